This design comes from an exercise in tuning for small area, a short achievable clock period and few clock cycles on the open sky130 flow, not from production work. RTL that was checked went through simulation tests only; none was proved equivalent to the original. Order is by start time. A run may have started before the one above it ended, and the first run may already hold edits. Not every run is shown, and edits may drop behaviour that the tests do not exercise. The RTL of runs 1, 2, 4 and 5 was laid out without a check of its function. Power figures rest on the tool's default switching activity, not on a simulated workload.

--- design/flow/run.sh ---
#!/bin/bash
# synth_recipe.tcl (not shown) runs the flow's synth.tcl, then flattens the netlist and writes it again
# the make line also repeats each setting of config.mk as NAME=value (left out here)
make -C /OpenROAD-flow-scripts/flow DESIGN_CONFIG=/design/flow/config.mk WORK_HOME=/design/flow/orfs CLKGATE_MAP_FILE= SYNTH_SCRIPT=/design/flow/synth_recipe.tcl finish
--- design/flow/config.mk ---
export PLATFORM = sky130hd
export DESIGN_NAME = l2w_crypt
export DESIGN_NICKNAME = l2w_crypt
export VERILOG_FILES = /design/flow/design.v
export SDC_FILE = /design/flow/constraint.sdc
export NUM_CORES = 4
export LEC_CHECK = 0
export CAP_MARGIN = 20
export CORE_MARGIN = 2
export CORE_UTILIZATION = 40
export SLEW_MARGIN = 20
--- design/flow/constraint.sdc ---
create_clock -name core_clock -period 10.0 [get_ports {clk}]
set_input_delay 2.0000 -clock core_clock [delete_from_list [all_inputs] [get_ports {clk}]]
set_output_delay 2.0000 -clock core_clock [all_outputs]
set_load 0.01 [all_outputs]
--- design/flow/design.v ---
module l2w_crypt (
    input  wire        clk,
    input  wire        rst,       
    input  wire        req,       
    input  wire        we,        
    input  wire        wide,      
    input  wire [12:0] addr,      
    input  wire [31:0] wdata,
    output reg  [31:0] rdata,
    output reg         err,
    output wire        irq
);
    localparam [31:0] DELTA     = 32'h9E37_79B9;
    localparam [31:0] DEC_SUM0  = 32'hC6EF_3720;   
    localparam [127:0] FALLBACK = 128'h4473_7003_2E8A_1913_D308_A385_886A_3F24;
    localparam [3:0] R_OK = 4'd0, R_RANGE = 4'd1, R_VALID = 4'd2, R_BADCMD = 4'd3,
                     R_NOSESS = 4'd4, R_ACTIVE = 4'd5, R_KEYLEN = 4'd6;
    localparam [4:0] S_IDLE  = 5'd0,  S_CHECK = 5'd1,  S_KEY   = 5'd2,  S_CKF   = 5'd3,
                     S_CKC   = 5'd4,  S_CKW   = 5'd5,  S_OSEED = 5'd6,  S_ORD   = 5'd7,
                     S_OCALC = 5'd8,  S_OWR   = 5'd9,  S_OTAIL = 5'd10, S_XA    = 5'd11,
                     S_XB    = 5'd12, S_SA    = 5'd13, S_SB    = 5'd14, S_SC    = 5'd15,
                     S_BRD   = 5'd16, S_BRND  = 5'd17, S_BWR   = 5'd18;
    reg         ie;
    reg         busy, done, ck_ok, haz;
    reg  [3:0]  result;
    reg  [31:0] cmd, offset, size, obf_key;
    reg  [1:0]  valid;
    reg  [127:0] key0, key1;
    reg  [2047:0] ram;            
    reg  [4:0]  state;
    reg  [7:0]  pa, pb;           
    reg  [8:0]  cnt;              
    reg  [5:0]  jcnt;             
    reg  [2:0]  bcnt;             
    reg  [1:0]  step;             
    reg  [5:0]  rnd;              
    reg  [31:0] chk, acc, w, sum;
    reg  [63:0] blk;
    reg  [7:0]  tmp, tmp2;
    reg         mism;
    wire is_reg = (addr < 13'h01C);
    wire is_ram = (addr[12:8] == 5'h10);
    wire bad    = is_reg ? (!wide || addr[1:0] != 2'b00)
                : is_ram ? (wide && addr[1:0] != 2'b00)
                : 1'b1;
    wire acc_ok = req && !bad;
    wire [7:0] ra = addr[7:0];
    reg [31:0] reg_rd;
    always @(*) begin
        case (addr[4:2])
            3'd0: reg_rd = {31'b0, ie};
            3'd1: reg_rd = {24'b0, result, haz, ck_ok, done, busy};
            3'd2: reg_rd = cmd;
            3'd3: reg_rd = offset;
            3'd4: reg_rd = size;
            3'd5: reg_rd = obf_key;
            default: reg_rd = {30'b0, valid};
        endcase
    end
    wire [7:0]  e_addr;
    wire [7:0]  rd_addr = busy ? e_addr : ra;
    wire [31:0] rd_word = ram[32*rd_addr[7:2] +: 32];
    wire [7:0]  rd_byte = rd_word[8*rd_addr[1:0] +: 8];
    wire [31:0] ram_rd  = wide ? rd_word : {24'b0, rd_byte};
    always @(posedge clk) begin
        if (rst) begin
            rdata <= 32'b0;
            err   <= 1'b0;
        end else begin
            err <= req && bad;
            if (acc_ok && !we)
                rdata <= is_reg ? reg_rd : ram_rd;
        end
    end
    assign irq = done & ie;
    wire [3:0] op   = cmd[3:0];
    wire [3:0] slot = cmd[11:8];
    wire well_formed = (cmd[31:12] == 20'b0) && (cmd[7:4] == 4'b0) &&
                       (op >= 4'd1) && (op <= 4'd10) &&
                       ((op <= 4'd5) ? (slot < 4'd2) : (slot == 4'd0));
    wire uses_win  = (op == 4'd1) || (op >= 4'd4);
    wire [32:0] win_end = {1'b0, offset} + {1'b0, size};
    wire range_bad = (win_end > 33'd256);
    wire        s     = cmd[8];
    wire        s_val = s ? valid[1] : valid[0];
    wire [127:0] skey = s ? key1 : key0;
    wire [7:0]  off8  = offset[7:0];
    wire [8:0]  sz    = size[8:0];
    wire [8:0]  nobf9 = (sz - 9'd9) >> 2;    
    wire [5:0]  nobf  = nobf9[5:0];
    assign     e_addr = (state == S_XB || state == S_SB) ? pb : pa;
    wire [7:0] e_rd   = rd_byte;
    reg        e_we;
    reg  [7:0] e_wd;
    always @(*) begin
        e_we = 1'b0;
        e_wd = 8'b0;
        case (state)
            S_CKW:   begin e_we = 1'b1; e_wd = chk[8*bcnt[1:0] +: 8]; end
            S_OWR:   begin e_we = 1'b1; e_wd = w[8*bcnt[1:0] +: 8]; end
            S_OTAIL: begin e_we = 1'b1; e_wd = acc[8*bcnt[1:0] +: 8]; end
            S_XB:    begin e_we = 1'b1; e_wd = e_rd ^ tmp; end
            S_SB:    begin e_we = 1'b1; e_wd = tmp; end
            S_SC:    begin e_we = 1'b1; e_wd = tmp2; end
            S_BWR:   begin e_we = 1'b1; e_wd = blk[8*bcnt +: 8]; end
            default: ;
        endcase
    end
    wire h_ram_we = acc_ok && we && is_ram && !busy;
    wire [7:0]  wr_addr = h_ram_we ? ra : e_addr;
    wire [31:0] wr_data = h_ram_we ? (wide ? wdata : {4{wdata[7:0]}}) : {4{e_wd}};
    wire [3:0]  wr_lane = h_ram_we ? (wide ? 4'b1111 : (4'b0001 << ra[1:0]))
                        : (e_we ? (4'b0001 << e_addr[1:0]) : 4'b0000);
    genvar gw, gl;
    generate
        for (gw = 0; gw < 64; gw = gw + 1) begin : g_word
            for (gl = 0; gl < 4; gl = gl + 1) begin : g_lane
                always @(posedge clk)
                    if (wr_lane[gl] && wr_addr[7:2] == gw)
                        ram[32*gw + 8*gl +: 8] <= wr_data[8*gl +: 8];
            end
        end
    endgenerate
    wire [31:0] v0 = blk[31:0];
    wire [31:0] v1 = blk[63:32];
    wire        enc = (op == 4'd4);
    wire        upd_v0 = enc ? !rnd[0] : rnd[0];
    wire [31:0] fin    = upd_v0 ? v1 : v0;
    wire [1:0]  kidx   = upd_v0 ? sum[1:0] : sum[12:11];
    wire [31:0] kw     = skey[32*kidx +: 32];
    wire [31:0] fmix   = (((fin << 4) ^ (fin >> 5)) + fin) ^ (sum + kw);
    wire [31:0] vold   = upd_v0 ? v0 : v1;
    wire [31:0] vnew   = enc ? (vold + fmix) : (vold - fmix);
    task finish(input [3:0] code, input ok_flag);
        begin
            busy   <= 1'b0;
            done   <= 1'b1;
            result <= code;
            ck_ok  <= ok_flag;
            state  <= S_IDLE;
        end
    endtask
    always @(posedge clk) begin
        if (rst) begin
            ie <= 1'b0; busy <= 1'b0; done <= 1'b0; ck_ok <= 1'b0; haz <= 1'b0;
            result <= 4'd0; cmd <= 32'b0; offset <= 32'b0; size <= 32'b0;
            obf_key <= 32'b0; valid <= 2'b00; state <= S_IDLE;
        end else begin
            if (acc_ok) begin
                if (is_reg && we) begin
                    case (addr[4:2])
                        3'd0: ie <= wdata[0];
                        3'd1: begin
                            if (wdata[1]) done <= 1'b0;
                            if (wdata[3]) haz  <= 1'b0;
                        end
                        3'd2: if (busy) haz <= 1'b1;
                              else begin
                                  cmd <= wdata; busy <= 1'b1; done <= 1'b0;
                                  ck_ok <= 1'b0; result <= 4'd0; state <= S_CHECK;
                              end
                        3'd3: if (busy) haz <= 1'b1; else offset  <= wdata;
                        3'd4: if (busy) haz <= 1'b1; else size    <= wdata;
                        3'd5: if (busy) haz <= 1'b1; else obf_key <= wdata;
                        default: ;
                    endcase
                end else if (is_ram && busy) begin
                    haz <= 1'b1;
                end
            end
            case (state)
            S_CHECK: begin
                pa <= off8; cnt <= 9'd0; bcnt <= 3'd0;
                if (!well_formed) finish(R_BADCMD, 1'b0);
                else if (uses_win && range_bad) finish(R_RANGE, 1'b0);
                else case (op)
                4'd1: if (s_val) finish(R_ACTIVE, 1'b0);
                      else if (size == 32'd0 || size > 32'd16) finish(R_KEYLEN, 1'b0);
                      else begin
                          if (s) key1 <= 128'b0; else key0 <= 128'b0;
                          state <= S_KEY;
                      end
                4'd2: if (s_val) finish(R_ACTIVE, 1'b0);
                      else begin
                          if (s) begin key1 <= FALLBACK; valid[1] <= 1'b1; end
                          else   begin key0 <= FALLBACK; valid[0] <= 1'b1; end
                          finish(R_OK, 1'b0);
                      end
                4'd3: begin
                          if (s) valid[1] <= 1'b0; else valid[0] <= 1'b0;
                          finish(R_OK, 1'b0);
                      end
                4'd4, 4'd5:
                      if (!s_val) finish(R_NOSESS, 1'b0);
                      else if (sz[8:3] == 6'd0) finish(R_OK, 1'b0);
                      else begin jcnt <= sz[8:3]; state <= S_BRD; end
                4'd6, 4'd7:
                      if (sz[1:0] != 2'b00 || sz <= 9'd4) finish(R_VALID, 1'b0);
                      else begin chk <= 32'b0; state <= S_CKF; end
                4'd8: if (sz < 9'd9) finish(R_RANGE, 1'b0);
                      else begin
                          acc <= obf_key; jcnt <= nobf;
                          if (nobf == 6'd0) begin pa <= off8 + sz[7:0] - 8'd4; state <= S_OTAIL; end
                          else begin pa <= off8 + 8'd4; state <= S_ORD; end
                      end
                4'd9: if (sz < 9'd9) finish(R_RANGE, 1'b0);
                      else begin
                          jcnt <= nobf; pa <= off8 + sz[7:0] - 8'd4; state <= S_OSEED;
                      end
                default:  
                      if (sz != 9'd128) finish(R_VALID, 1'b0);
                      else begin
                          step <= 2'd0; pa <= off8; pb <= off8 + 8'd64; cnt <= 9'd64;
                          state <= S_XA;
                      end
                endcase
            end
            S_KEY: begin
                if (s) key1[8*cnt[3:0] +: 8] <= e_rd; else key0[8*cnt[3:0] +: 8] <= e_rd;
                pa <= pa + 8'd1; cnt <= cnt + 9'd1;
                if (cnt == sz - 9'd1) begin
                    if (s) valid[1] <= 1'b1; else valid[0] <= 1'b1;
                    finish(R_OK, 1'b0);
                end
            end
            S_CKF: begin
                chk[8*cnt[1:0] +: 8] <= chk[8*cnt[1:0] +: 8] ^ e_rd;
                pa <= pa + 8'd1; cnt <= cnt + 9'd1;
                if (cnt == sz - 9'd5) begin
                    mism <= 1'b0;
                    state <= (op == 4'd6) ? S_CKC : S_CKW;
                end
            end
            S_CKC: begin
                pa <= pa + 8'd1; bcnt <= bcnt + 3'd1;
                if (e_rd != chk[8*bcnt[1:0] +: 8]) mism <= 1'b1;
                if (bcnt == 3'd3)
                    finish(R_OK, !(mism || (e_rd != chk[31:24])));
            end
            S_CKW: begin
                pa <= pa + 8'd1; bcnt <= bcnt + 3'd1;
                if (bcnt == 3'd3) finish(R_OK, 1'b0);
            end
            S_OSEED: begin
                acc[8*bcnt[1:0] +: 8] <= e_rd;
                bcnt <= bcnt + 3'd1;
                if (bcnt == 3'd3) begin
                    bcnt <= 3'd0;
                    if (jcnt == 6'd0) finish(R_OK, 1'b0);
                    else begin pa <= off8 + {jcnt, 2'b00}; state <= S_ORD; end
                end else
                    pa <= pa + 8'd1;
            end
            S_ORD: begin
                w[8*bcnt[1:0] +: 8] <= e_rd;
                bcnt <= bcnt + 3'd1;
                if (bcnt == 3'd3) begin
                    bcnt <= 3'd0; pa <= pa - 8'd3; state <= S_OCALC;
                end else
                    pa <= pa + 8'd1;
            end
            S_OCALC: begin
                if (op == 4'd8) begin
                    acc <= acc + w;
                    w   <= w ^ (acc + w);
                end else begin
                    acc <= acc - (w ^ acc);
                    w   <= w ^ acc;
                end
                state <= S_OWR;
            end
            S_OWR: begin
                pa <= pa + 8'd1; bcnt <= bcnt + 3'd1;
                if (bcnt == 3'd3) begin
                    bcnt <= 3'd0; jcnt <= jcnt - 6'd1;
                    if (op == 4'd8) begin
                        if (jcnt == 6'd1) begin pa <= off8 + sz[7:0] - 8'd4; state <= S_OTAIL; end
                        else state <= S_ORD;
                    end else begin
                        if (jcnt == 6'd1) finish(R_OK, 1'b0);
                        else begin pa <= pa - 8'd7; state <= S_ORD; end
                    end
                end
            end
            S_OTAIL: begin
                pa <= pa + 8'd1; bcnt <= bcnt + 3'd1;
                if (bcnt == 3'd3) finish(R_OK, 1'b0);
            end
            S_XA: begin
                tmp <= e_rd; state <= S_XB;
            end
            S_XB: begin
                pa <= pa + 8'd1; pb <= pb + 8'd1; cnt <= cnt - 9'd1;
                state <= S_XA;
                if (cnt == 9'd1) begin
                    step <= step + 2'd1;
                    case (step)
                        2'd0: begin pa <= off8 + 8'd52; pb <= off8 + 8'd13; cnt <= 9'd4; end
                        2'd1: begin pa <= off8 + 8'd64; pb <= off8;         cnt <= 9'd64; end
                        default: begin
                            pa <= off8; pb <= off8 + 8'd77; cnt <= 9'd4; state <= S_SA;
                        end
                    endcase
                end
            end
            S_SA: begin tmp <= e_rd; state <= S_SB; end
            S_SB: begin tmp2 <= e_rd; state <= S_SC; end
            S_SC: begin
                pa <= pa + 8'd1; pb <= pb + 8'd1; cnt <= cnt - 9'd1;
                if (cnt == 9'd1) finish(R_OK, 1'b0);
                else state <= S_SA;
            end
            S_BRD: begin
                blk[8*bcnt +: 8] <= e_rd;
                bcnt <= bcnt + 3'd1;
                if (bcnt == 3'd7) begin
                    pa <= pa - 8'd7; rnd <= 6'd0;
                    sum <= enc ? 32'd0 : DEC_SUM0;
                    state <= S_BRND;
                end else
                    pa <= pa + 8'd1;
            end
            S_BRND: begin
                if (upd_v0) blk[31:0] <= vnew; else blk[63:32] <= vnew;
                if (enc && !rnd[0])  sum <= sum + DELTA;
                if (!enc && !rnd[0]) sum <= sum - DELTA;
                rnd <= rnd + 6'd1;
                if (rnd == 6'd63) begin bcnt <= 3'd0; state <= S_BWR; end
            end
            S_BWR: begin
                pa <= pa + 8'd1; bcnt <= bcnt + 3'd1;
                if (bcnt == 3'd7) begin
                    jcnt <= jcnt - 6'd1;
                    if (jcnt == 6'd1) finish(R_OK, 1'b0);
                    else state <= S_BRD;
                end
            end
            default: ;
            endcase
        end
    end
endmodule
==> impl_metrics.ini, run 1 <==
[status]
status = timing/DRC/antenna clean

[global_route]
grt_pass1_wl_um = 795000
grt_overflow_total = 0
grt_max_degree = 129
grt_usage = 0.308
grt_pass1_vias = 104000
antenna_found_initial = 53

[yosys]
synth.mux.area_fraction = 0.0557
synthArstFlopShare = 0
syn_avg_cell_area_sq_um = 11.3
yosys.area_share.simple = 0.122
ys_seq_area_frac = 0.571
syn_inst = 12400
synth_xor_area_frac = 0.0282
syn_nets = 12800
synth_cell_types = 108
ys.flop_type = edfxtp_1
yosys_warnings = 1
synthAdderAreaFrac = 0.0239
synth_edf_count = 2555
synth-compound-area-share = 0.165
synth_comb_area_leader = compound AO/OA/AOI/OAI gates
synth_seq_cells = 2732
synth_area_sq_mm = 0.141

[timing]
slew_viol_final = 0
hold_viol = 0
period_share = 0.934
max_slew.worst_pin.slew_ns = 1.43
skew_ns = 0.113
min_period_ns = 9.34
relSlewSlack = 0.0482
final-setup-viol-count = 0
tns_ns = 0
fmax_ghz = 0.107
rsz0062_at_grt = no

[worst_setup_path]
worstSetupPathType = flop to flop
cpPeakStageDelay_ns = 0.65
crit_family = simple AND/OR/NAND/NOR gates
r2r_setup_slack_ns = 0.66
arrival_ns = 9.95
critPathBufInv = 1
start_kind = flop
path_max_fanout = 18
cpMostUsedCell = xnor2_1
required_ns = 10.61
slowest_stage = nor4_1
endpoint_kind = flop

[placed_design]
place.gp.congestion = 0.966
port_buffers = 83
dp_hpwl_um = 375000

[power]
finalPower_mw = 32.0
pwr_density_cell_mw_per_mm2 = 203
peakVddDrop_mv = 0.217
p_leak_nw = 56.7

[clocking]
cts-root-buf = clkbuf_16
cts_buffer_depth = 4
clk_pin_slew_ns = 0.06
worstSkewPairLatency_ns = 0.98
cts_hold_buffers = 0
cts_htree_levels = 5
cts_tree = built
cts.sinks = 2732
cts_buffers = 306

[floorplanning]
die_w_um = 597
fp.dieH_um = 597
rows = 217
io_pins = 84
dieArea_sq_mm = 0.356
start_util = 0.402
core_sq_mm = 0.350

[cells_and_area]
regMostFlops = ram
mostFrequentLayoutCell = edfxtp_1
largest_reg_flops = 2048
reg_top3 = ram: 2048 flops, key0: 128 flops, key1: 128 flops
final_nets = 12600
nFillCells = 32200
layout_common_cells = edfxtp_1, nand2_1, nor2_1
drive_above_1_share = 0.108
fin_util = 0.451
areaGrowthSynthToFinish_pct = 12.2

[worst_hold_path]
hp-class = flop to flop

[route]
drt-wirelength-per-cell_um = 33.1
drc = 0
drt_iter0_drc = 19500
vias = 114000
drt-vias-per-instance = 6.63
ant_nets = 0
dr.pass1.iters = 10
drt_wl_total_um = 570000

[run]
maxCapViolCount = 0
[worst reg2reg max path, stage by stage, from the launching register on]
cell	delay, ns
dfxtp_1	0.32
nor2b_1	0.28
nand2_1	0.20
ha_2	0.48
mux2i_4	0.65
buf_4	0.41
mux4_2	0.34
mux2_2	0.32
ha_1	0.36
a21oi_1	0.30
nor2_1	0.08
a221oi_1	0.41
xnor2_1	0.22
nor4_1	0.65
nand4_1	0.22
or3_1	0.48
nor4bb_2	0.63
nor2_1	0.11
xnor2_1	0.17
ha_1	0.40
nand3_1	0.10
o211ai_1	0.14
a221o_1	0.39
a311o_1	0.41
a31oi_1	0.18
xnor3_1	0.42
xnor2_1	0.24
a21oi_1	0.11
[cell type report]
type / instances / area (sq um) / area share
inverter: 183 / 693 / 0.00439
multi-input combinational: 8619 / 56600 / 0.359
timing repair buffer: 488 / 4460 / 0.0282
antenna: 51 / 128 / 0.000809
clock buffer: 377 / 8100 / 0.0514
tap: 4599 / 5750 / 0.0365
clock inverter: 175 / 1740 / 0.0110
sequential: 2732 / 80300 / 0.509
[Yosys cell counts, types with 140 or more instances]
master,instances,share of area
a221oi_1,151,0.0094
xor2_1,166,0.010
nand3_1,357,0.013
a21oi_1,1092,0.039
clkbuf_1,554,0.015
ha_1,253,0.023
nand2_1,1402,0.037
a22oi_1,140,0.0075
o21ai_0,538,0.019
a211oi_1,265,0.014
a31oi_1,179,0.0080
and3_1,147,0.0065
mux2i_1,228,0.016
dfxtp_1,177,0.025
xnor2_1,276,0.017
inv_1,177,0.0047
mux4_2,187,0.030
nor3_1,185,0.0066
edfxtp_1,2555,0.55
buf_2,183,0.0065
nor2_1,1213,0.032
[per-layer routing]
metal,wire (um),GRT usage,share of wire
met5,258,0,0.00045
met4,36700,0.169,0.064
met3,81900,0.107,0.14
met2,235000,0.437,0.41
met1,216000,0.412,0.38
[where the power goes]
| group | switching [mW] | leakage [nW] | internal (mW) |
|---|---|---|---|
| Sequential | 0.256 | 29.2 | 12.7 |
| Clock | 4.95 | 4.80 | 6.46 |
| Combinational | 5.25 | 22.7 | 2.42 |
| Total | 10.5 | 56.7 | 21.6 |
[kinds of logic after synthesis]
group / count (synthesis)
adders and majority gates: 264
muxes: 530
and+or+nand+nor: 3846
AOI/OAI and AO/OA: 3533
xor gates and xnor gates: 446
buffers and inverters: 1090
DFF: 2732
[final timing paths]
kind / start / cells past startpoint / end
worst max-delay path: cmd[2] / 27 / blk[31]
worst min-delay path: rdata[21] / 2 / rdata[21]
worst max register to register: cmd[2] / 27 / blk[31]
worst min register to register: rdata[21] / 2 / rdata[21]
[through the flow]
step	cell area, sq um	hold WS, ns	instances	setup slack [ns]
4_1_cts	158000	0.472	17200	0.496
6_report	158000	0.471	17200	0.664
3_5_place_dp	148000	0.464	16600	0.509
2_1_floorplan	141000	0.440	12400	1.07
5_1_grt	158000	0.484	17200	0.180
3_3_place_gp	148000	0.453	16600	0.567
[timing repair]
action | in CTS | in global routing
endpoints found under the setup margin | 0 | 2
resized for setup | 0 | 1
setup buffers | 0 | 0
==> inputs of run 2 (changes only) <==
==> design/flow/design.v (replaced) <==
module l2w_crypt (
    input  wire        clk,
    input  wire        rst,       
    input  wire        req,       
    input  wire        we,        
    input  wire        wide,      
    input  wire [12:0] addr,      
    input  wire [31:0] wdata,
    output reg  [31:0] rdata,
    output reg         err,
    output wire        irq
);
    localparam integer NCORE = 8;             
    localparam integer NW    = 2 * NCORE;     
    localparam [31:0] DELTA     = 32'h9E37_79B9;
    localparam [31:0] DEC_SUM0  = 32'hC6EF_3720;   
    localparam [31:0] DEC_SUM1  = 32'h28B7_BD67;   
    localparam [127:0] FALLBACK = 128'h4473_7003_2E8A_1913_D308_A385_886A_3F24;
    localparam [3:0] R_OK = 4'd0, R_RANGE = 4'd1, R_VALID = 4'd2, R_BADCMD = 4'd3,
                     R_NOSESS = 4'd4, R_ACTIVE = 4'd5, R_KEYLEN = 4'd6;
    localparam [3:0] S_IDLE = 4'd0,  S_CHECK = 4'd1,  S_KEY = 4'd2,  S_CKF = 4'd3,
                     S_CKE  = 4'd4,  S_XSH   = 4'd5,  S_XCP = 4'd6,  S_OER = 4'd7,
                     S_OEL  = 4'd8,  S_OTL   = 4'd9,  S_ODT = 4'd10, S_ODR = 4'd11,
                     S_ODL  = 4'd12, S_MPRE  = 4'd13, S_ME  = 4'd14, S_MO  = 4'd15;
    reg         ie;
    reg         busy, done, ck_ok, haz;
    reg  [3:0]  result;
    reg  [31:0] cmd, offset, size, obf_key;
    reg  [1:0]  valid;
    reg  [127:0] key0, key1;
    reg  [2047:0] ram;            
    reg  [3:0]  state;
    reg  [7:0]  e_ra, e_wa;       
    reg  [6:0]  cnt;              
    reg  [6:0]  xs;               
    reg  [5:0]  xc;               
    reg  [1:0]  mph;              
    reg  [31:0] acc, ra_w, rb_w, rt_w;
    reg         dec;              
    reg  [31:0] kx;               
    reg  [31:0] ks_sum;
    reg         ks_par;
    wire is_reg = (addr < 13'h01C);
    wire is_ram = (addr[12:8] == 5'h10);
    wire bad    = is_reg ? (!wide || addr[1:0] != 2'b00)
                : is_ram ? (wide && addr[1:0] != 2'b00)
                : 1'b1;
    wire acc_ok = req && !bad;
    reg [31:0] reg_rd;
    always @(*) begin
        case (addr[4:2])
            3'd0: reg_rd = {31'b0, ie};
            3'd1: reg_rd = {24'b0, result, haz, ck_ok, done, busy};
            3'd2: reg_rd = cmd;
            3'd3: reg_rd = offset;
            3'd4: reg_rd = size;
            3'd5: reg_rd = obf_key;
            default: reg_rd = {30'b0, valid};
        endcase
    end
    wire [5:0] e_rq  = e_ra[7:2];
    wire [5:0] e_rq1 = e_ra[7:2] + 6'd1;
    wire [1:0] rd_r  = busy ? e_ra[1:0] : addr[1:0];
    wire [7:0] lane_rd [0:3];
    genvar gp;
    generate
        for (gp = 0; gp < 4; gp = gp + 1) begin : g_rl
            wire [5:0] q = busy ? ((gp < e_ra[1:0]) ? e_rq1 : e_rq) : addr[7:2];
            assign lane_rd[gp] = ram[32*q + 8*gp +: 8];
        end
    endgenerate
    wire [31:0] pw = {lane_rd[3], lane_rd[2], lane_rd[1], lane_rd[0]};
    reg  [31:0] rw;               
    always @(*) begin
        case (rd_r)
            2'd0: rw = pw;
            2'd1: rw = {pw[7:0],   pw[31:8]};
            2'd2: rw = {pw[15:0],  pw[31:16]};
            default: rw = {pw[23:0], pw[31:24]};
        endcase
    end
    always @(posedge clk) begin
        if (rst) begin
            rdata <= 32'b0;
            err   <= 1'b0;
        end else begin
            err <= req && bad;
            if (acc_ok && !we)
                rdata <= is_reg ? reg_rd : (wide ? rw : {24'b0, rw[7:0]});
        end
    end
    assign irq = done & ie;
    wire [3:0] op   = cmd[3:0];
    wire [3:0] slot = cmd[11:8];
    wire well_formed = (cmd[31:12] == 20'b0) && (cmd[7:4] == 4'b0) &&
                       (op >= 4'd1) && (op <= 4'd10) &&
                       ((op <= 4'd5) ? (slot < 4'd2) : (slot == 4'd0));
    wire uses_win  = (op == 4'd1) || (op >= 4'd4);
    wire [32:0] win_end = {1'b0, offset} + {1'b0, size};
    wire range_bad = (win_end > 33'd256);
    wire        s     = cmd[8];
    wire        s_val = s ? valid[1] : valid[0];
    wire [127:0] skey = s ? key1 : key0;
    wire [7:0]  off8  = offset[7:0];
    wire [8:0]  sz    = size[8:0];
    wire [8:0]  nobf9 = (sz - 9'd9) >> 2;    
    wire [5:0]  nobf  = nobf9[5:0];
    wire [5:0]  nblk  = sz[8:3];             
    wire [6:0]  nwrd  = {nblk, 1'b0};        
    wire [6:0]  xc0_w = ((nwrd - 7'd1) & (NW - 1)) + 7'd1;
    wire [5:0]  xc0   = xc0_w[5:0];          
    reg         e_we;
    reg  [31:0] e_wd;
    reg  [3:0]  e_wm;
    wire [31:0] chain_out;
    wire [31:0] m_hi = ra_w ^ rb_w;
    reg  [31:0] m_hi_p, m_lo_p;
    always @(*) begin
        m_hi_p = m_hi;
        if (cnt == 7'd4) m_hi_p[31:8] = acc[23:0];      
        if (cnt == 7'd5) m_hi_p[7:0]  = acc[31:24];     
        m_lo_p = rb_w;
        if (cnt == 7'd1) m_lo_p = acc;                   
        if (cnt == 7'd4) m_lo_p[31:8] = rb_w[31:8] ^ rt_w[23:0];
        if (cnt == 7'd5) m_lo_p[7:0]  = rb_w[7:0] ^ rt_w[31:24];
    end
    wire [31:0] oe_acc = acc + ra_w;
    wire [31:0] od_w   = ra_w ^ acc;
    always @(*) begin
        e_we = 1'b0;
        e_wd = 32'b0;
        e_wm = 4'b1111;
        case (state)
            S_CKE:   begin e_we = (op == 4'd7); e_wd = acc; end
            S_OEL:   begin e_we = 1'b1; e_wd = ra_w ^ oe_acc; end
            S_OTL:   begin e_we = 1'b1; e_wd = acc; end
            S_ODL:   begin e_we = 1'b1; e_wd = od_w; end
            S_XSH:   begin e_we = (xs >= NW); e_wd = chain_out; end
            S_ME:    begin e_we = (cnt != 7'd0); e_wd = m_hi_p; end
            S_MO:    begin e_we = (cnt != 7'd0); e_wd = m_lo_p; end
            default: ;
        endcase
    end
    wire h_ram_we = acc_ok && we && is_ram && !busy;
    wire [1:0] e_wr  = e_wa[1:0];
    wire [5:0] e_wq  = e_wa[7:2];
    wire [5:0] e_wq1 = e_wa[7:2] + 6'd1;
    wire [7:0] wl_d  [0:3];
    wire [5:0] wl_q  [0:3];
    wire       wl_en [0:3];
    generate
        for (gp = 0; gp < 4; gp = gp + 1) begin : g_wl
            wire [1:0] lg = gp - e_wr;     
            assign wl_d[gp]  = busy ? e_wd[8*lg +: 8]
                             : (wide ? wdata[8*gp +: 8] : wdata[7:0]);
            assign wl_q[gp]  = busy ? ((gp < e_wr) ? e_wq1 : e_wq) : addr[7:2];
            assign wl_en[gp] = busy ? (e_we && e_wm[lg])
                             : (h_ram_we && (wide || addr[1:0] == gp));
        end
    endgenerate
    genvar gw, gl;
    generate
        for (gw = 0; gw < 64; gw = gw + 1) begin : g_word
            for (gl = 0; gl < 4; gl = gl + 1) begin : g_lane
                always @(posedge clk)
                    if (wl_en[gl] && wl_q[gl] == gw)
                        ram[32*gw + 8*gl +: 8] <= wl_d[gl];
            end
        end
    endgenerate
    wire xcp = (state == S_XCP);
    reg  [31:0] cx [0:NCORE-1];
    reg  [31:0] cy [0:NCORE-1];
    assign chain_out = cx[0];
    genvar gk;
    generate
        for (gk = 0; gk < NCORE; gk = gk + 1) begin : g_core
            wire [31:0] yy   = cy[gk];
            wire [31:0] mix  = ((yy << 4) ^ (yy >> 5)) + yy;
            wire [31:0] ynew = cx[gk] + (mix ^ kx) + {31'b0, dec};
            wire [31:0] nxt;
            if (gk == NCORE - 1) begin : g_tail
                assign nxt = rw;
            end else begin : g_mid
                assign nxt = cx[gk + 1];
            end
            always @(posedge clk) begin
                cx[gk] <= cy[gk];
                cy[gk] <= xcp ? ynew : nxt;
            end
        end
    endgenerate
    wire        enc_k  = !dec;
    wire [31:0] f_sum  = xcp ? ks_sum : (dec ? DEC_SUM0 : 32'd0);
    wire        f_par  = xcp ? ks_par : 1'b0;
    wire [1:0]  f_idx  = (enc_k ^ f_par) ? f_sum[1:0] : f_sum[12:11];
    wire [31:0] f_k    = f_sum + skey[32*f_idx +: 32];
    always @(posedge clk) begin
        kx <= dec ? ~f_k : f_k;
        if (xcp) begin
            ks_par <= !ks_par;
            if (!ks_par) ks_sum <= dec ? ks_sum - DELTA : ks_sum + DELTA;
        end else begin
            ks_par <= 1'b1;
            ks_sum <= dec ? DEC_SUM1 : DELTA;
        end
    end
    task finish(input [3:0] code, input ok_flag);
        begin
            busy   <= 1'b0;
            done   <= 1'b1;
            result <= code;
            ck_ok  <= ok_flag;
            state  <= S_IDLE;
        end
    endtask
    wire [31:0] key_mask;
    genvar gb;
    generate
        for (gb = 0; gb < 4; gb = gb + 1) begin : g_km
            wire [6:0] bi = {cnt[4:0], 2'b00} + gb;
            assign key_mask[8*gb +: 8] = ({2'b00, bi} < sz) ? 8'hFF : 8'h00;
        end
    endgenerate
    always @(posedge clk) begin
        if (rst) begin
            ie <= 1'b0; busy <= 1'b0; done <= 1'b0; ck_ok <= 1'b0; haz <= 1'b0;
            result <= 4'd0; cmd <= 32'b0; offset <= 32'b0; size <= 32'b0;
            obf_key <= 32'b0; valid <= 2'b00; state <= S_IDLE;
        end else begin
            if (acc_ok) begin
                if (is_reg && we) begin
                    case (addr[4:2])
                        3'd0: ie <= wdata[0];
                        3'd1: begin
                            if (wdata[1]) done <= 1'b0;
                            if (wdata[3]) haz  <= 1'b0;
                        end
                        3'd2: if (busy) haz <= 1'b1;
                              else begin
                                  cmd <= wdata; busy <= 1'b1; done <= 1'b0;
                                  ck_ok <= 1'b0; result <= 4'd0; state <= S_CHECK;
                              end
                        3'd3: if (busy) haz <= 1'b1; else offset  <= wdata;
                        3'd4: if (busy) haz <= 1'b1; else size    <= wdata;
                        3'd5: if (busy) haz <= 1'b1; else obf_key <= wdata;
                        default: ;
                    endcase
                end else if (is_ram && busy) begin
                    haz <= 1'b1;
                end
            end
            case (state)
            S_CHECK: begin
                cnt <= 7'd0;
                dec <= (op == 4'd5);
                if (!well_formed) finish(R_BADCMD, 1'b0);
                else if (uses_win && range_bad) finish(R_RANGE, 1'b0);
                else case (op)
                4'd1: if (s_val) finish(R_ACTIVE, 1'b0);
                      else if (size == 32'd0 || size > 32'd16) finish(R_KEYLEN, 1'b0);
                      else begin e_ra <= off8; state <= S_KEY; end
                4'd2: if (s_val) finish(R_ACTIVE, 1'b0);
                      else begin
                          if (s) begin key1 <= FALLBACK; valid[1] <= 1'b1; end
                          else   begin key0 <= FALLBACK; valid[0] <= 1'b1; end
                          finish(R_OK, 1'b0);
                      end
                4'd3: begin
                          if (s) valid[1] <= 1'b0; else valid[0] <= 1'b0;
                          finish(R_OK, 1'b0);
                      end
                4'd4, 4'd5:
                      if (!s_val) finish(R_NOSESS, 1'b0);
                      else if (nblk == 6'd0) finish(R_OK, 1'b0);
                      else begin
                          xs <= 7'd0;
                          xc <= xc0;
                          e_ra <= (op == 4'd5) ? off8 + 8'd4 : off8;
                          e_wa <= (op == 4'd5) ? off8 + 8'd4 : off8;
                          state <= S_XSH;
                      end
                4'd6, 4'd7:
                      if (sz[1:0] != 2'b00 || sz <= 9'd4) finish(R_VALID, 1'b0);
                      else begin
                          acc <= 32'b0; e_ra <= off8; cnt <= sz[8:2] - 7'd1;
                          state <= S_CKF;
                      end
                4'd8: if (sz < 9'd9) finish(R_RANGE, 1'b0);
                      else begin
                          acc <= obf_key; cnt <= {1'b0, nobf};
                          e_ra <= off8 + 8'd4;
                          e_wa <= off8 + 8'd4;
                          if (nobf == 6'd0) begin e_wa <= off8 + sz[7:0] - 8'd4; state <= S_OTL; end
                          else state <= S_OER;
                      end
                4'd9: if (sz < 9'd9) finish(R_RANGE, 1'b0);
                      else begin
                          cnt <= {1'b0, nobf};
                          e_ra <= off8 + sz[7:0] - 8'd4;
                          e_wa <= off8 + {nobf, 2'b00};
                          state <= S_ODT;
                      end
                default:  
                      if (sz != 9'd128) finish(R_VALID, 1'b0);
                      else begin
                          e_ra <= off8 + 8'd13; mph <= 2'd0; state <= S_MPRE;
                      end
                endcase
            end
            S_KEY: begin
                if (s) key1[32*cnt[1:0] +: 32] <= rw & key_mask;
                else   key0[32*cnt[1:0] +: 32] <= rw & key_mask;
                e_ra <= e_ra + 8'd4; cnt <= cnt + 7'd1;
                if (cnt[1:0] == 2'd3) begin
                    if (s) valid[1] <= 1'b1; else valid[0] <= 1'b1;
                    finish(R_OK, 1'b0);
                end
            end
            S_CKF: begin
                acc <= acc ^ rw;
                e_ra <= e_ra + 8'd4;
                cnt <= cnt - 7'd1;
                if (cnt == 7'd1) begin e_wa <= e_ra + 8'd4; state <= S_CKE; end
            end
            S_CKE: begin
                finish(R_OK, (op == 4'd6) && (acc == rw));
            end
            S_OER: begin
                ra_w <= rw; e_ra <= e_ra + 8'd4; state <= S_OEL;
            end
            S_OEL: begin
                acc <= oe_acc;
                ra_w <= rw; e_ra <= e_ra + 8'd4; e_wa <= e_wa + 8'd4;
                cnt <= cnt - 7'd1;
                if (cnt == 7'd1) begin e_wa <= off8 + sz[7:0] - 8'd4; state <= S_OTL; end
            end
            S_OTL: finish(R_OK, 1'b0);
            S_ODT: begin
                acc <= rw; e_ra <= e_wa;
                if (cnt == 7'd0) finish(R_OK, 1'b0);
                else state <= S_ODR;
            end
            S_ODR: begin
                ra_w <= rw; e_ra <= e_ra - 8'd4; state <= S_ODL;
            end
            S_ODL: begin
                acc <= acc - od_w;
                ra_w <= rw; e_ra <= e_ra - 8'd4; e_wa <= e_wa - 8'd4;
                cnt <= cnt - 7'd1;
                if (cnt == 7'd1) finish(R_OK, 1'b0);
            end
            S_XSH: begin
                xs <= xs + 7'd1;
                xc <= xc - 6'd1;
                if (dec) e_ra <= xs[0] ? e_ra + 8'd12 : e_ra - 8'd4;
                else     e_ra <= e_ra + 8'd4;
                if (xs >= NW) begin
                    if (dec) e_wa <= xs[0] ? e_wa + 8'd12 : e_wa - 8'd4;
                    else     e_wa <= e_wa + 8'd4;
                end
                if (xc == 6'd1) begin
                    if (xs + 7'd1 <= nwrd) begin cnt <= 7'd0; state <= S_XCP; end
                    else finish(R_OK, 1'b0);
                end
            end
            S_XCP: begin
                cnt <= cnt + 7'd1;
                if (cnt == 7'd63) begin xc <= NW; state <= S_XSH; end
            end
            S_MPRE: begin
                mph <= mph + 2'd1;
                case (mph)
                    2'd0: begin rt_w <= rw; e_ra <= off8 + 8'd77; end
                    2'd1: begin acc <= rt_w ^ rw; e_ra <= off8 + 8'd52; end
                    default: begin
                        rt_w <= rw; e_ra <= off8; e_wa <= off8 + 8'd60;
                        cnt <= 7'd0; state <= S_ME;
                    end
                endcase
            end
            S_ME: begin
                ra_w <= rw;
                e_ra <= e_ra + 8'd64;
                e_wa <= e_wa - 8'd64;                      
                state <= S_MO;
            end
            S_MO: begin
                rb_w <= rw;
                if (cnt == 7'd1) acc <= rb_w;              
                e_ra <= e_ra - 8'd60;
                e_wa <= e_wa + 8'd68;                      
                cnt <= cnt + 7'd1;
                if (cnt == 7'd16) finish(R_OK, 1'b0);
                else state <= S_ME;
            end
            default: ;
            endcase
        end
    end
endmodule
==> impl_metrics.ini, run 2 <==
[floorplanning]
fp.dieH_um = 654
die_w_um = 654
dieArea_sq_mm = 0.428
core_sq_mm = 0.420
io_pins = 84
rows = 238
start_util = 0.402

[yosys]
syn_inst = 15100
syn_nets = 15800
synth_area_leaders = edfxtp_1, dfxtp_1, ha_1
syn_avg_cell_area_sq_um = 11.2
ys.flop_type = edfxtp_1
synth_seq_cells = 3224
synth.largest_area_cell = edfxtp_1
synthArstFlopShare = 0
synth_cell_types = 126
yosys_warnings = 3
ys_seq_area_frac = 0.530
synth_commonest_cells = edfxtp_1, nand2_1, a21oi_1
synth_edf_count = 2503
synth_most_common_cell = edfxtp_1
synth_top_area_frac = 0.444
synth_area_sq_mm = 0.169

[placed_design]
pre_cts_slack_ns = 1.72
port_buffers = 83
dp_hpwl_um = 402000
place.gp.congestion = 0.997
placedCellCount = 20300

[route]
drt_wl_total_um = 585000
drt_iter0_drc = 16500
ant_nets = 0
vias = 126000
dr.pass1.iters = 10
drt-vias-per-instance = 6.03
drt-wirelength-per-cell_um = 28.0
drc = 0

[run]
maxCapViolCount = 0

[cells_and_area]
areaGrowthSynthToFinish_pct = 11.1
largest_reg_flops = 2048
final_nets = 15700
mostFrequentLayoutCell = edfxtp_1
reg_top3 = ram: 2048 flops, cx: 256 flops, cy: 256 flops
nFillCells = 38900
drive_above_1_share = 0.0929
layout_common_cells = edfxtp_1, nand2_1, a21oi_1
regMostFlops = ram
finalNonFillerCells = 20900
fin_util = 0.447

[timing]
fin_ws_ns = 2.09
relSlewSlack = 0.0808
rsz0062_at_grt = no
whs_ns = 0.386
fmax_ghz = 0.126
period_share = 0.791
max_slew.worst_pin.slew_ns = 1.38
final-setup-viol-count = 0
min_period_ns = 7.91
skew_ns = 0.108
hold_viol = 0
slew_viol_final = 0

[global_route]
grt_pass1_wl_um = 843000
grt_max_degree = 178
antenna_found_initial = 36
grt_overflow_total = 0
grt_pass1_vias = 120000
grt_usage = 0.265

[clocking]
cts-resized-gates = 0
cts_tree = built
cts_hold_buffers = 0
cts_buffers = 342
worstSkewPairLatency_ns = 0.99
post_cts_buffers = 0
cts-root-buf = clkbuf_16
clk_pin_slew_ns = 0.08
cts_buffer_depth = 4
cts.sinks = 3224
cts_htree_levels = 5

[worst_setup_path]
arrival_ns = 8.79
required_ns = 10.88
worstSetupPathType = flop to flop
path_max_fanout = 57
endpoint_kind = flop
start_kind = flop

[worst_hold_path]
hp-class = flop to flop

[power]
finalPower_mw = 42.4
p_leak_nw = 67.4
pwr_density_cell_mw_per_mm2 = 226
peakVddDrop_mv = 0.218

[status]
status = timing/DRC/antenna clean
==> run 2: cell types whose count changed in the layout (fill, tap and decap cells not counted), sizes merged, moves of 189 or more <==
cell,delta
dfxtp,+544
ha,+421
inv,+189
nand2,+617
nor2,-306
o21ai,+238
xnor2,+426
xor2,+435
==> run 2: logic make-up (layout without fill, tap and decap cells) <==
logic type                 count (synthesis)  after routing  share of synthesized area
AOI/OAI and AO/OA                       3636           3636                      0.140
xor gates and xnor gates                1306           1306                     0.0680
adders and majority gates                705            705                     0.0535
buffers and inverters                   1164           1373                     0.0302
DFF                                     3224           3224                      0.530
muxes                                    681            681                     0.0643
other                                      0              9                          0
and+or+nand+nor                         4336           4336                      0.114
==> run 2: worst max-delay path, cell delays in order (launching register included) <==
cell and delay [ns]:
dfxtp_1 0.31, buf_4 0.30, nand2_1 0.45, nor2_4 0.45, buf_4 0.68, and2_1 0.30, nand2_1 0.11, o21ai_4 0.40
buf_4 0.69, mux4_2 0.40, mux2_2 0.28, ha_1 0.37, a21o_1 0.18, a21oi_1 0.13, o21bai_1 0.07, a221oi_1 0.40
o21ai_0 0.29, a22o_1 0.31, a2111oi_0 0.57, or4_1 0.24, a31oi_1 0.13, a31oi_1 0.30, o21bai_1 0.09, a21oi_1 0.18
xnor2_1 0.13
==> run 2: per-layer routing <==
metal,vias to the layer above,GRT usage,share of wire
met5,-,0,0.00046
met4,40,0.148,0.065
met3,1465,0.0560,0.098
met2,6586,0.404,0.44
met1,62100,0.351,0.40
li1,56000,-,-
==> run 2: stage by stage <==
stage | instance area [sq um] | TNS [ns]
final | 188000 | 0
after global routing | 188000 | 0
after detailed placement | 176000 | 0
after CTS | 188000 | 0
after floorplan | 169000 | -590.18
after global placement | 176000 | 0
==> run 2: final timing paths <==
kind         slack (ns)  startpoint  endpoint  cells after the start
min reg2reg        0.39    cy[4][0]  cx[4][0]                      0
max reg2reg        2.09    state[1]    kx[31]                     24
max                2.09    state[1]    kx[31]                     24
min                0.39    cy[4][0]  cx[4][0]                      0
==> run 2: where the power goes <==
group / internal (mW) / switching, mW / total, mW
combinational: 5.97 / 7.84 / 13.8
clock: 7.61 / 5.67 / 13.3
sequential: 14.8 / 0.543 / 15.4
==> run 2: layout make-up <==
class | count | area, sq um | share of cell area
multi-input combinational | 10700 | 75200 | 0.400
clock buffer | 408 | 9010 | 0.0480
clock inverter | 221 | 2570 | 0.0137
antenna | 9 | 22.5 | 0.000120
inverter | 379 | 1420 | 0.00757
sequential | 3224 | 89600 | 0.477
timing repair buffer | 365 | 3100 | 0.0165
tap | 5640 | 7060 | 0.0375
==> inputs of run 3 (changes only) <==
--- a/design/flow/design.v
+++ b/design/flow/design.v
@@ -15,4 +15,4 @@
     localparam [31:0] DELTA     = 32'h9E37_79B9;
+    localparam [31:0] NDELTA    = 32'h61C8_8647;   
     localparam [31:0] DEC_SUM0  = 32'hC6EF_3720;   
-    localparam [31:0] DEC_SUM1  = 32'h28B7_BD67;   
     localparam [127:0] FALLBACK = 128'h4473_7003_2E8A_1913_D308_A385_886A_3F24;
@@ -33,2 +33,3 @@
     reg  [7:0]  e_ra, e_wa;       
+    reg  [7:0]  e_ra_d;           
     reg  [6:0]  cnt;              
@@ -39,2 +40,3 @@
     reg         dec;              
+    reg         xcp;              
     reg  [31:0] kx;               
@@ -60,17 +62,24 @@
     end
-    wire [5:0] e_rq  = e_ra[7:2];
-    wire [5:0] e_rq1 = e_ra[7:2] + 6'd1;
-    wire [1:0] rd_r  = busy ? e_ra[1:0] : addr[1:0];
-    wire [7:0] lane_rd [0:3];
-    genvar gp;
+    wire [5:0] e_q0 = e_ra_d[7:2];
+    wire [5:0] e_q1 = e_ra_d[7:2] + 6'd1;
+    reg  [7:0] rs1 [0:3][0:3];    
+    reg  [1:0] rq2 [0:3];         
+    reg  [1:0] rr2;               
+    genvar gp, gc;
     generate
         for (gp = 0; gp < 4; gp = gp + 1) begin : g_rl
-            wire [5:0] q = busy ? ((gp < e_ra[1:0]) ? e_rq1 : e_rq) : addr[7:2];
-            assign lane_rd[gp] = ram[32*q + 8*gp +: 8];
+            wire [5:0] q = busy ? ((gp < e_ra_d[1:0]) ? e_q1 : e_q0) : addr[7:2];
+            for (gc = 0; gc < 4; gc = gc + 1) begin : g_rq
+                wire [3:0] qi = q[3:0];
+                always @(posedge clk)
+                    rs1[gp][gc] <= ram[32*(16*gc + qi) + 8*gp +: 8];
+            end
+            always @(posedge clk) rq2[gp] <= q[5:4];
         end
     endgenerate
-    wire [31:0] pw = {lane_rd[3], lane_rd[2], lane_rd[1], lane_rd[0]};
+    always @(posedge clk) rr2 <= busy ? e_ra_d[1:0] : addr[1:0];
+    wire [31:0] pw = {rs1[3][rq2[3]], rs1[2][rq2[2]], rs1[1][rq2[1]], rs1[0][rq2[0]]};
     reg  [31:0] rw;               
     always @(*) begin
-        case (rd_r)
+        case (rr2)
             2'd0: rw = pw;
@@ -81,12 +90,18 @@
     end
+    reg  [31:0] rd_reg;
+    reg  [31:0] rd_mask;
     always @(posedge clk) begin
         if (rst) begin
-            rdata <= 32'b0;
-            err   <= 1'b0;
+            err     <= 1'b0;
+            rd_reg  <= 32'b0;
+            rd_mask <= 32'b0;
         end else begin
             err <= req && bad;
-            if (acc_ok && !we)
-                rdata <= is_reg ? reg_rd : (wide ? rw : {24'b0, rw[7:0]});
+            if (acc_ok && !we) begin
+                rd_reg  <= is_reg ? reg_rd : 32'b0;
+                rd_mask <= is_reg ? 32'b0 : (wide ? 32'hFFFF_FFFF : 32'h0000_00FF);
+            end
         end
     end
+    always @(*) rdata = rd_reg | (rw & rd_mask);
     assign irq = done & ie;
@@ -111,5 +126,17 @@
     wire [5:0]  xc0   = xc0_w[5:0];          
+    reg  [3:0] chk_code;
+    always @(*) begin
+        if (!well_formed)                                      chk_code = R_BADCMD;
+        else if (uses_win && range_bad)                        chk_code = R_RANGE;
+        else if ((op == 4'd4 || op == 4'd5) && !s_val)         chk_code = R_NOSESS;
+        else if ((op == 4'd1 || op == 4'd2) && s_val)          chk_code = R_ACTIVE;
+        else if (op == 4'd1 && (size == 32'd0 || size > 32'd16)) chk_code = R_KEYLEN;
+        else if ((op == 4'd6 || op == 4'd7) && (sz[1:0] != 2'b00 || sz <= 9'd4))
+                                                               chk_code = R_VALID;
+        else if ((op == 4'd8 || op == 4'd9) && sz < 9'd9)      chk_code = R_RANGE;
+        else if (op == 4'd10 && sz != 9'd128)                  chk_code = R_VALID;
+        else                                                   chk_code = R_OK;
+    end
     reg         e_we;
     reg  [31:0] e_wd;
-    reg  [3:0]  e_wm;
     wire [31:0] chain_out;
@@ -131,3 +158,2 @@
         e_wd = 32'b0;
-        e_wm = 4'b1111;
         case (state)
@@ -156,3 +182,3 @@
             assign wl_q[gp]  = busy ? ((gp < e_wr) ? e_wq1 : e_wq) : addr[7:2];
-            assign wl_en[gp] = busy ? (e_we && e_wm[lg])
+            assign wl_en[gp] = busy ? e_we
                              : (h_ram_we && (wide || addr[1:0] == gp));
@@ -170,3 +196,2 @@
     endgenerate
-    wire xcp = (state == S_XCP);
     reg  [31:0] cx [0:NCORE-1];
@@ -192,15 +217,14 @@
     endgenerate
-    wire        enc_k  = !dec;
-    wire [31:0] f_sum  = xcp ? ks_sum : (dec ? DEC_SUM0 : 32'd0);
-    wire        f_par  = xcp ? ks_par : 1'b0;
-    wire [1:0]  f_idx  = (enc_k ^ f_par) ? f_sum[1:0] : f_sum[12:11];
-    wire [31:0] f_k    = f_sum + skey[32*f_idx +: 32];
+    wire        xsh_go = (state == S_XSH) && (xc == 6'd1) && (xs + 7'd1 <= nwrd);
+    wire        ks_run = xsh_go || (xcp && cnt != 7'd63);
+    wire [1:0]  f_idx  = (dec ^ ks_par) ? ks_sum[12:11] : ks_sum[1:0];
+    wire [31:0] f_k    = ks_sum + skey[32*f_idx +: 32];
     always @(posedge clk) begin
         kx <= dec ? ~f_k : f_k;
-        if (xcp) begin
+        if (ks_run) begin
             ks_par <= !ks_par;
-            if (!ks_par) ks_sum <= dec ? ks_sum - DELTA : ks_sum + DELTA;
+            if (!ks_par) ks_sum <= ks_sum + (dec ? NDELTA : DELTA);
         end else begin
-            ks_par <= 1'b1;
-            ks_sum <= dec ? DEC_SUM1 : DELTA;
+            ks_par <= 1'b0;
+            ks_sum <= dec ? DEC_SUM0 : 32'd0;
         end
@@ -224,3 +248,33 @@
     endgenerate
+    always @(*) begin
+        e_ra_d = e_ra;
+        case (state)
+            S_CHECK:
+                case (op)
+                    4'd1, 4'd6, 4'd7: e_ra_d = off8;
+                    4'd4:             e_ra_d = off8;
+                    4'd5:             e_ra_d = off8 + 8'd4;
+                    4'd8:             e_ra_d = off8 + 8'd4;
+                    4'd9:             e_ra_d = off8 + sz[7:0] - 8'd4;
+                    default:          e_ra_d = off8 + 8'd13;
+                endcase
+            S_KEY, S_CKF, S_OER, S_OEL: e_ra_d = e_ra + 8'd4;
+            S_ODT:            e_ra_d = e_wa;
+            S_ODR, S_ODL:     e_ra_d = e_ra - 8'd4;
+            S_XSH:            e_ra_d = (dec && !xs[0]) ? e_ra - 8'd4
+                                     : (dec ? e_ra + 8'd12 : e_ra + 8'd4);
+            S_MPRE:
+                case (mph)
+                    2'd0:    e_ra_d = off8 + 8'd77;
+                    2'd1:    e_ra_d = off8 + 8'd52;
+                    default: e_ra_d = off8;
+                endcase
+            S_ME:             e_ra_d = e_ra + 8'd64;
+            S_MO:             e_ra_d = e_ra - 8'd60;
+            default: ;
+        endcase
+    end
     always @(posedge clk) begin
+        e_ra <= e_ra_d;
+        xcp  <= 1'b0;
         if (rst) begin
@@ -256,10 +310,6 @@
                 dec <= (op == 4'd5);
-                if (!well_formed) finish(R_BADCMD, 1'b0);
-                else if (uses_win && range_bad) finish(R_RANGE, 1'b0);
+                if (chk_code != R_OK) finish(chk_code, 1'b0);
                 else case (op)
-                4'd1: if (s_val) finish(R_ACTIVE, 1'b0);
-                      else if (size == 32'd0 || size > 32'd16) finish(R_KEYLEN, 1'b0);
-                      else begin e_ra <= off8; state <= S_KEY; end
-                4'd2: if (s_val) finish(R_ACTIVE, 1'b0);
-                      else begin
+                4'd1: state <= S_KEY;
+                4'd2: begin
                           if (s) begin key1 <= FALLBACK; valid[1] <= 1'b1; end
@@ -273,4 +323,3 @@
                 4'd4, 4'd5:
-                      if (!s_val) finish(R_NOSESS, 1'b0);
-                      else if (nblk == 6'd0) finish(R_OK, 1'b0);
+                      if (nblk == 6'd0) finish(R_OK, 1'b0);
                       else begin
@@ -278,3 +327,2 @@
                           xc <= xc0;
-                          e_ra <= (op == 4'd5) ? off8 + 8'd4 : off8;
                           e_wa <= (op == 4'd5) ? off8 + 8'd4 : off8;
@@ -282,20 +330,13 @@
                       end
-                4'd6, 4'd7:
-                      if (sz[1:0] != 2'b00 || sz <= 9'd4) finish(R_VALID, 1'b0);
-                      else begin
-                          acc <= 32'b0; e_ra <= off8; cnt <= sz[8:2] - 7'd1;
+                4'd6, 4'd7: begin
+                          acc <= 32'b0; cnt <= sz[8:2] - 7'd1;
                           state <= S_CKF;
                       end
-                4'd8: if (sz < 9'd9) finish(R_RANGE, 1'b0);
-                      else begin
+                4'd8: begin
                           acc <= obf_key; cnt <= {1'b0, nobf};
-                          e_ra <= off8 + 8'd4;
-                          e_wa <= off8 + 8'd4;
                           if (nobf == 6'd0) begin e_wa <= off8 + sz[7:0] - 8'd4; state <= S_OTL; end
-                          else state <= S_OER;
+                          else begin e_wa <= off8 + 8'd4; state <= S_OER; end
                       end
-                4'd9: if (sz < 9'd9) finish(R_RANGE, 1'b0);
-                      else begin
+                4'd9: begin
                           cnt <= {1'b0, nobf};
-                          e_ra <= off8 + sz[7:0] - 8'd4;
                           e_wa <= off8 + {nobf, 2'b00};
@@ -303,6 +344,4 @@
                       end
-                default:  
-                      if (sz != 9'd128) finish(R_VALID, 1'b0);
-                      else begin
-                          e_ra <= off8 + 8'd13; mph <= 2'd0; state <= S_MPRE;
+                default: begin  
+                          mph <= 2'd0; state <= S_MPRE;
                       end
@@ -313,3 +352,3 @@
                 else   key0[32*cnt[1:0] +: 32] <= rw & key_mask;
-                e_ra <= e_ra + 8'd4; cnt <= cnt + 7'd1;
+                cnt <= cnt + 7'd1;
                 if (cnt[1:0] == 2'd3) begin
@@ -321,3 +360,2 @@
                 acc <= acc ^ rw;
-                e_ra <= e_ra + 8'd4;
                 cnt <= cnt - 7'd1;
@@ -329,3 +367,3 @@
             S_OER: begin
-                ra_w <= rw; e_ra <= e_ra + 8'd4; state <= S_OEL;
+                ra_w <= rw; state <= S_OEL;
             end
@@ -333,3 +371,3 @@
                 acc <= oe_acc;
-                ra_w <= rw; e_ra <= e_ra + 8'd4; e_wa <= e_wa + 8'd4;
+                ra_w <= rw; e_wa <= e_wa + 8'd4;
                 cnt <= cnt - 7'd1;
@@ -339,3 +377,3 @@
             S_ODT: begin
-                acc <= rw; e_ra <= e_wa;
+                acc <= rw;
                 if (cnt == 7'd0) finish(R_OK, 1'b0);
@@ -344,3 +382,3 @@
             S_ODR: begin
-                ra_w <= rw; e_ra <= e_ra - 8'd4; state <= S_ODL;
+                ra_w <= rw; state <= S_ODL;
             end
@@ -348,3 +386,3 @@
                 acc <= acc - od_w;
-                ra_w <= rw; e_ra <= e_ra - 8'd4; e_wa <= e_wa - 8'd4;
+                ra_w <= rw; e_wa <= e_wa - 8'd4;
                 cnt <= cnt - 7'd1;
@@ -355,4 +393,2 @@
                 xc <= xc - 6'd1;
-                if (dec) e_ra <= xs[0] ? e_ra + 8'd12 : e_ra - 8'd4;
-                else     e_ra <= e_ra + 8'd4;
                 if (xs >= NW) begin
@@ -362,3 +398,3 @@
                 if (xc == 6'd1) begin
-                    if (xs + 7'd1 <= nwrd) begin cnt <= 7'd0; state <= S_XCP; end
+                    if (xs + 7'd1 <= nwrd) begin cnt <= 7'd0; xcp <= 1'b1; state <= S_XCP; end
                     else finish(R_OK, 1'b0);
@@ -369,2 +405,3 @@
                 if (cnt == 7'd63) begin xc <= NW; state <= S_XSH; end
+                else xcp <= 1'b1;
             end
@@ -373,6 +410,6 @@
                 case (mph)
-                    2'd0: begin rt_w <= rw; e_ra <= off8 + 8'd77; end
-                    2'd1: begin acc <= rt_w ^ rw; e_ra <= off8 + 8'd52; end
+                    2'd0: rt_w <= rw;
+                    2'd1: acc <= rt_w ^ rw;
                     default: begin
-                        rt_w <= rw; e_ra <= off8; e_wa <= off8 + 8'd60;
+                        rt_w <= rw; e_wa <= off8 + 8'd60;
                         cnt <= 7'd0; state <= S_ME;
@@ -383,3 +420,2 @@
                 ra_w <= rw;
-                e_ra <= e_ra + 8'd64;
                 e_wa <= e_wa - 8'd64;                      
@@ -390,3 +426,2 @@
                 if (cnt == 7'd1) acc <= rb_w;              
-                e_ra <= e_ra - 8'd60;
                 e_wa <= e_wa + 8'd68;                      
--- a/design/flow/config.mk
+++ b/design/flow/config.mk
@@ -7,2 +7,3 @@
 export LEC_CHECK = 0
+export ABC_CLOCK_PERIOD_IN_PS = 4000
 export CAP_MARGIN = 20
@@ -10,2 +11,3 @@
 export CORE_UTILIZATION = 40
+export SETUP_SLACK_MARGIN = 5
 export SLEW_MARGIN = 20
==> impl_metrics.ini, run 3 <==
[clocking]
cts_tree = built
cts_hold_buffers = 0
cts_htree_levels = 5
cts_buffer_depth = 4
clk_pin_slew_ns = 0.06
cts_buffers = 358
worstSkewPairLatency_ns = 1.02
cts-root-buf = clkbuf_16
cts.sinks = 3365

[floorplanning]
rows = 240
core_sq_mm = 0.426
fp.dieH_um = 658
io_pins = 84
start_util = 0.401
die_w_um = 658
dieArea_sq_mm = 0.433

[placed_design]
placedCellCount = 19300
port_buffers = 83
place.gp.congestion = 0.959
dp_hpwl_um = 368000
pre_cts_slack_ns = 2.39

[route]
ant_nets = 0
drt_wl_total_um = 561000
vias = 120000
drt_iter0_drc = 14400
drt-wirelength-per-cell_um = 27.5
dr.pass1.iters = 8
drt-vias-per-instance = 5.88
drc = 0

[timing]
tns_ns = 0
slew_viol_final = 0
whs_ns = 0.375
max_slew.worst_pin.slew_ns = 1.39
fin_ws_ns = 4.43
final-setup-viol-count = 0
relSlewSlack = 0.0732
hold_viol = 0
min_period_ns = 5.57
skew_ns = 0.133
fmax_ghz = 0.179
rsz0062_at_grt = yes
period_share = 0.557

[yosys]
syn_inst = 14000
synth_top_area_frac = 0.438
synth_area_leaders = edfxtp_1, dfxtp_1, mux4_2
ys_seq_area_frac = 0.540
synth_cell_types = 96
synth.largest_area_cell = edfxtp_1
synth_edf_count = 2495
yosys_warnings = 5
syn_avg_cell_area_sq_um = 12.3
synthArstFlopShare = 0
synth_most_common_cell = edfxtp_1
ys.flop_type = edfxtp_1
synth_seq_cells = 3365
synth_commonest_cells = edfxtp_1, a21oi_1, nand2_1
syn_nets = 14700
synth_area_sq_mm = 0.171

[global_route]
grt_pass1_vias = 113000
grt_overflow_total = 0
grt_usage = 0.249
grt_max_degree = 162
grt_pass1_wl_um = 801000
antenna_found_initial = 27

[cells_and_area]
nFillCells = 37700
largest_reg_flops = 2048
mostFrequentLayoutCell = edfxtp_1
layout_common_cells = edfxtp_1, a21oi_1, nand2_1
reg_top3 = ram: 2048 flops, cx: 256 flops, cy: 256 flops
regMostFlops = ram
drive_above_1_share = 0.211
final_nets = 15100
areaGrowthSynthToFinish_pct = 17.9
finalNonFillerCells = 20400

[power]
p_leak_nw = 72.3
pwr-share-seq = 0.255
p_clk_frac = 0.205
peakVddDrop_mv = 0.272
finalPower_mw = 68.3
comb_power_share = 0.540
netSwitchingPower_mw = 27.3
p_sw_frac = 0.400
pwr_density_cell_mw_per_mm2 = 339
cell_internal_pwr_mw = 41.0

[worst_setup_path]
critPathBufInv = 2
path_max_fanout = 8
path_cells = mux4_2, mux2i_2, buf_4, a21oi_4, a21o_1, clkdlybuf4s50_1
crit_family = buffers and inverters
start_kind = flop
arrival_ns = 3.57
cpPeakStageDelay_ns = 0.58
slowest_stage = clkdlybuf4s50_1
worstSetupPathType = flop to primary output
required_ns = 8.00
endpoint_kind = primary output

[run]
maxCapViolCount = 0

[worst_hold_path]
hp-class = flop to flop

[status]
status = timing/DRC/antenna clean
## run 3: path summary, 6_finish.rpt
| path | start | to | slack, ns | cells past startpoint |
|---|---|---|---|---|
| min reg2reg | cy[2][0] | cx[2][0] | 0.38 | 0 |
| min | cy[2][0] | cx[2][0] | 0.38 | 0 |
| max reg2reg | cy[4][0] | cy[4][31] | 4.82 | 25 |
| max | rq2[2][0] | rdata[12] | 4.43 | 6 |
## run 3: power by group through the flow
stage	combinational (mW)	sequential, mW	clock, mW
floorplan	25.5	16.9	0
global placement	31.8	17.6	0
detailed placement	31.9	17.6	0
CTS	34.1	17.3	14.2
global route	40.4	17.4	14.7
finish	36.9	17.4	14.0
## run 3: cell type report
cell class / count / area, sq um / share of cell area
clock inverter: 188 / 2240 / 0.0111
clock buffer: 476 / 10100 / 0.0502
timing repair inverter: 1 / 7.51 / 0.0000372
inverter: 366 / 1540 / 0.00765
tap: 5687 / 7120 / 0.0353
multi-input combinational: 9533 / 80400 / 0.399
antenna: 9 / 22.5 / 0.000112
sequential: 3365 / 92600 / 0.459
timing repair buffer: 761 / 7560 / 0.0375
## run 3: worst reg2reg max path, cell delays in order, from the launching register on
cell and delay, ns:
dfxtp_4 0.36, ha_4 0.17, fa_2 0.39, a21o_1 0.20, a21o_1 0.21, a211oi_4 0.27
o31ai_2 0.11, a311oi_2 0.35, o21ai_2 0.12, a21o_1 0.18, a21oi_2 0.13, xnor2_1 0.08
ha_1 0.34, nand3_2 0.09, nor2_2 0.06, and2_4 0.16, nand2_1 0.05, nand3_1 0.07
a221o_1 0.38, a21o_1 0.18, a21oi_2 0.17, nor2b_2 0.07, o41a_1 0.37, a211oi_2 0.24
xnor3_1 0.26, a21oi_2 0.11
## run 3: kinds of logic after synthesis
| logic type | synth area share |
|---|---|
| DFF | 0.540 |
| AOI/OAI and AO/OA | 0.122 |
| buffers and inverters | 0.0241 |
| adders and majority gates | 0.0530 |
| and+or+nand+nor | 0.0815 |
| muxes | 0.112 |
| xor gates and xnor gates | 0.0676 |
## run 3: repair_timing
item                       4_1_cts  5_1_grt
resized for setup             1084      578
cloned                          23        7
setup endpoints to repair     4811     4342
pin swaps                      216      272
setup buffers                  243      156
## run 3: per-layer routing
metal  track usage  wire (um)  vias to the layer above
met5             0        153                        -
met4         0.106      27800                       20
met3        0.0526      55500                     1091
met2         0.369     240000                     5886
met1         0.354     237000                    59300
li1              -          -                    53600
## run 3: metrics by stage
| step | utilization | area (sq um) |
|---|---|---|
| 3_3_place_gp | 0.420 | 179000 |
| 3_5_place_dp | 0.420 | 179000 |
| 2_1_floorplan | - | 171000 |
| 5_1_grt | 0.473 | 202000 |
| 4_1_cts | 0.463 | 198000 |
| 6_report | 0.473 | 202000 |
Testbench counts for the RTL of run 3, summed over its fixed seeds: cycles 32,711.
==> inputs of run 4 (changes only) <==
--- a/design/flow/design.v
+++ b/design/flow/design.v
@@ -20,6 +20,7 @@
                      R_NOSESS = 4'd4, R_ACTIVE = 4'd5, R_KEYLEN = 4'd6;
-    localparam [3:0] S_IDLE = 4'd0,  S_CHECK = 4'd1,  S_KEY = 4'd2,  S_CKF = 4'd3,
-                     S_CKE  = 4'd4,  S_XSH   = 4'd5,  S_XCP = 4'd6,  S_OER = 4'd7,
-                     S_OEL  = 4'd8,  S_OTL   = 4'd9,  S_ODT = 4'd10, S_ODR = 4'd11,
-                     S_ODL  = 4'd12, S_MPRE  = 4'd13, S_ME  = 4'd14, S_MO  = 4'd15;
+    localparam [4:0] S_IDLE = 5'd0,  S_CHECK = 5'd1,  S_KEY = 5'd2,  S_CKF = 5'd3,
+                     S_CKE  = 5'd4,  S_XSH   = 5'd5,  S_XCP = 5'd6,  S_OER = 5'd7,
+                     S_OEL  = 5'd8,  S_OTL   = 5'd9,  S_ODT = 5'd10, S_ODR = 5'd11,
+                     S_ODL  = 5'd12, S_MPRE  = 5'd13, S_ME  = 5'd14, S_MO  = 5'd15,
+                     S_OEW  = 5'd16;
     reg         ie;
@@ -31,5 +32,7 @@
     reg  [2047:0] ram;            
-    reg  [3:0]  state;
-    reg  [7:0]  e_ra, e_wa;       
-    reg  [7:0]  e_ra_d;           
+    reg  [4:0]  state;
+    reg  [7:0]  e_wa;             
+    reg  [7:0]  jt;               
+    reg  [5:0]  lq [0:3];         
+    reg  [1:0]  lr;               
     reg  [6:0]  cnt;              
@@ -39,6 +42,8 @@
     reg  [31:0] acc, ra_w, rb_w, rt_w;
-    reg         dec;              
+    reg         ofirst;           
+    reg  [15:0] kmask;            
     reg         xcp;              
     reg  [31:0] kx;               
-    reg  [31:0] ks_sum;
+    reg  [31:0] kw_r, ks_r;       
+    reg  [31:0] ks_sum;           
     reg         ks_par;
@@ -62,30 +67,25 @@
     end
-    wire [5:0] e_q0 = e_ra_d[7:2];
-    wire [5:0] e_q1 = e_ra_d[7:2] + 6'd1;
-    reg  [7:0] rs1 [0:3][0:3];    
-    reg  [1:0] rq2 [0:3];         
-    reg  [1:0] rr2;               
-    genvar gp, gc;
+    wire [5:0] e_qd [0:3];        
+    wire [1:0] e_rd;              
+    wire [7:0] lane_rd [0:3];
+    genvar gp;
     generate
         for (gp = 0; gp < 4; gp = gp + 1) begin : g_rl
-            wire [5:0] q = busy ? ((gp < e_ra_d[1:0]) ? e_q1 : e_q0) : addr[7:2];
-            for (gc = 0; gc < 4; gc = gc + 1) begin : g_rq
-                wire [3:0] qi = q[3:0];
-                always @(posedge clk)
-                    rs1[gp][gc] <= ram[32*(16*gc + qi) + 8*gp +: 8];
-            end
-            always @(posedge clk) rq2[gp] <= q[5:4];
+            wire [5:0] q = busy ? e_qd[gp] : addr[7:2];
+            assign lane_rd[gp] = ram[32*q + 8*gp +: 8];
         end
     endgenerate
-    always @(posedge clk) rr2 <= busy ? e_ra_d[1:0] : addr[1:0];
-    wire [31:0] pw = {rs1[3][rq2[3]], rs1[2][rq2[2]], rs1[1][rq2[1]], rs1[0][rq2[0]]};
-    reg  [31:0] rw;               
+    wire [31:0] pw = {lane_rd[3], lane_rd[2], lane_rd[1], lane_rd[0]};
+    wire [1:0]  rot = busy ? e_rd : addr[1:0];
+    reg  [31:0] rwc;
     always @(*) begin
-        case (rr2)
-            2'd0: rw = pw;
-            2'd1: rw = {pw[7:0],   pw[31:8]};
-            2'd2: rw = {pw[15:0],  pw[31:16]};
-            default: rw = {pw[23:0], pw[31:24]};
+        case (rot)
+            2'd0: rwc = pw;
+            2'd1: rwc = {pw[7:0],   pw[31:8]};
+            2'd2: rwc = {pw[15:0],  pw[31:16]};
+            default: rwc = {pw[23:0], pw[31:24]};
         endcase
     end
+    reg  [31:0] rw;               
+    always @(posedge clk) rw <= rwc;
     reg  [31:0] rd_reg;
@@ -116,2 +116,3 @@
     wire        s     = cmd[8];
+    wire        dec   = (op == 4'd5);           
     wire        s_val = s ? valid[1] : valid[0];
@@ -120,8 +121,40 @@
     wire [8:0]  sz    = size[8:0];
-    wire [8:0]  nobf9 = (sz - 9'd9) >> 2;    
-    wire [5:0]  nobf  = nobf9[5:0];
-    wire [5:0]  nblk  = sz[8:3];             
-    wire [6:0]  nwrd  = {nblk, 1'b0};        
-    wire [6:0]  xc0_w = ((nwrd - 7'd1) & (NW - 1)) + 7'd1;
-    wire [5:0]  xc0   = xc0_w[5:0];          
+    wire [8:0]  nobf9    = (sz - 9'd9) >> 2;    
+    wire [6:0]  c_nwrd   = {sz[8:3], 1'b0};
+    wire [6:0]  c_xc0    = ((c_nwrd - 7'd1) & (NW - 1)) + 7'd1;
+    wire [7:0]  c_a_off4 = off8 + 8'd4;
+    wire [7:0]  c_a_tail = off8 + sz[7:0] - 8'd4;
+    wire [7:0]  c_a_13   = off8 + 8'd13;
+    reg  [5:0]  nobf, nblk;                  
+    reg  [6:0]  nwrd;                        
+    reg  [5:0]  xc0;                         
+    reg  [7:0]  a_off4, a_tail, a_13, a_77, a_52, a_60, a_n4;
+    reg         f_range, f_keylen, f_ckv, f_obfs, f_modv;
+    always @(posedge clk) begin
+        nobf    <= nobf9[5:0];
+        nblk    <= sz[8:3];
+        nwrd    <= c_nwrd;
+        xc0     <= c_xc0[5:0];
+        a_off4  <= c_a_off4;
+        a_tail  <= c_a_tail;
+        a_13    <= c_a_13;
+        a_77    <= off8 + 8'd77;
+        a_52    <= off8 + 8'd52;
+        a_60    <= off8 + 8'd60;
+        a_n4    <= off8 + {nobf9[5:0], 2'b00};
+        f_range  <= range_bad;
+        f_keylen <= (size == 32'd0 || size > 32'd16);
+        f_ckv    <= (sz[1:0] != 2'b00 || sz <= 9'd4);
+        f_obfs   <= (sz < 9'd9);
+        f_modv   <= (sz != 9'd128);
+    end
+    reg  [7:0]  a_start;
+    always @(*) begin
+        case (wdata[3:0])
+            4'd5, 4'd8: a_start = c_a_off4;
+            4'd9:       a_start = c_a_tail;
+            4'd10:      a_start = c_a_13;
+            default:    a_start = off8;
+        endcase
+    end
     reg  [3:0] chk_code;
@@ -129,10 +162,9 @@
         if (!well_formed)                                      chk_code = R_BADCMD;
-        else if (uses_win && range_bad)                        chk_code = R_RANGE;
+        else if (uses_win && f_range)                          chk_code = R_RANGE;
         else if ((op == 4'd4 || op == 4'd5) && !s_val)         chk_code = R_NOSESS;
         else if ((op == 4'd1 || op == 4'd2) && s_val)          chk_code = R_ACTIVE;
-        else if (op == 4'd1 && (size == 32'd0 || size > 32'd16)) chk_code = R_KEYLEN;
-        else if ((op == 4'd6 || op == 4'd7) && (sz[1:0] != 2'b00 || sz <= 9'd4))
-                                                               chk_code = R_VALID;
-        else if ((op == 4'd8 || op == 4'd9) && sz < 9'd9)      chk_code = R_RANGE;
-        else if (op == 4'd10 && sz != 9'd128)                  chk_code = R_VALID;
+        else if (op == 4'd1 && f_keylen)                       chk_code = R_KEYLEN;
+        else if ((op == 4'd6 || op == 4'd7) && f_ckv)          chk_code = R_VALID;
+        else if ((op == 4'd8 || op == 4'd9) && f_obfs)         chk_code = R_RANGE;
+        else if (op == 4'd10 && f_modv)                        chk_code = R_VALID;
         else                                                   chk_code = R_OK;
@@ -153,3 +185,3 @@
     end
-    wire [31:0] oe_acc = acc + ra_w;
+    wire [31:0] oe_w   = rb_w ^ acc;
     wire [31:0] od_w   = ra_w ^ acc;
@@ -160,3 +192,4 @@
             S_CKE:   begin e_we = (op == 4'd7); e_wd = acc; end
-            S_OEL:   begin e_we = 1'b1; e_wd = ra_w ^ oe_acc; end
+            S_OEL:   begin e_we = !ofirst; e_wd = oe_w; end
+            S_OEW:   begin e_we = 1'b1; e_wd = oe_w; end
             S_OTL:   begin e_we = 1'b1; e_wd = acc; end
@@ -169,17 +202,20 @@
     end
-    wire h_ram_we = acc_ok && we && is_ram && !busy;
-    wire [1:0] e_wr  = e_wa[1:0];
-    wire [5:0] e_wq  = e_wa[7:2];
-    wire [5:0] e_wq1 = e_wa[7:2] + 6'd1;
+    wire       h_ram_we = req && we && is_ram && !(wide && addr[1:0] != 2'b00) && !busy;
+    wire       e_wen    = busy && e_we;
+    wire [1:0] e_wr     = e_wa[1:0];
+    wire [7:0] h_hi = 8'd1 << addr[7:5];
+    wire [7:0] h_lo = 8'd1 << addr[4:2];
     wire [7:0] wl_d  [0:3];
-    wire [5:0] wl_q  [0:3];
-    wire       wl_en [0:3];
+    wire [7:0] e_hi  [0:3];
+    wire [7:0] e_lo  [0:3];
+    wire       h_ln  [0:3];
     generate
         for (gp = 0; gp < 4; gp = gp + 1) begin : g_wl
-            wire [1:0] lg = gp - e_wr;     
-            assign wl_d[gp]  = busy ? e_wd[8*lg +: 8]
-                             : (wide ? wdata[8*gp +: 8] : wdata[7:0]);
-            assign wl_q[gp]  = busy ? ((gp < e_wr) ? e_wq1 : e_wq) : addr[7:2];
-            assign wl_en[gp] = busy ? e_we
-                             : (h_ram_we && (wide || addr[1:0] == gp));
+            wire [1:0] lg  = gp - e_wr;           
+            wire [7:0] wsum = e_wa + (8'd3 - gp);  
+            assign e_hi[gp] = 8'd1 << wsum[7:5];
+            assign e_lo[gp] = 8'd1 << wsum[4:2];
+            assign h_ln[gp] = h_ram_we && (wide || addr[1:0] == gp);
+            assign wl_d[gp] = busy ? e_wd[8*lg +: 8]
+                            : (wide ? wdata[8*gp +: 8] : wdata[7:0]);
         end
@@ -190,5 +226,6 @@
             for (gl = 0; gl < 4; gl = gl + 1) begin : g_lane
+                wire en = (h_ln[gl] && h_hi[gw / 8] && h_lo[gw % 8]) ||
+                          (e_wen && e_hi[gl][gw / 8] && e_lo[gl][gw % 8]);
                 always @(posedge clk)
-                    if (wl_en[gl] && wl_q[gl] == gw)
-                        ram[32*gw + 8*gl +: 8] <= wl_d[gl];
+                    if (en) ram[32*gw + 8*gl +: 8] <= wl_d[gl];
             end
@@ -217,8 +254,11 @@
     endgenerate
-    wire        xsh_go = (state == S_XSH) && (xc == 6'd1) && (xs + 7'd1 <= nwrd);
-    wire        ks_run = xsh_go || (xcp && cnt != 7'd63);
+    wire [6:0]  xs_end = xs + {1'b0, xc};
+    wire        ks_run = ((state == S_XSH) && (xc <= 6'd2) && (xs_end <= nwrd)) ||
+                         (state == S_XCP);
     wire [1:0]  f_idx  = (dec ^ ks_par) ? ks_sum[12:11] : ks_sum[1:0];
-    wire [31:0] f_k    = ks_sum + skey[32*f_idx +: 32];
+    wire [31:0] f_k    = ks_r + kw_r;
     always @(posedge clk) begin
-        kx <= dec ? ~f_k : f_k;
+        kx   <= dec ? ~f_k : f_k;
+        kw_r <= skey[32*f_idx +: 32];
+        ks_r <= ks_sum;
         if (ks_run) begin
@@ -240,35 +280,22 @@
     endtask
-    wire [31:0] key_mask;
+    wire [31:0] key_mask = {{8{kmask[3]}}, {8{kmask[2]}}, {8{kmask[1]}}, {8{kmask[0]}}};
+    wire [15:0] c_kmask;
     genvar gb;
     generate
-        for (gb = 0; gb < 4; gb = gb + 1) begin : g_km
-            wire [6:0] bi = {cnt[4:0], 2'b00} + gb;
-            assign key_mask[8*gb +: 8] = ({2'b00, bi} < sz) ? 8'hFF : 8'h00;
+        for (gb = 0; gb < 16; gb = gb + 1) begin : g_km
+            assign c_kmask[gb] = (gb < sz);
         end
     endgenerate
+    reg        e_jump;
+    reg  [5:0] e_sw;
     always @(*) begin
-        e_ra_d = e_ra;
+        e_jump = 1'b0;
+        e_sw   = 6'd0;
         case (state)
-            S_CHECK:
-                case (op)
-                    4'd1, 4'd6, 4'd7: e_ra_d = off8;
-                    4'd4:             e_ra_d = off8;
-                    4'd5:             e_ra_d = off8 + 8'd4;
-                    4'd8:             e_ra_d = off8 + 8'd4;
-                    4'd9:             e_ra_d = off8 + sz[7:0] - 8'd4;
-                    default:          e_ra_d = off8 + 8'd13;
-                endcase
-            S_KEY, S_CKF, S_OER, S_OEL: e_ra_d = e_ra + 8'd4;
-            S_ODT:            e_ra_d = e_wa;
-            S_ODR, S_ODL:     e_ra_d = e_ra - 8'd4;
-            S_XSH:            e_ra_d = (dec && !xs[0]) ? e_ra - 8'd4
-                                     : (dec ? e_ra + 8'd12 : e_ra + 8'd4);
-            S_MPRE:
-                case (mph)
-                    2'd0:    e_ra_d = off8 + 8'd77;
-                    2'd1:    e_ra_d = off8 + 8'd52;
-                    default: e_ra_d = off8;
-                endcase
-            S_ME:             e_ra_d = e_ra + 8'd64;
-            S_MO:             e_ra_d = e_ra - 8'd60;
+            S_CHECK, S_ODT, S_MPRE: e_jump = 1'b1;
+            S_KEY, S_CKF, S_OER, S_OEL: e_sw = 6'd1;
+            S_ODR, S_ODL:     e_sw = 6'h3F;
+            S_XSH:            e_sw = !dec ? 6'd1 : (xs[0] ? 6'd3 : 6'h3F);
+            S_ME:             e_sw = 6'd16;
+            S_MO:             e_sw = 6'h31;            
             default: ;
@@ -276,5 +303,25 @@
     end
+    wire sw_p1  = (e_sw == 6'd1);
+    wire sw_m1  = (e_sw == 6'h3F);
+    wire sw_p3  = (e_sw == 6'd3);
+    wire sw_p16 = (e_sw == 6'd16);
+    wire sw_m15 = (e_sw == 6'h31);
+    wire sw_0   = !e_jump && (e_sw == 6'd0);
+    generate
+        for (gp = 0; gp < 4; gp = gp + 1) begin : g_eq
+            wire [7:0] jsum = jt + (8'd3 - gp);
+            wire [5:0] l = lq[gp];
+            assign e_qd[gp] = ({6{e_jump}} & jsum[7:2]) | ({6{sw_p1}} & (l + 6'd1)) |
+                              ({6{sw_m1}} & (l - 6'd1)) | ({6{sw_p3}} & (l + 6'd3)) |
+                              ({6{sw_p16}} & (l + 6'd16)) | ({6{sw_m15}} & (l - 6'd15)) |
+                              ({6{sw_0}} & l);
+            always @(posedge clk) lq[gp] <= e_qd[gp];
+        end
+    endgenerate
+    assign e_rd = e_jump ? jt[1:0] : lr;
+    always @(posedge clk) lr <= e_rd;
     always @(posedge clk) begin
-        e_ra <= e_ra_d;
         xcp  <= 1'b0;
+        if (acc_ok && is_reg && we && addr[4:2] == 3'd2 && !busy)
+            jt <= a_start;
         if (rst) begin
@@ -309,6 +356,5 @@
                 cnt <= 7'd0;
-                dec <= (op == 4'd5);
                 if (chk_code != R_OK) finish(chk_code, 1'b0);
                 else case (op)
-                4'd1: state <= S_KEY;
+                4'd1: begin kmask <= c_kmask; state <= S_KEY; end
                 4'd2: begin
@@ -327,3 +373,3 @@
                           xc <= xc0;
-                          e_wa <= (op == 4'd5) ? off8 + 8'd4 : off8;
+                          e_wa <= dec ? a_off4 : off8;
                           state <= S_XSH;
@@ -331,3 +377,3 @@
                 4'd6, 4'd7: begin
-                          acc <= 32'b0; cnt <= sz[8:2] - 7'd1;
+                          acc <= 32'b0; cnt <= sz[8:2] - 7'd1; e_wa <= a_tail;
                           state <= S_CKF;
@@ -336,4 +382,4 @@
                           acc <= obf_key; cnt <= {1'b0, nobf};
-                          if (nobf == 6'd0) begin e_wa <= off8 + sz[7:0] - 8'd4; state <= S_OTL; end
-                          else begin e_wa <= off8 + 8'd4; state <= S_OER; end
+                          if (nobf == 6'd0) begin e_wa <= a_tail; state <= S_OTL; end
+                          else begin e_wa <= a_off4; state <= S_OER; end
                       end
@@ -341,3 +387,3 @@
                           cnt <= {1'b0, nobf};
-                          e_wa <= off8 + {nobf, 2'b00};
+                          e_wa <= a_n4; jt <= a_n4;
                           state <= S_ODT;
@@ -345,3 +391,3 @@
                 default: begin  
-                          mph <= 2'd0; state <= S_MPRE;
+                          mph <= 2'd0; jt <= a_77; state <= S_MPRE;
                       end
@@ -353,2 +399,3 @@
                 cnt <= cnt + 7'd1;
+                kmask <= kmask >> 4;
                 if (cnt[1:0] == 2'd3) begin
@@ -361,3 +408,3 @@
                 cnt <= cnt - 7'd1;
-                if (cnt == 7'd1) begin e_wa <= e_ra + 8'd4; state <= S_CKE; end
+                if (cnt == 7'd1) state <= S_CKE;
             end
@@ -367,9 +414,13 @@
             S_OER: begin
-                ra_w <= rw; state <= S_OEL;
+                ra_w <= rw; ofirst <= 1'b1; state <= S_OEL;
             end
             S_OEL: begin
-                acc <= oe_acc;
-                ra_w <= rw; e_wa <= e_wa + 8'd4;
+                acc <= acc + ra_w;
+                rb_w <= ra_w; ra_w <= rw; ofirst <= 1'b0;
+                if (!ofirst) e_wa <= e_wa + 8'd4;
                 cnt <= cnt - 7'd1;
-                if (cnt == 7'd1) begin e_wa <= off8 + sz[7:0] - 8'd4; state <= S_OTL; end
+                if (cnt == 7'd1) state <= S_OEW;
+            end
+            S_OEW: begin
+                e_wa <= a_tail; state <= S_OTL;
             end
@@ -410,6 +461,6 @@
                 case (mph)
-                    2'd0: rt_w <= rw;
-                    2'd1: acc <= rt_w ^ rw;
+                    2'd0: begin rt_w <= rw; jt <= a_52; end
+                    2'd1: begin acc <= rt_w ^ rw; jt <= off8; end
                     default: begin
-                        rt_w <= rw; e_wa <= off8 + 8'd60;
+                        rt_w <= rw; e_wa <= a_60;
                         cnt <= 7'd0; state <= S_ME;
==> design/flow/flow/run.sh (new file) <==
#!/bin/bash
set -euo pipefail
bash standard.sh SETUP_SLACK_MARGIN=6 TNS_END_PERCENT=0 finish > standard_finish.log 2>&1
==> design/flow/standard.sh (new file) <==
#!/bin/bash
# synth_recipe.tcl (not shown) runs the flow's synth.tcl, then flattens the netlist and writes it again
# the make line also repeats each setting of config.mk as NAME=value (left out here)
make -C /OpenROAD-flow-scripts/flow DESIGN_CONFIG=/design/flow/config.mk WORK_HOME=/design/flow/orfs CLKGATE_MAP_FILE= SYNTH_SCRIPT=/design/flow/synth_recipe.tcl "${@:-finish}"
--- a/design/flow/config.mk
+++ b/design/flow/config.mk
@@ -11,3 +11,2 @@
 export CORE_UTILIZATION = 40
-export SETUP_SLACK_MARGIN = 5
 export SLEW_MARGIN = 20
removed: design/flow/run.sh
==> impl_metrics.ini, run 4 <==
[status]
status = timing/DRC/antenna clean

[timing]
min_period_ns = 5.56
fin_ws_ns = 4.44
max_slew.worst_pin.slew_ns = 1.20
rsz0062_at_grt = yes
period_share = 0.556
final-setup-viol-count = 0
fmax_ghz = 0.180
slew_viol_final = 0
whs_ns = 0.371
relSlewSlack = 0.189
tns_ns = 0
skew_ns = 0.102
hold_viol = 0

[run]
maxCapViolCount = 0

[route]
drt_iter0_drc = 16200
drc = 0
drt-wirelength-per-cell_um = 27.7
highest_layer = met5
met1_length_um = 243000
vias = 135000
wl_met3_um = 56000
dr_wl_met2_um = 274000
ant_nets = 0
drt-vias-per-instance = 6.06
drt_wl_total_um = 616000
dr.pass1.iters = 9

[yosys]
ys_seq_area_frac = 0.528
yosys_warnings = 4
synth_area_leaders = edfxtp_1, dfxtp_1, ha_1
synth.largest_area_cell = edfxtp_1
synth_area_sq_mm = 0.178
ys.flop_type = edfxtp_1
syn_nets = 16800
synth_cell_types = 120
synth_most_common_cell = edfxtp_1
syn_avg_cell_area_sq_um = 11.1
synth_commonest_cells = edfxtp_1, nand2_1, a21oi_1
syn_inst = 16000
synth_top_area_frac = 0.424
synthArstFlopShare = 0
synth_seq_cells = 3425
synth_edf_count = 2511

[clocking]
cts_hold_buffers = 0
cts_tree = built
cts-root-buf = clkbuf_16
cts.sinks = 3425
cts_buffer_depth = 4
cts_htree_levels = 5
cts_buffers = 362
worstSkewPairLatency_ns = 0.99
clk_pin_slew_ns = 0.06

[cells_and_area]
drive_above_1_share = 0.122
reg_top3 = ram: 2048 flops, cx: 256 flops, cy: 256 flops
layout_common_cells = edfxtp_1, nand2_1, a21oi_1
finalNonFillerCells = 22300
areaGrowthSynthToFinish_pct = 12.7
fin_util = 0.453
regMostFlops = ram
largest_reg_flops = 2048
mostFrequentLayoutCell = edfxtp_1
final_nets = 16800

[floorplanning]
fp.dieH_um = 670
io_pins = 84
core_sq_mm = 0.442
die_w_um = 670
rows = 244
dieArea_sq_mm = 0.449
start_util = 0.402

[placed_design]
port_buffers = 83
pre_cts_slack_ns = 2.52
place.gp.congestion = 0.981
placedCellCount = 21500
dp_hpwl_um = 407000

[worst_setup_path]
start_kind = input port
worstSetupPathType = input port to flop
slowest_stage = o22ai_1
rr_startpoint = cnt[4]
endpoint_kind = flop
required_ns = 10.60
path_max_fanout = 8
r2r_end = ram[1737]
path_cells = clkdlybuf4s50_1, nor4_4, nand2_1, or3_1, nor3_4, nand2_1, o22ai_1
critPathBufInv = 1
cpPeakStageDelay_ns = 0.95
arrival_ns = 6.16
r2r_setup_slack_ns = 4.56
reg2reg_depth = 11
cpMostUsedCell = nand2_1
crit_family = simple AND/OR/NAND/NOR gates

[worst_hold_path]
min_path_cells = 0
worstHoldStart = ks_sum[31]
hp-class = flop to flop
hold_end = ks_r[31]

[power]
peakVddDrop_mv = 0.151
p_leak_nw = 72.4
pwr_density_cell_mw_per_mm2 = 232

[global_route]
grt_pass1_vias = 128000
grt_usage = 0.263
grt_overflow_total = 0
grt_pass1_wl_um = 885000
grt_max_degree = 132
antenna_found_initial = 31
-- run 4: cell count changes in the layout (fill, tap and decap cells not counted), sizes merged, moves of 92 or more --
| cell | before | now |
|---|---|---|
| nand2 | 926 | 2062 |
| o22ai | 52 | 409 |
| nand3 | 182 | 490 |
| mux4 | 488 | 206 |
| buf | 691 | 476 |
| o21ai | 615 | 782 |
| nor2 | 803 | 657 |
| nor2b | 201 | 95 |
| and3 | 48 | 148 |
| xnor2 | 805 | 710 |
| mux2i | 466 | 374 |
-- run 4: layer usage --
layer | GRT usage | vias up
li1 | - | 60200
met1 | 0.342 | 65900
met2 | 0.411 | 7134
met3 | 0.0472 | 1677
met4 | 0.154 | 23
met5 | 0.00149 | -
-- run 4: kinds of logic (layout without fill, tap and decap cells) --
| kind of cell | count (synthesis) | count (layout) | synth area share |
|---|---|---|---|
| xor gates and xnor gates | 1248 | 1248 | 0.0617 |
| AOI/OAI and AO/OA | 4084 | 4088 | 0.151 |
| and+or+nand+nor | 4423 | 4424 | 0.115 |
| adders and majority gates | 723 | 723 | 0.0523 |
| buffers and inverters | 1295 | 1572 | 0.0295 |
| DFF | 3425 | 3425 | 0.528 |
| other | 0 | 28 | 0 |
| muxes | 842 | 842 | 0.0638 |
-- run 4: report_power, final --
part	internal (mW)	leakage (nW)	switching (mW)	total [mW]
combinational	7.26	36.5	9.23	16.5
sequential	15.7	30.1	0.718	16.4
clock	7.62	5.72	5.87	13.5
total	30.6	72.4	15.8	46.4
-- run 4: worst max path at each step --
| stage | slack [ns] | cells after the start | end | start |
|---|---|---|---|---|
| after floorplan | 4.11 | 3 | key1[0] | rst |
| after global placement | 0.47 | 14 | state[1] | addr[5] |
| after detailed placement | 2.52 | 16 | state[1] | addr[5] |
| after CTS | 4.75 | 24 | cy[3][31] | cy[3][9] |
| after global routing | 4.42 | 26 | cy[4][29] | cy[4][5] |
| final | 4.44 | 7 | ram[1574] | addr[11] |
-- run 4: area by class of cell --
cell class | instances | area (sq um)
clock buffers | 470 | 9940
fillers | 40800 | 242000
repair buffers | 561 | 5010
diodes | 28 | 70.1
multi-input cells | 11300 | 81000
inverters | 351 | 1350
well taps | 5904 | 7390
flip-flops and latches | 3425 | 93800
clock inverters | 190 | 1700
-- run 4: per-stage QoR --
step	total power, mW	area (sq um)
finish	46.4	200000
global route	48.8	200000
CTS	46.2	200000
detailed placement	32.0	186000
global placement	32.0	186000
floorplan	28.6	178000
-- run 4: repair_timing --
action,in CTS,in global routing
setup buffers,81,13
gates cloned,12,0
pin swaps,96,48
resized for setup,319,50
endpoints found under the setup margin,4962,4926
==> inputs of run 5 (changes only) <==
--- a/design/flow/design.v
+++ b/design/flow/design.v
@@ -43,2 +43,4 @@
     reg         ofirst;           
+    reg         ckc_valid;        
+    reg         ckc_ok;           
     reg  [15:0] kmask;            
@@ -113,4 +115,4 @@
     wire uses_win  = (op == 4'd1) || (op >= 4'd4);
-    wire [32:0] win_end = {1'b0, offset} + {1'b0, size};
-    wire range_bad = (win_end > 33'd256);
+    wire [9:0]  win_lo  = {1'b0, offset[8:0]} + {1'b0, size[8:0]};
+    wire range_bad = (|offset[31:9]) || (|size[31:9]) || (win_lo > 10'd256);
     wire        s     = cmd[8];
@@ -186,2 +188,4 @@
     wire [31:0] oe_w   = rb_w ^ acc;
+    wire        o_sub  = (state == S_ODL);
+    wire [31:0] o_sum  = acc + (o_sub ? ~od_w : ra_w) + {31'b0, o_sub};
     wire [31:0] od_w   = ra_w ^ acc;
@@ -330,3 +334,7 @@
             obf_key <= 32'b0; valid <= 2'b00; state <= S_IDLE;
+            ckc_valid <= 1'b0;
         end else begin
+            if (h_ram_we || (acc_ok && is_reg && we && !busy &&
+                             (addr[4:2] == 3'd2 || addr[4:2] == 3'd3 || addr[4:2] == 3'd4)))
+                ckc_valid <= 1'b0;
             if (acc_ok) begin
@@ -340,3 +348,6 @@
                         3'd2: if (busy) haz <= 1'b1;
-                              else begin
+                              else if (ckc_valid && wdata == 32'h0000_0006) begin
+                                  cmd <= wdata; done <= 1'b1;
+                                  ck_ok <= ckc_ok; result <= R_OK;
+                              end else begin
                                   cmd <= wdata; busy <= 1'b1; done <= 1'b0;
@@ -373,2 +384,3 @@
                           xc <= xc0;
+                          acc <= 32'b0;
                           e_wa <= dec ? a_off4 : off8;
@@ -417,3 +429,3 @@
             S_OEL: begin
-                acc <= acc + ra_w;
+                acc <= o_sum;
                 rb_w <= ra_w; ra_w <= rw; ofirst <= 1'b0;
@@ -436,3 +448,3 @@
             S_ODL: begin
-                acc <= acc - od_w;
+                acc <= o_sum;
                 ra_w <= rw; e_wa <= e_wa - 8'd4;
@@ -447,2 +459,3 @@
                     else     e_wa <= e_wa + 8'd4;
+                    acc <= acc ^ chain_out;
                 end
@@ -450,3 +463,9 @@
                     if (xs + 7'd1 <= nwrd) begin cnt <= 7'd0; xcp <= 1'b1; state <= S_XCP; end
-                    else finish(R_OK, 1'b0);
+                    else begin
+                        finish(R_OK, 1'b0);
+                        if (dec && sz[2:0] == 3'd0) begin
+                            ckc_valid <= 1'b1;
+                            ckc_ok    <= ((acc ^ chain_out) == 32'b0);
+                        end
+                    end
                 end
==> impl_metrics.ini, run 5 <==
[status]
status = timing/DRC/antenna clean

[cells_and_area]
mostFrequentLayoutCell = edfxtp_1
areaGrowthSynthToFinish_pct = 12.8
final_nets = 15100
largest_reg_flops = 2048
regMostFlops = ram
drive_above_1_share = 0.141
finalNonFillerCells = 20400
reg_top3 = ram: 2048 flops, cx: 256 flops, cy: 256 flops
layout_common_cells = edfxtp_1, nand2_1, a21oi_1

[worst_setup_path]
r2r_setup_slack_ns = 4.55
slowest_stage = o22ai_1
required_ns = 10.60
critPathBufInv = 5
endpoint = ram[904]
rr_startpoint = state[1]
path_cells = buf_4, or3_1, buf_4, nor2_1, buf_4, clkinv_1, nor2_1, nor4_4, nor2_1, nor2b_1, buf_4, nand2_1, o22ai_1
crit_family = simple AND/OR/NAND/NOR gates
arrival_ns = 6.05
cpMostUsedCell = buf_4
worst-path-stages = 13
worstSetupPathType = flop to flop
crit_start = state[1]
reg2reg_depth = 13
cpPeakStageDelay_ns = 0.86
endpoint_kind = flop
path_max_fanout = 24
r2r_end = ram[904]
start_kind = flop

[global_route]
grt_pass1_vias = 118000
grt_usage = 0.254
grt_pass1_wl_um = 824000
grt_max_degree = 170
antenna_found_initial = 47
grt_overflow_total = 0

[route]
drc = 0
drt-wirelength-per-cell_um = 28.1
vias = 123000
dr.pass1.iters = 10
drt-vias-per-instance = 6.03
drt_wl_total_um = 573000
drt_iter0_drc = 15900
ant_nets = 0

[yosys]
synth_commonest_cells = edfxtp_1, nand2_1, a21oi_1
synth.mux.area_fraction = 0.0939
syn_avg_cell_area_sq_um = 12.1
synth_edf_count = 2512
synth_most_common_cell = edfxtp_1
synth_comb_area_leader = compound AO/OA/AOI/OAI gates
yosys.area_share.simple = 0.0854
synthArstFlopShare = 0
ys_seq_area_frac = 0.542
synth_top_area_frac = 0.436
synthAdderAreaFrac = 0.0519
yosys_warnings = 4
synth_cell_types = 102
syn_inst = 14300
synth_area_leaders = edfxtp_1, dfxtp_1, mux4_2
synth_seq_cells = 3427
synth.largest_area_cell = edfxtp_1
synth_xor_area_frac = 0.0631
synth-compound-area-share = 0.136
ys.flop_type = edfxtp_1
synth_area_sq_mm = 0.173
syn_nets = 15000

[timing]
hold_viol = 0
rsz0062_at_grt = yes
fmax_ghz = 0.183
skew_ns = 0.106
period_share = 0.545
relSlewSlack = 0.185
tns_ns = 0
min_period_ns = 5.45
max_slew.worst_pin.slew_ns = 1.22
slew_viol_final = 0
final-setup-viol-count = 0

[clocking]
cts_hold_buffers = 0
clk_pin_slew_ns = 0.07
worstSkewPairLatency_ns = 1.01
cts_buffers = 364
cts_tree = built
cts.sinks = 3427
cts-root-buf = clkbuf_16
cts_htree_levels = 5
cts_buffer_depth = 4

[floorplanning]
die_w_um = 661
core_sq_mm = 0.431
fp.dieH_um = 661
dieArea_sq_mm = 0.437
start_util = 0.401
io_pins = 84
rows = 241

[power]
pwr-share-seq = 0.342
p_leak_nw = 69.1
finalPower_mw = 48.5
netSwitchingPower_mw = 17.0
pwr_density_cell_mw_per_mm2 = 249
p_sw_frac = 0.350
peakVddDrop_mv = 0.159
cell_internal_pwr_mw = 31.5
comb_power_share = 0.376
p_clk_frac = 0.282

[placed_design]
placedCellCount = 19600
port_buffers = 83
dp_hpwl_um = 374000
place.gp.congestion = 0.962

[worst_hold_path]
hp-class = flop to flop

[run]
maxCapViolCount = 0
run 5: worst min-delay path by stage:
| stage | to | cells after the start | from |
|---|---|---|---|
| final | ks_r[9] | 0 | ks_sum[9] |
| after global routing | ks_r[9] | 0 | ks_sum[9] |
| after CTS | ks_r[9] | 0 | ks_sum[9] |
| after detailed placement | ks_r[9] | 0 | ks_sum[9] |
| after global placement | ks_r[26] | 0 | ks_sum[26] |
| after floorplan | nblk[1] | 0 | size[4] |
run 5: final cells by class:
cell class                      instances  area (sq um)
Clock buffer                          463          9740
Fill cell                           39000        236000
Inverter                              350          1320
Sequential cell                      3427         93800
Antenna cell                           26          65.1
Clock inverter                        208          2100
Timing Repair Buffer                  448          4110
Multi-Input combinational cell       9736         76700
Tap cell                             5710          7140
run 5: power groups by stage:
stage                     Clock (mW)  Sequential [mW]  Combinational (mW)
final                           13.7             16.6                18.2
after global routing            14.3             16.6                20.0
after CTS                       13.8             16.6                17.6
after detailed placement           0             16.9                16.9
after global placement             0             16.9                16.8
after floorplan                    0             16.4                13.4
run 5: what timing repair did:
| item | in CTS | in global routing |
|---|---|---|
| setup buffers | 57 | 28 |
| pin swaps | 62 | 54 |
| cloned | 13 | 1 |
| hold endpoints to repair | 0 | 0 |
| endpoints found under the setup margin | 4697 | 4965 |
| resized for setup | 220 | 116 |
run 5: kinds of logic (layout without fill, tap and decap cells):
family | after synthesis | in the layout
adder cells (fa/ha/maj) | 699 | 699
multiplexers | 1003 | 1003
other | 0 | 26
XOR/XNOR | 1241 | 1241
AO/OA/AOI/OAI | 3664 | 3670
flip-flops | 3427 | 3427
AND/OR/NAND/NOR | 3121 | 3123
buffers and inverters | 1142 | 1469
run 5: through the flow:
stage | worst slack [ns] | hold WS [ns] | util | cell area (sq um)
final | 4.55 | 0.376 | 0.453 | 195000
after global routing | 4.44 | 0.381 | 0.453 | 195000
after CTS | 4.67 | 0.379 | 0.451 | 194000
after detailed placement | 3.10 | 0.365 | 0.419 | 181000
after floorplan | 4.02 | 0.353 | - | 173000
after global placement | 2.92 | 0.362 | 0.419 | 181000
run 5: metal layers:
metal,global-route usage,part of all wire
met4,0.142,0.062
met2,0.385,0.44
met1,0.340,0.40
met3,0.0519,0.093
met5,0,0.00021
==> inputs of run 6 (changes only) <==
--- a/design/flow/design.v
+++ b/design/flow/design.v
@@ -93,3 +93,3 @@
     reg  [31:0] rd_reg;
-    reg  [31:0] rd_mask;
+    reg  [1:0]  rd_mask;          
     always @(posedge clk) begin
@@ -98,3 +98,3 @@
             rd_reg  <= 32'b0;
-            rd_mask <= 32'b0;
+            rd_mask <= 2'b00;
         end else begin
@@ -103,3 +103,3 @@
                 rd_reg  <= is_reg ? reg_rd : 32'b0;
-                rd_mask <= is_reg ? 32'b0 : (wide ? 32'hFFFF_FFFF : 32'h0000_00FF);
+                rd_mask <= is_reg ? 2'b00 : {wide, 1'b1};
             end
@@ -107,3 +107,3 @@
     end
-    always @(*) rdata = rd_reg | (rw & rd_mask);
+    always @(*) rdata = rd_reg | (rw & {{24{rd_mask[1]}}, {8{rd_mask[0]}}});
     assign irq = done & ie;
@@ -124,24 +124,16 @@
     wire [8:0]  nobf9    = (sz - 9'd9) >> 2;    
-    wire [6:0]  c_nwrd   = {sz[8:3], 1'b0};
-    wire [6:0]  c_xc0    = ((c_nwrd - 7'd1) & (NW - 1)) + 7'd1;
-    wire [7:0]  c_a_off4 = off8 + 8'd4;
-    wire [7:0]  c_a_tail = off8 + sz[7:0] - 8'd4;
-    wire [7:0]  c_a_13   = off8 + 8'd13;
-    reg  [5:0]  nobf, nblk;                  
-    reg  [6:0]  nwrd;                        
-    reg  [5:0]  xc0;                         
-    reg  [7:0]  a_off4, a_tail, a_13, a_77, a_52, a_60, a_n4;
+    wire [5:0]  nobf     = nobf9[5:0];
+    wire [5:0]  nblk     = sz[8:3];             
+    wire [6:0]  nwrd     = {nblk, 1'b0};        
+    wire [6:0]  xc0_w    = ((nwrd - 7'd1) & (NW - 1)) + 7'd1;
+    wire [5:0]  xc0      = xc0_w[5:0];          
+    wire [7:0]  a_off4   = off8 + 8'd4;
+    wire [7:0]  a_tail   = off8 + sz[7:0] - 8'd4;
+    wire [7:0]  a_13     = off8 + 8'd13;
+    wire [7:0]  a_77     = off8 + 8'd77;
+    wire [7:0]  a_52     = off8 + 8'd52;
+    wire [7:0]  a_60     = off8 + 8'd60;
+    wire [7:0]  a_n4     = off8 + {nobf, 2'b00};
     reg         f_range, f_keylen, f_ckv, f_obfs, f_modv;
     always @(posedge clk) begin
-        nobf    <= nobf9[5:0];
-        nblk    <= sz[8:3];
-        nwrd    <= c_nwrd;
-        xc0     <= c_xc0[5:0];
-        a_off4  <= c_a_off4;
-        a_tail  <= c_a_tail;
-        a_13    <= c_a_13;
-        a_77    <= off8 + 8'd77;
-        a_52    <= off8 + 8'd52;
-        a_60    <= off8 + 8'd60;
-        a_n4    <= off8 + {nobf9[5:0], 2'b00};
         f_range  <= range_bad;
@@ -155,5 +147,5 @@
         case (wdata[3:0])
-            4'd5, 4'd8: a_start = c_a_off4;
-            4'd9:       a_start = c_a_tail;
-            4'd10:      a_start = c_a_13;
+            4'd5, 4'd8: a_start = a_off4;
+            4'd9:       a_start = a_tail;
+            4'd10:      a_start = a_13;
             default:    a_start = off8;
@@ -188,3 +180,3 @@
     wire [31:0] oe_w   = rb_w ^ acc;
-    wire        o_sub  = (state == S_ODL);
+    reg         o_sub;            
     wire [31:0] o_sum  = acc + (o_sub ? ~od_w : ra_w) + {31'b0, o_sub};
@@ -209,4 +201,3 @@
     wire [1:0] e_wr     = e_wa[1:0];
-    wire [7:0] h_hi = 8'd1 << addr[7:5];
-    wire [7:0] h_lo = 8'd1 << addr[4:2];
+    wire [7:0] h_hi = {8{h_ram_we}} & (8'd1 << addr[7:5]);
     wire [7:0] wl_d  [0:3];
@@ -214,3 +205,4 @@
     wire [7:0] e_lo  [0:3];
-    wire       h_ln  [0:3];
+    wire [7:0] h_lo  [0:3];
+    wire [7:0] e_hw  [0:3];
     generate
@@ -220,4 +212,5 @@
             assign e_hi[gp] = 8'd1 << wsum[7:5];
+            assign e_hw[gp] = {8{e_wen}} & e_hi[gp];
             assign e_lo[gp] = 8'd1 << wsum[4:2];
-            assign h_ln[gp] = h_ram_we && (wide || addr[1:0] == gp);
+            assign h_lo[gp] = {8{wide || addr[1:0] == gp}} & (8'd1 << addr[4:2]);
             assign wl_d[gp] = busy ? e_wd[8*lg +: 8]
@@ -230,4 +223,4 @@
             for (gl = 0; gl < 4; gl = gl + 1) begin : g_lane
-                wire en = (h_ln[gl] && h_hi[gw / 8] && h_lo[gw % 8]) ||
-                          (e_wen && e_hi[gl][gw / 8] && e_lo[gl][gw % 8]);
+                wire en = (h_hi[gw / 8] && h_lo[gl][gw % 8]) ||
+                          (e_hw[gl][gw / 8] && e_lo[gl][gw % 8]);
                 always @(posedge clk)
@@ -328,2 +321,3 @@
         xcp  <= 1'b0;
+        o_sub <= 1'b0;
         if (acc_ok && is_reg && we && addr[4:2] == 3'd2 && !busy)
@@ -445,3 +439,3 @@
             S_ODR: begin
-                ra_w <= rw; state <= S_ODL;
+                ra_w <= rw; o_sub <= 1'b1; state <= S_ODL;
             end
@@ -452,2 +446,3 @@
                 if (cnt == 7'd1) finish(R_OK, 1'b0);
+                else o_sub <= 1'b1;
             end
==> design/flow/flow/run.sh (replaced) <==
#!/bin/bash
set -euo pipefail
bash standard.sh SETUP_SLACK_MARGIN=5.5 TNS_END_PERCENT=20 finish > standard_finish.log 2>&1
==> impl_metrics.ini, run 6 <==
[cells_and_area]
reg_top3 = ram: 2048 flops, cx: 256 flops, cy: 256 flops
drive_above_1_share = 0.159
layout_common_cells = edfxtp_1, nand2_1, a21oi_1
largest_reg_flops = 2048
final_cell_area_sq_mm = 0.203
final_nets = 16600
mostFrequentLayoutCell = edfxtp_1
nFillCells = 39200
finalNonFillerCells = 21900
areaGrowthSynthToFinish_pct = 16.3
regMostFlops = ram

[floorplanning]
fp.dieH_um = 665
die_w_um = 665
dieArea_sq_mm = 0.442
io_pins = 84
start_util = 0.402
core_sq_mm = 0.435
rows = 242

[route]
drc = 0
drt_iter0_drc = 18500
drt-wirelength-per-cell_um = 28.6
ant_nets = 0
dr.pass1.iters = 9
drt-vias-per-instance = 6.16
drt_wl_total_um = 626000
vias = 135000

[global_route]
antenna_found_initial = 34
grt_overflow_total = 0
grt_usage = 0.271
grt_pass1_vias = 127000
grt_pass1_wl_um = 894000
grt_max_degree = 167

[worst_setup_path]
arrival_ns = 6.08
required_ns = 10.84
worstSetupPathType = flop to flop
r2r_end = cy[6][31]
rr_startpoint = cy[6][0]
crit_start = cy[6][0]
endpoint = cy[6][31]
reg2reg_depth = 23
start_kind = flop
r2r_setup_slack_ns = 4.75
path_max_fanout = 3
endpoint_kind = flop

[yosys]
syn_nets = 16400
synth_edf_count = 2512
syn_avg_cell_area_sq_um = 11.2
synth_cell_types = 125
synth_area_leaders = edfxtp_1, dfxtp_1, ha_1
synth.largest_area_cell = edfxtp_1
syn_inst = 15600
ys_seq_area_frac = 0.531
synth_area_sq_mm = 0.175
synth_most_common_cell = edfxtp_1
synth_top_area_frac = 0.432
ys.flop_type = edfxtp_1
yosys_warnings = 4
synth_seq_cells = 3374
synthArstFlopShare = 0
synth_commonest_cells = edfxtp_1, nand2_1, a21oi_1

[timing]
final-setup-viol-count = 0
hold_viol = 0
fmax_ghz = 0.191
min_period_ns = 5.25
max_slew.worst_pin.slew_ns = 1.24
slew_viol_final = 0
skew_ns = 0.0623
period_share = 0.525
fin_ws_ns = 4.75
tns_ns = 0
relSlewSlack = 0.174
rsz0062_at_grt = yes

[power]
peakVddDrop_mv = 0.227
p_leak_nw = 73.4
finalPower_mw = 49.7
pwr_density_cell_mw_per_mm2 = 245

[placed_design]
place.gp.congestion = 0.984
dp_hpwl_um = 401000
dpl_cell_area_sq_mm = 0.182
placedCellCount = 20800
pre_cts_slack_ns = 2.59
port_buffers = 83

[clocking]
cts_buffer_depth = 4
clk_pin_slew_ns = 0.07
cts_htree_levels = 5
worstSkewPairLatency_ns = 0.99
cts.sinks = 3374
cts-root-buf = clkbuf_16
cts_buffers = 355
cts_tree = built

[status]
status = timing/DRC/antenna clean

[worst_hold_path]
hp-class = flop to flop

[run]
maxCapViolCount = 0
-- run 6: cell types whose count changed in the layout (fill, tap and decap cells not counted), moves of 80 or more --
cell	previous run	this run
a211oi_1	250	73
nand3_1	171	553
mux2i_1	294	380
o21ai_0	585	482
a21oi_1	1030	920
dfxtp_1	886	784
and3_1	66	166
buf_4	318	550
o22ai_1	247	162
mux4_2	471	191
nand2_1	1174	1939
a22oi_1	89	169
-- run 6: kinds of logic (layout without fill, tap and decap cells) --
group,Yosys count,in the layout,synth area share
compound gates,3711,3720,0.142
flops,3374,3374,0.531
other cells,0,19,0
buf+inv,1231,1768,0.0293
xor+xnor,1252,1252,0.0630
fa+ha+maj,699,699,0.0515
mux,847,847,0.0641
simple gates,4498,4503,0.119
-- run 6: final cells by class --
type / count / area, sq um / share of cell area
diodes: 19 / 47.5 / 0.000234
clock buffers: 465 / 9550 / 0.0471
clock inverters: 184 / 2060 / 0.0101
inverters: 344 / 1310 / 0.00646
multi-input cells: 11000 / 82300 / 0.405
flip-flops and latches: 3374 / 92900 / 0.457
well taps: 5734 / 7170 / 0.0353
repair buffers: 775 / 7680 / 0.0378
-- run 6: where the power goes --
group	total, mW	internal (mW)	switching, mW
Clock	13.5	7.67	5.82
Combinational	19.7	8.71	11.0
Sequential	16.5	15.6	0.908
Total	49.7	32.0	17.7
-- run 6: per-layer routing --
metal	GRT usage	vias up	routed length [um]
li1	-	59100	-
met1	0.358	66500	244000
met2	0.413	7690	275000
met3	0.0634	1668	67900
met4	0.144	14	38600
met5	0	-	89
-- run 6: critical path, stage by stage, from the launching register on --
cell	delay, ns
dfxtp_4	0.35
ha_4	0.16
fa_2	0.33
a21o_1	0.18
a21o_1	0.21
a2111oi_4	0.41
o211ai_1	0.19
a41o_1	0.31
a21o_1	0.21
a21o_1	0.19
a21oi_2	0.15
nor2_1	0.05
nor2_1	0.13
xnor2_1	0.09
ha_1	0.31
and4_1	0.20
nand3_2	0.10
a311o_1	0.33
o311ai_2	0.28
buf_4	0.20
a311oi_4	0.10
a21oi_2	0.17
xnor3_1	0.23
mux2_4	0.26
-- run 6: through the flow --
step / utilization / hold WS, ns
3_3_place_gp: 0.419 / 0.367
4_1_cts: 0.460 / 0.376
6_report: 0.467 / 0.374
5_1_grt: 0.467 / 0.395
2_1_floorplan: - / 0.355
3_5_place_dp: 0.419 / 0.362
-- run 6: timing repair --
| item | in CTS | in global routing |
|---|---|---|
| pin swaps | 324 | 148 |
| setup buffers | 275 | 92 |
| setup endpoints to repair | 4640 | 4478 |
| resized for setup | 756 | 370 |
| cloned | 39 | 3 |
| hold buffers | 0 | 0 |
-- run 6: worst min path at each step --
stage                     depth (start not counted)       end  slack, ns       start
after floorplan                                   0  ks_r[10]       0.35  ks_sum[10]
after global placement                            0  ks_r[25]       0.37  ks_sum[25]
after detailed placement                          0  ks_r[26]       0.36  ks_sum[26]
after CTS                                         0  ks_r[26]       0.38  ks_sum[26]
after global routing                              0  ks_r[26]       0.39  ks_sum[26]
final                                             0  ks_r[26]       0.37  ks_sum[26]
Testbench counts for the RTL of run 6, summed over its fixed seeds: cycles 31,200.
==> inputs of run 7 (changes only) <==
--- a/design/flow/design.v
+++ b/design/flow/design.v
@@ -180,3 +180,3 @@
     wire [31:0] oe_w   = rb_w ^ acc;
-    reg         o_sub;            
+    wire        o_sub  = (state == S_ODL);
     wire [31:0] o_sum  = acc + (o_sub ? ~od_w : ra_w) + {31'b0, o_sub};
@@ -201,3 +201,4 @@
     wire [1:0] e_wr     = e_wa[1:0];
-    wire [7:0] h_hi = {8{h_ram_we}} & (8'd1 << addr[7:5]);
+    wire [7:0] h_hi = 8'd1 << addr[7:5];
+    wire [7:0] h_lo = 8'd1 << addr[4:2];
     wire [7:0] wl_d  [0:3];
@@ -205,4 +206,3 @@
     wire [7:0] e_lo  [0:3];
-    wire [7:0] h_lo  [0:3];
-    wire [7:0] e_hw  [0:3];
+    wire       h_ln  [0:3];
     generate
@@ -212,5 +212,4 @@
             assign e_hi[gp] = 8'd1 << wsum[7:5];
-            assign e_hw[gp] = {8{e_wen}} & e_hi[gp];
             assign e_lo[gp] = 8'd1 << wsum[4:2];
-            assign h_lo[gp] = {8{wide || addr[1:0] == gp}} & (8'd1 << addr[4:2]);
+            assign h_ln[gp] = h_ram_we && (wide || addr[1:0] == gp);
             assign wl_d[gp] = busy ? e_wd[8*lg +: 8]
@@ -223,4 +222,4 @@
             for (gl = 0; gl < 4; gl = gl + 1) begin : g_lane
-                wire en = (h_hi[gw / 8] && h_lo[gl][gw % 8]) ||
-                          (e_hw[gl][gw / 8] && e_lo[gl][gw % 8]);
+                wire en = (h_ln[gl] && h_hi[gw / 8] && h_lo[gw % 8]) ||
+                          (e_wen && e_hi[gl][gw / 8] && e_lo[gl][gw % 8]);
                 always @(posedge clk)
@@ -321,3 +320,2 @@
         xcp  <= 1'b0;
-        o_sub <= 1'b0;
         if (acc_ok && is_reg && we && addr[4:2] == 3'd2 && !busy)
@@ -439,3 +437,3 @@
             S_ODR: begin
-                ra_w <= rw; o_sub <= 1'b1; state <= S_ODL;
+                ra_w <= rw; state <= S_ODL;
             end
@@ -446,3 +444,2 @@
                 if (cnt == 7'd1) finish(R_OK, 1'b0);
-                else o_sub <= 1'b1;
             end
==> design/flow/run.sh (new file) <==
#!/bin/bash
# synth_recipe.tcl (not shown) runs the flow's synth.tcl, then flattens the netlist and writes it again
# the make line also repeats each setting of config.mk as NAME=value (left out here)
make -C /OpenROAD-flow-scripts/flow DESIGN_CONFIG=/design/flow/config.mk WORK_HOME=/design/flow/orfs CLKGATE_MAP_FILE= SYNTH_SCRIPT=/design/flow/synth_recipe.tcl finish
--- a/design/flow/config.mk
+++ b/design/flow/config.mk
@@ -11,2 +11,3 @@
 export CORE_UTILIZATION = 40
+export SETUP_SLACK_MARGIN = 5
 export SLEW_MARGIN = 20
removed: design/flow/flow/run.sh
removed: design/flow/standard.sh
==> impl_metrics.ini, run 7 <==
[worst_setup_path]
r2r_setup_slack_ns = 4.84
cpPeakStageDelay_ns = 0.39
reg2reg_depth = 25
worst-path-stages = 25
arrival_ns = 6.00
worstSetupPathType = flop to flop
endpoint_kind = flop
crit_family = compound AO/OA/AOI/OAI gates
path_max_fanout = 3
critPathBufInv = 7
cpMostUsedCell = buf_4
r2r_end = cy[3][30]
required_ns = 10.85
start_kind = flop
slowest_stage = a221oi_2
rr_startpoint = cy[3][5]

[timing]
rsz0062_at_grt = yes
fmax_ghz = 0.194
final-setup-viol-count = 0
max_slew.worst_pin.slew_ns = 1.26
tns_ns = 0
fin_ws_ns = 4.84
hold_viol = 0
slew_viol_final = 0
period_share = 0.516
relSlewSlack = 0.155
min_period_ns = 5.16
skew_ns = 0.0715

[clocking]
cts_buffers = 353
worstSkewPairLatency_ns = 0.99
cts_htree_levels = 5
clk_pin_slew_ns = 0.06
cts_buffer_depth = 4
cts_hold_buffers = 0
cts-root-buf = clkbuf_16
cts.sinks = 3373
cts_tree = built

[yosys]
syn_avg_cell_area_sq_um = 11.4
synth_area_leaders = edfxtp_1, dfxtp_1, ha_1
synth_most_common_cell = edfxtp_1
synth_seq_cells = 3373
synth_top_area_frac = 0.435
syn_inst = 15200
synth_cell_types = 113
synthArstFlopShare = 0
synth_commonest_cells = edfxtp_1, nand2_1, a21oi_1
ys_seq_area_frac = 0.535
yosys_warnings = 4
synth_area_sq_mm = 0.173
synth.largest_area_cell = edfxtp_1
syn_nets = 16000
ys.flop_type = edfxtp_1
synth_edf_count = 2512

[placed_design]
dpl_cell_area_sq_mm = 0.181
place.gp.congestion = 0.973
port_buffers = 83
pre_cts_slack_ns = 2.61
dp_hpwl_um = 380000

[power]
peakVddDrop_mv = 0.162
pwr_density_cell_mw_per_mm2 = 259
p_leak_nw = 71.8
finalPower_mw = 51.6

[route]
drc = 0
drt-vias-per-instance = 6.04
drt_wl_total_um = 598000
dr.pass1.iters = 12
ant_nets = 0
vias = 129000
drt-wirelength-per-cell_um = 27.9
drt_iter0_drc = 16500

[floorplanning]
io_pins = 84
rows = 241
fp.dieH_um = 662
core_sq_mm = 0.431
die_w_um = 662
dieArea_sq_mm = 0.439
start_util = 0.402

[cells_and_area]
final_nets = 16100
drive_above_1_share = 0.152
ff_latch_area_sq_mm = 0.0928
final_cell_area_sq_mm = 0.199
reg_top3 = ram: 2048 flops, cx: 256 flops, cy: 256 flops
mostFrequentLayoutCell = edfxtp_1
nFillCells = 39100
fin_util = 0.461
largest_reg_flops = 2048
layout_common_cells = edfxtp_1, nand2_1, a21oi_1
areaGrowthSynthToFinish_pct = 14.8
multi_input_area_sq_mm = 0.0801
regMostFlops = ram

[global_route]
grt_pass1_vias = 121000
grt_usage = 0.261
grt_max_degree = 174
grt_overflow_total = 0
antenna_found_initial = 21
grt_pass1_wl_um = 849000

[worst_hold_path]
worstHoldStart = ks_sum[27]
hp-class = flop to flop
min_path_cells = 0
hold_end = ks_r[27]

[run]
maxCapViolCount = 0

[status]
status = timing/DRC/antenna clean
-- run 7: changes by cell type after synthesis, sizes merged, moves of 52 or more --
cell   before   now
nand3     580   423
mux4      191   296
a22oi     173    89
buf       321   252
a31oi     108   166
nand2    1969  1912
a32oi      67    15
-- run 7: cell type report --
cell class	instances	area share
antenna	11	0.000138
clock buffer	461	0.0484
clock inverter	187	0.00960
inverter	354	0.00682
multi-input combinational	10700	0.403
sequential	3373	0.467
tap	5710	0.0359
timing repair buffer	622	0.0296
-- run 7: through the flow --
| stage | hold WS (ns) | instances |
|---|---|---|
| after detailed placement | 0.364 | 20500 |
| after floorplan | 0.346 | 15200 |
| after CTS | 0.366 | 21300 |
| final | 0.366 | 21400 |
| after global placement | 0.362 | 20500 |
| after global routing | 0.377 | 21400 |
-- run 7: per-layer routing --
layer  global-route usage  vias to the layer above  share of wire  routed length, um
met1                0.352                    63700           0.40             240000
met2                0.400                     6635           0.44             265000
met3               0.0491                     1465          0.096              57100
li1                     -                    57400              -                  -
met5                    0                        -        0.00012                 69
met4                0.135                       10          0.060              35700
-- run 7: timing repair --
item                        CTS  global route
gates resized for setup     456           384
pin swaps                   161           209
setup endpoints to repair  3283          1794
gates cloned                 20             7
setup buffers               117           100
-- run 7: cells by family after synthesis --
kind of cell,share of synthesized area
and+or+nand+nor,0.112
buffers and inverters,0.0275
adders and majority gates,0.0518
xor gates and xnor gates,0.0634
DFF,0.535
AOI/OAI and AO/OA,0.136
muxes,0.0749
-- run 7: power by group --
| part | internal [mW] | switching, mW | total, mW |
|---|---|---|---|
| combinational | 9.29 | 12.1 | 21.4 |
| sequential | 15.7 | 1.13 | 16.9 |
| clock | 7.60 | 5.77 | 13.4 |
-- run 7: worst max-delay path by stage --
stage / end / from / slack [ns]
after floorplan: ram[1001] / wide / 4.09
after global placement: rw[3] / addr[2] / 2.79
after detailed placement: rw[3] / addr[2] / 2.61
after CTS: cy[2][30] / cy[2][5] / 4.78
after global routing: cy[3][30] / cy[3][5] / 4.56
final: cy[3][30] / cy[3][5] / 4.84
Testbench counts for the RTL of run 7, summed over its fixed seeds: cycles 31,200.
==> inputs of run 8 (changes only) <==
--- a/design/flow/design.v
+++ b/design/flow/design.v
@@ -180,3 +180,3 @@
     wire [31:0] oe_w   = rb_w ^ acc;
-    wire        o_sub  = (state == S_ODL);
+    reg         o_sub;            
     wire [31:0] o_sum  = acc + (o_sub ? ~od_w : ra_w) + {31'b0, o_sub};
@@ -201,4 +201,3 @@
     wire [1:0] e_wr     = e_wa[1:0];
-    wire [7:0] h_hi = 8'd1 << addr[7:5];
-    wire [7:0] h_lo = 8'd1 << addr[4:2];
+    wire [7:0] h_hi = {8{h_ram_we}} & (8'd1 << addr[7:5]);
     wire [7:0] wl_d  [0:3];
@@ -206,3 +205,4 @@
     wire [7:0] e_lo  [0:3];
-    wire       h_ln  [0:3];
+    wire [7:0] h_lo  [0:3];
+    wire [7:0] e_hw  [0:3];
     generate
@@ -212,4 +212,5 @@
             assign e_hi[gp] = 8'd1 << wsum[7:5];
+            assign e_hw[gp] = {8{e_wen}} & e_hi[gp];
             assign e_lo[gp] = 8'd1 << wsum[4:2];
-            assign h_ln[gp] = h_ram_we && (wide || addr[1:0] == gp);
+            assign h_lo[gp] = {8{wide || addr[1:0] == gp}} & (8'd1 << addr[4:2]);
             assign wl_d[gp] = busy ? e_wd[8*lg +: 8]
@@ -222,4 +223,4 @@
             for (gl = 0; gl < 4; gl = gl + 1) begin : g_lane
-                wire en = (h_ln[gl] && h_hi[gw / 8] && h_lo[gw % 8]) ||
-                          (e_wen && e_hi[gl][gw / 8] && e_lo[gl][gw % 8]);
+                wire en = (h_hi[gw / 8] && h_lo[gl][gw % 8]) ||
+                          (e_hw[gl][gw / 8] && e_lo[gl][gw % 8]);
                 always @(posedge clk)
@@ -320,2 +321,3 @@
         xcp  <= 1'b0;
+        o_sub <= 1'b0;
         if (acc_ok && is_reg && we && addr[4:2] == 3'd2 && !busy)
@@ -437,3 +439,3 @@
             S_ODR: begin
-                ra_w <= rw; state <= S_ODL;
+                ra_w <= rw; o_sub <= 1'b1; state <= S_ODL;
             end
@@ -444,2 +446,3 @@
                 if (cnt == 7'd1) finish(R_OK, 1'b0);
+                else o_sub <= 1'b1;
             end
--- a/design/flow/config.mk
+++ b/design/flow/config.mk
@@ -11,2 +11,5 @@
 export CORE_UTILIZATION = 40
+export CTS_BUF_LIST = sky130_fd_sc_hd__clkbuf_8
+export CTS_CLUSTER_DIAMETER = 60
+export CTS_CLUSTER_SIZE = 16
 export SETUP_SLACK_MARGIN = 5
==> impl_metrics.ini, run 8 <==
[placed_design]
dp_hpwl_um = 401000
port_buffers = 83
placedCellCount = 20800
place.gp.congestion = 0.984

[timing]
period_share = 0.526
slew_viol_final = 0
skew_ns = 0.0959
min_period_ns = 5.26
fmax_ghz = 0.190
max_slew.worst_pin.slew_ns = 1.21
rsz0062_at_grt = yes
whs_ns = 0.385
final-setup-viol-count = 0
hold_viol = 0
relSlewSlack = 0.192
tns_ns = 0

[clocking]
cts_buffer_depth = 4
cts_hold_buffers = 0
worstSkewPairLatency_ns = 1.16
clk_pin_slew_ns = 0.09
cts_tree = built
cts_buffers = 295
cts_htree_levels = 5
cts-root-buf = clkbuf_8
cts.sinks = 3374

[yosys]
synth_top_area_frac = 0.432
syn_avg_cell_area_sq_um = 11.2
synth.largest_area_cell = edfxtp_1
synth_commonest_cells = edfxtp_1, nand2_1, a21oi_1
syn_nets = 16400
synth_seq_cells = 3374
ys_seq_area_frac = 0.531
yosys_warnings = 4
synthArstFlopShare = 0
synth_cell_types = 125
syn_inst = 15600
synth_area_leaders = edfxtp_1, dfxtp_1, ha_1
ys.flop_type = edfxtp_1
synth_edf_count = 2512
synth_most_common_cell = edfxtp_1
synth_area_sq_mm = 0.175

[global_route]
grt_pass1_wl_um = 874000
grt_usage = 0.265
antenna_found_initial = 35
grt_max_degree = 167
grt_pass1_vias = 124000
grt_overflow_total = 0

[worst_hold_path]
min_path_cells = 0
hp-class = flop to flop

[route]
drt-wirelength-per-cell_um = 28.6
dr.pass1.iters = 8
ant_nets = 0
drt_wl_total_um = 617000
vias = 133000
drt-vias-per-instance = 6.16
drc = 0
drt_iter0_drc = 18300

[power]
p_leak_nw = 69.7
peakVddDrop_mv = 0.152
pwr_density_cell_mw_per_mm2 = 227

[worst_setup_path]
reg2reg_depth = 13
path_max_fanout = 40
arrival_ns = 6.02
start_kind = flop
worstSetupPathType = flop to flop
required_ns = 10.76
endpoint_kind = flop

[floorplanning]
fp.dieH_um = 665
core_sq_mm = 0.435
dieArea_sq_mm = 0.442
rows = 242
io_pins = 84
die_w_um = 665
start_util = 0.402

[cells_and_area]
final_nets = 16400
drive_above_1_share = 0.144
finalNonFillerCells = 21600
reg_top3 = ram: 2048 flops, cx: 256 flops, cy: 256 flops
layout_common_cells = edfxtp_1, nand2_1, a21oi_1
mostFrequentLayoutCell = edfxtp_1
regMostFlops = ram
ff_latch_area_sq_mm = 0.0928
areaGrowthSynthToFinish_pct = 11.6
largest_reg_flops = 2048
nFillCells = 40100
multi_input_area_sq_mm = 0.0818

[run]
maxCapViolCount = 0

[status]
status = timing/DRC/antenna clean
## run 8: cell count changes in the layout (fill, tap and decap cells not counted), moves of 84 or more
cell | before | now
mux4_2 | 296 | 191
o22ai_1 | 182 | 96
clkbuf_8 | 30 | 317
nand3_1 | 413 | 567
clkbuf_16 | 365 | 7
a22oi_1 | 87 | 171
## run 8: cell families (layout without fill, tap and decap cells)
| logic type | count (synthesis) | count (layout) | synth area share |
|---|---|---|---|
| and+or+nand+nor | 4498 | 4501 | 0.119 |
| buffers and inverters | 1231 | 1440 | 0.0293 |
| adders and majority gates | 699 | 699 | 0.0515 |
| xor gates and xnor gates | 1252 | 1252 | 0.0630 |
| other | 0 | 33 | 0 |
| muxes | 847 | 847 | 0.0641 |
| AOI/OAI and AO/OA | 3711 | 3720 | 0.142 |
| DFF | 3374 | 3374 | 0.531 |
## run 8: path summary, 6_finish.rpt
path	end	from	slack, ns
max	ram[1688]	state[1]	4.74
min	ks_r[26]	ks_sum[26]	0.38
max reg2reg	ram[1688]	state[1]	4.74
min reg2reg	ks_r[26]	ks_sum[26]	0.38
## run 8: through the flow
step / worst slack (ns) / util / power, mW / cell area, sq um
after floorplan: 3.88 / - / 28.9 / 175000
after global placement: 2.63 / 0.419 / 33.0 / 182000
after detailed placement: 2.59 / 0.419 / 33.1 / 182000
after CTS: 4.75 / 0.439 / 42.6 / 191000
after global routing: 4.55 / 0.448 / 46.4 / 195000
final: 4.74 / 0.448 / 44.1 / 195000
## run 8: area by class of cell
cell class / count / share of cell area
clock inverter: 176 / 0.00859
timing repair buffer: 606 / 0.0285
inverter: 344 / 0.00678
antenna: 33 / 0.000424
clock buffer: 314 / 0.0222
sequential: 3374 / 0.477
tap: 5734 / 0.0368
multi-input combinational: 11000 / 0.420
## run 8: critical path: stages (launching register included)
cell      delay, ns
dfxtp_1        0.34
buf_6          0.30
nor2b_1        0.17
buf_4          0.31
and3_2         0.45
buf_4          0.59
o22ai_1        0.28
o221ai_1       0.13
o21ai_1        0.12
buf_4          0.29
nor2_1         0.12
buf_4          0.32
nand3b_1       0.68
o22ai_2        0.71
## run 8: report_power, final
part           internal (mW)  switching [mW]
Sequential              15.6           0.910
Clock                   3.51            5.18
Combinational           8.26            10.7
Total                   27.4            16.8
## run 8: what timing repair did
action	4_1_cts	5_1_grt
setup buffers	83	130
gates resized for setup	404	553
pin swaps	112	223
cloned	15	10
setup endpoints to repair	3214	3471
## run 8: routing by layer
metal / track usage / share of wire
met1: 0.354 / 0.39
met2: 0.406 / 0.44
met3: 0.0570 / 0.11
met4: 0.136 / 0.060
met5: 0 / 0.000083
Testbench counts for the RTL of run 8, summed over its fixed seeds: cycles 31,200.
==> inputs of run 9 (changes only) <==
--- a/design/flow/design.v
+++ b/design/flow/design.v
@@ -180,3 +180,3 @@
     wire [31:0] oe_w   = rb_w ^ acc;
-    reg         o_sub;            
+    wire        o_sub  = (state == S_ODL);
     wire [31:0] o_sum  = acc + (o_sub ? ~od_w : ra_w) + {31'b0, o_sub};
@@ -201,3 +201,4 @@
     wire [1:0] e_wr     = e_wa[1:0];
-    wire [7:0] h_hi = {8{h_ram_we}} & (8'd1 << addr[7:5]);
+    wire [7:0] h_hi = 8'd1 << addr[7:5];
+    wire [7:0] h_lo = 8'd1 << addr[4:2];
     wire [7:0] wl_d  [0:3];
@@ -205,4 +206,3 @@
     wire [7:0] e_lo  [0:3];
-    wire [7:0] h_lo  [0:3];
-    wire [7:0] e_hw  [0:3];
+    wire       h_ln  [0:3];
     generate
@@ -212,5 +212,4 @@
             assign e_hi[gp] = 8'd1 << wsum[7:5];
-            assign e_hw[gp] = {8{e_wen}} & e_hi[gp];
             assign e_lo[gp] = 8'd1 << wsum[4:2];
-            assign h_lo[gp] = {8{wide || addr[1:0] == gp}} & (8'd1 << addr[4:2]);
+            assign h_ln[gp] = h_ram_we && (wide || addr[1:0] == gp);
             assign wl_d[gp] = busy ? e_wd[8*lg +: 8]
@@ -223,4 +222,4 @@
             for (gl = 0; gl < 4; gl = gl + 1) begin : g_lane
-                wire en = (h_hi[gw / 8] && h_lo[gl][gw % 8]) ||
-                          (e_hw[gl][gw / 8] && e_lo[gl][gw % 8]);
+                wire en = (h_ln[gl] && h_hi[gw / 8] && h_lo[gw % 8]) ||
+                          (e_wen && e_hi[gl][gw / 8] && e_lo[gl][gw % 8]);
                 always @(posedge clk)
@@ -321,3 +320,2 @@
         xcp  <= 1'b0;
-        o_sub <= 1'b0;
         if (acc_ok && is_reg && we && addr[4:2] == 3'd2 && !busy)
@@ -439,3 +437,3 @@
             S_ODR: begin
-                ra_w <= rw; o_sub <= 1'b1; state <= S_ODL;
+                ra_w <= rw; state <= S_ODL;
             end
@@ -446,3 +444,2 @@
                 if (cnt == 7'd1) finish(R_OK, 1'b0);
-                else o_sub <= 1'b1;
             end
==> impl_metrics.ini, run 9 <==
[status]
status = timing/DRC/antenna clean

[worst_setup_path]
arrival_ns = 6.32
crit_family = buffers and inverters
required_ns = 11.07
slowest_stage = mux4_2
rr_startpoint = cmd[3]
endpoint = rw[0]
worstSetupPathType = flop to flop
r2r_end = rw[0]
critPathBufInv = 12
cpMostUsedCell = buf_6
start_kind = flop
endpoint_kind = flop
r2r_setup_slack_ns = 4.75
crit_start = cmd[3]
cpPeakStageDelay_ns = 0.50
reg2reg_depth = 25
worst-path-stages = 25
path_max_fanout = 6

[global_route]
grt_overflow_total = 0
grt_usage = 0.258
grt_max_degree = 174
antenna_found_initial = 21
grt_pass1_wl_um = 840000
grt_pass1_vias = 120000

[route]
ant_nets = 0
drc = 0
drt-wirelength-per-cell_um = 28.1
drt_wl_total_um = 598000
drt_iter0_drc = 16300
vias = 129000
dr.pass1.iters = 10
drt-vias-per-instance = 6.06

[yosys]
synthArstFlopShare = 0
synth_most_common_cell = edfxtp_1
synth_cell_types = 113
yosys_warnings = 4
synth_area_sq_mm = 0.173
synth_commonest_cells = edfxtp_1, nand2_1, a21oi_1
syn_avg_cell_area_sq_um = 11.4
synth_area_leaders = edfxtp_1, dfxtp_1, ha_1
synth_top_area_frac = 0.435
ys_seq_area_frac = 0.535
ys.flop_type = edfxtp_1
synth.largest_area_cell = edfxtp_1
syn_nets = 16000
synth_seq_cells = 3373
syn_inst = 15200
synth_edf_count = 2512

[floorplanning]
start_util = 0.402
core_sq_mm = 0.431
dieArea_sq_mm = 0.439
rows = 241
io_pins = 84
fp.dieH_um = 662
die_w_um = 662

[timing]
final-setup-viol-count = 0
period_share = 0.525
min_period_ns = 5.25
fmax_ghz = 0.190
skew_ns = 0.112
hold_viol = 0
relSlewSlack = 0.176
tns_ns = 0
slew_viol_final = 0
rsz0062_at_grt = yes
max_slew.worst_pin.slew_ns = 1.23

[cells_and_area]
regMostFlops = ram
ff_latch_area_sq_mm = 0.0929
largest_reg_flops = 2048
final_nets = 16100
mostFrequentLayoutCell = edfxtp_1
layout_common_cells = edfxtp_1, nand2_1, a21oi_1
nFillCells = 39600
fin_util = 0.449
finalNonFillerCells = 21300
reg_top3 = ram: 2048 flops, cx: 256 flops, cy: 256 flops
areaGrowthSynthToFinish_pct = 11.6
multi_input_area_sq_mm = 0.0800
drive_above_1_share = 0.150

[clocking]
clk_pin_slew_ns = 0.11
cts_htree_levels = 5
cts_buffer_depth = 4
cts_buffers = 288
cts-root-buf = clkbuf_8
worstSkewPairLatency_ns = 1.17
cts_tree = built
cts.sinks = 3373

[power]
finalPower_mw = 46.5
peakVddDrop_mv = 0.164
pwr_density_cell_mw_per_mm2 = 240
p_leak_nw = 69.4

[placed_design]
placedCellCount = 20500
port_buffers = 83
dp_hpwl_um = 380000
place.gp.congestion = 0.973

[worst_hold_path]
hp-class = flop to flop

[run]
maxCapViolCount = 0
## run 9: changes by cell type in the layout (fill, tap and decap cells not counted), sizes merged, moves of 52 or more
cell | before | now
a31oi | 108 | 166
buf | 509 | 565
nand3 | 582 | 425
mux4 | 191 | 296
a32oi | 67 | 15
a22oi | 173 | 89
nand2 | 1969 | 1914
## run 9: layout make-up
cell class | instances | share of cell area
repair inverters | 1 | 0.0000582
clock inverters | 152 | 0.00736
clock buffers | 305 | 0.0217
repair buffers | 671 | 0.0330
multi-input cells | 10700 | 0.414
well taps | 5710 | 0.0369
flip-flops and latches | 3373 | 0.480
inverters | 354 | 0.00707
diodes | 13 | 0.000168
## run 9: kinds of logic (layout without fill, tap and decap cells)
logic type,after synthesis,count (layout),share of synthesized area
mux,898,898,0.0749
other cells,0,13,0
fa+ha+maj,699,699,0.0518
simple gates,4191,4199,0.112
xor+xnor,1253,1253,0.0634
compound gates,3644,3646,0.136
buf+inv,1185,1483,0.0275
flops,3373,3373,0.535
## run 9: routing by layer
metal / track usage / wire length, um
met5: 0 / 96
met4: 0.135 / 35200
met3: 0.0500 / 57900
met2: 0.395 / 264000
met1: 0.349 / 240000
## run 9: worst min path at each step
stage | start | end | depth (start not counted)
final | ks_sum[27] | ks_r[27] | 0
after global routing | ks_sum[27] | ks_r[27] | 0
after CTS | ks_sum[27] | ks_r[27] | 0
after detailed placement | ks_sum[27] | ks_r[27] | 0
after global placement | ks_sum[27] | ks_r[27] | 0
after floorplan | ks_sum[31] | ks_r[31] | 0
## run 9: stage by stage
step / hold WS, ns / instance area [sq um] / setup WS, ns
after floorplan: 0.346 / 173000 / 4.09
after global placement: 0.362 / 181000 / 2.79
after detailed placement: 0.364 / 181000 / 2.61
after CTS: 0.373 / 189000 / 4.70
after global routing: 0.389 / 193000 / 4.52
final: 0.373 / 193000 / 4.75
## run 9: worst register-to-register path, cell delays in order, from the launching register on
cell	delay, ns
dfxtp_4	0.37
buf_12	0.12
and4bb_4	0.45
buf_4	0.16
buf_6	0.08
buf_6	0.09
buf_6	0.09
buf_8	0.11
buf_6	0.10
nand4_1	0.18
buf_4	0.22
nand2_4	0.10
a211oi_4	0.08
or3_4	0.41
a41oi_4	0.26
buf_8	0.14
buf_16	0.16
buf_12	0.13
buf_4	0.10
mux4_2	0.50
nand2b_1	0.16
o211ai_1	0.24
o211ai_1	0.25
o221ai_1	0.26
mux2i_1	0.20
mux2i_1	0.19
## run 9: what timing repair did
item | CTS | global route
gates cloned | 13 | 20
gates resized for setup | 328 | 556
hold buffers | 0 | 0
setup endpoints to repair | 2975 | 2138
pin swaps | 150 | 209
setup buffers | 109 | 149
## run 9: power by group
group | total, mW | switching [mW] | internal (mW)
registers | 16.8 | 1.13 | 15.7
logic | 21.2 | 12.0 | 9.20
clock network | 8.42 | 5.11 | 3.30
total | 46.5 | 18.3 | 28.2
Testbench counts for the RTL of run 9, summed over its fixed seeds: cycles 31,200.
==> inputs of run 10 (changes only) <==
--- a/design/flow/design.v
+++ b/design/flow/design.v
@@ -180,3 +180,3 @@
     wire [31:0] oe_w   = rb_w ^ acc;
-    wire        o_sub  = (state == S_ODL);
+    reg         o_sub;            
     wire [31:0] o_sum  = acc + (o_sub ? ~od_w : ra_w) + {31'b0, o_sub};
@@ -201,4 +201,3 @@
     wire [1:0] e_wr     = e_wa[1:0];
-    wire [7:0] h_hi = 8'd1 << addr[7:5];
-    wire [7:0] h_lo = 8'd1 << addr[4:2];
+    wire [7:0] h_hi = {8{h_ram_we}} & (8'd1 << addr[7:5]);
     wire [7:0] wl_d  [0:3];
@@ -206,3 +205,4 @@
     wire [7:0] e_lo  [0:3];
-    wire       h_ln  [0:3];
+    wire [7:0] h_lo  [0:3];
+    wire [7:0] e_hw  [0:3];
     generate
@@ -212,4 +212,5 @@
             assign e_hi[gp] = 8'd1 << wsum[7:5];
+            assign e_hw[gp] = {8{e_wen}} & e_hi[gp];
             assign e_lo[gp] = 8'd1 << wsum[4:2];
-            assign h_ln[gp] = h_ram_we && (wide || addr[1:0] == gp);
+            assign h_lo[gp] = {8{wide || addr[1:0] == gp}} & (8'd1 << addr[4:2]);
             assign wl_d[gp] = busy ? e_wd[8*lg +: 8]
@@ -222,4 +223,4 @@
             for (gl = 0; gl < 4; gl = gl + 1) begin : g_lane
-                wire en = (h_ln[gl] && h_hi[gw / 8] && h_lo[gw % 8]) ||
-                          (e_wen && e_hi[gl][gw / 8] && e_lo[gl][gw % 8]);
+                wire en = (h_hi[gw / 8] && h_lo[gl][gw % 8]) ||
+                          (e_hw[gl][gw / 8] && e_lo[gl][gw % 8]);
                 always @(posedge clk)
@@ -320,2 +321,3 @@
         xcp  <= 1'b0;
+        o_sub <= 1'b0;
         if (acc_ok && is_reg && we && addr[4:2] == 3'd2 && !busy)
@@ -437,3 +439,3 @@
             S_ODR: begin
-                ra_w <= rw; state <= S_ODL;
+                ra_w <= rw; o_sub <= 1'b1; state <= S_ODL;
             end
@@ -444,2 +446,3 @@
                 if (cnt == 7'd1) finish(R_OK, 1'b0);
+                else o_sub <= 1'b1;
             end
--- a/design/flow/config.mk
+++ b/design/flow/config.mk
@@ -10,3 +10,3 @@
 export CORE_MARGIN = 2
-export CORE_UTILIZATION = 40
+export CORE_UTILIZATION = 50
 export CTS_BUF_LIST = sky130_fd_sc_hd__clkbuf_8
@@ -14,2 +14,3 @@
 export CTS_CLUSTER_SIZE = 16
+export PLACE_DENSITY = 0.65
 export SETUP_SLACK_MARGIN = 5
==> impl_metrics.ini, run 10 <==
[status]
status = timing/DRC/antenna clean

[route]
drt_iter0_drc = 16300
dr.pass1.iters = 7
ant_nets = 0
vias = 132000
drc = 0
drt-vias-per-instance = 6.46
drt_wl_total_um = 602000
drt-wirelength-per-cell_um = 29.5

[run]
maxCapViolCount = 0

[power]
p_sw_frac = 0.377
pwr-share-seq = 0.376
comb_power_share = 0.419
pwr_density_cell_mw_per_mm2 = 229
peakVddDrop_mv = 0.245
netSwitchingPower_mw = 16.6
cell_internal_pwr_mw = 27.4
p_clk_frac = 0.204
p_leak_nw = 69.5

[yosys]
synth_area_sq_mm = 0.175
synth_most_common_cell = edfxtp_1
synth_area_leaders = edfxtp_1, dfxtp_1, ha_1
synth_cell_types = 125
syn_nets = 16400
ys.flop_type = edfxtp_1
synth_edf_count = 2512
synth_top_area_frac = 0.432
synth_seq_cells = 3374
synth_commonest_cells = edfxtp_1, nand2_1, a21oi_1
syn_inst = 15600
ys_seq_area_frac = 0.531
yosys_warnings = 4
syn_avg_cell_area_sq_um = 11.2
synth.largest_area_cell = edfxtp_1
synthArstFlopShare = 0

[timing]
final-setup-viol-count = 0
fmax_ghz = 0.197
rsz0062_at_grt = yes
relSlewSlack = 0.194
fin_ws_ns = 4.92
hold_viol = 0
skew_ns = 0.161
period_share = 0.508
max_slew.worst_pin.slew_ns = 1.20
min_period_ns = 5.08
tns_ns = 0
slew_viol_final = 0

[global_route]
grt_max_degree = 129
grt_usage = 0.328
grt_pass1_vias = 125000
grt_pass1_wl_um = 861000
antenna_found_initial = 21
grt_overflow_total = 0

[clocking]
cts_buffers = 314
cts_buffer_depth = 4
worstSkewPairLatency_ns = 1.19
cts_tree = built
cts_htree_levels = 5
cts-root-buf = clkbuf_8
clk_pin_slew_ns = 0.10
cts.sinks = 3374

[cells_and_area]
largest_reg_flops = 2048
reg_top3 = ram: 2048 flops, cx: 256 flops, cy: 256 flops
regMostFlops = ram
final_nets = 16400
ff_latch_area_sq_mm = 0.0928
mostFrequentLayoutCell = edfxtp_1
areaGrowthSynthToFinish_pct = 10.0
multi_input_area_sq_mm = 0.0807
nFillCells = 29400
drive_above_1_share = 0.139
layout_common_cells = edfxtp_1, nand2_1, a21oi_1

[placed_design]
port_buffers = 83
place.gp.congestion = 1.02
pre_cts_slack_ns = 3.18
dp_hpwl_um = 399000

[worst_hold_path]
min_path_cells = 0
hp-class = flop to flop

[floorplanning]
start_util = 0.503
fp.dieH_um = 595
io_pins = 84
die_w_um = 595
rows = 216
dieArea_sq_mm = 0.354
core_sq_mm = 0.347

[worst_setup_path]
required_ns = 10.70
arrival_ns = 5.78
endpoint_kind = flop
reg2reg_depth = 4
worstSetupPathType = flop to flop
path_max_fanout = 21
start_kind = flop
## run 10: cell types whose count changed in the layout (fill, tap and decap cells not counted), moves of 41 or more
cell | previous run | this run
nand3_1 | 411 | 567
mux4_2 | 296 | 191
buf_4 | 483 | 401
a22oi_1 | 83 | 158
nand2_1 | 1895 | 1954
a31oi_1 | 140 | 86
mux2i_1 | 351 | 398
a32oi_1 | 15 | 61
nor2_1 | 627 | 670
o22ai_1 | 197 | 155
nor2b_1 | 138 | 97
## run 10: worst max-delay path: stages, from the launching register on
cell	delay (ns)
edfxtp_1	1.03
clkinv_2	0.62
ha_1	0.83
nand3_1	0.96
o22ai_1	1.18
## run 10: layout make-up
type,count,share of cell area
Sequential cell,3374,0.483
Multi-Input combinational cell,11000,0.420
Tap cell,4578,0.0298
Timing Repair Buffer,576,0.0268
Clock buffer,323,0.0231
Clock inverter,196,0.0102
Inverter,344,0.00681
Antenna cell,10,0.000130
## run 10: final timing paths
| path | start | slack [ns] | endpoint |
|---|---|---|---|
| setup / recovery | e_wa[1] | 4.92 | ram[1672] |
| hold / removal | ks_sum[28] | 0.34 | ks_r[28] |
| setup reg to reg | e_wa[1] | 4.92 | ram[1672] |
| hold reg to reg | ks_sum[28] | 0.34 | ks_r[28] |
## run 10: per-stage QoR
stage | power, mW | cell area [sq um] | std cells | utilization | hold WS [ns]
floorplan | 28.9 | 175000 | 15600 | - | 0.355
global placement | 32.8 | 180000 | 19700 | 0.520 | 0.364
detailed placement | 32.9 | 180000 | 19700 | 0.521 | 0.363
CTS | 42.6 | 189000 | 20300 | 0.547 | 0.342
global route | 46.2 | 192000 | 20400 | 0.554 | 0.366
finish | 43.9 | 192000 | 20400 | 0.554 | 0.342
## run 10: routing by layer
metal / vias up / share of wire / global-route usage
met3: 1874 / 0.10 / 0.0702
li1: 58400 / - / -
met1: 64200 / 0.38 / 0.416
met4: 18 / 0.082 / 0.227
met5: - / 0.00019 / 0
met2: 7437 / 0.44 / 0.502
## run 10: power by group through the flow
stage | sequential [mW] | combinational, mW | clock [mW]
2_1_floorplan | 16.3 | 12.7 | 0
3_3_place_gp | 16.8 | 16.0 | 0
3_5_place_dp | 16.8 | 16.1 | 0
4_1_cts | 16.5 | 17.1 | 9.06
5_1_grt | 16.6 | 20.0 | 9.54
6_report | 16.5 | 18.4 | 8.98
## run 10: what timing repair did
action                                  in CTS  in global routing
endpoints found under the setup margin    4043               3799
gates resized for setup                    391                404
gates cloned                                11                  3
pin swaps                                  107                183
setup buffers                               91                103
hold buffers                                 0                  0
## run 10: kinds of logic (layout without fill, tap and decap cells)
logic type	count (synthesis)	after routing	share of synthesized area
AND/OR/NAND/NOR	4498	4501	0.119
XOR/XNOR	1252	1252	0.0630
flip-flops	3374	3374	0.531
multiplexers	847	847	0.0641
other	0	10	0
adder cells (fa/ha/maj)	699	699	0.0515
AO/OA/AOI/OAI	3711	3718	0.142
buffers and inverters	1231	1439	0.0293
Testbench counts for the RTL of run 10, summed over its fixed seeds: cycles 31,200.
==> inputs of run 11 (changes only) <==
--- a/design/flow/design.v
+++ b/design/flow/design.v
@@ -40,2 +40,3 @@
     reg  [5:0]  xc;               
+    reg         tap;              
     reg  [1:0]  mph;              
@@ -192,3 +193,3 @@
             S_ODL:   begin e_we = 1'b1; e_wd = od_w; end
-            S_XSH:   begin e_we = (xs >= NW); e_wd = chain_out; end
+            S_XSH:   begin e_we = tap ? (xs >= NW / 2) : (xs >= NW); e_wd = chain_out; end
             S_ME:    begin e_we = (cnt != 7'd0); e_wd = m_hi_p; end
@@ -232,3 +233,3 @@
     reg  [31:0] cy [0:NCORE-1];
-    assign chain_out = cx[0];
+    assign chain_out = tap ? cx[NCORE / 2] : cx[0];
     genvar gk;
@@ -378,2 +379,3 @@
                           xc <= xc0;
+                          tap <= (nblk <= NCORE / 2);
                           acc <= 32'b0;
@@ -451,3 +453,3 @@
                 xc <= xc - 6'd1;
-                if (xs >= NW) begin
+                if (tap ? (xs >= NW / 2) : (xs >= NW)) begin
                     if (dec) e_wa <= xs[0] ? e_wa + 8'd12 : e_wa - 8'd4;
@@ -469,3 +471,3 @@
                 cnt <= cnt + 7'd1;
-                if (cnt == 7'd63) begin xc <= NW; state <= S_XSH; end
+                if (cnt == 7'd63) begin xc <= tap ? NW / 2 : NW; state <= S_XSH; end
                 else xcp <= 1'b1;
==> impl_metrics.ini, run 11 <==
[status]
status = timing/DRC/antenna clean

[worst_setup_path]
rr_startpoint = cy[6][5]
crit_start = cy[6][5]
required_ns = 10.97
reg2reg_depth = 23
arrival_ns = 6.35
slowest_stage = or4_4
crit_family = compound AO/OA/AOI/OAI gates
critPathBufInv = 0
start_kind = flop
path_cells = ha_4, fa_2, a21o_1, a21o_1, a21oi_2, o21ai_2, a221o_1, and2_4, nand2b_4, a31o_4, xnor2_2, ha_1, a21o_1, a21oi_2, nor3b_2, a21oi_2, a211oi_2, nor3_2, o41a_1, or4_4, a31oi_2, xnor2_1, mux2_2
path_max_fanout = 3
r2r_end = cy[6][30]
r2r_setup_slack_ns = 4.62
worstSetupPathType = flop to flop
worst-path-stages = 23
cpPeakStageDelay_ns = 0.44
endpoint_kind = flop
endpoint = cy[6][30]

[route]
drc = 0
dr.pass1.iters = 8
drt-vias-per-instance = 6.42
drt-wirelength-per-cell_um = 28.8
vias = 130000
drt_iter0_drc = 16700
drt_wl_total_um = 583000
ant_nets = 0

[floorplanning]
start_util = 0.502
dieArea_sq_mm = 0.356
rows = 217
io_pins = 84
die_w_um = 596
fp.dieH_um = 596
core_sq_mm = 0.349

[worst_hold_path]
min_path_cells = 0
hp-class = flop to flop

[timing]
max_slew.worst_pin.slew_ns = 1.34
min_period_ns = 5.38
slew_viol_final = 0
fmax_ghz = 0.186
whs_ns = 0.356
skew_ns = 0.140
rsz0062_at_grt = yes
final-setup-viol-count = 0
relSlewSlack = 0.104
period_share = 0.538
tns_ns = 0
hold_viol = 0

[clocking]
clk_pin_slew_ns = 0.10
cts_buffers = 301
worstSkewPairLatency_ns = 1.19
cts-root-buf = clkbuf_8
cts_buffer_depth = 4
cts_htree_levels = 5
cts.sinks = 3375
cts_tree = built

[yosys]
synth_commonest_cells = edfxtp_1, nand2_1, a21oi_1
synth.largest_area_cell = edfxtp_1
synth_edf_count = 2513
yosys_warnings = 4
syn_avg_cell_area_sq_um = 11.3
ys.flop_type = edfxtp_1
synth_area_sq_mm = 0.175
synthArstFlopShare = 0
synth_top_area_frac = 0.430
synth_seq_cells = 3375
ys_seq_area_frac = 0.529
syn_nets = 16200
synth_area_leaders = edfxtp_1, dfxtp_1, ha_1
synth_most_common_cell = edfxtp_1
synth_cell_types = 118
syn_inst = 15500

[power]
pwr_density_cell_mw_per_mm2 = 234
peakVddDrop_mv = 0.215
p_leak_nw = 69.5

[placed_design]
port_buffers = 83
dp_hpwl_um = 386000
place.gp.congestion = 1.01

[global_route]
grt_overflow_total = 0
grt_usage = 0.316
grt_pass1_wl_um = 837000
grt_max_degree = 157
grt_pass1_vias = 122000
antenna_found_initial = 24

[cells_and_area]
areaGrowthSynthToFinish_pct = 9.81
final_nets = 16200
layout_common_cells = edfxtp_1, nand2_1, a21oi_1
drive_above_1_share = 0.137
reg_top3 = ram: 2048 flops, cx: 256 flops, cy: 256 flops
mostFrequentLayoutCell = edfxtp_1
nFillCells = 29600
regMostFlops = ram
largest_reg_flops = 2048

[run]
maxCapViolCount = 0
[run 11: changes by cell type after synthesis, moves of 47 or more]
cell	before	now
a32oi_1	67	17
nor2_1	699	605
o21ai_0	563	618
nand2_1	1968	1840
a211oi_1	88	220
xnor2_1	770	817
and2_1	67	142
nand3_1	578	375
mux2i_1	403	588
a22oi_1	172	101
[run 11: area by class of cell]
type                       count  area (sq um)  area share
timing repair buffer         542          4960      0.0258
sequential                  3375         92800       0.482
clock inverter               173          1690     0.00877
tap                         4599          5750      0.0299
antenna                       14          35.0    0.000182
clock buffer                 317          4360      0.0226
inverter                     330          1250     0.00650
multi-input combinational  10900         81700       0.424
[run 11: how the worst min path moves through the flow]
stage / start / to / slack, ns
after floorplan: ks_sum[10] / ks_r[10] / 0.35
after global placement: ks_sum[30] / ks_r[30] / 0.36
after detailed placement: ks_sum[10] / ks_r[10] / 0.36
after CTS: ks_sum[10] / ks_r[10] / 0.36
after global routing: cy[5][30] / cx[5][30] / 0.38
final: ks_sum[10] / ks_r[10] / 0.36
[run 11: kinds of logic after synthesis]
logic type	after synthesis	synth area share
mux	1070	0.0787
flops	3375	0.529
xor+xnor	1261	0.0630
compound gates	3750	0.141
fa+ha+maj	699	0.0512
buf+inv	1224	0.0283
simple gates	4108	0.110
[run 11: report_power, final]
group / switching, mW / internal [mW] / leakage, nW
Sequential: 0.817 / 15.6 / 30.5
Combinational: 11.0 / 8.90 / 35.8
Clock: 5.17 / 3.53 / 3.19
[run 11: through the flow]
stage               power, mW  setup WS, ns  instances  cell area [sq um]  utilization
floorplan                30.0          4.12      15500             176000            -
global placement         33.9          3.03      19600             181000        0.519
detailed placement       34.0          3.01      19600             181000        0.519
CTS                      43.4          4.67      20100             190000        0.544
global route             47.5          4.39      20200             193000        0.551
finish                   45.0          4.62      20200             193000        0.551
[run 11: routing by layer]
layer,global-route usage,up-vias,routed length [um]
met5,0,-,118
met1,0.410,63400,226000
met2,0.482,7042,258000
met4,0.189,12,40700
li1,-,57800,-
met3,0.0742,1723,57600
[run 11: timing repair]
| item | in CTS | in global routing |
|---|---|---|
| resized for setup | 359 | 413 |
| endpoints found under the setup margin | 2366 | 2974 |
| gates cloned | 11 | 5 |
| hold buffers | 0 | 0 |
| setup buffers | 80 | 84 |
| pin swaps | 124 | 205 |
| endpoints found under the hold margin | 0 | 0 |
Testbench counts for the RTL of run 11, summed over its fixed seeds: cycles 30,896.
==> inputs of run 12 (changes only) <==
--- a/design/flow/config.mk
+++ b/design/flow/config.mk
@@ -10,3 +10,3 @@
 export CORE_MARGIN = 2
-export CORE_UTILIZATION = 50
+export CORE_UTILIZATION = 60
 export CTS_BUF_LIST = sky130_fd_sc_hd__clkbuf_8
@@ -14,3 +14,3 @@
 export CTS_CLUSTER_SIZE = 16
-export PLACE_DENSITY = 0.65
+export PLACE_DENSITY = 0.72
 export SETUP_SLACK_MARGIN = 5
==> impl_metrics.ini, run 12 <==
[timing]
relSlewSlack = 0.162
period_share = 0.525
rsz0062_at_grt = yes
max_slew.worst_pin.slew_ns = 1.26
fin_ws_ns = 4.75
hold_viol = 0
tns_ns = 0
fmax_ghz = 0.191
final-setup-viol-count = 0
whs_ns = 0.359
slew_viol_final = 0
min_period_ns = 5.25
skew_ns = 0.152

[worst_setup_path]
required_ns = 10.94
worstSetupPathType = flop to flop
cpPeakStageDelay_ns = 0.41
endpoint_kind = flop
path_cells = ha_4, fa_2, a21o_1, a21o_1, a21oi_2, o21ai_2, a221o_1, and2_4, nand2b_4, a31o_4, xnor2_1, ha_1, a21o_1, a21oi_2, nor3b_2, a21oi_2, a211oi_2, nor3_2, o41a_1, or4_1, a31oi_1, xnor2_1, mux2_2
slowest_stage = or4_1
start_kind = flop
crit_start = cy[6][5]
crit_family = compound AO/OA/AOI/OAI gates
rr_startpoint = cy[6][5]
critPathBufInv = 0
arrival_ns = 6.19
path_max_fanout = 3

[route]
ant_nets = 0
drt-vias-per-instance = 6.71
met1_length_um = 214000
drt-wirelength-per-cell_um = 29.4
drt_wl_total_um = 574000
highest_layer = met5
dr_wl_met2_um = 252000
vias = 131000
wl_met3_um = 62000
drt_iter0_drc = 18100
drc = 0
dr.pass1.iters = 7

[clocking]
cts.sinks = 3375
cts-root-buf = clkbuf_8
clk_pin_slew_ns = 0.10
cts_htree_levels = 5
worstSkewPairLatency_ns = 1.17
cts_tree = built
cts_buffers = 293
cts_hold_buffers = 0
cts_buffer_depth = 4

[floorplanning]
io_pins = 84
rows = 198
start_util = 0.603
core_sq_mm = 0.291
dieArea_sq_mm = 0.297
die_w_um = 545
fp.dieH_um = 545

[yosys]
synth_seq_cells = 3375
synth_cell_types = 118
syn_avg_cell_area_sq_um = 11.3
synth_edf_count = 2513
yosys_warnings = 4
synth_top_area_frac = 0.430
synth_area_sq_mm = 0.175
synthArstFlopShare = 0
synth_area_leaders = edfxtp_1, dfxtp_1, ha_1
syn_inst = 15500
syn_nets = 16200
synth_most_common_cell = edfxtp_1
ys_seq_area_frac = 0.529
ys.flop_type = edfxtp_1
synth.largest_area_cell = edfxtp_1
synth_commonest_cells = edfxtp_1, nand2_1, a21oi_1

[power]
p_leak_nw = 69.3
pwr_density_cell_mw_per_mm2 = 233
finalPower_mw = 44.4
cell_internal_pwr_mw = 27.7
comb_power_share = 0.440
peakVddDrop_mv = 0.238
p_sw_frac = 0.377
pwr-share-seq = 0.371
netSwitchingPower_mw = 16.7
p_clk_frac = 0.189

[cells_and_area]
largest_reg_flops = 2048
areaGrowthSynthToFinish_pct = 8.62
layout_common_cells = edfxtp_1, nand2_1, a21oi_1
final_cell_area_sq_mm = 0.191
mostFrequentLayoutCell = edfxtp_1
drive_above_1_share = 0.127
reg_top3 = ram: 2048 flops, cx: 256 flops, cy: 256 flops
final_nets = 16200
regMostFlops = ram

[global_route]
antenna_found_initial = 21
grt_pass1_wl_um = 823000
grt_usage = 0.375
grt_overflow_total = 0
grt_pass1_vias = 123000
grt_max_degree = 152

[placed_design]
place.gp.congestion = 1.03
dpl_cell_area_sq_mm = 0.181
dp_hpwl_um = 381000
pre_cts_slack_ns = 3.23
port_buffers = 83

[worst_hold_path]
hp-class = flop to flop
worstHoldStart = cy[5][2]

[run]
maxCapViolCount = 0

[status]
status = timing/DRC/antenna clean
-- run 12: cell counts after synthesis --
Identical to the previous run, type by type.
-- run 12: what timing repair did --
action	4_1_cts	5_1_grt
resized for setup	289	340
setup endpoints to repair	3401	2529
gates cloned	7	8
setup buffers	75	93
pin swaps	123	167
-- run 12: power by group through the flow --
stage	clock network, mW	logic [mW]	registers (mW)
final	8.39	19.5	16.5
after global routing	8.88	21.3	16.5
after CTS	8.44	18.1	16.4
after detailed placement	0	17.2	16.8
after global placement	0	17.1	16.8
after floorplan	0	13.7	16.3
-- run 12: worst register-to-register path, delay by kind of cell, from the launching register on --
family,cells,cell delay (ns)
fa+ha+maj,3,0.84
compound gates,12,2.46
mux,1,0.27
xor+xnor,2,0.21
simple gates,5,1.00
flops,1,0.36
-- run 12: final cells by class --
cell class | count | area (sq um)
Clock buffer | 310 | 4270
Antenna cell | 13 | 32.5
Inverter | 330 | 1250
Timing Repair Buffer | 544 | 4950
Fill cell | 22400 | 100000
Tap cell | 3900 | 4880
Sequential cell | 3375 | 92800
Multi-Input combinational cell | 10900 | 80800
Clock inverter | 156 | 1500
-- run 12: worst paths after layout --
path               end  slack [ns]  depth (start not counted)
min reg2reg   cx[5][2]        0.36                          0
max reg2reg  cy[6][30]        4.75                         23
min           cx[5][2]        0.36                          0
max          cy[6][30]        4.75                         23
-- run 12: per-layer routing --
metal,global-route usage,vias up
met1,0.484,63400
met2,0.565,7959
met5,0,-
met3,0.0806,1901
met4,0.262,12
li1,-,57800
-- run 12: cell families after synthesis --
family | after synthesis | share of synthesized area
adders and majority gates | 699 | 0.0512
buffers and inverters | 1224 | 0.0283
and+or+nand+nor | 4108 | 0.110
DFF | 3375 | 0.529
xor gates and xnor gates | 1261 | 0.0630
AOI/OAI and AO/OA | 3750 | 0.141
muxes | 1070 | 0.0787
-- run 12: through the flow --
stage	util	std cells
after floorplan	-	15500
after global placement	0.621	18900
after detailed placement	0.621	18900
after CTS	0.647	19400
after global routing	0.655	19500
final	0.655	19500
==> inputs of run 13 (changes only) <==
--- a/design/flow/design.v
+++ b/design/flow/design.v
@@ -239,3 +239,3 @@
             wire [31:0] mix  = ((yy << 4) ^ (yy >> 5)) + yy;
-            wire [31:0] ynew = cx[gk] + (mix ^ kx) + {31'b0, dec};
+            wire [31:0] opa;
             wire [31:0] nxt;
@@ -246,5 +246,7 @@
             end
+            assign opa = xcp ? cx[gk] : nxt;
+            wire [31:0] ynew = opa + ((mix ^ kx) & {32{xcp}}) + {31'b0, dec & xcp};
             always @(posedge clk) begin
                 cx[gk] <= cy[gk];
-                cy[gk] <= xcp ? ynew : nxt;
+                cy[gk] <= ynew;
             end
--- a/design/flow/config.mk
+++ b/design/flow/config.mk
@@ -10,3 +10,3 @@
 export CORE_MARGIN = 2
-export CORE_UTILIZATION = 60
+export CORE_UTILIZATION = 50
 export CTS_BUF_LIST = sky130_fd_sc_hd__clkbuf_8
@@ -14,3 +14,3 @@
 export CTS_CLUSTER_SIZE = 16
-export PLACE_DENSITY = 0.72
+export PLACE_DENSITY = 0.65
 export SETUP_SLACK_MARGIN = 5
==> impl_metrics.ini, run 13 <==
[status]
status = timing/DRC/antenna clean

[yosys]
synth_cell_types = 125
synth_comb_area_leader = compound AO/OA/AOI/OAI gates
ys.flop_type = edfxtp_1
synth_seq_cells = 3375
ys_seq_area_frac = 0.483
synth_edf_count = 2513
synthArstFlopShare = 0
syn_avg_cell_area_sq_um = 10.8
synth_most_common_cell = edfxtp_1
synth_area_leaders = edfxtp_1, dfxtp_1, mux2i_1
synthAdderAreaFrac = 0.0468
synth_area_sq_mm = 0.192
synth-compound-area-share = 0.197
syn_nets = 18600
yosys.area_share.simple = 0.0957
synth.largest_area_cell = edfxtp_1
synth.mux.area_fraction = 0.0855
synth_xor_area_frac = 0.0570
syn_inst = 17800
yosys_warnings = 4
synth_top_area_frac = 0.393
synth_commonest_cells = edfxtp_1, nand2_1, a21oi_1

[route]
vias = 156000
drt_iter0_drc = 21400
ant_nets = 0
dr.pass1.iters = 10
drt_wl_total_um = 701000
drt-wirelength-per-cell_um = 30.5
drt-vias-per-instance = 6.81
drc = 0

[floorplanning]
dieArea_sq_mm = 0.389
fp.dieH_um = 624
die_w_um = 624
core_sq_mm = 0.382
rows = 227
io_pins = 84
start_util = 0.502

[worst_setup_path]
reg2reg_depth = 17
start_kind = input port
arrival_ns = 6.06
worstSetupPathType = input port to flop
endpoint_kind = flop
required_ns = 10.81
path_max_fanout = 24

[timing]
fmax_ghz = 0.191
period_share = 0.524
final-setup-viol-count = 0
hold_viol = 0
tns_ns = 0
rsz0062_at_grt = yes
fin_ws_ns = 4.76
skew_ns = 0.132
min_period_ns = 5.24
relSlewSlack = 0.114
max_slew.worst_pin.slew_ns = 1.33
whs_ns = 0.375
slew_viol_final = 0

[global_route]
antenna_found_initial = 32
grt_max_degree = 134
grt_overflow_total = 0
grt_pass1_vias = 148000
grt_usage = 0.342
grt_pass1_wl_um = 1000000

[clocking]
cts_htree_levels = 5
cts.sinks = 3375
cts_hold_buffers = 0
cts_buffers = 334
clk_pin_slew_ns = 0.09
worstSkewPairLatency_ns = 1.23
cts_buffer_depth = 4
cts-root-buf = clkbuf_8
cts_tree = built

[run]
maxCapViolCount = 0

[power]
finalPower_mw = 37.8
p_clk_frac = 0.261
peakVddDrop_mv = 0.151
cell_internal_pwr_mw = 24.4
p_leak_nw = 76.1
pwr_density_cell_mw_per_mm2 = 177
pwr-share-seq = 0.439
p_sw_frac = 0.353
comb_power_share = 0.301
netSwitchingPower_mw = 13.3

[placed_design]
place.gp.congestion = 0.989
port_buffers = 83
pre_cts_slack_ns = 2.90
dp_hpwl_um = 448000

[cells_and_area]
layout_common_cells = edfxtp_1, nand2_1, a21oi_1
final_nets = 18400
reg_top3 = ram: 2048 flops, cx: 256 flops, cy: 256 flops
mostFrequentLayoutCell = edfxtp_1
drive_above_1_share = 0.152
regMostFlops = ram
areaGrowthSynthToFinish_pct = 10.9
largest_reg_flops = 2048

[worst_hold_path]
hp-class = flop to flop
min_path_cells = 0
## run 13: worst max-delay path, cell delays in order
cell             delay [ns]
clkdlybuf4s50_1        0.42
nor4_2                 0.70
nand2_1                0.19
nor2_1                 0.14
nand3_1                0.59
nor2_4                 0.46
nand2_2                0.40
buf_4                  0.52
o22ai_2                0.60
## run 13: timing repair
item / in CTS / in global routing
gates resized for setup: 662 / 471
cloned: 18 / 10
endpoints found under the hold margin: 0 / 0
endpoints found under the setup margin: 4213 / 3869
setup buffers: 130 / 138
pin swaps: 143 / 202
## run 13: cells by family (layout without fill, tap and decap cells)
family | after synthesis | in the layout
compound gates | 5486 | 5493
xor+xnor | 1250 | 1250
fa+ha+maj | 699 | 699
buf+inv | 1605 | 1660
flops | 3375 | 3375
mux | 1483 | 1483
other cells | 0 | 27
simple gates | 3911 | 3916
## run 13: power by group through the flow
stage	combinational [mW]	clock, mW	sequential [mW]
CTS	10.6	9.92	16.5
detailed placement	9.85	0	16.8
global placement	9.80	0	16.8
floorplan	7.43	0	16.3
finish	11.4	9.84	16.6
global route	12.1	10.4	16.6
## run 13: layer usage
metal	global-route usage	part of all wire	vias to the layer above
met5	0.000741	0.00027	-
met4	0.229	0.076	16
met3	0.0740	0.10	2221
met2	0.532	0.45	9297
met1	0.430	0.37	76400
li1	-	-	68200
## run 13: through the flow
stage | instances | utilization | cell area (sq um)
floorplan | 17800 | - | 192000
global placement | 22000 | 0.517 | 198000
detailed placement | 22000 | 0.517 | 198000
CTS | 22800 | 0.548 | 210000
global route | 22900 | 0.557 | 213000
finish | 22900 | 0.557 | 213000
## run 13: path summary, 6_finish.rpt
| kind | end | slack, ns | start |
|---|---|---|---|
| max | ram[1438] | 4.76 | addr[11] |
| min | cx[1][3] | 0.37 | cy[1][3] |
| max reg2reg | rw[25] | 4.85 | state[2] |
| min reg2reg | cx[1][3] | 0.37 | cy[1][3] |
## run 13: cell type report
class	instances	area, sq um
flip-flops and latches	3375	92900
fillers	32400	169000
multi-input cells	12800	98200
diodes	27	67.6
clock buffers	345	4750
well taps	5038	6300
inverters	360	1400
clock inverters	240	2520
repair buffers	715	6920
Testbench counts for the RTL of run 13, summed over its fixed seeds: cycles 30,896.
==> inputs of run 14 (changes only) <==
--- a/design/flow/config.mk
+++ b/design/flow/config.mk
@@ -10,3 +10,3 @@
 export CORE_MARGIN = 2
-export CORE_UTILIZATION = 50
+export CORE_UTILIZATION = 60
 export CTS_BUF_LIST = sky130_fd_sc_hd__clkbuf_8
@@ -14,3 +14,3 @@
 export CTS_CLUSTER_SIZE = 16
-export PLACE_DENSITY = 0.65
+export PLACE_DENSITY = 0.72
 export SETUP_SLACK_MARGIN = 5
==> impl_metrics.ini, run 14 <==
[yosys]
synth_commonest_cells = edfxtp_1, nand2_1, a21oi_1
synth_area_leaders = edfxtp_1, dfxtp_1, mux2i_1
syn_avg_cell_area_sq_um = 10.8
ys_seq_area_frac = 0.483
synthArstFlopShare = 0
syn_inst = 17800
synth_edf_count = 2513
ys.flop_type = edfxtp_1
yosys_warnings = 4
synth_cell_types = 125
synth_seq_cells = 3375
synth.largest_area_cell = edfxtp_1
synth_most_common_cell = edfxtp_1
synth_area_sq_mm = 0.192
synth_top_area_frac = 0.393
syn_nets = 18600

[worst_setup_path]
required_ns = 11.11
worstSetupPathType = flop to flop
arrival_ns = 6.30
path_max_fanout = 4
endpoint_kind = flop
start_kind = flop

[route]
ant_nets = 0
drt-wirelength-per-cell_um = 31.5
drc = 0
drt_wl_total_um = 693000
drt_iter0_drc = 24600
dr.pass1.iters = 10
drt-vias-per-instance = 7.19
vias = 158000

[cells_and_area]
final_nets = 18300
drive_above_1_share = 0.145
mostFrequentLayoutCell = edfxtp_1
regMostFlops = ram
reg_top3 = ram: 2048 flops, cx: 256 flops, cy: 256 flops
layout_common_cells = edfxtp_1, nand2_1, a21oi_1
areaGrowthSynthToFinish_pct = 9.62
finalNonFillerCells = 22000
largest_reg_flops = 2048

[global_route]
use_met3 = 0.0968
use_met2 = 0.622
grt_usage = 0.407
grt_max_degree = 148
grt_pass1_vias = 149000
antenna_found_initial = 33
grt_overflow_total = 0
gr-usage-met1 = 0.500
grt_pass1_wl_um = 987000
top_usage_layer = met2

[power]
p_leak_nw = 75.5
netSwitchingPower_mw = 13.2
finalPower_mw = 37.1
comb_power_share = 0.306
pwr_density_cell_mw_per_mm2 = 176
p_sw_frac = 0.356
p_clk_frac = 0.246
pwr-share-seq = 0.449
cell_internal_pwr_mw = 23.9
peakVddDrop_mv = 0.258

[placed_design]
placedCellCount = 21200
port_buffers = 83
place.gp.congestion = 1.04
dp_hpwl_um = 448000

[clocking]
cts-root-buf = clkbuf_8
cts_htree_levels = 5
cts.sinks = 3375
cts_tree = built
cts_buffer_depth = 4
clk_pin_slew_ns = 0.10
worstSkewPairLatency_ns = 1.21
cts_buffers = 308

[run]
maxCapViolCount = 0

[timing]
slew_viol_final = 0
skew_ns = 0.0955
whs_ns = 0.383
period_share = 0.519
tns_ns = 0
relSlewSlack = 0.0628
fmax_ghz = 0.193
max_slew.worst_pin.slew_ns = 1.40
min_period_ns = 5.19
hold_viol = 0
final-setup-viol-count = 0
rsz0062_at_grt = yes

[floorplanning]
dieArea_sq_mm = 0.325
io_pins = 84
start_util = 0.603
rows = 207
fp.dieH_um = 570
die_w_um = 570
core_sq_mm = 0.318

[worst_hold_path]
hp-class = flop to flop

[status]
status = timing/DRC/antenna clean
-- run 14: cell types whose count changed in the layout (fill, tap and decap cells not counted), sizes merged, moves of 2 or more --
cell	previous run	this run
inv	466	449
and2	91	93
clkinv	71	47
clkinvlp	34	20
buf	616	580
bufinv	29	20
clkbuf	356	343
-- run 14: kinds of logic (layout without fill, tap and decap cells) --
family / after synthesis / count (layout) / synth area share
AO/OA/AOI/OAI: 5486 / 5489 / 0.197
AND/OR/NAND/NOR: 3911 / 3919 / 0.0957
flip-flops: 3375 / 3375 / 0.483
buffers and inverters: 1605 / 1547 / 0.0354
multiplexers: 1483 / 1483 / 0.0855
XOR/XNOR: 1250 / 1250 / 0.0570
adder cells (fa/ha/maj): 699 / 699 / 0.0468
other: 0 / 26 / 0
-- run 14: what timing repair did --
action | in CTS | in global routing
endpoints found under the setup margin | 4313 | 3961
gates resized for setup | 660 | 471
pin swaps | 145 | 178
setup buffers | 115 | 106
endpoints found under the hold margin | 0 | 0
gates cloned | 18 | 13
hold buffers | 0 | 0
-- run 14: area by class of cell --
| type | instances | area, sq um |
|---|---|---|
| timing repair buffer | 678 | 6760 |
| antenna | 26 | 65.1 |
| tap | 4180 | 5230 |
| clock buffer | 333 | 4580 |
| clock inverter | 176 | 1820 |
| inverter | 360 | 1370 |
| fill | 24200 | 108000 |
| sequential | 3375 | 92900 |
| multi-input combinational | 12800 | 97800 |
-- run 14: per-layer routing --
layer | share of wire | wire [um]
met1 | 0.35 | 240000
met2 | 0.44 | 306000
met3 | 0.12 | 83600
met4 | 0.090 | 62700
met5 | 0.00040 | 276
-- run 14: power groups by stage --
stage	Sequential, mW	Clock (mW)	Combinational [mW]
final	16.7	9.11	11.3
after detailed placement	16.9	0	9.90
after floorplan	16.3	0	7.43
after global routing	16.7	9.56	12.0
after global placement	16.9	0	9.81
after CTS	16.6	9.10	10.5
-- run 14: through the flow --
stage          instance area [sq um]  utilization  worst slack [ns]
6_report                      211000        0.661              4.81
5_1_grt                       210000        0.661              4.67
4_1_cts                       207000        0.651              4.74
3_5_place_dp                  197000        0.617              3.19
3_3_place_gp                  197000        0.617              3.19
2_1_floorplan                 192000            -              4.04
-- run 14: critical path: stages, from the launching register on --
cell and delay (ns):
dfxtp_4 0.38, ha_4 0.17, fa_2 0.38, a21o_1 0.16, a21o_1 0.20, a2111oi_4 0.31
o31ai_2 0.09, buf_4 0.19, a21oi_2 0.13, o21bai_2 0.09, xnor2_1 0.16, nor2_1 0.06
ha_1 0.35, o21a_1 0.15, o21ai_2 0.07, or3_4 0.38, a21oi_4 0.20, o211ai_1 0.18
a31o_2 0.29, o2111ai_2 0.22, a41o_1 0.30, a21o_1 0.20, nand3_4 0.13, buf_4 0.17
nand2_1 0.07, xor2_1 0.14
-- run 14: path summary, 6_finish.rpt --
kind	start	endpoint	slack, ns	depth (start not counted)
setup / recovery	cy[1][0]	cy[1][27]	4.81	25
setup reg to reg	cy[1][0]	cy[1][27]	4.81	25
hold reg to reg	cy[7][0]	cx[7][0]	0.38	0
hold / removal	cy[7][0]	cx[7][0]	0.38	0

## port drivers added, routing unchanged
No port has a modelled driver above. Below, the same layouts with a new extraction and two added sets of constraints. Step 1, drivers: a clkbuf_16 drives clk and a buf_2 each remaining input, both assumed. Step 2 times the ports against the registers' clock, not the clock port: input delays grow and output delays shrink by t, the midpoint of the rising clock arrivals with the driver on. a / b / c = ideal ports / drivers / drivers and shift; a / b = the first two.
run | t (ns) | setup slack, ns | worst setup path after step 2 | clock arrival spread, ns | pins driven straight from the clock port
run 1 | 1.038 | 0.664 / 0.664 / 0.664 | register to register | 0.113 / 0.114 | 1
run 2 | 1.063 | 2.087 / 2.087 / 1.486 | input to register | 0.108 / 0.108 | 1
run 3 | 1.067 | 4.425 / 4.315 / 4.031 | input to register | 0.134 / 0.134 | 1
run 4 | 1.052 | 4.445 / 4.533 / 3.481 | input to register | 0.105 / 0.105 | 1
run 5 | 1.079 | 4.550 / 4.550 / 3.647 | input to register | 0.107 / 0.107 | 1
run 6 | 1.070 | 4.751 / 4.751 / 3.698 | input to register | 0.072 / 0.072 | 1
run 7 | 1.082 | 4.840 / 4.840 / 3.876 | input to register | 0.079 / 0.079 | 1
run 8 | 1.226 | 4.743 / 4.743 / 3.752 | input to register | 0.104 / 0.105 | 1
run 9 | 1.228 | 4.748 / 4.748 / 3.798 | input to register | 0.125 / 0.125 | 1
run 10 | 1.220 | 4.922 / 4.867 / 3.834 | input to register | 0.162 / 0.162 | 1
run 11 | 1.204 | 4.616 / 4.616 / 3.796 | input to register | 0.158 / 0.158 | 1
run 12 | 1.204 | 4.752 / 4.752 / 3.832 | input to register | 0.152 / 0.152 | 1
run 13 | 1.282 | 4.756 / 4.837 / 3.555 | input to register | 0.140 / 0.140 | 1
run 14 | 1.288 | 4.814 / 4.814 / 3.709 | input to register | 0.118 / 0.117 | 1
After both steps setup and hold are still met in every run listed. The setup slack of run 13, which loses most, moves by +0.081 ns with the drivers and by -1.201 ns with both steps.
